This is an optimization exercise on Yosys and OpenROAD, whose aim is small area, not a production implementation.
At most, simulation tests tie the RTL to the original design; equivalence was not proved.
Runs are listed by start time; runs that overlapped did not see each other's results, and the first one shown may already differ from the original design.
The series may have gaps, and a smaller design here may also do less where the tests do not look.
For run 6, only the layout was checked, not whether the RTL still works.

<file path="design/flow/design.v">
module tflf (
    input  wire          clk,
    input  wire          rst,
    input  wire          cancel,
    input  wire          op_valid,
    output wire          op_ready,
    input  wire [2:0]    op_sel,
    input  wire [7:0]    op_cmd,
    input  wire [7:0]    op_plen,
    input  wire [479:0]  op_params,    
    input  wire [15:0]   op_freq,
    input  wire          rx_valid,
    output wire          rx_ready,
    input  wire [7:0]    rx_data,
    input  wire          rx_timeout,
    output wire          tx_valid,
    input  wire          tx_ready,
    output wire [7:0]    tx_data,
    input  wire          tx_fail,
    output reg           res_valid,
    output reg  [2:0]    res_kind,
    output reg  [48:0]   res_payload,
    output wire          busy,
    output wire          dead,
    output reg  [3:0]    fsm,
    output reg  [7:0]    cnt,
    output reg  [7:0]    len,
    output reg  [7:0]    acc,
    output reg  [2:0]    op,
    output reg  [7:0]    req_id,
    output reg  [7:0]    tx_len,
    output reg  [7:0]    tx_idx,
    output reg  [15:0]   dist_cm,
    output reg  [15:0]   strength,
    output reg  [15:0]   temp_raw,
    output reg           csum_ok,
    output reg           tlm_valid,
    output wire [16:0]   temp_q3,
    output reg  [7:0]    resp_id,
    output reg  [7:0]    resp_len,
    output reg           resp_valid,
    output reg  [7:0]    ver_patch,
    output reg  [7:0]    ver_minor,
    output reg  [7:0]    ver_major,
    output reg           ver_valid,
    output reg  [2:0]    err,
    output reg           err_corr,
    input  wire [7:0]    x_addr,
    output wire [7:0]    x_data,
    input  wire [7:0]    t_addr,
    output wire [7:0]    t_data
);
    localparam [3:0] S_IDLE   = 4'd0,
                     S_TSEEK0 = 4'd1,
                     S_TSEEK1 = 4'd2,
                     S_TREAD  = 4'd3,
                     S_CSEND  = 4'd4,
                     S_RHDR   = 4'd5,
                     S_RLEN   = 4'd6,
                     S_RPAY   = 4'd7,
                     S_RCSUM  = 4'd8,
                     S_DEAD   = 4'd9;
    localparam [2:0] OP_TLM = 3'd0, OP_BUILD = 3'd1, OP_SEND = 3'd2,
                     OP_RECV = 3'd3, OP_SETFREQ = 3'd4, OP_GETVER = 3'd5;
    localparam [2:0] R_TLM_FRAME = 3'd0, R_TLM_HDR_INVALID = 3'd1,
                     R_BUILD_DONE = 3'd2, R_SEND_DONE = 3'd3,
                     R_RECV_DONE = 3'd4, R_FREQ_DONE = 3'd5,
                     R_VER_DONE = 3'd6, R_ERROR = 3'd7;
    localparam [2:0] E_HDR = 3'd1, E_CSUM = 3'd2, E_UNKCMD = 3'd3,
                     E_TIMEOUT = 3'd4, E_TRANSPORT = 3'd5, E_LENGTH = 3'd6,
                     E_BADREQ = 3'd7;
    localparam [7:0] TLM_HDR = 8'h59;
    localparam [7:0] CMD_HDR = 8'h5A;
    reg [7:0] xbuf [0:63];
    reg [7:0] tbuf [0:63];
    wire rxs = (fsm == S_TSEEK0) || (fsm == S_TSEEK1) || (fsm == S_TREAD) ||
               (fsm == S_RHDR) || (fsm == S_RLEN) || (fsm == S_RPAY) ||
               (fsm == S_RCSUM);
    wire ev_cancel  = cancel && !rst;
    wire ev_rxto    = rx_timeout && rxs && !rst && !cancel;
    wire ev_txfail  = tx_fail && (fsm == S_CSEND) && !rst && !cancel;
    assign rx_ready = rxs && !rst && !cancel && !rx_timeout;
    assign tx_valid = (fsm == S_CSEND) && !rst && !cancel && !tx_fail;
    assign op_ready = ((fsm == S_IDLE) || (fsm == S_DEAD)) && !rst && !cancel;
    wire ev_rx    = rx_valid && rx_ready;
    wire ev_txacc = tx_valid && tx_ready;
    wire ev_req   = op_valid && op_ready;
    assign busy = (fsm != S_IDLE) && (fsm != S_DEAD);
    assign dead = (fsm == S_DEAD);
    assign temp_q3 = {1'b0, temp_raw} - 17'd2048;
    assign x_data = (x_addr < 8'd64) ? xbuf[x_addr[5:0]] : 8'h00;
    assign t_data = (t_addr < 8'd64) ? tbuf[t_addr[5:0]] : 8'h00;
    assign tx_data = (tx_idx < 8'd64) ? tbuf[tx_idx[5:0]] : 8'h00;
    wire cmd_known   = (op_cmd == 8'h01) || (op_cmd == 8'h02) || (op_cmd == 8'h03);
    wire req_bad     = (op_sel > OP_GETVER) ||
                       (((op_sel == OP_BUILD) || (op_sel == OP_SEND)) &&
                        (!cmd_known || (op_plen > 8'd60)));
    wire req_builds  = (op_sel == OP_BUILD) || (op_sel == OP_SEND) ||
                       (op_sel == OP_SETFREQ) || (op_sel == OP_GETVER);
    reg [7:0]    b_id;
    reg [7:0]    b_plen;
    reg [479:0]  b_params;
    always @(*) begin
        b_id     = op_cmd;
        b_plen   = op_plen;
        b_params = op_params;
        if (op_sel == OP_SETFREQ) begin
            b_id     = 8'h03;
            b_plen   = 8'd2;
            b_params = {464'd0, op_freq[15:8], op_freq[7:0]};
        end else if (op_sel == OP_GETVER) begin
            b_id     = 8'h01;
            b_plen   = 8'd0;
            b_params = 480'd0;
        end
    end
    wire [7:0] b_len = b_plen + 8'd4;
    wire [59:0] b_use;
    genvar gk;
    generate
        for (gk = 0; gk < 60; gk = gk + 1) begin : g_use
            assign b_use[gk] = (gk < b_plen);
        end
    endgenerate
    wire [8*64-1:0] sum_leaf;
    generate
        for (gk = 0; gk < 64; gk = gk + 1) begin : g_leaf
            if (gk < 60) begin : g_param
                assign sum_leaf[8*gk +: 8] = b_use[gk] ? b_params[8*gk +: 8] : 8'd0;
            end else if (gk == 60) begin : g_hdr
                assign sum_leaf[8*gk +: 8] = CMD_HDR;
            end else if (gk == 61) begin : g_len
                assign sum_leaf[8*gk +: 8] = b_len;
            end else if (gk == 62) begin : g_id
                assign sum_leaf[8*gk +: 8] = b_id;
            end else begin : g_zero
                assign sum_leaf[8*gk +: 8] = 8'd0;
            end
        end
    endgenerate
    genvar gl, gn;
    generate
        for (gl = 1; gl <= 6; gl = gl + 1) begin : g_lvl
            wire [8*(64 >> gl)-1:0] s;
            for (gn = 0; gn < (64 >> gl); gn = gn + 1) begin : g_node
                if (gl == 1) begin : g_first
                    assign s[8*gn +: 8] = sum_leaf[16*gn +: 8] + sum_leaf[16*gn+8 +: 8];
                end else begin : g_next
                    assign s[8*gn +: 8] = g_lvl[gl-1].s[16*gn +: 8] + g_lvl[gl-1].s[16*gn+8 +: 8];
                end
            end
        end
    endgenerate
    wire [7:0] b_sum = g_lvl[6].s;
    wire [7:0] r_id      = xbuf[2];
    wire       r_known   = (r_id == 8'h01) || (r_id == 8'h02) || (r_id == 8'h03);
    wire       r_csum_ok = (acc == rx_data);
    reg x_we;
    always @(*) begin
        x_we = 1'b0;
        if (ev_rx) begin
            case (fsm)
                S_TSEEK0: x_we = (rx_data == TLM_HDR);
                S_TSEEK1: x_we = (rx_data == TLM_HDR);
                S_TREAD:  x_we = 1'b1;
                S_RHDR:   x_we = (rx_data == CMD_HDR);
                S_RLEN:   x_we = (rx_data >= 8'd4);
                S_RPAY:   x_we = 1'b1;
                S_RCSUM:  x_we = 1'b1;
                default:  x_we = 1'b0;
            endcase
        end
    end
    always @(posedge clk) begin
        if (!rst && x_we && (cnt < 8'd64))
            xbuf[cnt[5:0]] <= rx_data;
    end
    wire t_we = ev_req && (fsm == S_IDLE) && !req_bad && req_builds;
    integer i;
    always @(posedge clk) begin
        if (t_we) begin
            tbuf[0] <= CMD_HDR;
            tbuf[1] <= b_len;
            tbuf[2] <= b_id;
            for (i = 3; i < 63; i = i + 1)
                tbuf[i] <= b_use[i-3] ? b_params[8*(i-3) +: 8] : b_sum;
            tbuf[63] <= b_sum;       
        end
    end
    always @(posedge clk) begin
        if (rst) begin
            fsm        <= S_IDLE;
            op         <= 3'd0;
            req_id     <= 8'd0;
            cnt        <= 8'd0;
            len        <= 8'd0;
            acc        <= 8'd0;
            tx_len     <= 8'd0;
            tx_idx     <= 8'd0;
            dist_cm       <= 16'd0;
            strength   <= 16'd0;
            temp_raw   <= 16'd0;
            csum_ok    <= 1'b0;
            tlm_valid  <= 1'b0;
            resp_id    <= 8'd0;
            resp_len   <= 8'd0;
            resp_valid <= 1'b0;
            ver_patch  <= 8'd0;
            ver_minor  <= 8'd0;
            ver_major  <= 8'd0;
            ver_valid  <= 1'b0;
            err        <= 3'd0;
            err_corr   <= 1'b0;
            res_valid  <= 1'b0;
            res_kind   <= 3'd0;
            res_payload <= 49'd0;
        end else begin
            res_valid <= 1'b0;
            if (ev_cancel) begin
                if (busy) begin
                    cnt        <= 8'd0;
                    resp_valid <= 1'b0;
                    fsm        <= S_IDLE;
                end
            end else if (ev_rxto) begin
                err         <= E_TIMEOUT;
                err_corr    <= 1'b0;
                cnt         <= 8'd0;
                resp_valid  <= 1'b0;
                res_valid   <= 1'b1;
                res_kind    <= R_ERROR;
                res_payload <= {45'd0, 1'b0, E_TIMEOUT};
                fsm         <= S_IDLE;
            end else if (ev_txfail) begin
                err         <= E_TRANSPORT;
                err_corr    <= 1'b0;
                cnt         <= 8'd0;
                resp_valid  <= 1'b0;
                res_valid   <= 1'b1;
                res_kind    <= R_ERROR;
                res_payload <= {45'd0, 1'b0, E_TRANSPORT};
                fsm         <= S_DEAD;
            end else if (ev_req) begin
                if (fsm == S_DEAD) begin
                    err         <= E_TRANSPORT;
                    err_corr    <= 1'b0;
                    res_valid   <= 1'b1;
                    res_kind    <= R_ERROR;
                    res_payload <= {45'd0, 1'b0, E_TRANSPORT};
                end else if (req_bad) begin
                    err         <= E_BADREQ;
                    err_corr    <= 1'b0;
                    res_valid   <= 1'b1;
                    res_kind    <= R_ERROR;
                    res_payload <= {45'd0, 1'b0, E_BADREQ};
                end else begin
                    op       <= op_sel;
                    err      <= 3'd0;
                    err_corr <= 1'b0;
                    case (op_sel)
                        OP_TLM: begin
                            cnt        <= 8'd0;
                            resp_valid <= 1'b0;
                            fsm        <= S_TSEEK0;
                        end
                        OP_BUILD: begin
                            tx_len      <= b_len;
                            tx_idx      <= 8'd0;
                            res_valid   <= 1'b1;
                            res_kind    <= R_BUILD_DONE;
                            res_payload <= 49'd0;
                        end
                        OP_SEND: begin
                            tx_len <= b_len;
                            tx_idx <= 8'd0;
                            fsm    <= S_CSEND;
                        end
                        OP_RECV: begin
                            cnt        <= 8'd0;
                            resp_valid <= 1'b0;
                            fsm        <= S_RHDR;
                        end
                        OP_SETFREQ: begin
                            req_id     <= 8'h03;
                            tx_len     <= b_len;
                            tx_idx     <= 8'd0;
                            cnt        <= 8'd0;
                            resp_valid <= 1'b0;
                            fsm        <= S_CSEND;
                        end
                        default: begin  
                            req_id     <= 8'h01;
                            tx_len     <= b_len;
                            tx_idx     <= 8'd0;
                            cnt        <= 8'd0;
                            resp_valid <= 1'b0;
                            ver_valid  <= 1'b0;
                            fsm        <= S_CSEND;
                        end
                    endcase
                end
            end else if (ev_txacc) begin
                tx_idx <= tx_idx + 8'd1;
                if (tx_idx + 8'd1 == tx_len) begin
                    if (op == OP_SEND) begin
                        res_valid   <= 1'b1;
                        res_kind    <= R_SEND_DONE;
                        res_payload <= 49'd0;
                        fsm         <= S_IDLE;
                    end else begin
                        fsm <= S_RHDR;
                    end
                end
            end else if (ev_rx) begin
                case (fsm)
                    S_TSEEK0: begin
                        if (rx_data == TLM_HDR) begin
                            cnt <= 8'd1;
                            fsm <= S_TSEEK1;
                        end
                    end
                    S_TSEEK1: begin
                        if (rx_data == TLM_HDR) begin
                            cnt <= 8'd2;
                            acc <= 8'hB2;
                            fsm <= S_TREAD;
                        end else begin
                            res_valid   <= 1'b1;
                            res_kind    <= R_TLM_HDR_INVALID;
                            res_payload <= 49'd0;
                            cnt         <= 8'd0;
                            fsm         <= S_TSEEK0;
                        end
                    end
                    S_TREAD: begin
                        if (cnt == 8'd8) begin
                            dist_cm        <= {xbuf[3], xbuf[2]};
                            strength    <= {xbuf[5], xbuf[4]};
                            temp_raw    <= {xbuf[7], xbuf[6]};
                            csum_ok     <= (acc == rx_data);
                            tlm_valid   <= 1'b1;
                            res_valid   <= 1'b1;
                            res_kind    <= R_TLM_FRAME;
                            res_payload <= {(acc == rx_data), xbuf[7], xbuf[6],
                                            xbuf[5], xbuf[4], xbuf[3], xbuf[2]};
                            cnt         <= 8'd0;
                            fsm         <= S_TSEEK0;
                        end else begin
                            acc <= acc + rx_data;
                            cnt <= cnt + 8'd1;
                        end
                    end
                    S_RHDR: begin
                        if (rx_data == CMD_HDR) begin
                            cnt <= 8'd1;
                            acc <= CMD_HDR;
                            fsm <= S_RLEN;
                        end else begin
                            err         <= E_HDR;
                            err_corr    <= 1'b0;
                            cnt         <= 8'd0;
                            resp_valid  <= 1'b0;
                            res_valid   <= 1'b1;
                            res_kind    <= R_ERROR;
                            res_payload <= {45'd0, 1'b0, E_HDR};
                            fsm         <= S_IDLE;
                        end
                    end
                    S_RLEN: begin
                        if ((rx_data >= 8'd4) && (rx_data <= 8'd64)) begin
                            cnt <= 8'd2;
                            len <= rx_data;
                            acc <= acc + rx_data;
                            fsm <= S_RPAY;
                        end else begin
                            err         <= E_LENGTH;
                            err_corr    <= 1'b0;
                            cnt         <= 8'd0;
                            resp_valid  <= 1'b0;
                            res_valid   <= 1'b1;
                            res_kind    <= R_ERROR;
                            res_payload <= {45'd0, 1'b0, E_LENGTH};
                            fsm         <= S_IDLE;
                        end
                    end
                    S_RPAY: begin
                        acc <= acc + rx_data;
                        cnt <= cnt + 8'd1;
                        if (cnt == len - 8'd2)
                            fsm <= S_RCSUM;
                    end
                    S_RCSUM: begin
                        fsm <= S_IDLE;
                        if (!r_known) begin
                            err         <= E_UNKCMD;
                            err_corr    <= 1'b0;
                            cnt         <= 8'd0;
                            resp_valid  <= 1'b0;
                            res_valid   <= 1'b1;
                            res_kind    <= R_ERROR;
                            res_payload <= {45'd0, 1'b0, E_UNKCMD};
                        end else if (!r_csum_ok) begin
                            err         <= E_CSUM;
                            err_corr    <= 1'b0;
                            cnt         <= 8'd0;
                            resp_valid  <= 1'b0;
                            res_valid   <= 1'b1;
                            res_kind    <= R_ERROR;
                            res_payload <= {45'd0, 1'b0, E_CSUM};
                        end else if ((op != OP_RECV) && (r_id != req_id)) begin
                            err         <= E_UNKCMD;
                            err_corr    <= 1'b1;
                            cnt         <= 8'd0;
                            resp_valid  <= 1'b0;
                            res_valid   <= 1'b1;
                            res_kind    <= R_ERROR;
                            res_payload <= {45'd0, 1'b1, E_UNKCMD};
                        end else if ((op == OP_GETVER) && (len < 8'd7)) begin
                            err         <= E_LENGTH;
                            err_corr    <= 1'b0;
                            cnt         <= 8'd0;
                            resp_valid  <= 1'b0;
                            res_valid   <= 1'b1;
                            res_kind    <= R_ERROR;
                            res_payload <= {45'd0, 1'b0, E_LENGTH};
                        end else begin
                            cnt        <= len;
                            resp_id    <= r_id;
                            resp_len   <= len - 8'd4;
                            resp_valid <= 1'b1;
                            res_valid  <= 1'b1;
                            if (op == OP_RECV) begin
                                res_kind    <= R_RECV_DONE;
                                res_payload <= {41'd0, r_id};
                            end else if (op == OP_SETFREQ) begin
                                res_kind    <= R_FREQ_DONE;
                                res_payload <= 49'd0;
                            end else begin
                                ver_patch   <= xbuf[3];
                                ver_minor   <= xbuf[4];
                                ver_major   <= xbuf[5];
                                ver_valid   <= 1'b1;
                                res_kind    <= R_VER_DONE;
                                res_payload <= {25'd0, xbuf[5], xbuf[4], xbuf[3]};
                            end
                        end
                    end
                    default: ;
                endcase
            end
        end
    end
endmodule
</file>
<file path="design/flow/run.sh">
#!/bin/bash
# synth_recipe.tcl (not shown) runs the flow's synth.tcl, then flattens the netlist and writes it again
# the make line also repeats each setting of config.mk as NAME=value (left out here)
make -C /OpenROAD-flow-scripts/flow DESIGN_CONFIG=/design/flow/config.mk WORK_HOME=/design/flow/orfs CLKGATE_MAP_FILE= SYNTH_SCRIPT=/design/flow/synth_recipe.tcl finish
</file>
<file path="design/flow/config.mk">
export PLATFORM = sky130hd
export DESIGN_NAME = tflf
export DESIGN_NICKNAME = tflf
export VERILOG_FILES = /design/flow/design.v
export SDC_FILE = /design/flow/constraint.sdc
export NUM_CORES = 4
export LEC_CHECK = 0
export CAP_MARGIN = 20
export CORE_MARGIN = 2
export CORE_UTILIZATION = 25
export PLACE_DENSITY = 0.4
export SLEW_MARGIN = 20
</file>
<file path="design/flow/constraint.sdc">
create_clock -name core_clock -period 25.0 [get_ports {clk}]
set_input_delay 5.0000 -clock core_clock [delete_from_list [all_inputs] [get_ports {clk}]]
set_output_delay 5.0000 -clock core_clock [all_outputs]
set_load 0.01 [all_outputs]
</file>
==> notes.md, run 1 <==
- Layout cell share with drive strength beyond 1: 0.141
- HPWL Detailed: 423 mm
- TritonCTS clock tree: done
- Number of max-cap violations: 0
- Register area share after synthesis: 0.504
- Synth Flop Type: edfxtp_1
- Max clock buf depth: 4
- Worst path bufs/invs: 11
- Ports: 797
- Crit. End Element: register
- Root Driver: clkbuf_16
- RSZ-0062 raised after global routing: false
- Crit share post-route: 0.700
- Routed Antenna Nets: 0
- Fill cell count: 27500
- Period minus WS final: 17.49 ns
- Pre-antenna DRT Iters: 6
- TritonCTS Sinks: 1214
- Worst-path maximum fanout: 36
- Clock transition at path regs: 0.06 ns
- Setup Crit Path Kind: in -> reg
- Area grow syn2layout: 28.1%
- Async S/R FF share, synth: 0
- Via density: 5.86
- Drt wl/cell: 51.6 um
- CP max-delay cell: fa_1
- Post-synthesis average cell area: 11.9 um^2
- Global route hottest layer: met2
- Hold Vio Cnt, Final: 0
- Number of synthesis warnings: 2
- Global placer's final weighted congestion: 1.11
- Max frequency: 57.2 MHz
- Initial antenna violation count: 126
- Initial Util: 0.252
- Number of synthesized flops with an enable pin: 1016
- Top cell by count, worst path: fa_1
- Die width: 527 um
- Post-CTS Repair Setup Buffers: 0
- Hold crit path type: reg -> reg
- Worst-skew pair later-pin latency: 0.86 ns
- Clock Skew: 0.0774 ns
- Status: no timing/DRC/antenna violations
- Synth cell types: 87
- Slowest stage delay, CP: 0.87 ns
- Post-CTS sizing: 0
- Core box area: 0.271 mm^2
- Gr ovfl total: 0
- Die area: 0.278 mm^2
- Max Slew Vio Count: 0
- R2R Path Start: fsm[3]$_SDFFE_PP0P_
- # setup viols final: 0
- Die Ht: 527 um
- Worst EP arrival: 18.07 ns
- Measured slew at the worst slew-check pin: 1.42 ns
- DRT iter0 DRCs: 8907
- Hold_sp: ver_patch[5]$_SDFFE_PP0P_
- Post-Synthesis Cells: 5740
- I/O Buffers: 790
- Worst rel slew slack: 0.0555
- Rows: 191
- Met2 Track Usage GR: 0.568
- CTS Buf Count: 162
- Hold path depth: 2
- GR Util met1: 0.459
- Setup TNS: 0 ns
- Drt drc: 0
- Worst reg2reg path depth: 10
- Net count reported at finish: 7640
- Crit path max-delay family: adder cells
- Met3 usage: 0.0945
- Largest net degree at the start of global routing: 167
- Yosys reg bits: 1214
- Via count: 60800
- Cell Area, Synth: 0.0683 mm^2
- Critical path startpoint category: input port
- Crit path launch: op_sel[2]
- Vias in the first global route: 58900
- First-pass GRT wire length: 669 mm
- H-tree levels: 4
- Worst path depth: 35
- Global-route usage over all layers: 0.377
- Hold-fix buffers, CTS: 0
- CP required: 25.58 ns
- WL final: 535 mm
==> kinds of logic (layout without fill, tap and decap cells) <==
group                    Yosys count  count (layout)  synth area share
adder cells (fa/ha/maj)          434             434             0.119
AO/OA/AOI/OAI                   1370            1370             0.134
AND/OR/NAND/NOR                 1616            1616             0.110
flip-flops                      1214            1214             0.504
other                              1              40         0.0000549
multiplexers                     251             251            0.0686
XOR/XNOR                         157             157            0.0232
buffers and inverters            697            1731            0.0398
==> synth_stat cells (14+ instances only) <==
cell type / instances / share of area
edfxtp_1: 1016 / 0.45
nand2_1: 601 / 0.033
inv_1: 385 / 0.021
nor2_1: 372 / 0.020
fa_1: 363 / 0.11
a22oi_1: 335 / 0.037
a21oi_1: 271 / 0.020
o21ai_0: 271 / 0.020
clkbuf_1: 245 / 0.013
dfxtp_1: 198 / 0.058
and2_1: 176 / 0.016
mux4_2: 168 / 0.055
o21bai_1: 129 / 0.014
nand3_1: 118 / 0.0086
xnor2_1: 108 / 0.014
a221oi_1: 91 / 0.012
a22o_1: 86 / 0.011
nand4_1: 86 / 0.0079
ha_1: 71 / 0.013
nor3_1: 71 / 0.0052
a21o_1: 59 / 0.0065
mux2_2: 56 / 0.0092
and3_1: 38 / 0.0035
xor2_1: 34 / 0.0044
nor4_1: 33 / 0.0030
nor2b_1: 32 / 0.0029
buf_1: 28 / 0.0015
mux2i_1: 27 / 0.0040
a211oi_1: 21 / 0.0023
o21ai_1: 21 / 0.0015
buf_4: 18 / 0.0020
nor3b_1: 17 / 0.0019
a31oi_1: 15 / 0.0014
nand2b_1: 15 / 0.0014
buf_2: 14 / 0.0010
==> through the flow <==
step	setup WS [ns]	std cells	instance area [um^2]	hold slack, ns	utilization
2_1_floorplan	3.43	5745	68400	0.476	-
3_3_place_gp	6.33	10100	82100	0.441	0.303
4_1_cts	7.95	10300	87400	0.453	0.322
6_report	7.51	10400	87600	0.451	0.323
5_1_grt	7.21	10400	87500	0.468	0.323
3_5_place_dp	7.13	10100	82100	0.445	0.303
==> flip-flops by register name, indices dropped and copies added (netlist names), 16 cells and up <==
register and cells:
temp_raw 16, strength 16, res_payload 49, xbuf 512
dist_cm 16, tbuf 504
==> worst min-delay path, cell delays in order, from the launching register on <==
cell     delay (ns)
dfxtp_1        0.31
nand2_1        0.05
a21oi_1        0.05
==> layout make-up <==
cell class	instances	area, um^2	area share
sequential	1214	34500	0.394
multi-input combinational	3834	31800	0.364
timing repair buffer	1058	9900	0.113
tap	3570	4470	0.0510
clock buffer	205	4420	0.0505
inverter	389	1460	0.0167
clock inverter	79	916	0.0105
antenna	34	85.1	0.000972
==> cell usage in the layout (no fill, tap or decap), types with 108 or more instances in the layout <==
cell type / instances
a21oi_1: 253
a22oi_1: 335
and2_1: 176
buf_4: 265
clkbuf_16: 166
clkdlybuf4s50_1: 777
dfxtp_1: 198
edfxtp_1: 1016
fa_1: 363
inv_1: 381
mux4_2: 168
nand2_1: 600
nand3_1: 117
nor2_1: 245
nor2_2: 108
o21ai_0: 258
o21bai_1: 129
==> worst paths after layout <==
check             slack, ns                   endpoint
setup / recovery       7.51      tbuf[12][7]$_DFFE_PP_
hold / removal         0.45  ver_patch[5]$_SDFFE_PP0P_
setup reg to reg      18.31      tbuf[28][4]$_DFFE_PP_
hold reg to reg        0.45  ver_patch[5]$_SDFFE_PP0P_
==> routing by layer <==
metal	wire, um	up-vias
li1	-	23000
met1	204000	32300
met2	232000	4268
met3	47100	1208
met4	52200	40
met5	231	-
Power of run 1 is not shown: default switching activity piles up to over one toggle a cycle in this logic, so the estimate is an artifact.
==> run 2, diff against run 1 <==
==> design/flow/design.v (replaced) <==
module tflf (
    input  wire          clk,
    input  wire          rst,
    input  wire          cancel,
    input  wire          op_valid,
    output wire          op_ready,
    input  wire [2:0]    op_sel,
    input  wire [7:0]    op_cmd,
    input  wire [7:0]    op_plen,
    input  wire [479:0]  op_params,    
    input  wire [15:0]   op_freq,
    input  wire          rx_valid,
    output wire          rx_ready,
    input  wire [7:0]    rx_data,
    input  wire          rx_timeout,
    output wire          tx_valid,
    input  wire          tx_ready,
    output wire [7:0]    tx_data,
    input  wire          tx_fail,
    output reg           res_valid,
    output reg  [2:0]    res_kind,
    output reg  [48:0]   res_payload,
    output wire          busy,
    output wire          dead,
    output reg  [3:0]    fsm,
    output wire [7:0]    cnt,
    output wire [7:0]    len,
    output reg  [7:0]    acc,
    output reg  [2:0]    op,
    output wire [7:0]    req_id,
    output wire [7:0]    tx_len,
    output wire [7:0]    tx_idx,
    output reg  [15:0]   dist_cm,
    output reg  [15:0]   strength,
    output reg  [15:0]   temp_raw,
    output reg           csum_ok,
    output reg           tlm_valid,
    output wire [16:0]   temp_q3,
    output wire [7:0]    resp_id,
    output wire [7:0]    resp_len,
    output reg           resp_valid,
    output reg  [7:0]    ver_patch,
    output reg  [7:0]    ver_minor,
    output reg  [7:0]    ver_major,
    output reg           ver_valid,
    output reg  [2:0]    err,
    output reg           err_corr,
    input  wire [7:0]    x_addr,
    output wire [7:0]    x_data,
    input  wire [7:0]    t_addr,
    output wire [7:0]    t_data
);
    localparam [3:0] S_IDLE   = 4'd0,
                     S_TSEEK0 = 4'd1,
                     S_TSEEK1 = 4'd2,
                     S_TREAD  = 4'd3,
                     S_CSEND  = 4'd4,
                     S_RHDR   = 4'd5,
                     S_RLEN   = 4'd6,
                     S_RPAY   = 4'd7,
                     S_RCSUM  = 4'd8,
                     S_DEAD   = 4'd9;
    localparam [2:0] OP_TLM = 3'd0, OP_BUILD = 3'd1, OP_SEND = 3'd2,
                     OP_RECV = 3'd3, OP_SETFREQ = 3'd4, OP_GETVER = 3'd5;
    localparam [2:0] R_TLM_FRAME = 3'd0, R_TLM_HDR_INVALID = 3'd1,
                     R_BUILD_DONE = 3'd2, R_SEND_DONE = 3'd3,
                     R_RECV_DONE = 3'd4, R_FREQ_DONE = 3'd5,
                     R_VER_DONE = 3'd6, R_ERROR = 3'd7;
    localparam [2:0] E_HDR = 3'd1, E_CSUM = 3'd2, E_UNKCMD = 3'd3,
                     E_TIMEOUT = 3'd4, E_TRANSPORT = 3'd5, E_LENGTH = 3'd6,
                     E_BADREQ = 3'd7;
    localparam [7:0] TLM_HDR = 8'h59;
    localparam [7:0] CMD_HDR = 8'h5A;
    reg [6:0] cnt_r, len_r, txl_r, txi_r;
    reg [1:0] rq_r;      
    reg [1:0] rid_r;     
    reg [5:0] rlen_r;    
    reg [1:0] tid_r;     
    reg [1:0] xid_r;     
    assign cnt      = {1'b0, cnt_r};
    assign len      = {1'b0, len_r};
    assign tx_len   = {1'b0, txl_r};
    assign tx_idx   = {1'b0, txi_r};
    assign req_id   = {6'd0, rq_r};
    assign resp_id  = {6'd0, rid_r};
    assign resp_len = {2'd0, rlen_r};
    wire rxs = (fsm == S_TSEEK0) || (fsm == S_TSEEK1) || (fsm == S_TREAD) ||
               (fsm == S_RHDR) || (fsm == S_RLEN) || (fsm == S_RPAY) ||
               (fsm == S_RCSUM);
    wire ev_cancel  = cancel && !rst;
    wire ev_rxto    = rx_timeout && rxs && !rst && !cancel;
    wire ev_txfail  = tx_fail && (fsm == S_CSEND) && !rst && !cancel;
    assign rx_ready = rxs && !rst && !cancel && !rx_timeout;
    assign tx_valid = (fsm == S_CSEND) && !rst && !cancel && !tx_fail;
    assign op_ready = ((fsm == S_IDLE) || (fsm == S_DEAD)) && !rst && !cancel;
    wire ev_rx    = rx_valid && rx_ready;
    wire ev_txacc = tx_valid && tx_ready;
    wire ev_req   = op_valid && op_ready;
    assign busy = (fsm != S_IDLE) && (fsm != S_DEAD);
    assign dead = (fsm == S_DEAD);
    assign temp_q3 = {1'b0, temp_raw} - 17'd2048;
    always @(*) begin
        res_payload = 49'd0;
        case (res_kind)
            R_TLM_FRAME: res_payload = {csum_ok, temp_raw, strength, dist_cm};
            R_RECV_DONE: res_payload = {41'd0, resp_id};
            R_VER_DONE:  res_payload = {25'd0, ver_major, ver_minor, ver_patch};
            R_ERROR:     res_payload = {45'd0, err_corr, err};
            default:     res_payload = 49'd0;
        endcase
    end
    wire cmd_known   = (op_cmd == 8'h01) || (op_cmd == 8'h02) || (op_cmd == 8'h03);
    wire req_bad     = (op_sel > OP_GETVER) ||
                       (((op_sel == OP_BUILD) || (op_sel == OP_SEND)) &&
                        (!cmd_known || (op_plen > 8'd60)));
    wire req_builds  = (op_sel == OP_BUILD) || (op_sel == OP_SEND) ||
                       (op_sel == OP_SETFREQ) || (op_sel == OP_GETVER);
    wire is_freq     = (op_sel == OP_SETFREQ);
    wire is_ver      = (op_sel == OP_GETVER);
    wire [6:0] b_plen = is_freq ? 7'd2 : (is_ver ? 7'd0 : op_plen[6:0]);
    wire [1:0] b_id   = is_freq ? 2'd3 : (is_ver ? 2'd1 : op_cmd[1:0]);
    wire [6:0] b_len  = b_plen + 7'd4;
    wire t_we = ev_req && (fsm == S_IDLE) && !req_bad && req_builds;
    reg  [479:0] tp;
    wire [479:0] tp_in = {op_params[479:16],
                          is_freq ? op_freq : op_params[15:0]};
    wire [479:0] tp_wm;      
    wire [479:0] tp_hold;    
    genvar gk;
    generate
        for (gk = 0; gk < 60; gk = gk + 1) begin : g_tp
            wire use_k = (b_plen > gk);
            assign tp_wm[8*gk +: 8]   = {8{t_we & use_k}};
            assign tp_hold[8*gk +: 8] = {8{~t_we}};
        end
    endgenerate
    always @(posedge clk)
        tp <= (tp_wm & tp_in) | (tp_hold & tp);
    reg [7:0] t_sum;
    integer i;
    always @(*) begin
        t_sum = CMD_HDR + {1'b0, txl_r} + {6'd0, tid_r};
        for (i = 0; i < 60; i = i + 1)
            t_sum = t_sum + tp[8*i +: 8];
    end
    wire [5:0] ta = (fsm == S_CSEND) ? txi_r[5:0] : t_addr[5:0];
    wire [8*64-1:0] tmux;
    assign tmux[7:0]   = CMD_HDR;
    assign tmux[15:8]  = {1'b0, txl_r};
    assign tmux[23:16] = {6'd0, tid_r};
    assign tmux[8*63 +: 8] = t_sum;
    generate
        for (gk = 3; gk < 63; gk = gk + 1) begin : g_tm
            assign tmux[8*gk +: 8] = tp[8*(gk-3) +: 8];
        end
    endgenerate
    wire [5:0] t_last = txl_r[5:0] - 6'd1;
    wire [7:0] t_rd = (ta == t_last) ? t_sum : tmux[8*ta +: 8];
    assign t_data  = t_rd;
    assign tx_data = t_rd;
    reg  [479:0] xs;
    wire x_wr = ev_rx && ((fsm == S_TREAD) || (fsm == S_RPAY) || (fsm == S_RCSUM));
    wire [479:0] xs_wm;
    wire [479:0] xs_hold;
    generate
        for (gk = 0; gk < 60; gk = gk + 1) begin : g_xs
            wire we_k;
            if (gk == 59) begin : g_last
                assign we_k = x_wr && ((cnt_r[5:0] == 6'd62) ||
                                       ((fsm == S_TREAD) && (cnt_r[5:0] == 6'd2)));
            end else begin : g_pay
                assign we_k = x_wr && (cnt_r[5:0] == gk + 3);
            end
            assign xs_wm[8*gk +: 8]   = {8{we_k}};
            assign xs_hold[8*gk +: 8] = {8{~we_k}};
        end
    endgenerate
    always @(posedge clk)
        xs <= (xs_wm & {60{rx_data}}) | (xs_hold & xs);
    wire [5:0] xa  = x_addr[5:0];
    wire [8*64-1:0] xmux = {acc, xs, {6'd0, rid_r}, {1'b0, len_r}, CMD_HDR};
    assign x_data = xmux[8*xa +: 8];
    wire       r_known   = (xid_r != 2'd0);
    wire       r_csum_ok = (acc == rx_data);
    wire       rx_known  = (rx_data == 8'h01) || (rx_data == 8'h02) || (rx_data == 8'h03);
    always @(posedge clk) begin
        if (rst) begin
            fsm        <= S_IDLE;
            op         <= 3'd0;
            rq_r       <= 2'd0;
            cnt_r      <= 7'd0;
            len_r      <= 7'd0;
            acc        <= 8'd0;
            txl_r      <= 7'd0;
            txi_r      <= 7'd0;
            dist_cm    <= 16'd0;
            strength   <= 16'd0;
            temp_raw   <= 16'd0;
            csum_ok    <= 1'b0;
            tlm_valid  <= 1'b0;
            rid_r      <= 2'd0;
            rlen_r     <= 6'd0;
            resp_valid <= 1'b0;
            ver_patch  <= 8'd0;
            ver_minor  <= 8'd0;
            ver_major  <= 8'd0;
            ver_valid  <= 1'b0;
            err        <= 3'd0;
            err_corr   <= 1'b0;
            res_valid  <= 1'b0;
            res_kind   <= 3'd0;
        end else begin
            res_valid <= 1'b0;
            if (ev_cancel) begin
                if (busy) begin
                    cnt_r      <= 7'd0;
                    resp_valid <= 1'b0;
                    fsm        <= S_IDLE;
                end
            end else if (ev_rxto) begin
                err         <= E_TIMEOUT;
                err_corr    <= 1'b0;
                cnt_r       <= 7'd0;
                resp_valid  <= 1'b0;
                res_valid   <= 1'b1;
                res_kind    <= R_ERROR;
                fsm         <= S_IDLE;
            end else if (ev_txfail) begin
                err         <= E_TRANSPORT;
                err_corr    <= 1'b0;
                cnt_r       <= 7'd0;
                resp_valid  <= 1'b0;
                res_valid   <= 1'b1;
                res_kind    <= R_ERROR;
                fsm         <= S_DEAD;
            end else if (ev_req) begin
                if (fsm == S_DEAD) begin
                    err         <= E_TRANSPORT;
                    err_corr    <= 1'b0;
                    res_valid   <= 1'b1;
                    res_kind    <= R_ERROR;
                end else if (req_bad) begin
                    err         <= E_BADREQ;
                    err_corr    <= 1'b0;
                    res_valid   <= 1'b1;
                    res_kind    <= R_ERROR;
                end else begin
                    op       <= op_sel;
                    err      <= 3'd0;
                    err_corr <= 1'b0;
                    if (req_builds) begin
                        txl_r <= b_len;
                        txi_r <= 7'd0;
                        tid_r <= b_id;
                    end
                    case (op_sel)
                        OP_TLM: begin
                            cnt_r      <= 7'd0;
                            resp_valid <= 1'b0;
                            fsm        <= S_TSEEK0;
                        end
                        OP_BUILD: begin
                            res_valid   <= 1'b1;
                            res_kind    <= R_BUILD_DONE;
                        end
                        OP_SEND: begin
                            fsm    <= S_CSEND;
                        end
                        OP_RECV: begin
                            cnt_r      <= 7'd0;
                            resp_valid <= 1'b0;
                            fsm        <= S_RHDR;
                        end
                        OP_SETFREQ: begin
                            rq_r       <= 2'd3;
                            cnt_r      <= 7'd0;
                            resp_valid <= 1'b0;
                            fsm        <= S_CSEND;
                        end
                        default: begin  
                            rq_r       <= 2'd1;
                            cnt_r      <= 7'd0;
                            resp_valid <= 1'b0;
                            ver_valid  <= 1'b0;
                            fsm        <= S_CSEND;
                        end
                    endcase
                end
            end else if (ev_txacc) begin
                txi_r <= txi_r + 7'd1;
                if (txi_r + 7'd1 == txl_r) begin
                    if (op == OP_SEND) begin
                        res_valid   <= 1'b1;
                        res_kind    <= R_SEND_DONE;
                        fsm         <= S_IDLE;
                    end else begin
                        fsm <= S_RHDR;
                    end
                end
            end else if (ev_rx) begin
                case (fsm)
                    S_TSEEK0: begin
                        if (rx_data == TLM_HDR) begin
                            cnt_r <= 7'd1;
                            fsm   <= S_TSEEK1;
                        end
                    end
                    S_TSEEK1: begin
                        if (rx_data == TLM_HDR) begin
                            cnt_r <= 7'd2;
                            acc   <= 8'hB2;
                            fsm   <= S_TREAD;
                        end else begin
                            res_valid   <= 1'b1;
                            res_kind    <= R_TLM_HDR_INVALID;
                            cnt_r       <= 7'd0;
                            fsm         <= S_TSEEK0;
                        end
                    end
                    S_TREAD: begin
                        if (cnt_r == 7'd8) begin
                            dist_cm     <= {xs[8*0 +: 8], xs[8*59 +: 8]};
                            strength    <= {xs[8*2 +: 8], xs[8*1 +: 8]};
                            temp_raw    <= {xs[8*4 +: 8], xs[8*3 +: 8]};
                            csum_ok     <= r_csum_ok;
                            tlm_valid   <= 1'b1;
                            res_valid   <= 1'b1;
                            res_kind    <= R_TLM_FRAME;
                            cnt_r       <= 7'd0;
                            fsm         <= S_TSEEK0;
                        end else begin
                            acc   <= acc + rx_data;
                            cnt_r <= cnt_r + 7'd1;
                        end
                    end
                    S_RHDR: begin
                        if (rx_data == CMD_HDR) begin
                            cnt_r <= 7'd1;
                            acc   <= CMD_HDR;
                            fsm   <= S_RLEN;
                        end else begin
                            err         <= E_HDR;
                            err_corr    <= 1'b0;
                            cnt_r       <= 7'd0;
                            resp_valid  <= 1'b0;
                            res_valid   <= 1'b1;
                            res_kind    <= R_ERROR;
                            fsm         <= S_IDLE;
                        end
                    end
                    S_RLEN: begin
                        if ((rx_data >= 8'd4) && (rx_data <= 8'd64)) begin
                            cnt_r <= 7'd2;
                            len_r <= rx_data[6:0];
                            acc   <= acc + rx_data;
                            fsm   <= S_RPAY;
                        end else begin
                            err         <= E_LENGTH;
                            err_corr    <= 1'b0;
                            cnt_r       <= 7'd0;
                            resp_valid  <= 1'b0;
                            res_valid   <= 1'b1;
                            res_kind    <= R_ERROR;
                            fsm         <= S_IDLE;
                        end
                    end
                    S_RPAY: begin
                        acc   <= acc + rx_data;
                        cnt_r <= cnt_r + 7'd1;
                        if (cnt_r == 7'd2)
                            xid_r <= rx_known ? rx_data[1:0] : 2'd0;
                        if (cnt_r == len_r - 7'd2)
                            fsm <= S_RCSUM;
                    end
                    S_RCSUM: begin
                        fsm <= S_IDLE;
                        if (!r_known) begin
                            err         <= E_UNKCMD;
                            err_corr    <= 1'b0;
                            cnt_r       <= 7'd0;
                            resp_valid  <= 1'b0;
                            res_valid   <= 1'b1;
                            res_kind    <= R_ERROR;
                        end else if (!r_csum_ok) begin
                            err         <= E_CSUM;
                            err_corr    <= 1'b0;
                            cnt_r       <= 7'd0;
                            resp_valid  <= 1'b0;
                            res_valid   <= 1'b1;
                            res_kind    <= R_ERROR;
                        end else if ((op != OP_RECV) && (xid_r != rq_r)) begin
                            err         <= E_UNKCMD;
                            err_corr    <= 1'b1;
                            cnt_r       <= 7'd0;
                            resp_valid  <= 1'b0;
                            res_valid   <= 1'b1;
                            res_kind    <= R_ERROR;
                        end else if ((op == OP_GETVER) && (len_r < 7'd7)) begin
                            err         <= E_LENGTH;
                            err_corr    <= 1'b0;
                            cnt_r       <= 7'd0;
                            resp_valid  <= 1'b0;
                            res_valid   <= 1'b1;
                            res_kind    <= R_ERROR;
                        end else begin
                            cnt_r      <= len_r;
                            rid_r      <= xid_r;
                            rlen_r     <= len_r[5:0] - 6'd4;
                            resp_valid <= 1'b1;
                            res_valid  <= 1'b1;
                            if (op == OP_RECV) begin
                                res_kind    <= R_RECV_DONE;
                            end else if (op == OP_SETFREQ) begin
                                res_kind    <= R_FREQ_DONE;
                            end else begin
                                ver_patch   <= xs[8*0 +: 8];
                                ver_minor   <= xs[8*1 +: 8];
                                ver_major   <= xs[8*2 +: 8];
                                ver_valid   <= 1'b1;
                                res_kind    <= R_VER_DONE;
                            end
                        end
                    end
                    default: ;
                endcase
            end
        end
    end
endmodule
==> run 2 against run 1 <==
Against the previous run: synthesized area decreased by 15%; non-clock buffer count decreased by 204; sequential cell count decreased by 113; cell count decreased by 14%; maximum frequency increased by 14%; critical path depth decreased by 24; global-route usage decreased by 16 points; utilization decreased by 0.48 points; still clean; first-iteration DRC count decreased by 61%.
==> notes.md, run 2 <==
- Status: no timing/DRC/antenna violations (unchanged)
- Commonest non-fill, non-tap cells in the layout: clkdlybuf4s50_1, nand2_1, dfxtp_1, inv_1, edfxtp_1 (was edfxtp_1, clkdlybuf4s50_1, nand2_1, inv_1, fa_1)
- Drt wl/cell: 29.5 um (was 51.6 um)
- Post-CTS sizing: 0 (unchanged)
- Crit share post-route: 0.614 (was 0.700)
- Net count reported at finish: 6721 (was 7640)
- Synth top area share: 0.251 (was 0.446)
- Area grow syn2layout: 26.4% (was 28.1%)
- Setup Crit Path Kind: in -> out (was in -> reg)
- Gr ovfl total: 0 (unchanged)
- Period minus WS final: 15.36 ns (was 17.49 ns)
- Clock transition at path regs: 0.05 ns (was 0.06 ns)
- Rows: 176 (was 191)
- Max clock buf depth: 3 (was 4)
- Global-route usage over all layers: 0.217 (was 0.377)
- Setup TNS: 0 ns (unchanged)
- I/O Buffers: 774 (was 790)
- Post-synth top cells: nand2_1, dfxtp_1, inv_1 (was edfxtp_1, nand2_1, inv_1)
- Initial antenna violation count: 21 (was 126)
- WHS: 0.469 ns (was 0.451 ns)
- DRT iter0 DRCs: 3508 (was 8907)
- Max Slew Vio Count: 0 (unchanged)
- Number of max-cap violations: 0 (unchanged)
- TritonCTS clock tree: done (unchanged)
- Area leader, netlist: edfxtp_1 (unchanged)
- Hold-fix buffers, CTS: 0 (unchanged)
- Max frequency: 65.1 MHz (was 57.2 MHz)
- RSZ-0062 raised after global routing: false (unchanged)
- Register area share after synthesis: 0.464 (was 0.504)
- Drt drc: 0 (unchanged)
- CTS Buf Count: 136 (was 162)
- Cell Area, Synth: 0.0580 mm^2 (was 0.0683 mm^2)
- Number of synthesized flops with an enable pin: 484 (was 1016)
- Pre-antenna DRT Iters: 5 (was 6)
- Post-synthesis average cell area: 11.4 um^2 (was 11.9 um^2)
- First-pass GRT wire length: 359 mm (was 669 mm)
- Synth area leaders: edfxtp_1, dfxtp_1, fa_1 (was edfxtp_1, fa_1, dfxtp_1)
- Largest net degree at the start of global routing: 140 (was 167)
- Fill cell count: 23500 (was 27500)
- Die width: 486 um (was 527 um)
- Post-Synthesis Cells: 5069 (was 5740)
- Die area: 0.236 mm^2 (was 0.278 mm^2)
- H-tree levels: 4 (unchanged)
- Yosys reg bits: 1101 (was 1214)
- Most instantiated library cell after synthesis: nand2_1 (was edfxtp_1)
- Worst EP arrival: 10.36 ns (was 18.07 ns)
- Global placer's final weighted congestion: 0.864 (was 1.11)
- Hold Vio Cnt, Final: 0 (unchanged)
- # setup viols final: 0 (unchanged)
- Worst-skew pair later-pin latency: 0.81 ns (was 0.86 ns)
- Hold crit path type: reg -> reg (unchanged)
- CP required: 20.00 ns (was 25.58 ns)
- Worst rel slew slack: 0.202 (was 0.0555)
- WL final: 262 mm (was 535 mm)
- Routed Antenna Nets: 0 (unchanged)
- Final core utilization: 0.318 (was 0.323)
- Clock Skew: 0.0615 ns (was 0.0774 ns)
- Layout cell share with drive strength beyond 1: 0.0938 (was 0.141)
- Dpl cell area: 0.0686 mm^2 (was 0.0821 mm^2)
- Initial Util: 0.252 (about the same)
- HPWL Detailed: 201 mm (was 423 mm)
- Final instance area: 0.0733 mm^2 (was 0.0876 mm^2)
- Root Driver: clkbuf_16 (unchanged)
- Die Ht: 486 um (was 527 um)
- Synth Flop Type: dfxtp_1 (was edfxtp_1)
- Synth cell types: 89 (was 87)
- Number of synthesis warnings: 1 (was 2)
- Ports: 797 (unchanged)
- Vias in the first global route: 44100 (was 58900)
- Post-CTS Repair Setup Buffers: 0 (unchanged)
- Crit. End Element: primary output (was register)
- Measured slew at the worst slew-check pin: 1.19 ns (was 1.42 ns)
- Via count: 43200 (was 60800)
- Commonest non-fill, non-tap cell in the layout: clkdlybuf4s50_1 (was edfxtp_1)
- Async S/R FF share, synth: 0 (unchanged)
- Critical path startpoint category: input port (unchanged)
- TritonCTS Sinks: 1101 (was 1214)
- Via density: 4.86 (was 5.86)
- Core box area: 0.230 mm^2 (was 0.271 mm^2)
- Worst-path maximum fanout: 123 (was 36)
==> run 2: cell count changes after synthesis, moves of 100 or more <==
cell	before	now
a21oi_1	271	168
a22o_1	86	358
a22oi_1	335	14
and2_1	176	37
dfxtp_1	198	617
edfxtp_1	1016	484
inv_1	385	564
nor2_1	372	224
o21ai_0	271	171
o21bai_1	129	3
==> run 2: logic make-up after synthesis <==
kind of cell	after synthesis	synth area share
AOI/OAI and AO/OA	960	0.120
DFF	1101	0.464
adders and majority gates	431	0.140
buffers and inverters	900	0.0656
xor gates and xnor gates	165	0.0268
and+or+nand+nor	1205	0.0909
other	1	0.0000647
muxes	306	0.0930
==> run 2: path summary, 6_finish.rpt <==
| check | from | to | slack [ns] | cells past startpoint |
|---|---|---|---|---|
| min reg2reg | tlm_valid$_SDFFE_PP0P_ | tlm_valid$_SDFFE_PP0P_ | 0.47 | 2 |
| min | tlm_valid$_SDFFE_PP0P_ | tlm_valid$_SDFFE_PP0P_ | 0.47 | 2 |
| max reg2reg | fsm[2]$_SDFFE_PP0P_ | tp[286]$_DFF_P_ | 20.54 | 8 |
| max | t_addr[1] | tx_data[0] | 9.64 | 11 |
==> run 2: layout make-up <==
cell class	count	area, um^2	share of cell area
antenna	7	17.5	0.000239
clock buffer	181	3820	0.0522
clock inverter	64	772	0.0105
inverter	565	2120	0.0290
multi-input combinational	3085	27500	0.375
sequential	1101	26900	0.367
tap	3026	3790	0.0517
timing repair buffer	854	8360	0.114
==> run 2: worst max-delay path, stage by stage <==
cell and delay (ns):
clkdlybuf4s50_1 0.54, mux2_8 0.49, buf_12 0.55, buf_4 0.66, mux2i_1 0.26, mux4_2 0.60, nand3_1 0.14, o31ai_1 0.13
a2111o_1 0.42, a31oi_1 0.64, clkdlybuf4s50_1 0.68
==> run 2: per-stage QoR <==
step,setup WS [ns],instances
floorplan,12.59,5086
global placement,9.81,8627
detailed placement,9.82,8628
CTS,9.80,8873
global route,9.52,8881
finish,9.64,8883
==> run 2: layer usage <==
| metal | part of all wire | up-vias | wire, um | global-route usage |
|---|---|---|---|---|
| met5 | 0.00011 | - | 28 | 0 |
| met1 | 0.43 | 22300 | 112000 | 0.283 |
| met3 | 0.057 | 299 | 15000 | 0.0394 |
| met2 | 0.48 | 1528 | 126000 | 0.361 |
| met4 | 0.032 | 4 | 8460 | 0.0708 |
| li1 | - | 19100 | - | - |
Power of run 2 is left out for the same reason.
==> run 3, diff against run 2 <==
--- a/design/flow/design.v
+++ b/design/flow/design.v
@@ -124,44 +124,897 @@
     reg  [479:0] tp;
     wire [479:0] tp_in = {op_params[479:16],
                           is_freq ? op_freq : op_params[15:0]};
-    wire [479:0] tp_wm;      
-    wire [479:0] tp_hold;    
-    genvar gk;
+    wire [479:0] tp_d;
+    wire         t_keep = ~t_we;
+    genvar gk, gb;
     generate
         for (gk = 0; gk < 60; gk = gk + 1) begin : g_tp
-            wire use_k = (b_plen > gk);
-            assign tp_wm[8*gk +: 8]   = {8{t_we & use_k}};
-            assign tp_hold[8*gk +: 8] = {8{~t_we}};
+            wire t_wr = t_we & (b_plen > gk);
+            for (gb = 0; gb < 8; gb = gb + 1) begin : g_bit
+                tflf_ao22 u_d (.a0(t_wr), .b0(tp_in[8*gk+gb]),
+                               .a1(t_keep), .b1(tp[8*gk+gb]), .y(tp_d[8*gk+gb]));
+            end
         end
     endgenerate
     always @(posedge clk)
-        tp <= (tp_wm & tp_in) | (tp_hold & tp);
-    reg [7:0] t_sum;
-    integer i;
-    always @(*) begin
-        t_sum = CMD_HDR + {1'b0, txl_r} + {6'd0, tid_r};
-        for (i = 0; i < 60; i = i + 1)
-            t_sum = t_sum + tp[8*i +: 8];
-    end
-    wire [5:0] ta = (fsm == S_CSEND) ? txi_r[5:0] : t_addr[5:0];
-    wire [8*64-1:0] tmux;
-    assign tmux[7:0]   = CMD_HDR;
-    assign tmux[15:8]  = {1'b0, txl_r};
-    assign tmux[23:16] = {6'd0, tid_r};
-    assign tmux[8*63 +: 8] = t_sum;
-    generate
-        for (gk = 3; gk < 63; gk = gk + 1) begin : g_tm
-            assign tmux[8*gk +: 8] = tp[8*(gk-3) +: 8];
-        end
-    endgenerate
-    wire [5:0] t_last = txl_r[5:0] - 6'd1;
-    wire [7:0] t_rd = (ta == t_last) ? t_sum : tmux[8*ta +: 8];
+        tp <= tp_d;
+    wire cs_0, cc_0;
+    tflf_fa u_fa0 (.a(tp[0]), .b(tp[8]), .c(tp[16]), .s(cs_0), .co(cc_0));
+    wire cs_1, cc_1;
+    tflf_fa u_fa1 (.a(tp[24]), .b(tp[32]), .c(tp[40]), .s(cs_1), .co(cc_1));
+    wire cs_2, cc_2;
+    tflf_fa u_fa2 (.a(tp[48]), .b(tp[56]), .c(tp[64]), .s(cs_2), .co(cc_2));
+    wire cs_3, cc_3;
+    tflf_fa u_fa3 (.a(tp[72]), .b(tp[80]), .c(tp[88]), .s(cs_3), .co(cc_3));
+    wire cs_4, cc_4;
+    tflf_fa u_fa4 (.a(tp[96]), .b(tp[104]), .c(tp[112]), .s(cs_4), .co(cc_4));
+    wire cs_5, cc_5;
+    tflf_fa u_fa5 (.a(tp[120]), .b(tp[128]), .c(tp[136]), .s(cs_5), .co(cc_5));
+    wire cs_6, cc_6;
+    tflf_fa u_fa6 (.a(tp[144]), .b(tp[152]), .c(tp[160]), .s(cs_6), .co(cc_6));
+    wire cs_7, cc_7;
+    tflf_fa u_fa7 (.a(tp[168]), .b(tp[176]), .c(tp[184]), .s(cs_7), .co(cc_7));
+    wire cs_8, cc_8;
+    tflf_fa u_fa8 (.a(tp[192]), .b(tp[200]), .c(tp[208]), .s(cs_8), .co(cc_8));
+    wire cs_9, cc_9;
+    tflf_fa u_fa9 (.a(tp[216]), .b(tp[224]), .c(tp[232]), .s(cs_9), .co(cc_9));
+    wire cs_10, cc_10;
+    tflf_fa u_fa10 (.a(tp[240]), .b(tp[248]), .c(tp[256]), .s(cs_10), .co(cc_10));
+    wire cs_11, cc_11;
+    tflf_fa u_fa11 (.a(tp[264]), .b(tp[272]), .c(tp[280]), .s(cs_11), .co(cc_11));
+    wire cs_12, cc_12;
+    tflf_fa u_fa12 (.a(tp[288]), .b(tp[296]), .c(tp[304]), .s(cs_12), .co(cc_12));
+    wire cs_13, cc_13;
+    tflf_fa u_fa13 (.a(tp[312]), .b(tp[320]), .c(tp[328]), .s(cs_13), .co(cc_13));
+    wire cs_14, cc_14;
+    tflf_fa u_fa14 (.a(tp[336]), .b(tp[344]), .c(tp[352]), .s(cs_14), .co(cc_14));
+    wire cs_15, cc_15;
+    tflf_fa u_fa15 (.a(tp[360]), .b(tp[368]), .c(tp[376]), .s(cs_15), .co(cc_15));
+    wire cs_16, cc_16;
+    tflf_fa u_fa16 (.a(tp[384]), .b(tp[392]), .c(tp[400]), .s(cs_16), .co(cc_16));
+    wire cs_17, cc_17;
+    tflf_fa u_fa17 (.a(tp[408]), .b(tp[416]), .c(tp[424]), .s(cs_17), .co(cc_17));
+    wire cs_18, cc_18;
+    tflf_fa u_fa18 (.a(tp[432]), .b(tp[440]), .c(tp[448]), .s(cs_18), .co(cc_18));
+    wire cs_19, cc_19;
+    tflf_fa u_fa19 (.a(tp[456]), .b(tp[464]), .c(tp[472]), .s(cs_19), .co(cc_19));
+    wire cs_20, cc_20;
+    tflf_fa u_fa20 (.a(txl_r[0]), .b(tid_r[0]), .c(cs_0), .s(cs_20), .co(cc_20));
+    wire cs_21, cc_21;
+    tflf_fa u_fa21 (.a(cs_1), .b(cs_2), .c(cs_3), .s(cs_21), .co(cc_21));
+    wire cs_22, cc_22;
+    tflf_fa u_fa22 (.a(cs_4), .b(cs_5), .c(cs_6), .s(cs_22), .co(cc_22));
+    wire cs_23, cc_23;
+    tflf_fa u_fa23 (.a(cs_7), .b(cs_8), .c(cs_9), .s(cs_23), .co(cc_23));
+    wire cs_24, cc_24;
+    tflf_fa u_fa24 (.a(cs_10), .b(cs_11), .c(cs_12), .s(cs_24), .co(cc_24));
+    wire cs_25, cc_25;
+    tflf_fa u_fa25 (.a(cs_13), .b(cs_14), .c(cs_15), .s(cs_25), .co(cc_25));
+    wire cs_26, cc_26;
+    tflf_fa u_fa26 (.a(cs_16), .b(cs_17), .c(cs_18), .s(cs_26), .co(cc_26));
+    wire cs_27, cc_27;
+    tflf_fa u_fa27 (.a(cs_19), .b(cs_20), .c(cs_21), .s(cs_27), .co(cc_27));
+    wire cs_28, cc_28;
+    tflf_fa u_fa28 (.a(cs_22), .b(cs_23), .c(cs_24), .s(cs_28), .co(cc_28));
+    wire cs_29, cc_29;
+    tflf_fa u_fa29 (.a(cs_25), .b(cs_26), .c(cs_27), .s(cs_29), .co(cc_29));
+    wire cs_30 = cs_28 ^ cs_29;
+    wire cc_30 = cs_28 & cs_29;
+    wire cs_31, cc_31;
+    tflf_fa u_fa31 (.a(tp[1]), .b(tp[9]), .c(tp[17]), .s(cs_31), .co(cc_31));
+    wire cs_32, cc_32;
+    tflf_fa u_fa32 (.a(tp[25]), .b(tp[33]), .c(tp[41]), .s(cs_32), .co(cc_32));
+    wire cs_33, cc_33;
+    tflf_fa u_fa33 (.a(tp[49]), .b(tp[57]), .c(tp[65]), .s(cs_33), .co(cc_33));
+    wire cs_34, cc_34;
+    tflf_fa u_fa34 (.a(tp[73]), .b(tp[81]), .c(tp[89]), .s(cs_34), .co(cc_34));
+    wire cs_35, cc_35;
+    tflf_fa u_fa35 (.a(tp[97]), .b(tp[105]), .c(tp[113]), .s(cs_35), .co(cc_35));
+    wire cs_36, cc_36;
+    tflf_fa u_fa36 (.a(tp[121]), .b(tp[129]), .c(tp[137]), .s(cs_36), .co(cc_36));
+    wire cs_37, cc_37;
+    tflf_fa u_fa37 (.a(tp[145]), .b(tp[153]), .c(tp[161]), .s(cs_37), .co(cc_37));
+    wire cs_38, cc_38;
+    tflf_fa u_fa38 (.a(tp[169]), .b(tp[177]), .c(tp[185]), .s(cs_38), .co(cc_38));
+    wire cs_39, cc_39;
+    tflf_fa u_fa39 (.a(tp[193]), .b(tp[201]), .c(tp[209]), .s(cs_39), .co(cc_39));
+    wire cs_40, cc_40;
+    tflf_fa u_fa40 (.a(tp[217]), .b(tp[225]), .c(tp[233]), .s(cs_40), .co(cc_40));
+    wire cs_41, cc_41;
+    tflf_fa u_fa41 (.a(tp[241]), .b(tp[249]), .c(tp[257]), .s(cs_41), .co(cc_41));
+    wire cs_42, cc_42;
+    tflf_fa u_fa42 (.a(tp[265]), .b(tp[273]), .c(tp[281]), .s(cs_42), .co(cc_42));
+    wire cs_43, cc_43;
+    tflf_fa u_fa43 (.a(tp[289]), .b(tp[297]), .c(tp[305]), .s(cs_43), .co(cc_43));
+    wire cs_44, cc_44;
+    tflf_fa u_fa44 (.a(tp[313]), .b(tp[321]), .c(tp[329]), .s(cs_44), .co(cc_44));
+    wire cs_45, cc_45;
+    tflf_fa u_fa45 (.a(tp[337]), .b(tp[345]), .c(tp[353]), .s(cs_45), .co(cc_45));
+    wire cs_46, cc_46;
+    tflf_fa u_fa46 (.a(tp[361]), .b(tp[369]), .c(tp[377]), .s(cs_46), .co(cc_46));
+    wire cs_47, cc_47;
+    tflf_fa u_fa47 (.a(tp[385]), .b(tp[393]), .c(tp[401]), .s(cs_47), .co(cc_47));
+    wire cs_48, cc_48;
+    tflf_fa u_fa48 (.a(tp[409]), .b(tp[417]), .c(tp[425]), .s(cs_48), .co(cc_48));
+    wire cs_49, cc_49;
+    tflf_fa u_fa49 (.a(tp[433]), .b(tp[441]), .c(tp[449]), .s(cs_49), .co(cc_49));
+    wire cs_50, cc_50;
+    tflf_fa u_fa50 (.a(tp[457]), .b(tp[465]), .c(tp[473]), .s(cs_50), .co(cc_50));
+    wire cs_51, cc_51;
+    tflf_fa u_fa51 (.a(txl_r[1]), .b(tid_r[1]), .c(1'b1), .s(cs_51), .co(cc_51));
+    wire cs_52, cc_52;
+    tflf_fa u_fa52 (.a(cc_0), .b(cc_1), .c(cc_2), .s(cs_52), .co(cc_52));
+    wire cs_53, cc_53;
+    tflf_fa u_fa53 (.a(cc_3), .b(cc_4), .c(cc_5), .s(cs_53), .co(cc_53));
+    wire cs_54, cc_54;
+    tflf_fa u_fa54 (.a(cc_6), .b(cc_7), .c(cc_8), .s(cs_54), .co(cc_54));
+    wire cs_55, cc_55;
+    tflf_fa u_fa55 (.a(cc_9), .b(cc_10), .c(cc_11), .s(cs_55), .co(cc_55));
+    wire cs_56, cc_56;
+    tflf_fa u_fa56 (.a(cc_12), .b(cc_13), .c(cc_14), .s(cs_56), .co(cc_56));
+    wire cs_57, cc_57;
+    tflf_fa u_fa57 (.a(cc_15), .b(cc_16), .c(cc_17), .s(cs_57), .co(cc_57));
+    wire cs_58, cc_58;
+    tflf_fa u_fa58 (.a(cc_18), .b(cc_19), .c(cc_20), .s(cs_58), .co(cc_58));
+    wire cs_59, cc_59;
+    tflf_fa u_fa59 (.a(cc_21), .b(cc_22), .c(cc_23), .s(cs_59), .co(cc_59));
+    wire cs_60, cc_60;
+    tflf_fa u_fa60 (.a(cc_24), .b(cc_25), .c(cc_26), .s(cs_60), .co(cc_60));
+    wire cs_61, cc_61;
+    tflf_fa u_fa61 (.a(cc_27), .b(cc_28), .c(cc_29), .s(cs_61), .co(cc_61));
+    wire cs_62, cc_62;
+    tflf_fa u_fa62 (.a(cc_30), .b(cs_31), .c(cs_32), .s(cs_62), .co(cc_62));
+    wire cs_63, cc_63;
+    tflf_fa u_fa63 (.a(cs_33), .b(cs_34), .c(cs_35), .s(cs_63), .co(cc_63));
+    wire cs_64, cc_64;
+    tflf_fa u_fa64 (.a(cs_36), .b(cs_37), .c(cs_38), .s(cs_64), .co(cc_64));
+    wire cs_65, cc_65;
+    tflf_fa u_fa65 (.a(cs_39), .b(cs_40), .c(cs_41), .s(cs_65), .co(cc_65));
+    wire cs_66, cc_66;
+    tflf_fa u_fa66 (.a(cs_42), .b(cs_43), .c(cs_44), .s(cs_66), .co(cc_66));
+    wire cs_67, cc_67;
+    tflf_fa u_fa67 (.a(cs_45), .b(cs_46), .c(cs_47), .s(cs_67), .co(cc_67));
+    wire cs_68, cc_68;
+    tflf_fa u_fa68 (.a(cs_48), .b(cs_49), .c(cs_50), .s(cs_68), .co(cc_68));
+    wire cs_69, cc_69;
+    tflf_fa u_fa69 (.a(cs_51), .b(cs_52), .c(cs_53), .s(cs_69), .co(cc_69));
+    wire cs_70, cc_70;
+    tflf_fa u_fa70 (.a(cs_54), .b(cs_55), .c(cs_56), .s(cs_70), .co(cc_70));
+    wire cs_71, cc_71;
+    tflf_fa u_fa71 (.a(cs_57), .b(cs_58), .c(cs_59), .s(cs_71), .co(cc_71));
+    wire cs_72, cc_72;
+    tflf_fa u_fa72 (.a(cs_60), .b(cs_61), .c(cs_62), .s(cs_72), .co(cc_72));
+    wire cs_73, cc_73;
+    tflf_fa u_fa73 (.a(cs_63), .b(cs_64), .c(cs_65), .s(cs_73), .co(cc_73));
+    wire cs_74, cc_74;
+    tflf_fa u_fa74 (.a(cs_66), .b(cs_67), .c(cs_68), .s(cs_74), .co(cc_74));
+    wire cs_75, cc_75;
+    tflf_fa u_fa75 (.a(cs_69), .b(cs_70), .c(cs_71), .s(cs_75), .co(cc_75));
+    wire cs_76, cc_76;
+    tflf_fa u_fa76 (.a(cs_72), .b(cs_73), .c(cs_74), .s(cs_76), .co(cc_76));
+    wire cs_77 = cs_75 ^ cs_76;
+    wire cc_77 = cs_75 & cs_76;
+    wire cs_78, cc_78;
+    tflf_fa u_fa78 (.a(tp[2]), .b(tp[10]), .c(tp[18]), .s(cs_78), .co(cc_78));
+    wire cs_79, cc_79;
+    tflf_fa u_fa79 (.a(tp[26]), .b(tp[34]), .c(tp[42]), .s(cs_79), .co(cc_79));
+    wire cs_80, cc_80;
+    tflf_fa u_fa80 (.a(tp[50]), .b(tp[58]), .c(tp[66]), .s(cs_80), .co(cc_80));
+    wire cs_81, cc_81;
+    tflf_fa u_fa81 (.a(tp[74]), .b(tp[82]), .c(tp[90]), .s(cs_81), .co(cc_81));
+    wire cs_82, cc_82;
+    tflf_fa u_fa82 (.a(tp[98]), .b(tp[106]), .c(tp[114]), .s(cs_82), .co(cc_82));
+    wire cs_83, cc_83;
+    tflf_fa u_fa83 (.a(tp[122]), .b(tp[130]), .c(tp[138]), .s(cs_83), .co(cc_83));
+    wire cs_84, cc_84;
+    tflf_fa u_fa84 (.a(tp[146]), .b(tp[154]), .c(tp[162]), .s(cs_84), .co(cc_84));
+    wire cs_85, cc_85;
+    tflf_fa u_fa85 (.a(tp[170]), .b(tp[178]), .c(tp[186]), .s(cs_85), .co(cc_85));
+    wire cs_86, cc_86;
+    tflf_fa u_fa86 (.a(tp[194]), .b(tp[202]), .c(tp[210]), .s(cs_86), .co(cc_86));
+    wire cs_87, cc_87;
+    tflf_fa u_fa87 (.a(tp[218]), .b(tp[226]), .c(tp[234]), .s(cs_87), .co(cc_87));
+    wire cs_88, cc_88;
+    tflf_fa u_fa88 (.a(tp[242]), .b(tp[250]), .c(tp[258]), .s(cs_88), .co(cc_88));
+    wire cs_89, cc_89;
+    tflf_fa u_fa89 (.a(tp[266]), .b(tp[274]), .c(tp[282]), .s(cs_89), .co(cc_89));
+    wire cs_90, cc_90;
+    tflf_fa u_fa90 (.a(tp[290]), .b(tp[298]), .c(tp[306]), .s(cs_90), .co(cc_90));
+    wire cs_91, cc_91;
+    tflf_fa u_fa91 (.a(tp[314]), .b(tp[322]), .c(tp[330]), .s(cs_91), .co(cc_91));
+    wire cs_92, cc_92;
+    tflf_fa u_fa92 (.a(tp[338]), .b(tp[346]), .c(tp[354]), .s(cs_92), .co(cc_92));
+    wire cs_93, cc_93;
+    tflf_fa u_fa93 (.a(tp[362]), .b(tp[370]), .c(tp[378]), .s(cs_93), .co(cc_93));
+    wire cs_94, cc_94;
+    tflf_fa u_fa94 (.a(tp[386]), .b(tp[394]), .c(tp[402]), .s(cs_94), .co(cc_94));
+    wire cs_95, cc_95;
+    tflf_fa u_fa95 (.a(tp[410]), .b(tp[418]), .c(tp[426]), .s(cs_95), .co(cc_95));
+    wire cs_96, cc_96;
+    tflf_fa u_fa96 (.a(tp[434]), .b(tp[442]), .c(tp[450]), .s(cs_96), .co(cc_96));
+    wire cs_97, cc_97;
+    tflf_fa u_fa97 (.a(tp[458]), .b(tp[466]), .c(tp[474]), .s(cs_97), .co(cc_97));
+    wire cs_98, cc_98;
+    tflf_fa u_fa98 (.a(txl_r[2]), .b(cc_31), .c(cc_32), .s(cs_98), .co(cc_98));
+    wire cs_99, cc_99;
+    tflf_fa u_fa99 (.a(cc_33), .b(cc_34), .c(cc_35), .s(cs_99), .co(cc_99));
+    wire cs_100, cc_100;
+    tflf_fa u_fa100 (.a(cc_36), .b(cc_37), .c(cc_38), .s(cs_100), .co(cc_100));
+    wire cs_101, cc_101;
+    tflf_fa u_fa101 (.a(cc_39), .b(cc_40), .c(cc_41), .s(cs_101), .co(cc_101));
+    wire cs_102, cc_102;
+    tflf_fa u_fa102 (.a(cc_42), .b(cc_43), .c(cc_44), .s(cs_102), .co(cc_102));
+    wire cs_103, cc_103;
+    tflf_fa u_fa103 (.a(cc_45), .b(cc_46), .c(cc_47), .s(cs_103), .co(cc_103));
+    wire cs_104, cc_104;
+    tflf_fa u_fa104 (.a(cc_48), .b(cc_49), .c(cc_50), .s(cs_104), .co(cc_104));
+    wire cs_105, cc_105;
+    tflf_fa u_fa105 (.a(cc_51), .b(cc_52), .c(cc_53), .s(cs_105), .co(cc_105));
+    wire cs_106, cc_106;
+    tflf_fa u_fa106 (.a(cc_54), .b(cc_55), .c(cc_56), .s(cs_106), .co(cc_106));
+    wire cs_107, cc_107;
+    tflf_fa u_fa107 (.a(cc_57), .b(cc_58), .c(cc_59), .s(cs_107), .co(cc_107));
+    wire cs_108, cc_108;
+    tflf_fa u_fa108 (.a(cc_60), .b(cc_61), .c(cc_62), .s(cs_108), .co(cc_108));
+    wire cs_109, cc_109;
+    tflf_fa u_fa109 (.a(cc_63), .b(cc_64), .c(cc_65), .s(cs_109), .co(cc_109));
+    wire cs_110, cc_110;
+    tflf_fa u_fa110 (.a(cc_66), .b(cc_67), .c(cc_68), .s(cs_110), .co(cc_110));
+    wire cs_111, cc_111;
+    tflf_fa u_fa111 (.a(cc_69), .b(cc_70), .c(cc_71), .s(cs_111), .co(cc_111));
+    wire cs_112, cc_112;
+    tflf_fa u_fa112 (.a(cc_72), .b(cc_73), .c(cc_74), .s(cs_112), .co(cc_112));
+    wire cs_113, cc_113;
+    tflf_fa u_fa113 (.a(cc_75), .b(cc_76), .c(cc_77), .s(cs_113), .co(cc_113));
+    wire cs_114, cc_114;
+    tflf_fa u_fa114 (.a(cs_78), .b(cs_79), .c(cs_80), .s(cs_114), .co(cc_114));
+    wire cs_115, cc_115;
+    tflf_fa u_fa115 (.a(cs_81), .b(cs_82), .c(cs_83), .s(cs_115), .co(cc_115));
+    wire cs_116, cc_116;
+    tflf_fa u_fa116 (.a(cs_84), .b(cs_85), .c(cs_86), .s(cs_116), .co(cc_116));
+    wire cs_117, cc_117;
+    tflf_fa u_fa117 (.a(cs_87), .b(cs_88), .c(cs_89), .s(cs_117), .co(cc_117));
+    wire cs_118, cc_118;
+    tflf_fa u_fa118 (.a(cs_90), .b(cs_91), .c(cs_92), .s(cs_118), .co(cc_118));
+    wire cs_119, cc_119;
+    tflf_fa u_fa119 (.a(cs_93), .b(cs_94), .c(cs_95), .s(cs_119), .co(cc_119));
+    wire cs_120, cc_120;
+    tflf_fa u_fa120 (.a(cs_96), .b(cs_97), .c(cs_98), .s(cs_120), .co(cc_120));
+    wire cs_121, cc_121;
+    tflf_fa u_fa121 (.a(cs_99), .b(cs_100), .c(cs_101), .s(cs_121), .co(cc_121));
+    wire cs_122, cc_122;
+    tflf_fa u_fa122 (.a(cs_102), .b(cs_103), .c(cs_104), .s(cs_122), .co(cc_122));
+    wire cs_123, cc_123;
+    tflf_fa u_fa123 (.a(cs_105), .b(cs_106), .c(cs_107), .s(cs_123), .co(cc_123));
+    wire cs_124, cc_124;
+    tflf_fa u_fa124 (.a(cs_108), .b(cs_109), .c(cs_110), .s(cs_124), .co(cc_124));
+    wire cs_125, cc_125;
+    tflf_fa u_fa125 (.a(cs_111), .b(cs_112), .c(cs_113), .s(cs_125), .co(cc_125));
+    wire cs_126, cc_126;
+    tflf_fa u_fa126 (.a(cs_114), .b(cs_115), .c(cs_116), .s(cs_126), .co(cc_126));
+    wire cs_127, cc_127;
+    tflf_fa u_fa127 (.a(cs_117), .b(cs_118), .c(cs_119), .s(cs_127), .co(cc_127));
+    wire cs_128, cc_128;
+    tflf_fa u_fa128 (.a(cs_120), .b(cs_121), .c(cs_122), .s(cs_128), .co(cc_128));
+    wire cs_129, cc_129;
+    tflf_fa u_fa129 (.a(cs_123), .b(cs_124), .c(cs_125), .s(cs_129), .co(cc_129));
+    wire cs_130, cc_130;
+    tflf_fa u_fa130 (.a(cs_126), .b(cs_127), .c(cs_128), .s(cs_130), .co(cc_130));
+    wire cs_131 = cs_129 ^ cs_130;
+    wire cc_131 = cs_129 & cs_130;
+    wire cs_132, cc_132;
+    tflf_fa u_fa132 (.a(tp[3]), .b(tp[11]), .c(tp[19]), .s(cs_132), .co(cc_132));
+    wire cs_133, cc_133;
+    tflf_fa u_fa133 (.a(tp[27]), .b(tp[35]), .c(tp[43]), .s(cs_133), .co(cc_133));
+    wire cs_134, cc_134;
+    tflf_fa u_fa134 (.a(tp[51]), .b(tp[59]), .c(tp[67]), .s(cs_134), .co(cc_134));
+    wire cs_135, cc_135;
+    tflf_fa u_fa135 (.a(tp[75]), .b(tp[83]), .c(tp[91]), .s(cs_135), .co(cc_135));
+    wire cs_136, cc_136;
+    tflf_fa u_fa136 (.a(tp[99]), .b(tp[107]), .c(tp[115]), .s(cs_136), .co(cc_136));
+    wire cs_137, cc_137;
+    tflf_fa u_fa137 (.a(tp[123]), .b(tp[131]), .c(tp[139]), .s(cs_137), .co(cc_137));
+    wire cs_138, cc_138;
+    tflf_fa u_fa138 (.a(tp[147]), .b(tp[155]), .c(tp[163]), .s(cs_138), .co(cc_138));
+    wire cs_139, cc_139;
+    tflf_fa u_fa139 (.a(tp[171]), .b(tp[179]), .c(tp[187]), .s(cs_139), .co(cc_139));
+    wire cs_140, cc_140;
+    tflf_fa u_fa140 (.a(tp[195]), .b(tp[203]), .c(tp[211]), .s(cs_140), .co(cc_140));
+    wire cs_141, cc_141;
+    tflf_fa u_fa141 (.a(tp[219]), .b(tp[227]), .c(tp[235]), .s(cs_141), .co(cc_141));
+    wire cs_142, cc_142;
+    tflf_fa u_fa142 (.a(tp[243]), .b(tp[251]), .c(tp[259]), .s(cs_142), .co(cc_142));
+    wire cs_143, cc_143;
+    tflf_fa u_fa143 (.a(tp[267]), .b(tp[275]), .c(tp[283]), .s(cs_143), .co(cc_143));
+    wire cs_144, cc_144;
+    tflf_fa u_fa144 (.a(tp[291]), .b(tp[299]), .c(tp[307]), .s(cs_144), .co(cc_144));
+    wire cs_145, cc_145;
+    tflf_fa u_fa145 (.a(tp[315]), .b(tp[323]), .c(tp[331]), .s(cs_145), .co(cc_145));
+    wire cs_146, cc_146;
+    tflf_fa u_fa146 (.a(tp[339]), .b(tp[347]), .c(tp[355]), .s(cs_146), .co(cc_146));
+    wire cs_147, cc_147;
+    tflf_fa u_fa147 (.a(tp[363]), .b(tp[371]), .c(tp[379]), .s(cs_147), .co(cc_147));
+    wire cs_148, cc_148;
+    tflf_fa u_fa148 (.a(tp[387]), .b(tp[395]), .c(tp[403]), .s(cs_148), .co(cc_148));
+    wire cs_149, cc_149;
+    tflf_fa u_fa149 (.a(tp[411]), .b(tp[419]), .c(tp[427]), .s(cs_149), .co(cc_149));
+    wire cs_150, cc_150;
+    tflf_fa u_fa150 (.a(tp[435]), .b(tp[443]), .c(tp[451]), .s(cs_150), .co(cc_150));
+    wire cs_151, cc_151;
+    tflf_fa u_fa151 (.a(tp[459]), .b(tp[467]), .c(tp[475]), .s(cs_151), .co(cc_151));
+    wire cs_152, cc_152;
+    tflf_fa u_fa152 (.a(txl_r[3]), .b(1'b1), .c(cc_78), .s(cs_152), .co(cc_152));
+    wire cs_153, cc_153;
+    tflf_fa u_fa153 (.a(cc_79), .b(cc_80), .c(cc_81), .s(cs_153), .co(cc_153));
+    wire cs_154, cc_154;
+    tflf_fa u_fa154 (.a(cc_82), .b(cc_83), .c(cc_84), .s(cs_154), .co(cc_154));
+    wire cs_155, cc_155;
+    tflf_fa u_fa155 (.a(cc_85), .b(cc_86), .c(cc_87), .s(cs_155), .co(cc_155));
+    wire cs_156, cc_156;
+    tflf_fa u_fa156 (.a(cc_88), .b(cc_89), .c(cc_90), .s(cs_156), .co(cc_156));
+    wire cs_157, cc_157;
+    tflf_fa u_fa157 (.a(cc_91), .b(cc_92), .c(cc_93), .s(cs_157), .co(cc_157));
+    wire cs_158, cc_158;
+    tflf_fa u_fa158 (.a(cc_94), .b(cc_95), .c(cc_96), .s(cs_158), .co(cc_158));
+    wire cs_159, cc_159;
+    tflf_fa u_fa159 (.a(cc_97), .b(cc_98), .c(cc_99), .s(cs_159), .co(cc_159));
+    wire cs_160, cc_160;
+    tflf_fa u_fa160 (.a(cc_100), .b(cc_101), .c(cc_102), .s(cs_160), .co(cc_160));
+    wire cs_161, cc_161;
+    tflf_fa u_fa161 (.a(cc_103), .b(cc_104), .c(cc_105), .s(cs_161), .co(cc_161));
+    wire cs_162, cc_162;
+    tflf_fa u_fa162 (.a(cc_106), .b(cc_107), .c(cc_108), .s(cs_162), .co(cc_162));
+    wire cs_163, cc_163;
+    tflf_fa u_fa163 (.a(cc_109), .b(cc_110), .c(cc_111), .s(cs_163), .co(cc_163));
+    wire cs_164, cc_164;
+    tflf_fa u_fa164 (.a(cc_112), .b(cc_113), .c(cc_114), .s(cs_164), .co(cc_164));
+    wire cs_165, cc_165;
+    tflf_fa u_fa165 (.a(cc_115), .b(cc_116), .c(cc_117), .s(cs_165), .co(cc_165));
+    wire cs_166, cc_166;
+    tflf_fa u_fa166 (.a(cc_118), .b(cc_119), .c(cc_120), .s(cs_166), .co(cc_166));
+    wire cs_167, cc_167;
+    tflf_fa u_fa167 (.a(cc_121), .b(cc_122), .c(cc_123), .s(cs_167), .co(cc_167));
+    wire cs_168, cc_168;
+    tflf_fa u_fa168 (.a(cc_124), .b(cc_125), .c(cc_126), .s(cs_168), .co(cc_168));
+    wire cs_169, cc_169;
+    tflf_fa u_fa169 (.a(cc_127), .b(cc_128), .c(cc_129), .s(cs_169), .co(cc_169));
+    wire cs_170, cc_170;
+    tflf_fa u_fa170 (.a(cc_130), .b(cc_131), .c(cs_132), .s(cs_170), .co(cc_170));
+    wire cs_171, cc_171;
+    tflf_fa u_fa171 (.a(cs_133), .b(cs_134), .c(cs_135), .s(cs_171), .co(cc_171));
+    wire cs_172, cc_172;
+    tflf_fa u_fa172 (.a(cs_136), .b(cs_137), .c(cs_138), .s(cs_172), .co(cc_172));
+    wire cs_173, cc_173;
+    tflf_fa u_fa173 (.a(cs_139), .b(cs_140), .c(cs_141), .s(cs_173), .co(cc_173));
+    wire cs_174, cc_174;
+    tflf_fa u_fa174 (.a(cs_142), .b(cs_143), .c(cs_144), .s(cs_174), .co(cc_174));
+    wire cs_175, cc_175;
+    tflf_fa u_fa175 (.a(cs_145), .b(cs_146), .c(cs_147), .s(cs_175), .co(cc_175));
+    wire cs_176, cc_176;
+    tflf_fa u_fa176 (.a(cs_148), .b(cs_149), .c(cs_150), .s(cs_176), .co(cc_176));
+    wire cs_177, cc_177;
+    tflf_fa u_fa177 (.a(cs_151), .b(cs_152), .c(cs_153), .s(cs_177), .co(cc_177));
+    wire cs_178, cc_178;
+    tflf_fa u_fa178 (.a(cs_154), .b(cs_155), .c(cs_156), .s(cs_178), .co(cc_178));
+    wire cs_179, cc_179;
+    tflf_fa u_fa179 (.a(cs_157), .b(cs_158), .c(cs_159), .s(cs_179), .co(cc_179));
+    wire cs_180, cc_180;
+    tflf_fa u_fa180 (.a(cs_160), .b(cs_161), .c(cs_162), .s(cs_180), .co(cc_180));
+    wire cs_181, cc_181;
+    tflf_fa u_fa181 (.a(cs_163), .b(cs_164), .c(cs_165), .s(cs_181), .co(cc_181));
+    wire cs_182, cc_182;
+    tflf_fa u_fa182 (.a(cs_166), .b(cs_167), .c(cs_168), .s(cs_182), .co(cc_182));
+    wire cs_183, cc_183;
+    tflf_fa u_fa183 (.a(cs_169), .b(cs_170), .c(cs_171), .s(cs_183), .co(cc_183));
+    wire cs_184, cc_184;
+    tflf_fa u_fa184 (.a(cs_172), .b(cs_173), .c(cs_174), .s(cs_184), .co(cc_184));
+    wire cs_185, cc_185;
+    tflf_fa u_fa185 (.a(cs_175), .b(cs_176), .c(cs_177), .s(cs_185), .co(cc_185));
+    wire cs_186, cc_186;
+    tflf_fa u_fa186 (.a(cs_178), .b(cs_179), .c(cs_180), .s(cs_186), .co(cc_186));
+    wire cs_187, cc_187;
+    tflf_fa u_fa187 (.a(cs_181), .b(cs_182), .c(cs_183), .s(cs_187), .co(cc_187));
+    wire cs_188, cc_188;
+    tflf_fa u_fa188 (.a(cs_184), .b(cs_185), .c(cs_186), .s(cs_188), .co(cc_188));
+    wire cs_189 = cs_187 ^ cs_188;
+    wire cc_189 = cs_187 & cs_188;
+    wire cs_190, cc_190;
+    tflf_fa u_fa190 (.a(tp[4]), .b(tp[12]), .c(tp[20]), .s(cs_190), .co(cc_190));
+    wire cs_191, cc_191;
+    tflf_fa u_fa191 (.a(tp[28]), .b(tp[36]), .c(tp[44]), .s(cs_191), .co(cc_191));
+    wire cs_192, cc_192;
+    tflf_fa u_fa192 (.a(tp[52]), .b(tp[60]), .c(tp[68]), .s(cs_192), .co(cc_192));
+    wire cs_193, cc_193;
+    tflf_fa u_fa193 (.a(tp[76]), .b(tp[84]), .c(tp[92]), .s(cs_193), .co(cc_193));
+    wire cs_194, cc_194;
+    tflf_fa u_fa194 (.a(tp[100]), .b(tp[108]), .c(tp[116]), .s(cs_194), .co(cc_194));
+    wire cs_195, cc_195;
+    tflf_fa u_fa195 (.a(tp[124]), .b(tp[132]), .c(tp[140]), .s(cs_195), .co(cc_195));
+    wire cs_196, cc_196;
+    tflf_fa u_fa196 (.a(tp[148]), .b(tp[156]), .c(tp[164]), .s(cs_196), .co(cc_196));
+    wire cs_197, cc_197;
+    tflf_fa u_fa197 (.a(tp[172]), .b(tp[180]), .c(tp[188]), .s(cs_197), .co(cc_197));
+    wire cs_198, cc_198;
+    tflf_fa u_fa198 (.a(tp[196]), .b(tp[204]), .c(tp[212]), .s(cs_198), .co(cc_198));
+    wire cs_199, cc_199;
+    tflf_fa u_fa199 (.a(tp[220]), .b(tp[228]), .c(tp[236]), .s(cs_199), .co(cc_199));
+    wire cs_200, cc_200;
+    tflf_fa u_fa200 (.a(tp[244]), .b(tp[252]), .c(tp[260]), .s(cs_200), .co(cc_200));
+    wire cs_201, cc_201;
+    tflf_fa u_fa201 (.a(tp[268]), .b(tp[276]), .c(tp[284]), .s(cs_201), .co(cc_201));
+    wire cs_202, cc_202;
+    tflf_fa u_fa202 (.a(tp[292]), .b(tp[300]), .c(tp[308]), .s(cs_202), .co(cc_202));
+    wire cs_203, cc_203;
+    tflf_fa u_fa203 (.a(tp[316]), .b(tp[324]), .c(tp[332]), .s(cs_203), .co(cc_203));
+    wire cs_204, cc_204;
+    tflf_fa u_fa204 (.a(tp[340]), .b(tp[348]), .c(tp[356]), .s(cs_204), .co(cc_204));
+    wire cs_205, cc_205;
+    tflf_fa u_fa205 (.a(tp[364]), .b(tp[372]), .c(tp[380]), .s(cs_205), .co(cc_205));
+    wire cs_206, cc_206;
+    tflf_fa u_fa206 (.a(tp[388]), .b(tp[396]), .c(tp[404]), .s(cs_206), .co(cc_206));
+    wire cs_207, cc_207;
+    tflf_fa u_fa207 (.a(tp[412]), .b(tp[420]), .c(tp[428]), .s(cs_207), .co(cc_207));
+    wire cs_208, cc_208;
+    tflf_fa u_fa208 (.a(tp[436]), .b(tp[444]), .c(tp[452]), .s(cs_208), .co(cc_208));
+    wire cs_209, cc_209;
+    tflf_fa u_fa209 (.a(tp[460]), .b(tp[468]), .c(tp[476]), .s(cs_209), .co(cc_209));
+    wire cs_210, cc_210;
+    tflf_fa u_fa210 (.a(txl_r[4]), .b(1'b1), .c(cc_132), .s(cs_210), .co(cc_210));
+    wire cs_211, cc_211;
+    tflf_fa u_fa211 (.a(cc_133), .b(cc_134), .c(cc_135), .s(cs_211), .co(cc_211));
+    wire cs_212, cc_212;
+    tflf_fa u_fa212 (.a(cc_136), .b(cc_137), .c(cc_138), .s(cs_212), .co(cc_212));
+    wire cs_213, cc_213;
+    tflf_fa u_fa213 (.a(cc_139), .b(cc_140), .c(cc_141), .s(cs_213), .co(cc_213));
+    wire cs_214, cc_214;
+    tflf_fa u_fa214 (.a(cc_142), .b(cc_143), .c(cc_144), .s(cs_214), .co(cc_214));
+    wire cs_215, cc_215;
+    tflf_fa u_fa215 (.a(cc_145), .b(cc_146), .c(cc_147), .s(cs_215), .co(cc_215));
+    wire cs_216, cc_216;
+    tflf_fa u_fa216 (.a(cc_148), .b(cc_149), .c(cc_150), .s(cs_216), .co(cc_216));
+    wire cs_217, cc_217;
+    tflf_fa u_fa217 (.a(cc_151), .b(cc_152), .c(cc_153), .s(cs_217), .co(cc_217));
+    wire cs_218, cc_218;
+    tflf_fa u_fa218 (.a(cc_154), .b(cc_155), .c(cc_156), .s(cs_218), .co(cc_218));
+    wire cs_219, cc_219;
+    tflf_fa u_fa219 (.a(cc_157), .b(cc_158), .c(cc_159), .s(cs_219), .co(cc_219));
+    wire cs_220, cc_220;
+    tflf_fa u_fa220 (.a(cc_160), .b(cc_161), .c(cc_162), .s(cs_220), .co(cc_220));
+    wire cs_221, cc_221;
+    tflf_fa u_fa221 (.a(cc_163), .b(cc_164), .c(cc_165), .s(cs_221), .co(cc_221));
+    wire cs_222, cc_222;
+    tflf_fa u_fa222 (.a(cc_166), .b(cc_167), .c(cc_168), .s(cs_222), .co(cc_222));
+    wire cs_223, cc_223;
+    tflf_fa u_fa223 (.a(cc_169), .b(cc_170), .c(cc_171), .s(cs_223), .co(cc_223));
+    wire cs_224, cc_224;
+    tflf_fa u_fa224 (.a(cc_172), .b(cc_173), .c(cc_174), .s(cs_224), .co(cc_224));
+    wire cs_225, cc_225;
+    tflf_fa u_fa225 (.a(cc_175), .b(cc_176), .c(cc_177), .s(cs_225), .co(cc_225));
+    wire cs_226, cc_226;
+    tflf_fa u_fa226 (.a(cc_178), .b(cc_179), .c(cc_180), .s(cs_226), .co(cc_226));
+    wire cs_227, cc_227;
+    tflf_fa u_fa227 (.a(cc_181), .b(cc_182), .c(cc_183), .s(cs_227), .co(cc_227));
+    wire cs_228, cc_228;
+    tflf_fa u_fa228 (.a(cc_184), .b(cc_185), .c(cc_186), .s(cs_228), .co(cc_228));
+    wire cs_229, cc_229;
+    tflf_fa u_fa229 (.a(cc_187), .b(cc_188), .c(cc_189), .s(cs_229), .co(cc_229));
+    wire cs_230, cc_230;
+    tflf_fa u_fa230 (.a(cs_190), .b(cs_191), .c(cs_192), .s(cs_230), .co(cc_230));
+    wire cs_231, cc_231;
+    tflf_fa u_fa231 (.a(cs_193), .b(cs_194), .c(cs_195), .s(cs_231), .co(cc_231));
+    wire cs_232, cc_232;
+    tflf_fa u_fa232 (.a(cs_196), .b(cs_197), .c(cs_198), .s(cs_232), .co(cc_232));
+    wire cs_233, cc_233;
+    tflf_fa u_fa233 (.a(cs_199), .b(cs_200), .c(cs_201), .s(cs_233), .co(cc_233));
+    wire cs_234, cc_234;
+    tflf_fa u_fa234 (.a(cs_202), .b(cs_203), .c(cs_204), .s(cs_234), .co(cc_234));
+    wire cs_235, cc_235;
+    tflf_fa u_fa235 (.a(cs_205), .b(cs_206), .c(cs_207), .s(cs_235), .co(cc_235));
+    wire cs_236, cc_236;
+    tflf_fa u_fa236 (.a(cs_208), .b(cs_209), .c(cs_210), .s(cs_236), .co(cc_236));
+    wire cs_237, cc_237;
+    tflf_fa u_fa237 (.a(cs_211), .b(cs_212), .c(cs_213), .s(cs_237), .co(cc_237));
+    wire cs_238, cc_238;
+    tflf_fa u_fa238 (.a(cs_214), .b(cs_215), .c(cs_216), .s(cs_238), .co(cc_238));
+    wire cs_239, cc_239;
+    tflf_fa u_fa239 (.a(cs_217), .b(cs_218), .c(cs_219), .s(cs_239), .co(cc_239));
+    wire cs_240, cc_240;
+    tflf_fa u_fa240 (.a(cs_220), .b(cs_221), .c(cs_222), .s(cs_240), .co(cc_240));
+    wire cs_241, cc_241;
+    tflf_fa u_fa241 (.a(cs_223), .b(cs_224), .c(cs_225), .s(cs_241), .co(cc_241));
+    wire cs_242, cc_242;
+    tflf_fa u_fa242 (.a(cs_226), .b(cs_227), .c(cs_228), .s(cs_242), .co(cc_242));
+    wire cs_243, cc_243;
+    tflf_fa u_fa243 (.a(cs_229), .b(cs_230), .c(cs_231), .s(cs_243), .co(cc_243));
+    wire cs_244, cc_244;
+    tflf_fa u_fa244 (.a(cs_232), .b(cs_233), .c(cs_234), .s(cs_244), .co(cc_244));
+    wire cs_245, cc_245;
+    tflf_fa u_fa245 (.a(cs_235), .b(cs_236), .c(cs_237), .s(cs_245), .co(cc_245));
+    wire cs_246, cc_246;
+    tflf_fa u_fa246 (.a(cs_238), .b(cs_239), .c(cs_240), .s(cs_246), .co(cc_246));
+    wire cs_247, cc_247;
+    tflf_fa u_fa247 (.a(cs_241), .b(cs_242), .c(cs_243), .s(cs_247), .co(cc_247));
+    wire cs_248, cc_248;
+    tflf_fa u_fa248 (.a(cs_244), .b(cs_245), .c(cs_246), .s(cs_248), .co(cc_248));
+    wire cs_249 = cs_247 ^ cs_248;
+    wire cc_249 = cs_247 & cs_248;
+    wire cs_250, cc_250;
+    tflf_fa u_fa250 (.a(tp[5]), .b(tp[13]), .c(tp[21]), .s(cs_250), .co(cc_250));
+    wire cs_251, cc_251;
+    tflf_fa u_fa251 (.a(tp[29]), .b(tp[37]), .c(tp[45]), .s(cs_251), .co(cc_251));
+    wire cs_252, cc_252;
+    tflf_fa u_fa252 (.a(tp[53]), .b(tp[61]), .c(tp[69]), .s(cs_252), .co(cc_252));
+    wire cs_253, cc_253;
+    tflf_fa u_fa253 (.a(tp[77]), .b(tp[85]), .c(tp[93]), .s(cs_253), .co(cc_253));
+    wire cs_254, cc_254;
+    tflf_fa u_fa254 (.a(tp[101]), .b(tp[109]), .c(tp[117]), .s(cs_254), .co(cc_254));
+    wire cs_255, cc_255;
+    tflf_fa u_fa255 (.a(tp[125]), .b(tp[133]), .c(tp[141]), .s(cs_255), .co(cc_255));
+    wire cs_256, cc_256;
+    tflf_fa u_fa256 (.a(tp[149]), .b(tp[157]), .c(tp[165]), .s(cs_256), .co(cc_256));
+    wire cs_257, cc_257;
+    tflf_fa u_fa257 (.a(tp[173]), .b(tp[181]), .c(tp[189]), .s(cs_257), .co(cc_257));
+    wire cs_258, cc_258;
+    tflf_fa u_fa258 (.a(tp[197]), .b(tp[205]), .c(tp[213]), .s(cs_258), .co(cc_258));
+    wire cs_259, cc_259;
+    tflf_fa u_fa259 (.a(tp[221]), .b(tp[229]), .c(tp[237]), .s(cs_259), .co(cc_259));
+    wire cs_260, cc_260;
+    tflf_fa u_fa260 (.a(tp[245]), .b(tp[253]), .c(tp[261]), .s(cs_260), .co(cc_260));
+    wire cs_261, cc_261;
+    tflf_fa u_fa261 (.a(tp[269]), .b(tp[277]), .c(tp[285]), .s(cs_261), .co(cc_261));
+    wire cs_262, cc_262;
+    tflf_fa u_fa262 (.a(tp[293]), .b(tp[301]), .c(tp[309]), .s(cs_262), .co(cc_262));
+    wire cs_263, cc_263;
+    tflf_fa u_fa263 (.a(tp[317]), .b(tp[325]), .c(tp[333]), .s(cs_263), .co(cc_263));
+    wire cs_264, cc_264;
+    tflf_fa u_fa264 (.a(tp[341]), .b(tp[349]), .c(tp[357]), .s(cs_264), .co(cc_264));
+    wire cs_265, cc_265;
+    tflf_fa u_fa265 (.a(tp[365]), .b(tp[373]), .c(tp[381]), .s(cs_265), .co(cc_265));
+    wire cs_266, cc_266;
+    tflf_fa u_fa266 (.a(tp[389]), .b(tp[397]), .c(tp[405]), .s(cs_266), .co(cc_266));
+    wire cs_267, cc_267;
+    tflf_fa u_fa267 (.a(tp[413]), .b(tp[421]), .c(tp[429]), .s(cs_267), .co(cc_267));
+    wire cs_268, cc_268;
+    tflf_fa u_fa268 (.a(tp[437]), .b(tp[445]), .c(tp[453]), .s(cs_268), .co(cc_268));
+    wire cs_269, cc_269;
+    tflf_fa u_fa269 (.a(tp[461]), .b(tp[469]), .c(tp[477]), .s(cs_269), .co(cc_269));
+    wire cs_270, cc_270;
+    tflf_fa u_fa270 (.a(txl_r[5]), .b(cc_190), .c(cc_191), .s(cs_270), .co(cc_270));
+    wire cs_271, cc_271;
+    tflf_fa u_fa271 (.a(cc_192), .b(cc_193), .c(cc_194), .s(cs_271), .co(cc_271));
+    wire cs_272, cc_272;
+    tflf_fa u_fa272 (.a(cc_195), .b(cc_196), .c(cc_197), .s(cs_272), .co(cc_272));
+    wire cs_273, cc_273;
+    tflf_fa u_fa273 (.a(cc_198), .b(cc_199), .c(cc_200), .s(cs_273), .co(cc_273));
+    wire cs_274, cc_274;
+    tflf_fa u_fa274 (.a(cc_201), .b(cc_202), .c(cc_203), .s(cs_274), .co(cc_274));
+    wire cs_275, cc_275;
+    tflf_fa u_fa275 (.a(cc_204), .b(cc_205), .c(cc_206), .s(cs_275), .co(cc_275));
+    wire cs_276, cc_276;
+    tflf_fa u_fa276 (.a(cc_207), .b(cc_208), .c(cc_209), .s(cs_276), .co(cc_276));
+    wire cs_277, cc_277;
+    tflf_fa u_fa277 (.a(cc_210), .b(cc_211), .c(cc_212), .s(cs_277), .co(cc_277));
+    wire cs_278, cc_278;
+    tflf_fa u_fa278 (.a(cc_213), .b(cc_214), .c(cc_215), .s(cs_278), .co(cc_278));
+    wire cs_279, cc_279;
+    tflf_fa u_fa279 (.a(cc_216), .b(cc_217), .c(cc_218), .s(cs_279), .co(cc_279));
+    wire cs_280, cc_280;
+    tflf_fa u_fa280 (.a(cc_219), .b(cc_220), .c(cc_221), .s(cs_280), .co(cc_280));
+    wire cs_281, cc_281;
+    tflf_fa u_fa281 (.a(cc_222), .b(cc_223), .c(cc_224), .s(cs_281), .co(cc_281));
+    wire cs_282, cc_282;
+    tflf_fa u_fa282 (.a(cc_225), .b(cc_226), .c(cc_227), .s(cs_282), .co(cc_282));
+    wire cs_283, cc_283;
+    tflf_fa u_fa283 (.a(cc_228), .b(cc_229), .c(cc_230), .s(cs_283), .co(cc_283));
+    wire cs_284, cc_284;
+    tflf_fa u_fa284 (.a(cc_231), .b(cc_232), .c(cc_233), .s(cs_284), .co(cc_284));
+    wire cs_285, cc_285;
+    tflf_fa u_fa285 (.a(cc_234), .b(cc_235), .c(cc_236), .s(cs_285), .co(cc_285));
+    wire cs_286, cc_286;
+    tflf_fa u_fa286 (.a(cc_237), .b(cc_238), .c(cc_239), .s(cs_286), .co(cc_286));
+    wire cs_287, cc_287;
+    tflf_fa u_fa287 (.a(cc_240), .b(cc_241), .c(cc_242), .s(cs_287), .co(cc_287));
+    wire cs_288, cc_288;
+    tflf_fa u_fa288 (.a(cc_243), .b(cc_244), .c(cc_245), .s(cs_288), .co(cc_288));
+    wire cs_289, cc_289;
+    tflf_fa u_fa289 (.a(cc_246), .b(cc_247), .c(cc_248), .s(cs_289), .co(cc_289));
+    wire cs_290, cc_290;
+    tflf_fa u_fa290 (.a(cc_249), .b(cs_250), .c(cs_251), .s(cs_290), .co(cc_290));
+    wire cs_291, cc_291;
+    tflf_fa u_fa291 (.a(cs_252), .b(cs_253), .c(cs_254), .s(cs_291), .co(cc_291));
+    wire cs_292, cc_292;
+    tflf_fa u_fa292 (.a(cs_255), .b(cs_256), .c(cs_257), .s(cs_292), .co(cc_292));
+    wire cs_293, cc_293;
+    tflf_fa u_fa293 (.a(cs_258), .b(cs_259), .c(cs_260), .s(cs_293), .co(cc_293));
+    wire cs_294, cc_294;
+    tflf_fa u_fa294 (.a(cs_261), .b(cs_262), .c(cs_263), .s(cs_294), .co(cc_294));
+    wire cs_295, cc_295;
+    tflf_fa u_fa295 (.a(cs_264), .b(cs_265), .c(cs_266), .s(cs_295), .co(cc_295));
+    wire cs_296, cc_296;
+    tflf_fa u_fa296 (.a(cs_267), .b(cs_268), .c(cs_269), .s(cs_296), .co(cc_296));
+    wire cs_297, cc_297;
+    tflf_fa u_fa297 (.a(cs_270), .b(cs_271), .c(cs_272), .s(cs_297), .co(cc_297));
+    wire cs_298, cc_298;
+    tflf_fa u_fa298 (.a(cs_273), .b(cs_274), .c(cs_275), .s(cs_298), .co(cc_298));
+    wire cs_299, cc_299;
+    tflf_fa u_fa299 (.a(cs_276), .b(cs_277), .c(cs_278), .s(cs_299), .co(cc_299));
+    wire cs_300, cc_300;
+    tflf_fa u_fa300 (.a(cs_279), .b(cs_280), .c(cs_281), .s(cs_300), .co(cc_300));
+    wire cs_301, cc_301;
+    tflf_fa u_fa301 (.a(cs_282), .b(cs_283), .c(cs_284), .s(cs_301), .co(cc_301));
+    wire cs_302, cc_302;
+    tflf_fa u_fa302 (.a(cs_285), .b(cs_286), .c(cs_287), .s(cs_302), .co(cc_302));
+    wire cs_303, cc_303;
+    tflf_fa u_fa303 (.a(cs_288), .b(cs_289), .c(cs_290), .s(cs_303), .co(cc_303));
+    wire cs_304, cc_304;
+    tflf_fa u_fa304 (.a(cs_291), .b(cs_292), .c(cs_293), .s(cs_304), .co(cc_304));
+    wire cs_305, cc_305;
+    tflf_fa u_fa305 (.a(cs_294), .b(cs_295), .c(cs_296), .s(cs_305), .co(cc_305));
+    wire cs_306, cc_306;
+    tflf_fa u_fa306 (.a(cs_297), .b(cs_298), .c(cs_299), .s(cs_306), .co(cc_306));
+    wire cs_307, cc_307;
+    tflf_fa u_fa307 (.a(cs_300), .b(cs_301), .c(cs_302), .s(cs_307), .co(cc_307));
+    wire cs_308, cc_308;
+    tflf_fa u_fa308 (.a(cs_303), .b(cs_304), .c(cs_305), .s(cs_308), .co(cc_308));
+    wire cs_309, cc_309;
+    tflf_fa u_fa309 (.a(cs_306), .b(cs_307), .c(cs_308), .s(cs_309), .co(cc_309));
+    wire cs_310, cc_310;
+    tflf_fa u_fa310 (.a(tp[6]), .b(tp[14]), .c(tp[22]), .s(cs_310), .co(cc_310));
+    wire cs_311, cc_311;
+    tflf_fa u_fa311 (.a(tp[30]), .b(tp[38]), .c(tp[46]), .s(cs_311), .co(cc_311));
+    wire cs_312, cc_312;
+    tflf_fa u_fa312 (.a(tp[54]), .b(tp[62]), .c(tp[70]), .s(cs_312), .co(cc_312));
+    wire cs_313, cc_313;
+    tflf_fa u_fa313 (.a(tp[78]), .b(tp[86]), .c(tp[94]), .s(cs_313), .co(cc_313));
+    wire cs_314, cc_314;
+    tflf_fa u_fa314 (.a(tp[102]), .b(tp[110]), .c(tp[118]), .s(cs_314), .co(cc_314));
+    wire cs_315, cc_315;
+    tflf_fa u_fa315 (.a(tp[126]), .b(tp[134]), .c(tp[142]), .s(cs_315), .co(cc_315));
+    wire cs_316, cc_316;
+    tflf_fa u_fa316 (.a(tp[150]), .b(tp[158]), .c(tp[166]), .s(cs_316), .co(cc_316));
+    wire cs_317, cc_317;
+    tflf_fa u_fa317 (.a(tp[174]), .b(tp[182]), .c(tp[190]), .s(cs_317), .co(cc_317));
+    wire cs_318, cc_318;
+    tflf_fa u_fa318 (.a(tp[198]), .b(tp[206]), .c(tp[214]), .s(cs_318), .co(cc_318));
+    wire cs_319, cc_319;
+    tflf_fa u_fa319 (.a(tp[222]), .b(tp[230]), .c(tp[238]), .s(cs_319), .co(cc_319));
+    wire cs_320, cc_320;
+    tflf_fa u_fa320 (.a(tp[246]), .b(tp[254]), .c(tp[262]), .s(cs_320), .co(cc_320));
+    wire cs_321, cc_321;
+    tflf_fa u_fa321 (.a(tp[270]), .b(tp[278]), .c(tp[286]), .s(cs_321), .co(cc_321));
+    wire cs_322, cc_322;
+    tflf_fa u_fa322 (.a(tp[294]), .b(tp[302]), .c(tp[310]), .s(cs_322), .co(cc_322));
+    wire cs_323, cc_323;
+    tflf_fa u_fa323 (.a(tp[318]), .b(tp[326]), .c(tp[334]), .s(cs_323), .co(cc_323));
+    wire cs_324, cc_324;
+    tflf_fa u_fa324 (.a(tp[342]), .b(tp[350]), .c(tp[358]), .s(cs_324), .co(cc_324));
+    wire cs_325, cc_325;
+    tflf_fa u_fa325 (.a(tp[366]), .b(tp[374]), .c(tp[382]), .s(cs_325), .co(cc_325));
+    wire cs_326, cc_326;
+    tflf_fa u_fa326 (.a(tp[390]), .b(tp[398]), .c(tp[406]), .s(cs_326), .co(cc_326));
+    wire cs_327, cc_327;
+    tflf_fa u_fa327 (.a(tp[414]), .b(tp[422]), .c(tp[430]), .s(cs_327), .co(cc_327));
+    wire cs_328, cc_328;
+    tflf_fa u_fa328 (.a(tp[438]), .b(tp[446]), .c(tp[454]), .s(cs_328), .co(cc_328));
+    wire cs_329, cc_329;
+    tflf_fa u_fa329 (.a(tp[462]), .b(tp[470]), .c(tp[478]), .s(cs_329), .co(cc_329));
+    wire cs_330, cc_330;
+    tflf_fa u_fa330 (.a(txl_r[6]), .b(1'b1), .c(cc_250), .s(cs_330), .co(cc_330));
+    wire cs_331, cc_331;
+    tflf_fa u_fa331 (.a(cc_251), .b(cc_252), .c(cc_253), .s(cs_331), .co(cc_331));
+    wire cs_332, cc_332;
+    tflf_fa u_fa332 (.a(cc_254), .b(cc_255), .c(cc_256), .s(cs_332), .co(cc_332));
+    wire cs_333, cc_333;
+    tflf_fa u_fa333 (.a(cc_257), .b(cc_258), .c(cc_259), .s(cs_333), .co(cc_333));
+    wire cs_334, cc_334;
+    tflf_fa u_fa334 (.a(cc_260), .b(cc_261), .c(cc_262), .s(cs_334), .co(cc_334));
+    wire cs_335, cc_335;
+    tflf_fa u_fa335 (.a(cc_263), .b(cc_264), .c(cc_265), .s(cs_335), .co(cc_335));
+    wire cs_336, cc_336;
+    tflf_fa u_fa336 (.a(cc_266), .b(cc_267), .c(cc_268), .s(cs_336), .co(cc_336));
+    wire cs_337, cc_337;
+    tflf_fa u_fa337 (.a(cc_269), .b(cc_270), .c(cc_271), .s(cs_337), .co(cc_337));
+    wire cs_338, cc_338;
+    tflf_fa u_fa338 (.a(cc_272), .b(cc_273), .c(cc_274), .s(cs_338), .co(cc_338));
+    wire cs_339, cc_339;
+    tflf_fa u_fa339 (.a(cc_275), .b(cc_276), .c(cc_277), .s(cs_339), .co(cc_339));
+    wire cs_340, cc_340;
+    tflf_fa u_fa340 (.a(cc_278), .b(cc_279), .c(cc_280), .s(cs_340), .co(cc_340));
+    wire cs_341, cc_341;
+    tflf_fa u_fa341 (.a(cc_281), .b(cc_282), .c(cc_283), .s(cs_341), .co(cc_341));
+    wire cs_342, cc_342;
+    tflf_fa u_fa342 (.a(cc_284), .b(cc_285), .c(cc_286), .s(cs_342), .co(cc_342));
+    wire cs_343, cc_343;
+    tflf_fa u_fa343 (.a(cc_287), .b(cc_288), .c(cc_289), .s(cs_343), .co(cc_343));
+    wire cs_344, cc_344;
+    tflf_fa u_fa344 (.a(cc_290), .b(cc_291), .c(cc_292), .s(cs_344), .co(cc_344));
+    wire cs_345, cc_345;
+    tflf_fa u_fa345 (.a(cc_293), .b(cc_294), .c(cc_295), .s(cs_345), .co(cc_345));
+    wire cs_346, cc_346;
+    tflf_fa u_fa346 (.a(cc_296), .b(cc_297), .c(cc_298), .s(cs_346), .co(cc_346));
+    wire cs_347, cc_347;
+    tflf_fa u_fa347 (.a(cc_299), .b(cc_300), .c(cc_301), .s(cs_347), .co(cc_347));
+    wire cs_348, cc_348;
+    tflf_fa u_fa348 (.a(cc_302), .b(cc_303), .c(cc_304), .s(cs_348), .co(cc_348));
+    wire cs_349, cc_349;
+    tflf_fa u_fa349 (.a(cc_305), .b(cc_306), .c(cc_307), .s(cs_349), .co(cc_349));
+    wire cs_350, cc_350;
+    tflf_fa u_fa350 (.a(cc_308), .b(cc_309), .c(cs_310), .s(cs_350), .co(cc_350));
+    wire cs_351, cc_351;
+    tflf_fa u_fa351 (.a(cs_311), .b(cs_312), .c(cs_313), .s(cs_351), .co(cc_351));
+    wire cs_352, cc_352;
+    tflf_fa u_fa352 (.a(cs_314), .b(cs_315), .c(cs_316), .s(cs_352), .co(cc_352));
+    wire cs_353, cc_353;
+    tflf_fa u_fa353 (.a(cs_317), .b(cs_318), .c(cs_319), .s(cs_353), .co(cc_353));
+    wire cs_354, cc_354;
+    tflf_fa u_fa354 (.a(cs_320), .b(cs_321), .c(cs_322), .s(cs_354), .co(cc_354));
+    wire cs_355, cc_355;
+    tflf_fa u_fa355 (.a(cs_323), .b(cs_324), .c(cs_325), .s(cs_355), .co(cc_355));
+    wire cs_356, cc_356;
+    tflf_fa u_fa356 (.a(cs_326), .b(cs_327), .c(cs_328), .s(cs_356), .co(cc_356));
+    wire cs_357, cc_357;
+    tflf_fa u_fa357 (.a(cs_329), .b(cs_330), .c(cs_331), .s(cs_357), .co(cc_357));
+    wire cs_358, cc_358;
+    tflf_fa u_fa358 (.a(cs_332), .b(cs_333), .c(cs_334), .s(cs_358), .co(cc_358));
+    wire cs_359, cc_359;
+    tflf_fa u_fa359 (.a(cs_335), .b(cs_336), .c(cs_337), .s(cs_359), .co(cc_359));
+    wire cs_360, cc_360;
+    tflf_fa u_fa360 (.a(cs_338), .b(cs_339), .c(cs_340), .s(cs_360), .co(cc_360));
+    wire cs_361, cc_361;
+    tflf_fa u_fa361 (.a(cs_341), .b(cs_342), .c(cs_343), .s(cs_361), .co(cc_361));
+    wire cs_362, cc_362;
+    tflf_fa u_fa362 (.a(cs_344), .b(cs_345), .c(cs_346), .s(cs_362), .co(cc_362));
+    wire cs_363, cc_363;
+    tflf_fa u_fa363 (.a(cs_347), .b(cs_348), .c(cs_349), .s(cs_363), .co(cc_363));
+    wire cs_364, cc_364;
+    tflf_fa u_fa364 (.a(cs_350), .b(cs_351), .c(cs_352), .s(cs_364), .co(cc_364));
+    wire cs_365, cc_365;
+    tflf_fa u_fa365 (.a(cs_353), .b(cs_354), .c(cs_355), .s(cs_365), .co(cc_365));
+    wire cs_366, cc_366;
+    tflf_fa u_fa366 (.a(cs_356), .b(cs_357), .c(cs_358), .s(cs_366), .co(cc_366));
+    wire cs_367, cc_367;
+    tflf_fa u_fa367 (.a(cs_359), .b(cs_360), .c(cs_361), .s(cs_367), .co(cc_367));
+    wire cs_368, cc_368;
+    tflf_fa u_fa368 (.a(cs_362), .b(cs_363), .c(cs_364), .s(cs_368), .co(cc_368));
+    wire cs_369, cc_369;
+    tflf_fa u_fa369 (.a(cs_365), .b(cs_366), .c(cs_367), .s(cs_369), .co(cc_369));
+    wire cs_370 = cs_368 ^ cs_369;
+    wire cc_370 = cs_368 & cs_369;
+    wire cs_371 = tp[7] ^ tp[15];
+    wire cs_372 = tp[23] ^ tp[31];
+    wire cs_373 = tp[39] ^ tp[47];
+    wire cs_374 = tp[55] ^ tp[63];
+    wire cs_375 = tp[71] ^ tp[79];
+    wire cs_376 = tp[87] ^ tp[95];
+    wire cs_377 = tp[103] ^ tp[111];
+    wire cs_378 = tp[119] ^ tp[127];
+    wire cs_379 = tp[135] ^ tp[143];
+    wire cs_380 = tp[151] ^ tp[159];
+    wire cs_381 = tp[167] ^ tp[175];
+    wire cs_382 = tp[183] ^ tp[191];
+    wire cs_383 = tp[199] ^ tp[207];
+    wire cs_384 = tp[215] ^ tp[223];
+    wire cs_385 = tp[231] ^ tp[239];
+    wire cs_386 = tp[247] ^ tp[255];
+    wire cs_387 = tp[263] ^ tp[271];
+    wire cs_388 = tp[279] ^ tp[287];
+    wire cs_389 = tp[295] ^ tp[303];
+    wire cs_390 = tp[311] ^ tp[319];
+    wire cs_391 = tp[327] ^ tp[335];
+    wire cs_392 = tp[343] ^ tp[351];
+    wire cs_393 = tp[359] ^ tp[367];
+    wire cs_394 = tp[375] ^ tp[383];
+    wire cs_395 = tp[391] ^ tp[399];
+    wire cs_396 = tp[407] ^ tp[415];
+    wire cs_397 = tp[423] ^ tp[431];
+    wire cs_398 = tp[439] ^ tp[447];
+    wire cs_399 = tp[455] ^ tp[463];
+    wire cs_400 = tp[471] ^ tp[479];
+    wire cs_401 = cc_310 ^ cc_311;
+    wire cs_402 = cc_312 ^ cc_313;
+    wire cs_403 = cc_314 ^ cc_315;
+    wire cs_404 = cc_316 ^ cc_317;
+    wire cs_405 = cc_318 ^ cc_319;
+    wire cs_406 = cc_320 ^ cc_321;
+    wire cs_407 = cc_322 ^ cc_323;
+    wire cs_408 = cc_324 ^ cc_325;
+    wire cs_409 = cc_326 ^ cc_327;
+    wire cs_410 = cc_328 ^ cc_329;
+    wire cs_411 = cc_330 ^ cc_331;
+    wire cs_412 = cc_332 ^ cc_333;
+    wire cs_413 = cc_334 ^ cc_335;
+    wire cs_414 = cc_336 ^ cc_337;
+    wire cs_415 = cc_338 ^ cc_339;
+    wire cs_416 = cc_340 ^ cc_341;
+    wire cs_417 = cc_342 ^ cc_343;
+    wire cs_418 = cc_344 ^ cc_345;
+    wire cs_419 = cc_346 ^ cc_347;
+    wire cs_420 = cc_348 ^ cc_349;
+    wire cs_421 = cc_350 ^ cc_351;
+    wire cs_422 = cc_352 ^ cc_353;
+    wire cs_423 = cc_354 ^ cc_355;
+    wire cs_424 = cc_356 ^ cc_357;
+    wire cs_425 = cc_358 ^ cc_359;
+    wire cs_426 = cc_360 ^ cc_361;
+    wire cs_427 = cc_362 ^ cc_363;
+    wire cs_428 = cc_364 ^ cc_365;
+    wire cs_429 = cc_366 ^ cc_367;
+    wire cs_430 = cc_368 ^ cc_369;
+    wire cs_431 = cc_370 ^ cs_371;
+    wire cs_432 = cs_372 ^ cs_373;
+    wire cs_433 = cs_374 ^ cs_375;
+    wire cs_434 = cs_376 ^ cs_377;
+    wire cs_435 = cs_378 ^ cs_379;
+    wire cs_436 = cs_380 ^ cs_381;
+    wire cs_437 = cs_382 ^ cs_383;
+    wire cs_438 = cs_384 ^ cs_385;
+    wire cs_439 = cs_386 ^ cs_387;
+    wire cs_440 = cs_388 ^ cs_389;
+    wire cs_441 = cs_390 ^ cs_391;
+    wire cs_442 = cs_392 ^ cs_393;
+    wire cs_443 = cs_394 ^ cs_395;
+    wire cs_444 = cs_396 ^ cs_397;
+    wire cs_445 = cs_398 ^ cs_399;
+    wire cs_446 = cs_400 ^ cs_401;
+    wire cs_447 = cs_402 ^ cs_403;
+    wire cs_448 = cs_404 ^ cs_405;
+    wire cs_449 = cs_406 ^ cs_407;
+    wire cs_450 = cs_408 ^ cs_409;
+    wire cs_451 = cs_410 ^ cs_411;
+    wire cs_452 = cs_412 ^ cs_413;
+    wire cs_453 = cs_414 ^ cs_415;
+    wire cs_454 = cs_416 ^ cs_417;
+    wire cs_455 = cs_418 ^ cs_419;
+    wire cs_456 = cs_420 ^ cs_421;
+    wire cs_457 = cs_422 ^ cs_423;
+    wire cs_458 = cs_424 ^ cs_425;
+    wire cs_459 = cs_426 ^ cs_427;
+    wire cs_460 = cs_428 ^ cs_429;
+    wire cs_461 = cs_430 ^ cs_431;
+    wire cs_462 = cs_432 ^ cs_433;
+    wire cs_463 = cs_434 ^ cs_435;
+    wire cs_464 = cs_436 ^ cs_437;
+    wire cs_465 = cs_438 ^ cs_439;
+    wire cs_466 = cs_440 ^ cs_441;
+    wire cs_467 = cs_442 ^ cs_443;
+    wire cs_468 = cs_444 ^ cs_445;
+    wire cs_469 = cs_446 ^ cs_447;
+    wire cs_470 = cs_448 ^ cs_449;
+    wire cs_471 = cs_450 ^ cs_451;
+    wire cs_472 = cs_452 ^ cs_453;
+    wire cs_473 = cs_454 ^ cs_455;
+    wire cs_474 = cs_456 ^ cs_457;
+    wire cs_475 = cs_458 ^ cs_459;
+    wire cs_476 = cs_460 ^ cs_461;
+    wire cs_477 = cs_462 ^ cs_463;
+    wire cs_478 = cs_464 ^ cs_465;
+    wire cs_479 = cs_466 ^ cs_467;
+    wire cs_480 = cs_468 ^ cs_469;
+    wire cs_481 = cs_470 ^ cs_471;
+    wire cs_482 = cs_472 ^ cs_473;
+    wire cs_483 = cs_474 ^ cs_475;
+    wire cs_484 = cs_476 ^ cs_477;
+    wire cs_485 = cs_478 ^ cs_479;
+    wire cs_486 = cs_480 ^ cs_481;
+    wire cs_487 = cs_482 ^ cs_483;
+    wire cs_488 = cs_484 ^ cs_485;
+    wire cs_489 = cs_486 ^ cs_487;
+    wire cs_490 = cs_488 ^ cs_489;
+    wire [7:0] t_sum = {cs_490, cs_370, cs_309, cs_249, cs_189, cs_131, cs_77, cs_30};
+    wire [5:0]  ta     = (fsm == S_CSEND) ? txi_r[5:0] : t_addr[5:0];
+    wire [63:0] t_oh   = 64'd1 << ta;
+    wire [5:0]  t_last = txl_r[5:0] - 6'd1;
+    wire [7:0]  t_par;
+    tflf_sel60 u_tsel (.oh(t_oh[62:3]), .d(tp), .y(t_par));
+    wire [7:0]  t_rd   = (ta == t_last) ? t_sum :
+                         (t_par | ({8{t_oh[0]}} & CMD_HDR) |
+                                  ({8{t_oh[1]}} & {1'b0, txl_r}) |
+                                  ({8{t_oh[2]}} & {6'd0, tid_r}));
     assign t_data  = t_rd;
     assign tx_data = t_rd;
     reg  [479:0] xs;
+    wire [479:0] xs_d;
     wire x_wr = ev_rx && ((fsm == S_TREAD) || (fsm == S_RPAY) || (fsm == S_RCSUM));
-    wire [479:0] xs_wm;
-    wire [479:0] xs_hold;
     generate
         for (gk = 0; gk < 60; gk = gk + 1) begin : g_xs
             wire we_k;
@@ -171,15 +1024,23 @@
             end else begin : g_pay
                 assign we_k = x_wr && (cnt_r[5:0] == gk + 3);
             end
-            assign xs_wm[8*gk +: 8]   = {8{we_k}};
-            assign xs_hold[8*gk +: 8] = {8{~we_k}};
+            wire keep_k = ~we_k;
+            for (gb = 0; gb < 8; gb = gb + 1) begin : g_bit
+                tflf_ao22 u_d (.a0(we_k), .b0(rx_data[gb]),
+                               .a1(keep_k), .b1(xs[8*gk+gb]), .y(xs_d[8*gk+gb]));
+            end
         end
     endgenerate
     always @(posedge clk)
-        xs <= (xs_wm & {60{rx_data}}) | (xs_hold & xs);
-    wire [5:0] xa  = x_addr[5:0];
-    wire [8*64-1:0] xmux = {acc, xs, {6'd0, rid_r}, {1'b0, len_r}, CMD_HDR};
-    assign x_data = xmux[8*xa +: 8];
+        xs <= xs_d;
+    wire [5:0]  xa   = x_addr[5:0];
+    wire [63:0] x_oh = 64'd1 << xa;
+    wire [7:0]  x_pay;
+    tflf_sel60 u_xsel (.oh(x_oh[62:3]), .d(xs), .y(x_pay));
+    assign x_data = x_pay | ({8{x_oh[0]}} & CMD_HDR) |
+                            ({8{x_oh[1]}} & {1'b0, len_r}) |
+                            ({8{x_oh[2]}} & {6'd0, rid_r}) |
+                            ({8{x_oh[63]}} & acc);
     wire       r_known   = (xid_r != 2'd0);
     wire       r_csum_ok = (acc == rx_data);
     wire       rx_known  = (rx_data == 8'h01) || (rx_data == 8'h02) || (rx_data == 8'h03);
@@ -427,3 +1288,43 @@
         end
     end
 endmodule
+module tflf_ao22 (
+    input  wire a0, input wire b0,
+    input  wire a1, input wire b1,
+    output wire y
+);
+    assign y = (a0 & b0) | (a1 & b1);
+endmodule
+module tflf_aoi222 (
+    input  wire a0, input wire b0,
+    input  wire a1, input wire b1,
+    input  wire a2, input wire b2,
+    output wire y
+);
+    assign y = ~((a0 & b0) | (a1 & b1) | (a2 & b2));
+endmodule
+module tflf_sel60 (
+    input  wire [59:0]  oh,
+    input  wire [479:0] d,
+    output wire [7:0]   y
+);
+    genvar g, b;
+    generate
+        for (b = 0; b < 8; b = b + 1) begin : g_bit
+            wire [19:0] n;
+            for (g = 0; g < 20; g = g + 1) begin : g_grp
+                tflf_aoi222 u_a (.a0(oh[3*g]),   .b0(d[8*(3*g)+b]),
+                                 .a1(oh[3*g+1]), .b1(d[8*(3*g+1)+b]),
+                                 .a2(oh[3*g+2]), .b2(d[8*(3*g+2)+b]), .y(n[g]));
+            end
+            assign y[b] = ~&n;
+        end
+    endgenerate
+endmodule
+module tflf_fa (
+    input  wire a, input wire b, input wire c,
+    output wire s, output wire co
+);
+    assign s  = a ^ b ^ c;
+    assign co = (a & b) | (a & c) | (b & c);
+endmodule
==> design/flow/flow/run.sh (new file) <==
#!/bin/bash
# The standard layout (standard.sh, unchanged synthesis), with the
# port buffers that global placement inserts made from the smallest buffer
# cell, sky130_fd_sc_hd__buf_1, instead of the resizer's default choice.
set -euo pipefail
export BUFFER_PORTS_ARGS="-buffer_cell sky130_fd_sc_hd__buf_1"
bash standard.sh > standard.log 2>&1
==> design/flow/standard.sh (new file) <==
#!/bin/bash
# synth_recipe.tcl (not shown) runs the flow's synth.tcl, then flattens the netlist and writes it again
# the make line also repeats each setting of config.mk as NAME=value (left out here)
make -C /OpenROAD-flow-scripts/flow DESIGN_CONFIG=/design/flow/config.mk WORK_HOME=/design/flow/orfs CLKGATE_MAP_FILE= SYNTH_SCRIPT=/design/flow/synth_recipe.tcl "${@:-finish}"
--- a/design/flow/config.mk
+++ b/design/flow/config.mk
@@ -7,6 +7,11 @@
 export LEC_CHECK = 0
 export CAP_MARGIN = 20
 export CORE_MARGIN = 2
-export CORE_UTILIZATION = 25
-export PLACE_DENSITY = 0.4
+export CORE_UTILIZATION = 40
+export CTS_BUF_LIST = sky130_fd_sc_hd__clkbuf_16
+export CTS_CLUSTER_DIAMETER = 80
+export CTS_CLUSTER_SIZE = 20
+export PLACE_DENSITY = 0.5
 export SLEW_MARGIN = 20
+export SYNTH_HIERARCHICAL = 1
+export SYNTH_MINIMUM_KEEP_SIZE = 0
removed: design/flow/run.sh
==> run 3 against run 2 <==
Against the previous run: die area fell by 45%; synthesized cell count fell by 10%; critical path depth rose by 27; cell count fell by 20%; sequential cell count did not move; final area fell by 20%.
==> notes.md, run 3 <==
- Via count: 44900 (was 43200)
- Core box area: 0.127 mm^2 (was 0.230 mm^2)
- Worst rel slew slack: 0.129 (was 0.202)
- Synth top area share: 0.430 (was 0.251)
- Largest net degree at the start of global routing: 92 (was 140)
- Top cell by count, worst path: fa_1 (was clkdlybuf4s50_1)
- Root Driver: clkbuf_16 (unchanged)
- Max Slew Vio Count: 0 (unchanged)
- # setup viols final: 0 (unchanged)
- Number of synthesis warnings: 7 (was 1)
- Number of synthesized flops with an enable pin: 4 (was 484)
- Yosys reg bits: 1101 (unchanged)
- Global-route usage over all layers: 0.362 (was 0.217)
- Drt drc: 0 (unchanged)
- Layout cell share with drive strength beyond 1: 0.0509 (was 0.0938)
- Hold-fix buffers, CTS: 0 (unchanged)
- Area grow syn2layout: 14.6% (was 26.4%)
- TritonCTS Sinks: 1101 (unchanged)
- Slowest stage delay, CP: 0.68 ns (about the same)
- Post-synthesis compound-gate area fraction: 0.271 (was 0.120)
- R2r setup slk: 20.61 ns (was 20.54 ns)
- Die width: 361 um (was 486 um)
- Gr ovfl total: 0 (unchanged)
- Final instance area: 0.0585 mm^2 (was 0.0733 mm^2)
- Synth area leaders: dfxtp_1, a22o_1, fa_1 (was edfxtp_1, dfxtp_1, fa_1)
- Hold crit path type: reg -> reg (unchanged)
- CP max-delay cell: fa_1 (was clkdlybuf4s50_1)
- Die area: 0.131 mm^2 (was 0.236 mm^2)
- Dpl cell area: 0.0563 mm^2 (was 0.0686 mm^2)
- H-tree levels: 3 (was 4)
- Register area: 0.0221 mm^2 (was 0.0269 mm^2)
- Post-synthesis average cell area: 11.2 um^2 (was 11.4 um^2)
- Max clock buf depth: 3 (unchanged)
- Fill cell count: 12200 (was 23500)
- Register area share after synthesis: 0.432 (was 0.464)
- Max frequency: 48.7 MHz (was 65.1 MHz)
- TritonCTS clock tree: done (unchanged)
- RSZ-0062 raised after global routing: false (unchanged)
- Number of max-cap violations: 0 (unchanged)
- Crit share post-route: 0.822 (was 0.614)
- Area leader, netlist: dfxtp_1 (was edfxtp_1)
- Setup Crit Path Kind: reg -> out (was in -> out)
- Crit Reg-Reg Endpoint: tp[319]$_DFF_P_ (was tp[286]$_DFF_P_)
- Routed Antenna Nets: 0 (unchanged)
- Adder-cell share of the synthesized area: 0.150 (was 0.140)
- CP required: 20.00 ns (about the same)
- HPWL Detailed: 192 mm (was 201 mm)
- Drt wl/cell: 34.5 um (was 29.5 um)
- Worst-skew pair later-pin latency: 0.68 ns (was 0.81 ns)
- Critical path endpoint: t_data[7] (was tx_data[0])
- Rows: 131 (was 176)
- Global placer's final weighted congestion: 1.05 (was 0.864)
- Area of the multi-input gates: 0.0281 mm^2 (was 0.0275 mm^2)
- Status: no timing/DRC/antenna violations (unchanged)
- R2R Path Start: fsm[3]$_SDFFE_PP0P_ (was fsm[2]$_SDFFE_PP0P_)
- Post-Synthesis Cells: 4552 (was 5069)
- Hold Vio Cnt, Final: 0 (unchanged)
- Mux share of post-synthesis cell area: 0.00713 (was 0.0930)
- Critical path startpoint category: register (was input port)
- Commonest non-fill, non-tap cells in the layout: dfxtp_1, a22o_1, buf_1, fa_1, nand2_1 (was clkdlybuf4s50_1, nand2_1, dfxtp_1, inv_1, edfxtp_1)
- Worst reg2reg path depth: 9 (was 8)
- Vias in the first global route: 43500 (was 44100)
- Ports: 797 (unchanged)
- Clock Skew: 0.0240 ns (was 0.0615 ns)
- Cell Area, Synth: 0.0511 mm^2 (was 0.0580 mm^2)
- Worst-path maximum fanout: 3 (was 123)
- CTS Buf Count: 73 (was 136)
- XOR/XNOR Fraction of Synth Area: 0.0302 (was 0.0268)
- Synth Flop Type: dfxtp_1 (unchanged)
- Pre-antenna DRT Iters: 7 (was 5)
- Die Ht: 361 um (was 486 um)
- Post-synth top cells: dfxtp_1, a22o_1, fa_1 (was nand2_1, dfxtp_1, inv_1)
- Crit path launch: tp[40]$_DFF_P_ (was t_addr[1])
- Setup TNS: 0 ns (unchanged)
- Worst EP arrival: 15.55 ns (was 10.36 ns)
- Simple-Gate Fraction of Synth Area: 0.0869 (was 0.0909)
- Commonest non-fill, non-tap cell in the layout: dfxtp_1 (was clkdlybuf4s50_1)
- Via density: 6.35 (was 4.86)
- Largest family of logic cells by synthesized area: compound AO/OA/AOI/OAI gates (was adder cells)
- WL final: 244 mm (was 262 mm)
- Clock transition at path regs: 0.09 ns (was 0.05 ns)
- Final core utilization: 0.460 (was 0.318)
- Period minus WS final: 20.55 ns (was 15.36 ns)
- Most instantiated library cell after synthesis: dfxtp_1 (was nand2_1)
- Net count reported at finish: 6313 (was 6721)
- Post-CTS Repair Setup Buffers: 0 (unchanged)
- Measured slew at the worst slew-check pin: 1.30 ns (was 1.19 ns)
- Initial Util: 0.402 (was 0.252)
- DRT iter0 DRCs: 6833 (was 3508)
- Crit. End Element: primary output (unchanged)
- Synth cell types: 74 (was 89)
- Async S/R FF share, synth: 0 (unchanged)
- Initial antenna violation count: 16 (was 21)
- I/O Buffers: 774 (unchanged)
- First-pass GRT wire length: 337 mm (was 359 mm)
- Post-CTS sizing: 0 (unchanged)
==> run 3: per-stage QoR <==
stage                     instances  hold slack, ns  setup slack, ns
after floorplan                4572           0.438             6.12
after global placement         6958           0.450             5.23
after detailed placement       6959           0.452             5.23
after CTS                      7067           0.476             4.45
after global routing           7068           0.481             4.02
final                          7071           0.472             4.45
==> run 3: modules after synthesis, one instance, submodules excluded <==
module | cell area (um^2) | copies in the design
tflf_fa | 20.0 | 365
tflf_sel60 | 350 | 2
tflf | 31400 | 1
tflf_aoi222 | 10.0 | 320
tflf_ao22 | 8.76 | 960
==> run 3: logic make-up after synthesis <==
family,count (synthesis)
xor gates and xnor gates,173
other,2
DFF,1101
muxes,34
and+or+nand+nor,950
buffers and inverters,248
adders and majority gates,394
AOI/OAI and AO/OA,1650
==> run 3: routing by layer <==
metal  track usage  share of wire  up-vias
met3        0.0606          0.078      482
met5             0        0.00042        -
met4         0.215          0.070       18
met2         0.597           0.47     2385
met1         0.444           0.38    22600
li1              -              -    19400
==> run 3: critical path: cells and delay by family (launching register included) <==
family / cells / cell delay [ns]
XOR/XNOR: 7 / 1.25
adder cells (fa/ha/maj): 29 / 12.69
multiplexers: 1 / 0.33
buffers and inverters: 1 / 0.17
flip-flops: 1 / 0.40
==> run 3: layout make-up <==
type / instances / area share
sequential: 1101 / 0.377
tap: 1662 / 0.0355
inverter: 92 / 0.00590
clock buffer: 75 / 0.0321
clock inverter: 33 / 0.00598
multi-input combinational: 3223 / 0.480
timing repair buffer: 881 / 0.0635
antenna: 4 / 0.000171
==> run 3: worst min path at each step <==
stage | depth (start not counted) | slack (ns) | startpoint | endpoint
floorplan | 1 | 0.44 | xs[216]$_DFF_P_ | xs[216]$_DFF_P_
global placement | 1 | 0.45 | xs[241]$_DFF_P_ | xs[241]$_DFF_P_
detailed placement | 1 | 0.45 | xs[267]$_DFF_P_ | xs[267]$_DFF_P_
CTS | 2 | 0.48 | strength[10]$_SDFFE_PP0P_ | strength[10]$_SDFFE_PP0P_
global route | 1 | 0.48 | xs[465]$_DFF_P_ | xs[465]$_DFF_P_
finish | 1 | 0.47 | ver_valid$_SDFFE_PP0P_ | ver_valid$_SDFFE_PP0P_
Power of run 3 is left out for the same reason.
==> run 4, diff against run 3 <==
==> design/flow/config.mk (replaced) <==
export PLATFORM = sky130hd
export DESIGN_NAME = tflf
export DESIGN_NICKNAME = tflf
export VERILOG_FILES = /design/flow/design.v
export SDC_FILE = /design/flow/constraint.sdc
export NUM_CORES = 4
export LEC_CHECK = 0
export CAP_MARGIN = 20
export CORE_MARGIN = 2
export CORE_UTILIZATION = 55
export CTS_BUF_LIST = sky130_fd_sc_hd__clkbuf_16
export CTS_CLUSTER_DIAMETER = 100
export CTS_CLUSTER_SIZE = 25
export PLACE_DENSITY = 0.65
export SLEW_MARGIN = 20
export SYNTH_HIERARCHICAL = 1
export SYNTH_MINIMUM_KEEP_SIZE = 0
==> run 4 against run 3 <==
Against the previous run: critical endpoint unchanged; critical path type unchanged; clock skew grew 0.015 ns; largest cell class unchanged; die area fell by 27%; utilization increased by 16 points; synthesized area did not move.
==> notes.md, run 4 <==
- Area grow syn2layout: 11.4% (was 14.6%)
- Hold-fix buffers, CTS: 0 (unchanged)
- Async S/R FF share, synth: 0 (unchanged)
- Rows: 111 (was 131)
- Register area share after synthesis: 0.432 (unchanged)
- Drt drc: 0 (unchanged)
- Largest net degree at the start of global routing: 233 (was 92)
- Slowest stage delay, CP: 0.65 ns (was 0.68 ns)
- Clock Skew: 0.0392 ns (was 0.0240 ns)
- Vias in the first global route: 42700 (was 43500)
- Net count reported at finish: 6252 (was 6313)
- Hold Vio Cnt, Final: 0 (unchanged)
- Dpl cell area: 0.0554 mm^2 (was 0.0563 mm^2)
- DRT iter0 DRCs: 8406 (was 6833)
- Post-CTS sizing: 0 (unchanged)
- Crit share post-route: 0.818 (was 0.822)
- Register area: 0.0221 mm^2 (unchanged)
- Commonest non-fill, non-tap cell in the layout: dfxtp_1 (unchanged)
- Max Slew Vio Count: 0 (unchanged)
- Synth top area share: 0.430 (unchanged)
- Final core utilization: 0.620 (was 0.460)
- Root Driver: clkbuf_16 (unchanged)
- Hold path depth: 1 (unchanged)
- Max frequency: 48.9 MHz (was 48.7 MHz)
- Global-route usage over all layers: 0.455 (was 0.362)
- Gr ovfl total: 0 (unchanged)
- First-pass GRT wire length: 311 mm (was 337 mm)
- Number of max-cap violations: 0 (unchanged)
- HPWL Detailed: 176 mm (was 192 mm)
- Drt wl/cell: 34.2 um (was 34.5 um)
- Clock transition at path regs: 0.10 ns (was 0.09 ns)
- Area leader, netlist: dfxtp_1 (unchanged)
- Core box area: 0.0918 mm^2 (was 0.127 mm^2)
- Synth Flop Type: dfxtp_1 (unchanged)
- Hold crit path type: reg -> reg (unchanged)
- CP max-delay cell: fa_1 (unchanged)
- Die area: 0.0953 mm^2 (was 0.131 mm^2)
- Layout cell share with drive strength beyond 1: 0.0344 (was 0.0509)
- Period minus WS final: 20.44 ns (was 20.55 ns)
- CP required: 20.00 ns (about the same)
- Die width: 309 um (was 361 um)
- I/O Buffers: 774 (unchanged)
- Post-synthesis average cell area: 11.2 um^2 (unchanged)
- Top cell by count, worst path: fa_1 (unchanged)
- Post-Synthesis Cells: 4552 (unchanged)
- Fill cell count: 7755 (was 12200)
- Die Ht: 309 um (was 361 um)
- Number of synthesized flops with an enable pin: 4 (unchanged)
- WL final: 225 mm (was 244 mm)
- Worst reg2reg path depth: 10 (was 9)
- Max clock buf depth: 3 (unchanged)
- Post-synth top cells: dfxtp_1, a22o_1, fa_1 (unchanged)
- Final instance area: 0.0569 mm^2 (was 0.0585 mm^2)
- Number of synthesis warnings: 7 (unchanged)
- CTS Buf Count: 51 (was 73)
- Yosys reg bits: 1101 (unchanged)
- Synth cell types: 74 (unchanged)
- TritonCTS clock tree: done (unchanged)
- Initial antenna violation count: 14 (was 16)
- Critical path startpoint category: register (unchanged)
- H-tree levels: 2 (was 3)
- Worst-path maximum fanout: 3 (unchanged)
- TritonCTS Sinks: 1101 (unchanged)
- Via density: 6.99 (was 6.35)
- Post-CTS Repair Setup Buffers: 0 (unchanged)
- Commonest non-fill, non-tap cells in the layout: dfxtp_1, a22o_1, buf_1, fa_1, nand2_1 (unchanged)
- Ports: 797 (unchanged)
- Worst-skew pair later-pin latency: 0.72 ns (was 0.68 ns)
- RSZ-0062 raised after global routing: false (unchanged)
- Setup TNS: 0 ns (unchanged)
- Pre-antenna DRT Iters: 8 (was 7)
- Worst rel slew slack: 0.164 (was 0.129)
- Crit. End Element: primary output (unchanged)
- Status: no timing/DRC/antenna violations (unchanged)
- Worst EP arrival: 15.44 ns (was 15.55 ns)
- Routed Antenna Nets: 0 (unchanged)
- Initial Util: 0.556 (was 0.402)
- Via count: 45900 (was 44900)
- # setup viols final: 0 (unchanged)
- Cell Area, Synth: 0.0511 mm^2 (unchanged)
- Global placer's final weighted congestion: 1.05 (about the same)
- Synth area leaders: dfxtp_1, a22o_1, fa_1 (unchanged)
- Area of the multi-input gates: 0.0280 mm^2 (was 0.0281 mm^2)
- Most instantiated library cell after synthesis: dfxtp_1 (unchanged)
- Measured slew at the worst slew-check pin: 1.25 ns (was 1.30 ns)
- Setup Crit Path Kind: reg -> out (unchanged)
[run 4: cell count changes in the layout (fill, tap and decap cells not counted), moves of 3 or more]
cell	delta
clkinv_1	-4
clkinv_2	-6
a21oi_2	-5
inv_6	-4
a21oi_1	+5
buf_4	-41
diode_2	+4
clkbuf_16	-24
bufinv_16	-3
[run 4: path summary, 6_finish.rpt]
kind	startpoint	end	slack (ns)
max reg2reg	fsm[0]$_SDFFE_PP0P_	tp[440]$_DFF_P_	20.53
min	xs[446]$_DFF_P_	xs[446]$_DFF_P_	0.48
min reg2reg	xs[446]$_DFF_P_	xs[446]$_DFF_P_	0.48
max	tp[48]$_DFF_P_	t_data[7]	4.56
[run 4: cells by family after synthesis]
family                   count (synthesis)  share of synthesized area
AO/OA/AOI/OAI                         1650                      0.271
flip-flops                            1101                      0.432
AND/OR/NAND/NOR                        950                     0.0869
adder cells (fa/ha/maj)                394                      0.150
buffers and inverters                  248                     0.0214
XOR/XNOR                               173                     0.0302
multiplexers                            34                    0.00713
other                                    2                   0.000147
[run 4: worst max-delay path, delay by kind of cell, from the launching register on]
family     cells  cell delay [ns]
xor+xnor       7             1.20
mux            1             0.25
fa+ha+maj     29            12.65
flops          1             0.36
buf+inv        1             0.28
[run 4: cell type report]
| cell class | count | area share |
|---|---|---|
| well taps | 1243 | 0.0273 |
| multi-input cells | 3223 | 0.493 |
| repair buffers | 842 | 0.0607 |
| diodes | 8 | 0.000352 |
| clock buffers | 51 | 0.0224 |
| inverters | 92 | 0.00607 |
| flip-flops and latches | 1101 | 0.388 |
| clock inverters | 10 | 0.00253 |
[run 4: routing by layer]
| metal | global-route usage | vias to the layer above | share of wire |
|---|---|---|---|
| met5 | 0 | - | 0.00061 |
| met4 | 0.324 | 20 | 0.085 |
| met3 | 0.102 | 771 | 0.11 |
| met2 | 0.707 | 3348 | 0.45 |
| met1 | 0.562 | 22600 | 0.36 |
| li1 | - | 19200 | - |
[run 4: per-stage QoR]
step	setup WS [ns]	cells	hold slack [ns]
2_1_floorplan	6.12	4572	0.438
3_3_place_gp	5.35	6500	0.451
3_5_place_dp	5.31	6500	0.453
4_1_cts	4.54	6561	0.479
5_1_grt	4.11	6564	0.487
6_report	4.56	6570	0.476
[run 4: modules after synthesis (local to each module, per instance)]
module,flops+latches,cell area [um^2]
tflf_fa,0,20.0
tflf_aoi222,0,10.0
tflf,1101,31400
tflf_ao22,0,8.76
tflf_sel60,0,350
Power of run 4 is left out for the same reason.
==> run 5, diff against run 4 <==
--- a/design/flow/config.mk
+++ b/design/flow/config.mk
@@ -7,11 +7,11 @@
 export LEC_CHECK = 0
 export CAP_MARGIN = 20
 export CORE_MARGIN = 2
-export CORE_UTILIZATION = 55
+export CORE_UTILIZATION = 65
 export CTS_BUF_LIST = sky130_fd_sc_hd__clkbuf_16
 export CTS_CLUSTER_DIAMETER = 100
 export CTS_CLUSTER_SIZE = 25
-export PLACE_DENSITY = 0.65
+export PLACE_DENSITY = 0.75
 export SLEW_MARGIN = 20
 export SYNTH_HIERARCHICAL = 1
 export SYNTH_MINIMUM_KEEP_SIZE = 0
==> run 5 against run 4 <==
Against the previous run: via count up 2.4%; sequential share of layout area up 0.092 points; worst hold slack better by 0.0024 ns; utilization up 11 points; synthesized area unchanged; final area down 0.24%; largest cell class unchanged.
==> notes.md, run 5 <==
- Commonest non-fill, non-tap cell in the layout: dfxtp_1 (unchanged)
- R2r setup slk: 20.00 ns (was 20.53 ns)
- Gr ovfl total: 0 (unchanged)
- CTS Buf Count: 52 (was 51)
- I/O Buffers: 774 (unchanged)
- First-pass GRT wire length: 307 mm (was 311 mm)
- HPWL Detailed: 166 mm (was 176 mm)
- Number of synthesis warnings: 7 (unchanged)
- Worst-skew pair later-pin latency: 0.70 ns (was 0.72 ns)
- Synth cell types: 74 (unchanged)
- Slowest stage delay, CP: 0.62 ns (was 0.65 ns)
- Global-route usage over all layers: 0.518 (was 0.455)
- Net count reported at finish: 6258 (was 6252)
- Root Driver: clkbuf_16 (unchanged)
- Crit Reg-Reg Endpoint: tp[452]$_DFF_P_ (was tp[440]$_DFF_P_)
- Post-Synthesis Cells: 4552 (unchanged)
- Max Slew Vio Count: 0 (unchanged)
- Status: no timing/DRC/antenna violations (unchanged)
- Cell Area, Synth: 0.0511 mm^2 (unchanged)
- TritonCTS Sinks: 1101 (unchanged)
- Setup Crit Path Kind: reg -> out (unchanged)
- Die width: 284 um (was 309 um)
- Die Ht: 284 um (was 309 um)
- CP max-delay cell: fa_1 (unchanged)
- Post-CTS Repair Setup Buffers: 0 (unchanged)
- Vias in the first global route: 44400 (was 42700)
- Initial Util: 0.658 (was 0.556)
- Clock Skew: 0.0463 ns (was 0.0392 ns)
- Worst-path maximum fanout: 3 (unchanged)
- Max clock buf depth: 3 (unchanged)
- Worst rel slew slack: 0.102 (was 0.164)
- Number of max-cap violations: 0 (unchanged)
- DRT iter0 DRCs: 8897 (was 8406)
- Setup TNS: 0 ns (unchanged)
- Via count: 47000 (was 45900)
- Register area share after synthesis: 0.432 (unchanged)
- Area leader, netlist: dfxtp_1 (unchanged)
- Rows: 102 (was 111)
- Largest net degree at the start of global routing: 237 (was 233)
- Worst EP arrival: 15.14 ns (was 15.44 ns)
- Synth Flop Type: dfxtp_1 (unchanged)
- Area grow syn2layout: 11.2% (was 11.4%)
- Period minus WS final: 20.14 ns (was 20.44 ns)
- # setup viols final: 0 (unchanged)
- Via density: 7.37 (was 6.99)
- Synth top area share: 0.430 (unchanged)
- Measured slew at the worst slew-check pin: 1.34 ns (was 1.25 ns)
- Worst path bufs/invs: 1 (unchanged)
- Die area: 0.0808 mm^2 (was 0.0953 mm^2)
- Top cell by count, worst path: fa_1 (unchanged)
- Critical path startpoint category: register (unchanged)
- Crit path launch: tp[24]$_DFF_P_ (was tp[48]$_DFF_P_)
- Commonest non-fill, non-tap cells in the layout: dfxtp_1, a22o_1, buf_1, fa_1, nand2_1 (unchanged)
- Core box area: 0.0776 mm^2 (was 0.0918 mm^2)
- Crit share post-route: 0.805 (was 0.818)
- Final core utilization: 0.732 (was 0.620)
- Initial antenna violation count: 12 (was 14)
- Routed Antenna Nets: 0 (unchanged)
- CP required: 20.00 ns (about the same)
- Hold crit path type: reg -> reg (unchanged)
- Post-CTS sizing: 0 (unchanged)
- Pre-antenna DRT Iters: 9 (was 8)
- Post-synth top cells: dfxtp_1, a22o_1, fa_1 (unchanged)
- Number of synthesized flops with an enable pin: 4 (unchanged)
- Clock transition at path regs: 0.10 ns (about the same)
- TritonCTS clock tree: done (unchanged)
- Synth area leaders: dfxtp_1, a22o_1, fa_1 (unchanged)
- Max frequency: 49.7 MHz (was 48.9 MHz)
- WHS: 0.479 ns (was 0.476 ns)
- Crit. End Element: primary output (unchanged)
- Crit path max-delay family: adder cells (unchanged)
- H-tree levels: 2 (unchanged)
- Drt wl/cell: 33.8 um (was 34.2 um)
- Yosys reg bits: 1101 (unchanged)
- Drt drc: 0 (unchanged)
- RSZ-0062 raised after global routing: false (unchanged)
- Most instantiated library cell after synthesis: dfxtp_1 (unchanged)
- Worst reg2reg path depth: 9 (was 10)
- Global placer's final weighted congestion: 1.16 (was 1.05)
- R2R Path Start: fsm[3]$_SDFFE_PP0P_ (was fsm[0]$_SDFFE_PP0P_)
- Ports: 797 (unchanged)
- Worst path depth: 38 (unchanged)
- Critical path endpoint: t_data[7] (unchanged)
- WL final: 216 mm (was 225 mm)
- Async S/R FF share, synth: 0 (unchanged)
- Layout cell share with drive strength beyond 1: 0.0362 (was 0.0344)
- Hold Vio Cnt, Final: 0 (unchanged)
- Hold-fix buffers, CTS: 0 (unchanged)
- Post-synthesis average cell area: 11.2 um^2 (unchanged)
[run 5: cell counts after synthesis]
Identical to the previous run, type by type.
[run 5: per-layer routing]
metal  global-route usage  wire [um]  up-vias
li1                     -          -    19300
met1                0.616      70600    22700
met2                0.769      91600     4025
met3                0.174      31000     1023
met4                0.414      22500       10
met5                    0         79        -
[run 5: modules after synthesis, one instance, submodules excluded]
module,area [um^2],cells inside,flops+latches
tflf,31400,2779,1101
tflf_sel60,350,64,0
tflf_fa,20.0,1,0
tflf_aoi222,10.0,1,0
tflf_ao22,8.76,1,0
[run 5: cells by family after synthesis]
family | Yosys count | synth area share
flip-flops | 1101 | 0.432
other | 2 | 0.000147
AND/OR/NAND/NOR | 950 | 0.0869
buffers and inverters | 248 | 0.0214
AO/OA/AOI/OAI | 1650 | 0.271
adder cells (fa/ha/maj) | 394 | 0.150
XOR/XNOR | 173 | 0.0302
multiplexers | 34 | 0.00713
[run 5: area by class of cell]
class	instances	area, um^2
Antenna cell	11	27.5
Sequential cell	1101	22100
Clock buffer	52	1300
Clock inverter	10	186
Tap cell	1040	1300
Timing Repair Buffer	847	3480
Multi-Input combinational cell	3223	28100
Fill cell	5838	20800
Inverter	92	345
[run 5: worst min-delay path by stage]
stage | from | endpoint | slack, ns | depth (start not counted)
after floorplan | xs[216]$_DFF_P_ | xs[216]$_DFF_P_ | 0.44 | 1
after global placement | xs[413]$_DFF_P_ | xs[413]$_DFF_P_ | 0.45 | 1
after detailed placement | xs[152]$_DFF_P_ | xs[152]$_DFF_P_ | 0.45 | 1
after CTS | strength[11]$_SDFFE_PP0P_ | strength[11]$_SDFFE_PP0P_ | 0.48 | 2
after global routing | xs[445]$_DFF_P_ | xs[445]$_DFF_P_ | 0.49 | 1
final | strength[12]$_SDFFE_PP0P_ | strength[12]$_SDFFE_PP0P_ | 0.48 | 2
[run 5: worst reg2reg max path: stages, from the launching register on]
cell and delay [ns]:
dfxtp_1 0.88, xor2_1 0.22, nor3_1 0.11, and3_1 0.35
nand4_1 0.15, buf_4 0.58, buf_4 0.83, buf_12 0.59
nor2_1 0.82, a22o_1 0.38
[run 5: through the flow]
stage | instances | cell area [um^2] | setup WS (ns)
detailed placement | 6299 | 55200 | 5.60
finish | 6376 | 56800 | 4.86
floorplan | 4572 | 51100 | 6.12
CTS | 6361 | 56700 | 4.87
global placement | 6298 | 55200 | 5.67
global route | 6368 | 56800 | 4.39
Power of run 5 is left out for the same reason.
==> run 6, diff against run 5 <==
--- a/design/flow/design.v
+++ b/design/flow/design.v
@@ -125,11 +125,13 @@
     wire [479:0] tp_in = {op_params[479:16],
                           is_freq ? op_freq : op_params[15:0]};
     wire [479:0] tp_d;
+    wire [59:0]  t_wr_all;
+    tflf_twmask u_twm (.we(t_we), .plen(b_plen), .y(t_wr_all));
     wire         t_keep = ~t_we;
     genvar gk, gb;
     generate
         for (gk = 0; gk < 60; gk = gk + 1) begin : g_tp
-            wire t_wr = t_we & (b_plen > gk);
+            wire t_wr = t_wr_all[gk];
             for (gb = 0; gb < 8; gb = gb + 1) begin : g_bit
                 tflf_ao22 u_d (.a0(t_wr), .b0(tp_in[8*gk+gb]),
                                .a1(t_keep), .b1(tp[8*gk+gb]), .y(tp_d[8*gk+gb]));
@@ -1002,7 +1004,8 @@
     wire cs_490 = cs_488 ^ cs_489;
     wire [7:0] t_sum = {cs_490, cs_370, cs_309, cs_249, cs_189, cs_131, cs_77, cs_30};
     wire [5:0]  ta     = (fsm == S_CSEND) ? txi_r[5:0] : t_addr[5:0];
-    wire [63:0] t_oh   = 64'd1 << ta;
+    wire [63:0] t_oh;
+    tflf_dec64 u_tdec (.a(ta), .y(t_oh));
     wire [5:0]  t_last = txl_r[5:0] - 6'd1;
     wire [7:0]  t_par;
     tflf_sel60 u_tsel (.oh(t_oh[62:3]), .d(tp), .y(t_par));
@@ -1015,16 +1018,13 @@
     reg  [479:0] xs;
     wire [479:0] xs_d;
     wire x_wr = ev_rx && ((fsm == S_TREAD) || (fsm == S_RPAY) || (fsm == S_RCSUM));
+    wire [59:0] x_we_all, x_keep_all;
+    tflf_xwdec u_xwd (.wr(x_wr), .tread(fsm == S_TREAD), .cnt(cnt_r[5:0]),
+                      .we(x_we_all), .keep(x_keep_all));
     generate
         for (gk = 0; gk < 60; gk = gk + 1) begin : g_xs
-            wire we_k;
-            if (gk == 59) begin : g_last
-                assign we_k = x_wr && ((cnt_r[5:0] == 6'd62) ||
-                                       ((fsm == S_TREAD) && (cnt_r[5:0] == 6'd2)));
-            end else begin : g_pay
-                assign we_k = x_wr && (cnt_r[5:0] == gk + 3);
-            end
-            wire keep_k = ~we_k;
+            wire we_k = x_we_all[gk];
+            wire keep_k = x_keep_all[gk];
             for (gb = 0; gb < 8; gb = gb + 1) begin : g_bit
                 tflf_ao22 u_d (.a0(we_k), .b0(rx_data[gb]),
                                .a1(keep_k), .b1(xs[8*gk+gb]), .y(xs_d[8*gk+gb]));
@@ -1034,7 +1034,8 @@
     always @(posedge clk)
         xs <= xs_d;
     wire [5:0]  xa   = x_addr[5:0];
-    wire [63:0] x_oh = 64'd1 << xa;
+    wire [63:0] x_oh;
+    tflf_dec64 u_xdec (.a(xa), .y(x_oh));
     wire [7:0]  x_pay;
     tflf_sel60 u_xsel (.oh(x_oh[62:3]), .d(xs), .y(x_pay));
     assign x_data = x_pay | ({8{x_oh[0]}} & CMD_HDR) |
@@ -1328,3 +1329,48 @@
     assign s  = a ^ b ^ c;
     assign co = (a & b) | (a & c) | (b & c);
 endmodule
+module tflf_dec64 (
+    input  wire [5:0]  a,
+    output wire [63:0] y
+);
+    wire [7:0] lo = 8'd1 << a[2:0];
+    wire [7:0] hi = 8'd1 << a[5:3];
+    genvar h, l;
+    generate
+        for (h = 0; h < 8; h = h + 1) begin : g_h
+            for (l = 0; l < 8; l = l + 1) begin : g_l
+                assign y[8*h+l] = hi[h] & lo[l];
+            end
+        end
+    endgenerate
+endmodule
+module tflf_twmask (
+    input  wire        we,
+    input  wire [6:0]  plen,
+    output wire [59:0] y
+);
+    genvar k;
+    generate
+        for (k = 0; k < 60; k = k + 1) begin : g_k
+            assign y[k] = we & (plen > k);
+        end
+    endgenerate
+endmodule
+module tflf_xwdec (
+    input  wire        wr,
+    input  wire        tread,
+    input  wire [5:0]  cnt,
+    output wire [59:0] we,
+    output wire [59:0] keep
+);
+    wire [63:0] oh;
+    tflf_dec64 u_dec (.a(cnt), .y(oh));
+    genvar k;
+    generate
+        for (k = 0; k < 59; k = k + 1) begin : g_k
+            assign we[k] = wr & oh[k+3];
+        end
+    endgenerate
+    assign we[59] = wr & (oh[62] | (tread & oh[2]));
+    assign keep = ~we;
+endmodule
--- a/design/flow/config.mk
+++ b/design/flow/config.mk
@@ -7,11 +7,11 @@
 export LEC_CHECK = 0
 export CAP_MARGIN = 20
 export CORE_MARGIN = 2
-export CORE_UTILIZATION = 65
+export CORE_UTILIZATION = 55
 export CTS_BUF_LIST = sky130_fd_sc_hd__clkbuf_16
 export CTS_CLUSTER_DIAMETER = 100
 export CTS_CLUSTER_SIZE = 25
-export PLACE_DENSITY = 0.75
+export PLACE_DENSITY = 0.65
 export SLEW_MARGIN = 20
 export SYNTH_HIERARCHICAL = 1
 export SYNTH_MINIMUM_KEEP_SIZE = 0
==> run 6 against run 5 <==
Against the previous run: wire length increased by 2.2%; synthesized area increased by 0.45%; non-clock buffer count decreased by 16; still clean; die area increased by 18%; global-route usage decreased by 7.4 points; synthesized cell count decreased by 1.3%; register-to-register slack improved by 0.45 ns; utilization decreased by 12 points; critical path type unchanged; cell count increased by 2.0%; final area increased by 0.15%; setup slack got worse by 0.10 ns; clock-buffer cell count decreased by 2; largest cell class unchanged.
==> notes.md, run 6 <==
- Status: no timing/DRC/antenna violations (unchanged)
- Initial Util: 0.552 (was 0.658)
- Layout cell share with drive strength beyond 1: 0.0357 (was 0.0362)
- CP max-delay cell: fa_1 (unchanged)
- Post-CTS sizing: 0 (unchanged)
- Max frequency: 49.4 MHz (was 49.7 MHz)
- Commonest non-fill, non-tap cells in the layout: dfxtp_1, a22o_1, buf_1, fa_1, nor2_1 (was dfxtp_1, a22o_1, buf_1, fa_1, nand2_1)
- Initial antenna violation count: 13 (was 12)
- Critical path startpoint category: register (unchanged)
- Die Ht: 309 um (was 284 um)
- Gr ovfl total: 0 (unchanged)
- Post-synthesis average cell area: 11.4 um^2 (was 11.2 um^2)
- CP required: 20.00 ns (about the same)
- Drt wl/cell: 33.9 um (was 33.8 um)
- Number of synthesis warnings: 7 (unchanged)
- Global placer's final weighted congestion: 1.10 (was 1.16)
- R2R Path Start: fsm[3]$_SDFFE_PP0P_ (unchanged)
- R2r setup slk: 20.45 ns (was 20.00 ns)
- Fill cell count: 7916 (was 5838)
- Final core utilization: 0.612 (was 0.732)
- I/O Buffers: 774 (unchanged)
- Hold_sp: dist_cm[10]$_SDFFE_PP0P_ (was strength[12]$_SDFFE_PP0P_)
- Measured slew at the worst slew-check pin: 1.28 ns (was 1.34 ns)
- Rows: 112 (was 102)
- Routed Antenna Nets: 0 (unchanged)
- WL final: 221 mm (was 216 mm)
- Max clock buf depth: 3 (unchanged)
- Vias in the first global route: 41500 (was 44400)
- Net count reported at finish: 6171 (was 6258)
- Worst path bufs/invs: 1 (unchanged)
- DRT iter0 DRCs: 7818 (was 8897)
- Crit share post-route: 0.810 (was 0.805)
- Hold path depth: 2 (unchanged)
- Drt drc: 0 (unchanged)
- Fin cells: 6501 (was 6376)
- Area grow syn2layout: 10.9% (was 11.2%)
- Die area: 0.0957 mm^2 (was 0.0808 mm^2)
- # setup viols final: 0 (unchanged)
- Clock Skew: 0.0416 ns (was 0.0463 ns)
- Hold Path Sink: dist_cm[10]$_SDFFE_PP0P_ (was strength[12]$_SDFFE_PP0P_)
- Ports: 797 (unchanged)
- Worst EP arrival: 15.24 ns (was 15.14 ns)
- RSZ-0062 raised after global routing: false (unchanged)
- Crit Reg-Reg Endpoint: xs[336]$_DFF_P_ (was tp[452]$_DFF_P_)
- Core box area: 0.0929 mm^2 (was 0.0776 mm^2)
- Worst-skew pair later-pin latency: 0.72 ns (was 0.70 ns)
- Crit path max-delay family: adder cells (unchanged)
- Worst reg2reg path depth: 8 (was 9)
- HPWL Detailed: 170 mm (was 166 mm)
- Die width: 309 um (was 284 um)
- Max Slew Vio Count: 0 (unchanged)
- Setup TNS: 0 ns (unchanged)
- Hold-fix buffers, CTS: 0 (unchanged)
- Slowest stage delay, CP: 0.64 ns (was 0.62 ns)
- Period minus WS final: 20.24 ns (was 20.14 ns)
- Hold Vio Cnt, Final: 0 (unchanged)
- Largest net degree at the start of global routing: 214 (was 237)
- Dpl cells: 6436 (was 6299)
- Hold crit path type: reg -> reg (unchanged)
- Global-route usage over all layers: 0.444 (was 0.518)
- Top cell by count, worst path: fa_1 (unchanged)
- Worst-path maximum fanout: 3 (unchanged)
- Via count: 45100 (was 47000)
- Clock transition at path regs: 0.10 ns (about the same)
- Cell Area, Synth: 0.0513 mm^2 (was 0.0511 mm^2)
- Worst rel slew slack: 0.145 (was 0.102)
- H-tree levels: 2 (unchanged)
- TritonCTS Sinks: 1101 (unchanged)
- Root Driver: clkbuf_16 (unchanged)
- Pre-antenna DRT Iters: 11 (was 9)
- Post-Synthesis Cells: 4492 (was 4552)
- First-pass GRT wire length: 303 mm (was 307 mm)
- Number of max-cap violations: 0 (unchanged)
- Setup Crit Path Kind: reg -> out (unchanged)
- TritonCTS clock tree: done (unchanged)
- Commonest non-fill, non-tap cell in the layout: dfxtp_1 (unchanged)
- CTS Buf Count: 50 (was 52)
- Crit. End Element: primary output (unchanged)
- Via density: 6.94 (was 7.37)
- Post-CTS Repair Setup Buffers: 0 (unchanged)
[run 6: how the worst max path moves through the flow]
stage	depth (start not counted)	end	from
2_1_floorplan	38	tx_data[7]	tp[24]$_DFF_P_
3_3_place_gp	38	tx_data[7]	tp[24]$_DFF_P_
3_5_place_dp	38	tx_data[7]	tp[32]$_DFF_P_
4_1_cts	38	tx_data[7]	tp[32]$_DFF_P_
5_1_grt	38	tx_data[7]	tp[32]$_DFF_P_
6_report	38	tx_data[7]	tp[32]$_DFF_P_
[run 6: cell type report]
type / count / area, um^2 / share of cell area
multi-input combinational: 3149 / 28100 / 0.494
sequential: 1101 / 22100 / 0.388
timing repair buffer: 831 / 3360 / 0.0591
tap: 1254 / 1570 / 0.0276
clock buffer: 50 / 1250 / 0.0220
inverter: 101 / 379 / 0.00667
clock inverter: 11 / 100 / 0.00176
antenna: 4 / 10.0 / 0.000176
[run 6: routing by layer]
layer,GRT usage,vias to the layer above,share of wire
met5,0,-,0.00036
met4,0.317,12,0.087
met3,0.108,723,0.11
met2,0.680,3146,0.44
met1,0.552,22300,0.36
li1,-,19000,-
[run 6: metrics by stage]
step	worst slack, ns	hold WS, ns	area, um^2
2_1_floorplan	6.12	0.438	51400
3_3_place_gp	5.55	0.451	55500
3_5_place_dp	5.54	0.453	55500
4_1_cts	4.74	0.479	56800
5_1_grt	4.35	0.488	56900
6_report	4.76	0.480	56900
[run 6: worst min-delay path: stages, from the launching register on]
cell     delay, ns
dfxtp_1       0.33
nand2_1       0.05
a21oi_1       0.05
Power of run 6 is left out for the same reason.
==> run 7, diff against run 6 <==
--- a/design/flow/design.v
+++ b/design/flow/design.v
@@ -1009,10 +1009,10 @@
     wire [5:0]  t_last = txl_r[5:0] - 6'd1;
     wire [7:0]  t_par;
     tflf_sel60 u_tsel (.oh(t_oh[62:3]), .d(tp), .y(t_par));
-    wire [7:0]  t_rd   = (ta == t_last) ? t_sum :
-                         (t_par | ({8{t_oh[0]}} & CMD_HDR) |
-                                  ({8{t_oh[1]}} & {1'b0, txl_r}) |
-                                  ({8{t_oh[2]}} & {6'd0, tid_r}));
+    wire [7:0]  t_rd   = ({8{ta == t_last}} & t_sum) | t_par |
+                         ({8{t_oh[0]}} & CMD_HDR) |
+                         ({8{t_oh[1]}} & {1'b0, txl_r}) |
+                         ({8{t_oh[2]}} & {6'd0, tid_r});
     assign t_data  = t_rd;
     assign tx_data = t_rd;
     reg  [479:0] xs;
@@ -1333,13 +1333,13 @@
     input  wire [5:0]  a,
     output wire [63:0] y
 );
-    wire [7:0] lo = 8'd1 << a[2:0];
-    wire [7:0] hi = 8'd1 << a[5:3];
+    wire [7:0] lo_n = ~(8'd1 << a[2:0]);
+    wire [7:0] hi_n = ~(8'd1 << a[5:3]);
     genvar h, l;
     generate
         for (h = 0; h < 8; h = h + 1) begin : g_h
             for (l = 0; l < 8; l = l + 1) begin : g_l
-                assign y[8*h+l] = hi[h] & lo[l];
+                tflf_nor2 u_n (.a(hi_n[h]), .b(lo_n[l]), .y(y[8*h+l]));
             end
         end
     endgenerate
@@ -1349,10 +1349,16 @@
     input  wire [6:0]  plen,
     output wire [59:0] y
 );
+    wire [7:0] gth, eqh, gtl;
     genvar k;
     generate
+        for (k = 0; k < 8; k = k + 1) begin : g_p
+            assign gth[k] = we & (plen[6:3] > k);
+            assign eqh[k] = we & (plen[6:3] == k);
+            assign gtl[k] = (plen[2:0] > k);
+        end
         for (k = 0; k < 60; k = k + 1) begin : g_k
-            assign y[k] = we & (plen > k);
+            tflf_a21o u_o (.a1(eqh[k/8]), .a2(gtl[k%8]), .b1(gth[k/8]), .y(y[k]));
         end
     endgenerate
 endmodule
@@ -1363,14 +1369,26 @@
     output wire [59:0] we,
     output wire [59:0] keep
 );
-    wire [63:0] oh;
-    tflf_dec64 u_dec (.a(cnt), .y(oh));
+    wire [7:0] lo   = 8'd1 << cnt[2:0];
+    wire [7:0] hiw  = {8{wr}} & (8'd1 << cnt[5:3]);
+    wire [7:0] lo_n = ~lo;
+    wire [7:0] hiw_n = ~hiw;
     genvar k;
     generate
         for (k = 0; k < 59; k = k + 1) begin : g_k
-            assign we[k] = wr & oh[k+3];
+            tflf_nor2  u_w (.a(hiw_n[(k+3)/8]), .b(lo_n[(k+3)%8]), .y(we[k]));
+            tflf_nand2 u_k (.a(hiw[(k+3)/8]),   .b(lo[(k+3)%8]),   .y(keep[k]));
         end
     endgenerate
-    assign we[59] = wr & (oh[62] | (tread & oh[2]));
-    assign keep = ~we;
+    assign we[59]   = (hiw[7] & lo[6]) | (tread & hiw[0] & lo[2]);
+    assign keep[59] = ~we[59];
+endmodule
+module tflf_nor2 (input wire a, input wire b, output wire y);
+    assign y = ~(a | b);
+endmodule
+module tflf_a21o (input wire a1, input wire a2, input wire b1, output wire y);
+    assign y = (a1 & a2) | b1;
+endmodule
+module tflf_nand2 (input wire a, input wire b, output wire y);
+    assign y = ~(a & b);
 endmodule
==> run 7 against run 6 <==
Against the previous run: synthesized area down 1.4%; register-to-register slack worse by 0.40 ns; cell count decreased by 1.9%; die area shrank 1.4%; non-clock buffer count decreased by 10; sequential share of layout area increased by 0.34 points; global-route usage decreased by 1.2 points; critical path type unchanged; highest routed layer unchanged; setup slack improved by 0.036 ns; critical endpoint unchanged; via count shrank 0.47%; wire length fell by 3.7%.
==> notes.md, run 7 <==
- CTS Buf Count: 51 (was 50)
- Worst-skew pair later-pin latency: 0.70 ns (was 0.72 ns)
- Routed Antenna Nets: 0 (unchanged)
- Largest net degree at the start of global routing: 98 (was 214)
- Hold_sp: xs[343]$_DFF_P_ (was dist_cm[10]$_SDFFE_PP0P_)
- Rows: 111 (was 112)
- Measured slew at the worst slew-check pin: 1.23 ns (was 1.28 ns)
- Global placer's final weighted congestion: 1.04 (was 1.10)
- Cell Area, Synth: 0.0506 mm^2 (was 0.0513 mm^2)
- Post-CTS Repair Setup Buffers: 0 (unchanged)
- Global-route usage over all layers: 0.432 (was 0.444)
- R2r setup slk: 20.05 ns (was 20.45 ns)
- Commonest non-fill, non-tap cell in the layout: dfxtp_1 (unchanged)
- I/O Buffers: 774 (unchanged)
- Hold path depth: 1 (was 2)
- Ports: 797 (unchanged)
- Via density: 7.04 (was 6.94)
- Setup Crit Path Kind: reg -> out (unchanged)
- WL final: 212 mm (was 221 mm)
- Critical path startpoint category: register (unchanged)
- First-pass GRT wire length: 295 mm (was 303 mm)
- DRT iter0 DRCs: 7593 (was 7818)
- Slowest stage delay, CP: 0.66 ns (was 0.64 ns)
- CP max-delay cell: fa_1 (unchanged)
- Number of synthesis warnings: 7 (unchanged)
- R2R Path Start: fsm[1]$_SDFFE_PP0P_ (was fsm[3]$_SDFFE_PP0P_)
- Max clock buf depth: 3 (unchanged)
- # setup viols final: 0 (unchanged)
- GR Util met1: 0.624 (was 0.552)
- Hold Path Sink: xs[343]$_DFF_P_ (was dist_cm[10]$_SDFFE_PP0P_)
- Post-CTS sizing: 0 (unchanged)
- Initial Util: 0.553 (was 0.552)
- Worst rel slew slack: 0.178 (was 0.145)
- TritonCTS clock tree: done (unchanged)
- Final setup margin: 4.80 ns (was 4.76 ns)
- Crit share post-route: 0.808 (was 0.810)
- Hold Vio Cnt, Final: 0 (unchanged)
- Max frequency: 49.5 MHz (was 49.4 MHz)
- Fill cell count: 7850 (was 7916)
- Hold-fix buffers, CTS: 0 (unchanged)
- Net count reported at finish: 6098 (was 6171)
- Drt drc: 0 (unchanged)
- Drt wl/cell: 33.3 um (was 33.9 um)
- Worst-path maximum fanout: 3 (unchanged)
- Die area: 0.0944 mm^2 (was 0.0957 mm^2)
- Layout cell share with drive strength beyond 1: 0.0331 (was 0.0357)
- Status: no timing/DRC/antenna violations (unchanged)
- Gr ovfl total: 0 (unchanged)
- Post-Synthesis Cells: 4376 (was 4492)
- Die Ht: 307 um (was 309 um)
- Clock Skew: 0.0286 ns (was 0.0416 ns)
- Met3 usage: 0.140 (was 0.108)
- Post-synthesis average cell area: 11.6 um^2 (was 11.4 um^2)
- Initial antenna violation count: 27 (was 13)
- Die width: 307 um (was 309 um)
- Worst path bufs/invs: 1 (unchanged)
- Hold crit path type: reg -> reg (unchanged)
- Global route hottest layer: met1 (was met2)
- Crit path max-delay family: adder cells (unchanged)
- Worst slack, placed: 5.54 ns (about the same)
- RSZ-0062 raised after global routing: false (unchanged)
- Max Slew Vio Count: 0 (unchanged)
- Setup TNS: 0 ns (unchanged)
- Worst reg2reg path depth: 10 (was 8)
- Pre-antenna DRT Iters: 9 (was 11)
- CP required: 20.00 ns (about the same)
- Area grow syn2layout: 11.5% (was 10.9%)
- Final core utilization: 0.617 (was 0.612)
- Number of max-cap violations: 0 (unchanged)
- Met2 Track Usage GR: 0.596 (was 0.680)
- Crit. End Element: primary output (unchanged)
- Vias in the first global route: 40800 (was 41500)
- Commonest non-fill, non-tap cells in the layout: dfxtp_1, a22o_1, buf_1, fa_1, a222oi_1 (was dfxtp_1, a22o_1, buf_1, fa_1, nor2_1)
- TritonCTS Sinks: 1101 (unchanged)
- Crit Reg-Reg Endpoint: tp[97]$_DFF_P_ (was xs[336]$_DFF_P_)
- Via count: 44900 (was 45100)
- H-tree levels: 2 (unchanged)
- Top cell by count, worst path: fa_1 (unchanged)
- Worst EP arrival: 15.20 ns (was 15.24 ns)
- Root Driver: clkbuf_16 (unchanged)
- HPWL Detailed: 165 mm (was 170 mm)
- Core box area: 0.0914 mm^2 (was 0.0929 mm^2)
- Period minus WS final: 20.20 ns (was 20.24 ns)
- Clock transition at path regs: 0.10 ns (about the same)
==> run 7: layout make-up <==
type                            instances  area [um^2]  area share
Timing Repair Buffer                  821         3280      0.0581
Clock inverter                         11          168     0.00297
Inverter                               43          161     0.00286
Multi-Input combinational cell       3143        27900       0.494
Clock buffer                           51         1280      0.0226
Sequential cell                      1101        22100       0.392
Antenna cell                           21         52.6    0.000932
Tap cell                             1186         1480      0.0263
==> run 7: how the worst max path moves through the flow <==
stage | cells after the start | startpoint | end | slack, ns
4_1_cts | 38 | tp[48]$_DFF_P_ | tx_data[7] | 4.74
3_5_place_dp | 38 | tp[32]$_DFF_P_ | tx_data[7] | 5.54
3_3_place_gp | 38 | tp[24]$_DFF_P_ | tx_data[7] | 5.60
2_1_floorplan | 38 | tp[24]$_DFF_P_ | tx_data[7] | 6.19
6_report | 38 | tp[24]$_DFF_P_ | tx_data[7] | 4.80
5_1_grt | 38 | tp[56]$_DFF_P_ | tx_data[7] | 4.37
==> run 7: metrics by stage <==
| stage | std cells | hold WS, ns | instance area, um^2 |
|---|---|---|---|
| floorplan | 4402 | 0.438 | 50700 |
| global placement | 6291 | 0.449 | 54800 |
| detailed placement | 6292 | 0.452 | 54800 |
| CTS | 6354 | 0.477 | 56300 |
| global route | 6375 | 0.489 | 56400 |
| finish | 6377 | 0.477 | 56400 |
==> run 7: metal layers <==
metal,wire (um),vias up
met5,31,-
met2,86000,3374
met1,84600,22300
met3,31500,447
li1,-,18800
met4,10200,6
Power of run 7 is left out for the same reason.
==> run 8, diff against run 7 <==
--- a/design/flow/design.v
+++ b/design/flow/design.v
@@ -1045,6 +1045,32 @@
     wire       r_known   = (xid_r != 2'd0);
     wire       r_csum_ok = (acc == rx_data);
     wire       rx_known  = (rx_data == 8'h01) || (rx_data == 8'h02) || (rx_data == 8'h03);
+    wire tlm_ld = ev_rx && (fsm == S_TREAD) && (cnt_r == 7'd8);
+    wire ver_ld = ev_rx && (fsm == S_RCSUM) && r_known && r_csum_ok &&
+                  (op == OP_GETVER) && (xid_r == rq_r) && (len_r >= 7'd7);
+    wire tlm_keep = ~tlm_ld & ~rst;
+    wire ver_keep = ~ver_ld & ~rst;
+    wire [47:0] tlm_new = {xs[8*4 +: 8], xs[8*3 +: 8], xs[8*2 +: 8],
+                           xs[8*1 +: 8], xs[8*0 +: 8], xs[8*59 +: 8]};
+    wire [47:0] tlm_q   = {temp_raw, strength, dist_cm};
+    wire [47:0] tlm_d;
+    wire [23:0] ver_new = xs[23:0];
+    wire [23:0] ver_q   = {ver_major, ver_minor, ver_patch};
+    wire [23:0] ver_d;
+    generate
+        for (gb = 0; gb < 48; gb = gb + 1) begin : g_tlm
+            tflf_ao22 u_d (.a0(tlm_ld), .b0(tlm_new[gb]),
+                           .a1(tlm_keep), .b1(tlm_q[gb]), .y(tlm_d[gb]));
+        end
+        for (gb = 0; gb < 24; gb = gb + 1) begin : g_ver
+            tflf_ao22 u_d (.a0(ver_ld), .b0(ver_new[gb]),
+                           .a1(ver_keep), .b1(ver_q[gb]), .y(ver_d[gb]));
+        end
+    endgenerate
+    always @(posedge clk) begin
+        {temp_raw, strength, dist_cm}   <= tlm_d;
+        {ver_major, ver_minor, ver_patch} <= ver_d;
+    end
     always @(posedge clk) begin
         if (rst) begin
             fsm        <= S_IDLE;
@@ -1055,17 +1081,11 @@
             acc        <= 8'd0;
             txl_r      <= 7'd0;
             txi_r      <= 7'd0;
-            dist_cm    <= 16'd0;
-            strength   <= 16'd0;
-            temp_raw   <= 16'd0;
             csum_ok    <= 1'b0;
             tlm_valid  <= 1'b0;
             rid_r      <= 2'd0;
             rlen_r     <= 6'd0;
             resp_valid <= 1'b0;
-            ver_patch  <= 8'd0;
-            ver_minor  <= 8'd0;
-            ver_major  <= 8'd0;
             ver_valid  <= 1'b0;
             err        <= 3'd0;
             err_corr   <= 1'b0;
@@ -1181,9 +1201,6 @@
                     end
                     S_TREAD: begin
                         if (cnt_r == 7'd8) begin
-                            dist_cm     <= {xs[8*0 +: 8], xs[8*59 +: 8]};
-                            strength    <= {xs[8*2 +: 8], xs[8*1 +: 8]};
-                            temp_raw    <= {xs[8*4 +: 8], xs[8*3 +: 8]};
                             csum_ok     <= r_csum_ok;
                             tlm_valid   <= 1'b1;
                             res_valid   <= 1'b1;
@@ -1275,9 +1292,6 @@
                             end else if (op == OP_SETFREQ) begin
                                 res_kind    <= R_FREQ_DONE;
                             end else begin
-                                ver_patch   <= xs[8*0 +: 8];
-                                ver_minor   <= xs[8*1 +: 8];
-                                ver_major   <= xs[8*2 +: 8];
                                 ver_valid   <= 1'b1;
                                 res_kind    <= R_VER_DONE;
                             end
==> run 8 against run 7 <==
Against the previous run: setup slack worse by 0.095 ns; wire length decreased by 2.2%; still clean on timing, DRC and antenna; first-iteration DRC count decreased by 2.2%; largest cell class unchanged; utilization up 0.41 points; register-to-register slack about the same; final area down 0.54%; global-route usage fell by 0.64 points; clock skew up 0.0012 ns; worst hold slack about the same.
==> notes.md, run 8 <==
- Pre-antenna DRT Iters: 10 (was 9)
- Worst-path maximum fanout: 3 (unchanged)
- Root Driver: clkbuf_16 (unchanged)
- RSZ-0062 raised after global routing: false (unchanged)
- Post-Synthesis Cells: 4202 (was 4376)
- Routed Antenna Nets: 0 (unchanged)
- Hold-fix buffers, CTS: 0 (unchanged)
- Area grow syn2layout: 11.5% (about the same)
- HPWL Detailed: 159 mm (was 165 mm)
- Number of max-cap violations: 0 (unchanged)
- Die width: 306 um (was 307 um)
- Crit share post-route: 0.812 (was 0.808)
- Initial antenna violation count: 8 (was 27)
- # setup viols final: 0 (unchanged)
- WL final: 208 mm (was 212 mm)
- Post-CTS sizing: 0 (unchanged)
- Hold crit path type: reg -> reg (unchanged)
- Worst path bufs/invs: 1 (unchanged)
- CP required: 20.00 ns (about the same)
- Period minus WS final: 20.30 ns (was 20.20 ns)
- Status: no timing/DRC/antenna violations (unchanged)
- Post-CTS Repair Setup Buffers: 0 (unchanged)
- TritonCTS Sinks: 1101 (unchanged)
- Die Ht: 306 um (was 307 um)
- Drt drc: 0 (unchanged)
- Crit. End Element: primary output (unchanged)
- Max frequency: 49.3 MHz (was 49.5 MHz)
- Dpl cell area: 0.0546 mm^2 (was 0.0548 mm^2)
- Hold Vio Cnt, Final: 0 (unchanged)
- Ports: 797 (unchanged)
- Drt wl/cell: 33.5 um (was 33.3 um)
- Global-route usage over all layers: 0.426 (was 0.432)
- I/O Buffers: 774 (unchanged)
- Vias in the first global route: 41100 (was 40800)
- Worst-skew pair later-pin latency: 0.70 ns (about the same)
- Layout cell share with drive strength beyond 1: 0.0333 (was 0.0331)
- H-tree levels: 2 (unchanged)
- Via density: 7.05 (was 7.04)
- Commonest non-fill, non-tap cell in the layout: dfxtp_1 (unchanged)
- Number of synthesis warnings: 7 (unchanged)
- Gr ovfl total: 0 (unchanged)
- Rows: 110 (was 111)
- Top cell by count, worst path: fa_1 (unchanged)
- Via count: 43700 (was 44900)
- Core box area: 0.0903 mm^2 (was 0.0914 mm^2)
- Largest net degree at the start of global routing: 106 (was 98)
- Cell Area, Synth: 0.0503 mm^2 (was 0.0506 mm^2)
- Worst EP arrival: 15.30 ns (was 15.20 ns)
- Post-synthesis average cell area: 12.0 um^2 (was 11.6 um^2)
- CP max-delay cell: fa_1 (unchanged)
- Global placer's final weighted congestion: 1.06 (was 1.04)
- Initial Util: 0.557 (was 0.553)
- Final core utilization: 0.621 (was 0.617)
- Measured slew at the worst slew-check pin: 1.34 ns (was 1.23 ns)
- Crit path max-delay family: adder cells (unchanged)
- First-pass GRT wire length: 290 mm (was 295 mm)
- Max Slew Vio Count: 0 (unchanged)
- Max clock buf depth: 3 (unchanged)
- Clock transition at path regs: 0.09 ns (was 0.10 ns)
- Setup TNS: 0 ns (unchanged)
- TritonCTS clock tree: done (unchanged)
- Die area: 0.0938 mm^2 (was 0.0944 mm^2)
- CTS Buf Count: 52 (was 51)
- Net count reported at finish: 5943 (was 6098)
- Setup Crit Path Kind: reg -> out (unchanged)
- Critical path startpoint category: register (unchanged)
- Commonest non-fill, non-tap cells in the layout: dfxtp_1, a22o_1, buf_1, fa_1, a222oi_1 (unchanged)
- DRT iter0 DRCs: 7423 (was 7593)
- Final instance area: 0.0561 mm^2 (was 0.0564 mm^2)
- Worst rel slew slack: 0.107 (was 0.178)
- Clock Skew: 0.0298 ns (was 0.0286 ns)
- Slowest stage delay, CP: 0.59 ns (was 0.66 ns)
[run 8: layer usage]
layer,track usage,vias to the layer above,part of all wire
li1,-,18400,-
met1,0.527,21600,0.36
met2,0.680,2972,0.46
met3,0.0676,716,0.094
met4,0.305,6,0.089
met5,0,-,0.00018
[run 8: through the flow]
| step | setup slack, ns | hold WS [ns] | cells |
|---|---|---|---|
| after global placement | 5.58 | 0.451 | 6126 |
| after global routing | 4.23 | 0.488 | 6190 |
| after floorplan | 6.19 | 0.438 | 4228 |
| after CTS | 4.73 | 0.481 | 6189 |
| final | 4.70 | 0.477 | 6194 |
| after detailed placement | 5.54 | 0.453 | 6126 |
[run 8: worst reg2reg max path: cells and delay by family (launching register included)]
kind / cells / cell delay (ns)
AOI/OAI and AO/OA: 1 / 0.28
buffers and inverters: 2 / 1.94
DFF: 1 / 0.90
and+or+nand+nor: 4 / 1.76
[run 8: worst paths after layout]
check	from	slack, ns	end	cells after the start
hold reg to reg	xs[469]$_DFF_P_	0.48	xs[469]$_DFF_P_	1
setup / recovery	tp[56]$_DFF_P_	4.70	tx_data[7]	38
setup reg to reg	fsm[1]$_SDFFE_PP0P_	20.06	tp[459]$_DFF_P_	7
hold / removal	xs[469]$_DFF_P_	0.48	xs[469]$_DFF_P_	1
[run 8: layout make-up]
| class | count | area (um^2) |
|---|---|---|
| Clock inverter | 11 | 145 |
| Tap cell | 1176 | 1470 |
| Antenna cell | 4 | 10.0 |
| Timing Repair Buffer | 812 | 3220 |
| Multi-Input combinational cell | 3003 | 27700 |
| Clock buffer | 52 | 1300 |
| Fill cell | 7629 | 34200 |
| Inverter | 35 | 131 |
| Sequential cell | 1101 | 22100 |
Power of run 8 is left out for the same reason.
==> run 9, diff against run 8 <==
--- a/design/flow/config.mk
+++ b/design/flow/config.mk
@@ -10,7 +10,7 @@
 export CORE_UTILIZATION = 55
 export CTS_BUF_LIST = sky130_fd_sc_hd__clkbuf_16
 export CTS_CLUSTER_DIAMETER = 100
-export CTS_CLUSTER_SIZE = 25
+export CTS_CLUSTER_SIZE = 28
 export PLACE_DENSITY = 0.65
 export SLEW_MARGIN = 20
 export SYNTH_HIERARCHICAL = 1
==> run 9 against run 8 <==
Against the previous run: still clean; synthesized cell count unchanged; setup slack improved by 0.043 ns; maximum frequency increased by 0.21%; critical endpoint unchanged; highest routed layer unchanged.
==> notes.md, run 9 <==
- RSZ-0062 raised after global routing: false (unchanged)
- Crit share post-route: 0.810 (was 0.812)
- Die area: 0.0938 mm^2 (unchanged)
- Fill cell count: 7625 (was 7629)
- Post-synthesis average cell area: 12.0 um^2 (unchanged)
- TritonCTS clock tree: done (unchanged)
- Hold-fix buffers, CTS: 0 (unchanged)
- Global route hottest layer: met2 (unchanged)
- Post-CTS Repair Setup Buffers: 0 (unchanged)
- Gr ovfl total: 0 (unchanged)
- Clock transition at path regs: 0.11 ns (was 0.09 ns)
- Worst rel slew slack: 0.125 (was 0.107)
- Global placer's final weighted congestion: 1.06 (unchanged)
- Cell Area, Synth: 0.0503 mm^2 (unchanged)
- Commonest non-fill, non-tap cells in the layout: dfxtp_1, a22o_1, buf_1, fa_1, a222oi_1 (unchanged)
- Via count: 43600 (was 43700)
- H-tree levels: 2 (unchanged)
- CP max-delay cell: fa_1 (unchanged)
- Clock Skew: 0.0349 ns (was 0.0298 ns)
- First-pass GRT wire length: 290 mm (about the same)
- Die width: 306 um (unchanged)
- Initial antenna violation count: 6 (was 8)
- CTS Buf Count: 47 (was 52)
- Status: no timing/DRC/antenna violations (unchanged)
- Setup TNS: 0 ns (unchanged)
- Drt drc: 0 (unchanged)
- Pre-antenna DRT Iters: 9 (was 10)
- Dpl cell area: 0.0546 mm^2 (unchanged)
- Hold crit path type: reg -> reg (unchanged)
- Measured slew at the worst slew-check pin: 1.31 ns (was 1.34 ns)
- Number of synthesis warnings: 7 (unchanged)
- Drt wl/cell: 33.5 um (about the same)
- Met2 Track Usage GR: 0.675 (was 0.680)
- Critical path startpoint category: register (unchanged)
- Final instance area: 0.0560 mm^2 (was 0.0561 mm^2)
- Commonest non-fill, non-tap cell in the layout: dfxtp_1 (unchanged)
- Slowest stage delay, CP: 0.63 ns (was 0.59 ns)
- Net count reported at finish: 5938 (was 5943)
- Root Driver: clkbuf_16 (unchanged)
- Area grow syn2layout: 11.3% (was 11.5%)
- Die Ht: 306 um (unchanged)
- HPWL Detailed: 159 mm (unchanged)
- Post-CTS sizing: 0 (unchanged)
- Ports: 797 (unchanged)
- Layout cell share with drive strength beyond 1: 0.0323 (was 0.0333)
- Top cell by count, worst path: fa_1 (unchanged)
- WL final: 207 mm (was 208 mm)
- Met3 usage: 0.0644 (was 0.0676)
- Vias in the first global route: 40900 (was 41100)
- Max clock buf depth: 3 (unchanged)
- Crit. End Element: primary output (unchanged)
- Period minus WS final: 20.26 ns (was 20.30 ns)
- Rows: 110 (unchanged)
- TritonCTS Sinks: 1101 (unchanged)
- Number of max-cap violations: 0 (unchanged)
- Worst-skew pair later-pin latency: 0.68 ns (was 0.70 ns)
- CP required: 20.00 ns (about the same)
- Global-route usage over all layers: 0.425 (was 0.426)
- GR Util met1: 0.529 (was 0.527)
- Final core utilization: 0.620 (was 0.621)
- Max frequency: 49.4 MHz (was 49.3 MHz)
- Routed Antenna Nets: 0 (unchanged)
- DRT iter0 DRCs: 7100 (was 7423)
- WHS: 0.482 ns (was 0.477 ns)
- Worst EP arrival: 15.26 ns (was 15.30 ns)
- # setup viols final: 0 (unchanged)
- Max Slew Vio Count: 0 (unchanged)
- Core box area: 0.0903 mm^2 (unchanged)
- Worst-path maximum fanout: 3 (unchanged)
- Initial Util: 0.557 (unchanged)
- Post-Synthesis Cells: 4202 (unchanged)
- Setup Crit Path Kind: reg -> out (unchanged)
- I/O Buffers: 774 (unchanged)
- Via density: 7.04 (was 7.05)
- Largest net degree at the start of global routing: 106 (unchanged)
- Hold Vio Cnt, Final: 0 (unchanged)
[run 9: routing by layer]
| layer | part of all wire | wire [um] |
|---|---|---|
| met2 | 0.46 | 94600 |
| met5 | 0.00022 | 46 |
| met1 | 0.36 | 74600 |
| met4 | 0.089 | 18500 |
| met3 | 0.094 | 19500 |
[run 9: stage by stage]
step                      worst slack [ns]  std cells
final                                 4.74       6191
after global routing                  4.23       6188
after CTS                             4.73       6187
after detailed placement              5.54       6126
after global placement                5.58       6126
after floorplan                       6.19       4228
[run 9: worst max-delay path: cells and delay by family, from the launching register on]
kind | cells | cell delay, ns
flip-flops | 1 | 0.36
adder cells (fa/ha/maj) | 29 | 12.64
XOR/XNOR | 7 | 1.18
buffers and inverters | 1 | 0.17
AO/OA/AOI/OAI | 1 | 0.23
[run 9: worst paths after layout]
kind                endpoint  cells after the start                 from  slack, ns
max               tx_data[7]                     38       tp[24]$_DFF_P_       4.74
min          xs[297]$_DFF_P_                      1      xs[297]$_DFF_P_       0.48
max reg2reg  tp[302]$_DFF_P_                      7  fsm[1]$_SDFFE_PP0P_      20.06
min reg2reg  xs[297]$_DFF_P_                      1      xs[297]$_DFF_P_       0.48
[run 9: cell type report]
cell class	instances	area, um^2	area share
Antenna cell	3	7.51	0.000134
Inverter	35	131	0.00235
Timing Repair Buffer	812	3220	0.0576
Clock buffer	48	1200	0.0215
Sequential cell	1101	22100	0.395
Tap cell	1176	1470	0.0263
Multi-Input combinational cell	3003	27700	0.495
Clock inverter	13	158	0.00282
Power of run 9 is left out for the same reason.
==> run 10, diff against run 9 <==
--- a/design/flow/config.mk
+++ b/design/flow/config.mk
@@ -10,7 +10,8 @@
 export CORE_UTILIZATION = 55
 export CTS_BUF_LIST = sky130_fd_sc_hd__clkbuf_16
 export CTS_CLUSTER_DIAMETER = 100
-export CTS_CLUSTER_SIZE = 28
+export CTS_CLUSTER_SIZE = 25
+export GPL_ROUTABILITY_DRIVEN = 0
 export PLACE_DENSITY = 0.65
 export SLEW_MARGIN = 20
 export SYNTH_HIERARCHICAL = 1
==> run 10 against run 9 <==
Against the previous run: still clean; synthesized area is the same; via count grew 0.38%; clock skew shrank 0.0052 ns; register-to-register slack gained 0.40 ns; non-clock buffer count grew 2; die area is the same; wire length shrank 0.28%; critical path type unchanged; critical endpoint unchanged.
==> notes.md, run 10 <==
- Worst reg2reg path depth: 10 (was 7)
- H-tree levels: 2 (unchanged)
- Die Ht: 306 um (unchanged)
- Via count: 43800 (was 43600)
- Post-CTS sizing: 0 (unchanged)
- Core box area: 0.0903 mm^2 (unchanged)
- Critical path startpoint category: register (unchanged)
- CP required: 20.00 ns (about the same)
- Layout cell share with drive strength beyond 1: 0.0333 (was 0.0323)
- Global-route usage over all layers: 0.425 (about the same)
- Post-synthesis average cell area: 12.0 um^2 (unchanged)
- Clock transition at path regs: 0.10 ns (was 0.11 ns)
- Die area: 0.0938 mm^2 (unchanged)
- CP max-delay cell: fa_1 (unchanged)
- Max frequency: 49.4 MHz (about the same)
- Top cell by count, worst path: fa_1 (unchanged)
- R2R Path Start: fsm[1]$_SDFFE_PP0P_ (unchanged)
- Status: no timing/DRC/antenna violations (unchanged)
- Cell Area, Synth: 0.0503 mm^2 (unchanged)
- Worst EP arrival: 15.22 ns (was 15.26 ns)
- RSZ-0062 raised after global routing: false (unchanged)
- Gr ovfl total: 0 (unchanged)
- Worst-path maximum fanout: 3 (unchanged)
- Largest net degree at the start of global routing: 106 (unchanged)
- Hold crit path type: reg -> reg (unchanged)
- Via density: 7.06 (was 7.04)
- Max Slew Vio Count: 0 (unchanged)
- DRT iter0 DRCs: 7291 (was 7100)
- Die width: 306 um (unchanged)
- Area grow syn2layout: 11.5% (was 11.3%)
- Initial antenna violation count: 5 (was 6)
- Vias in the first global route: 41300 (was 40900)
- Post-CTS Repair Setup Buffers: 0 (unchanged)
- Routed Antenna Nets: 0 (unchanged)
- R2r setup slk: 20.46 ns (was 20.06 ns)
- Clock Skew: 0.0296 ns (was 0.0349 ns)
- Max clock buf depth: 3 (unchanged)
- Setup Crit Path Kind: reg -> out (unchanged)
- Period minus WS final: 20.22 ns (was 20.26 ns)
- Crit share post-route: 0.809 (was 0.810)
- Worst rel slew slack: 0.119 (was 0.125)
- HPWL Detailed: 158 mm (was 159 mm)
- Hold Path Sink: xs[176]$_DFF_P_ (was xs[297]$_DFF_P_)
- Drt drc: 0 (unchanged)
- Ports: 797 (unchanged)
- Number of max-cap violations: 0 (unchanged)
- # setup viols final: 0 (unchanged)
- Drt wl/cell: 33.3 um (was 33.5 um)
- I/O Buffers: 774 (unchanged)
- Hold_sp: xs[176]$_DFF_P_ (was xs[297]$_DFF_P_)
- CTS Buf Count: 51 (was 47)
- Hold path depth: 1 (unchanged)
- Root Driver: clkbuf_16 (unchanged)
- First-pass GRT wire length: 290 mm (about the same)
- Hold Vio Cnt, Final: 0 (unchanged)
- Initial Util: 0.557 (unchanged)
- Hold-fix buffers, CTS: 0 (unchanged)
- Worst-skew pair later-pin latency: 0.71 ns (was 0.68 ns)
- Net count reported at finish: 5944 (was 5938)
- Commonest non-fill, non-tap cells in the layout: dfxtp_1, a22o_1, buf_1, fa_1, a222oi_1 (unchanged)
- WL final: 207 mm (about the same)
- Post-Synthesis Cells: 4202 (unchanged)
- TritonCTS clock tree: done (unchanged)
- Crit Reg-Reg Endpoint: tp[247]$_DFF_P_ (was tp[302]$_DFF_P_)
- Crit. End Element: primary output (unchanged)
- Number of synthesis warnings: 7 (unchanged)
- TritonCTS Sinks: 1101 (unchanged)
- Measured slew at the worst slew-check pin: 1.32 ns (was 1.31 ns)
- Slowest stage delay, CP: 0.59 ns (was 0.63 ns)
- Rows: 110 (unchanged)
- Pre-antenna DRT Iters: 13 (was 9)
- Commonest non-fill, non-tap cell in the layout: dfxtp_1 (unchanged)
- Final core utilization: 0.621 (was 0.620)
- Setup TNS: 0 ns (unchanged)
==> run 10: worst max path at each step <==
stage	start	end	slack, ns
after floorplan	tp[24]$_DFF_P_	tx_data[7]	6.19
after global placement	tp[24]$_DFF_P_	tx_data[7]	5.61
after detailed placement	tp[24]$_DFF_P_	tx_data[7]	5.51
after CTS	tp[24]$_DFF_P_	tx_data[7]	4.75
after global routing	tp[24]$_DFF_P_	tx_data[7]	4.35
final	tp[56]$_DFF_P_	tx_data[7]	4.78
==> run 10: final cells by class <==
cell class | count | area (um^2)
antenna | 7 | 17.5
timing repair buffer | 814 | 3240
sequential | 1101 | 22100
multi-input combinational | 3003 | 27700
fill | 7617 | 34300
inverter | 35 | 131
clock inverter | 11 | 124
tap | 1176 | 1470
clock buffer | 51 | 1280
==> run 10: metrics by stage <==
stage / hold WS [ns] / std cells / worst slack (ns) / instance area, um^2
2_1_floorplan: 0.438 / 4228 / 6.19 / 50400
3_3_place_gp: 0.450 / 6127 / 5.61 / 54600
3_5_place_dp: 0.452 / 6128 / 5.51 / 54600
4_1_cts: 0.479 / 6190 / 4.75 / 56000
5_1_grt: 0.491 / 6191 / 4.35 / 56000
6_report: 0.479 / 6198 / 4.78 / 56000
==> run 10: per-layer routing <==
metal	vias up	global-route usage	share of wire	wire, um
li1	18400	-	-	-
met1	21600	0.524	0.36	74200
met2	3015	0.660	0.45	92300
met3	705	0.0778	0.099	20500
met4	2	0.331	0.095	19600
met5	-	0	0.000048	10
==> run 10: critical path: cells and delay by family, from the launching register on <==
family	cells	cell delay (ns)
xor gates and xnor gates	7	1.12
DFF	1	0.41
buffers and inverters	1	0.18
AOI/OAI and AO/OA	1	0.24
adders and majority gates	29	12.59
Power of run 10 is left out for the same reason.

[afterwards: timing with drivers on the ports]
Ports are ideal in the flow. The routed layouts listed here were re-timed in OpenROAD. Step 1 sets driving cells, clkbuf_16 on the clock port and buf_2 on the other inputs (assumed; they add their load-dependent delay and slew). Step 2 times the ports against the registers' clock, not the clock port: input delays grow and output delays shrink by t, the midpoint of the rising clock arrivals with the driver on. Slacks: ideal / step 1 / step 2; pairs: ideal / step 1.
run	t (ns)	setup WS [ns]	hold slack, ns	worst slew at a driven data input, ns
run 1	0.934	7.511 / 7.490 / 6.556	0.451 / 0.451 / 0.451	0.18
run 2	0.863	9.640 / 9.579 / 9.579	0.469 / 0.469 / 0.469	0.21
run 3	0.758	4.448 / 4.364 / 5.122	0.472 / 0.472 / 0.472	0.19
run 4	0.760	4.556 / 4.481 / 5.242	0.476 / 0.476 / 0.476	0.21
run 5	0.750	4.863 / 4.786 / 5.536	0.479 / 0.479 / 0.479	0.22
run 6	0.773	4.760 / 4.686 / 5.459	0.480 / 0.480 / 0.480	0.15
run 7	0.756	4.795 / 4.719 / 5.475	0.477 / 0.477 / 0.477	0.17
run 8	0.762	4.700 / 4.624 / 5.385	0.477 / 0.477 / 0.477	0.17
run 9	0.754	4.743 / 4.660 / 5.414	0.482 / 0.482 / 0.482	0.17
run 10	0.771	4.777 / 4.700 / 5.471	0.479 / 0.479 / 0.479	0.17
After both steps setup and hold are still met in every run listed. The setup slack of run 1, which loses most, moves by -0.021 ns with the drivers and by -0.955 ns with both steps.
